Source: an optimization exercise on an open RTL-to-GDS flow (aim: small area and few clock cycles). Production flows keep margins and buffers that such runs may drop.
RTL that was checked went through simulation tests only; none was proved equivalent to the original.
The runs stand in the order in which they began. Some may have run side by side, so a run need not build on the results above it, and the first need not be the original design.
Some runs may be left out. An edit can pass the tests and still lose a function that they never use.
Only the layout flow was run in runs 3 to 6; the RTL was not checked for function there.

===== run.sh =====
#!/bin/bash
# synth_recipe.tcl (not shown) runs the flow's synth.tcl, then flattens the netlist and writes it again
# the make line also repeats each setting of config.mk as NAME=value (left out here)
make -C /OpenROAD-flow-scripts/flow DESIGN_CONFIG=/design/flow/config.mk WORK_HOME=/design/flow/orfs CLKGATE_MAP_FILE= SYNTH_SCRIPT=/design/flow/synth_recipe.tcl finish

===== config.mk =====
export PLATFORM = sky130hd
export DESIGN_NAME = lmac_core
export DESIGN_NICKNAME = lmac_core
export VERILOG_FILES = /design/flow/design.v
export SDC_FILE = /design/flow/constraint.sdc
export NUM_CORES = 4
export LEC_CHECK = 0
export CAP_MARGIN = 20
export CORE_MARGIN = 2
export CORE_UTILIZATION = 40
export SLEW_MARGIN = 20

===== constraint.sdc =====
create_clock -name core_clock -period 8.0 [get_ports {clk}]
set_input_delay 1.6000 -clock core_clock [delete_from_list [all_inputs] [get_ports {clk}]]
set_output_delay 1.6000 -clock core_clock [all_outputs]
set_load 0.01 [all_outputs]

===== design.v =====
module lmac_core (
    input  wire       clk,
    input  wire       rst,
    input  wire       rx_valid,
    input  wire [7:0] rx_data,
    output wire       rx_ready,
    input  wire       cmd_valid,
    input  wire [3:0] cmd_op,
    input  wire [7:0] cmd_data,
    input  wire [1:0] cmd_flags,
    output wire       cmd_ready,
    output reg        rsp_valid,
    output reg  [3:0] rsp_status,
    output wire       tx_valid,
    output reg  [7:0] tx_data,
    input  wire       tx_ready,
    output reg        pay_valid,
    output reg  [7:0] pay_data,
    output reg        err_valid,
    output reg  [3:0] err_code
);
    localparam integer CAP         = 128;
    localparam integer OVERHEAD    = 5;
    localparam integer MAX_PAYLOAD = CAP - OVERHEAD;
    localparam [7:0] MARKER       = 8'h80;
    localparam [7:0] END_MARKER   = 8'h7F;
    localparam [7:0] ADDRESS_LAST = 8'h7F;
    localparam [7:0] ADDRESS_MAX  = 8'h7E;
    localparam [3:0] OP_INIT    = 4'h0;
    localparam [3:0] OP_DEINIT  = 4'h1;
    localparam [3:0] OP_RXEN    = 4'h2;
    localparam [3:0] OP_RXDIS   = 4'h3;
    localparam [3:0] OP_WRITE   = 4'h4;
    localparam [3:0] OP_SETDEST = 4'h5;
    localparam [3:0] ST_SUCCESS           = 4'd0;
    localparam [3:0] ST_NULL_CALLBACK     = 4'd1;
    localparam [3:0] ST_SELF_ADDR_INVALID = 4'd2;
    localparam [3:0] ST_DEST_ADDR_INVALID = 4'd3;
    localparam [3:0] ST_PAYLOAD_TOO_LARGE = 4'd4;
    localparam [3:0] ST_INVALID_PAYLOAD   = 4'd5;
    localparam [3:0] ST_DEST_MISMATCH     = 4'd6;
    localparam [3:0] ST_SRC_MISMATCH      = 4'd7;
    localparam [3:0] ST_CK_MISMATCH       = 4'd8;
    localparam [3:0] ST_FRAME_TOO_LARGE   = 4'd9;
    reg       initialized;
    reg       err_cb_present;
    reg [7:0] self_address;
    reg [7:0] destination_address;
    reg [7:0] rx_len;
    reg [7:0] rx_buf [0:CAP-1];
    localparam [1:0] R_IDLE    = 2'd0;
    localparam [1:0] R_SUM     = 2'd1;
    localparam [1:0] R_JUDGE   = 2'd2;
    localparam [1:0] R_DELIVER = 2'd3;
    reg [1:0] rstate;
    reg [7:0] frame_len;    
    reg [7:0] ridx;
    reg [6:0] ck_low;
    reg [6:0] ck_high;
    localparam [1:0] C_IDLE   = 2'd0;
    localparam [1:0] C_PAY    = 2'd1;
    localparam [1:0] C_DECIDE = 2'd2;
    localparam [1:0] C_SEND   = 2'd3;
    reg [1:0] cstate;
    reg [7:0] wr_len;
    reg [7:0] wr_cnt;
    reg       wr_bad_byte;
    reg [6:0] tx_low;
    reg [6:0] tx_high;
    reg [7:0] tx_idx;
    reg [7:0] tx_buf [0:MAX_PAYLOAD-1];
    wire idle = (rstate == R_IDLE) && (cstate == C_IDLE);
    assign rx_ready  = idle;
    assign cmd_ready = (rstate == R_IDLE) &&
                       ((cstate == C_IDLE && !rx_valid) || cstate == C_PAY);
    wire rx_fire  = rx_valid && rx_ready;
    wire cmd_fire = cmd_valid && cmd_ready;
    wire [6:0] sum_low  = ck_low + rx_buf[ridx[6:0]][6:0];
    wire [6:0] sum_high = ck_high + sum_low;
    wire [6:0] fin_low  = (ck_low  == 7'h7F) ? 7'h00 : ck_low;
    wire [6:0] fin_high = (ck_high == 7'h7F) ? 7'h00 : ck_high;
    wire [6:0] wr_low  = tx_low + cmd_data[6:0];
    wire [6:0] wr_high = tx_high + wr_low;
    wire tx_last = (tx_idx == wr_len + 8'd4);
    assign tx_valid = (cstate == C_SEND);
    always @(*) begin
        if (tx_idx == 8'd0)
            tx_data = destination_address | MARKER;
        else if (tx_idx == 8'd1)
            tx_data = self_address;
        else if (tx_idx < wr_len + 8'd2)
            tx_data = tx_buf[tx_idx - 8'd2];
        else if (tx_idx == wr_len + 8'd2)
            tx_data = {1'b0, (tx_high == 7'h7F) ? 7'h00 : tx_high};
        else if (tx_idx == wr_len + 8'd3)
            tx_data = {1'b0, (tx_low == 7'h7F) ? 7'h00 : tx_low};
        else
            tx_data = END_MARKER;
    end
    integer i;
    always @(posedge clk) begin
        if (rst) begin
            initialized         <= 1'b0;
            err_cb_present      <= 1'b0;
            self_address        <= ADDRESS_LAST;
            destination_address <= ADDRESS_LAST;
            rx_len              <= 8'd0;
            rstate              <= R_IDLE;
            cstate              <= C_IDLE;
            frame_len           <= 8'd0;
            ridx                <= 8'd0;
            ck_low              <= 7'd0;
            ck_high             <= 7'd0;
            wr_len              <= 8'd0;
            wr_cnt              <= 8'd0;
            wr_bad_byte         <= 1'b0;
            tx_low              <= 7'd0;
            tx_high             <= 7'd0;
            tx_idx              <= 8'd0;
            rsp_valid           <= 1'b0;
            rsp_status          <= 4'd0;
            pay_valid           <= 1'b0;
            pay_data            <= 8'd0;
            err_valid           <= 1'b0;
            err_code            <= 4'd0;
        end else begin
            rsp_valid <= 1'b0;
            pay_valid <= 1'b0;
            err_valid <= 1'b0;
            case (rstate)
                R_IDLE: begin
                    if (rx_fire && initialized) begin
                        if (rx_len == CAP) begin
                            rx_len <= 8'd0;
                            if (err_cb_present) begin
                                err_valid <= 1'b1;
                                err_code  <= ST_FRAME_TOO_LARGE;
                            end
                        end else begin
                            rx_buf[rx_len[6:0]] <= rx_data;
                            rx_len <= rx_len + 8'd1;
                            if (rx_data == END_MARKER) begin
                                frame_len <= rx_len + 8'd1;
                                if (rx_len + 8'd1 < OVERHEAD) begin
                                    rx_len <= 8'd0;
                                    if (err_cb_present) begin
                                        err_valid <= 1'b1;
                                        err_code  <= ST_CK_MISMATCH;
                                    end
                                end else begin
                                    rstate  <= R_SUM;
                                    ridx    <= 8'd0;
                                    ck_low  <= 7'd0;
                                    ck_high <= 7'd0;
                                end
                            end
                        end
                    end
                end
                R_SUM: begin
                    ck_low  <= sum_low;
                    ck_high <= sum_high;
                    ridx    <= ridx + 8'd1;
                    if (ridx == frame_len - 8'd4)
                        rstate <= R_JUDGE;
                end
                R_JUDGE: begin
                    rx_len <= 8'd0;
                    rstate <= R_IDLE;
                    if ({1'b0, fin_low}  != rx_buf[frame_len - 8'd2] ||
                        {1'b0, fin_high} != rx_buf[frame_len - 8'd3]) begin
                        if (err_cb_present) begin
                            err_valid <= 1'b1;
                            err_code  <= ST_CK_MISMATCH;
                        end
                    end else if (rx_buf[0] != (self_address | MARKER)) begin
                        if (err_cb_present) begin
                            err_valid <= 1'b1;
                            err_code  <= ST_DEST_MISMATCH;
                        end
                    end else if (rx_buf[1] != destination_address) begin
                        if (err_cb_present) begin
                            err_valid <= 1'b1;
                            err_code  <= ST_SRC_MISMATCH;
                        end
                    end else if (frame_len > OVERHEAD) begin
                        rstate <= R_DELIVER;
                        ridx   <= 8'd2;
                    end
                end
                R_DELIVER: begin
                    pay_valid <= 1'b1;
                    pay_data  <= rx_buf[ridx[6:0]];
                    ridx      <= ridx + 8'd1;
                    if (ridx == frame_len - 8'd4)
                        rstate <= R_IDLE;
                end
                default: rstate <= R_IDLE;
            endcase
            case (cstate)
                C_IDLE: begin
                    if (cmd_fire) begin
                        case (cmd_op)
                            OP_INIT: begin
                                rsp_valid <= 1'b1;
                                if (!cmd_flags[0]) begin
                                    rsp_status <= ST_NULL_CALLBACK;
                                end else if (cmd_data > ADDRESS_MAX) begin
                                    rsp_status <= ST_SELF_ADDR_INVALID;
                                end else begin
                                    rsp_status          <= ST_SUCCESS;
                                    self_address        <= cmd_data;
                                    destination_address <= ADDRESS_LAST;
                                    rx_len              <= 8'd0;
                                    err_cb_present      <= cmd_flags[1];
                                    initialized         <= 1'b1;
                                end
                            end
                            OP_DEINIT: begin
                                rsp_valid           <= 1'b1;
                                rsp_status          <= ST_SUCCESS;
                                self_address        <= ADDRESS_LAST;
                                destination_address <= ADDRESS_LAST;
                                rx_len              <= 8'd0;
                                err_cb_present      <= 1'b0;
                                initialized         <= 1'b0;
                            end
                            OP_SETDEST: begin
                                rsp_valid <= 1'b1;
                                if (cmd_data > ADDRESS_MAX) begin
                                    rsp_status <= ST_DEST_ADDR_INVALID;
                                end else begin
                                    rsp_status          <= ST_SUCCESS;
                                    destination_address <= cmd_data;
                                end
                            end
                            OP_WRITE: begin
                                wr_len      <= cmd_data;
                                wr_cnt      <= 8'd0;
                                wr_bad_byte <= 1'b0;
                                tx_low  <= destination_address[6:0] + self_address[6:0];
                                tx_high <= destination_address[6:0] + destination_address[6:0]
                                           + self_address[6:0];
                                if (cmd_data == 8'd0)
                                    cstate <= C_DECIDE;
                                else
                                    cstate <= C_PAY;
                            end
                            default: begin
                                rsp_valid  <= 1'b1;
                                rsp_status <= ST_SUCCESS;
                            end
                        endcase
                    end
                end
                C_PAY: begin
                    if (cmd_fire) begin
                        if (wr_cnt < MAX_PAYLOAD)
                            tx_buf[wr_cnt[6:0]] <= cmd_data;
                        if (cmd_data >= END_MARKER)
                            wr_bad_byte <= 1'b1;
                        tx_low  <= wr_low;
                        tx_high <= wr_high;
                        wr_cnt  <= wr_cnt + 8'd1;
                        if (wr_cnt == wr_len - 8'd1)
                            cstate <= C_DECIDE;
                    end
                end
                C_DECIDE: begin
                    if (destination_address > ADDRESS_MAX) begin
                        rsp_valid  <= 1'b1;
                        rsp_status <= ST_DEST_ADDR_INVALID;
                        rx_len     <= 8'd0;
                        cstate     <= C_IDLE;
                    end else if (wr_len > MAX_PAYLOAD) begin
                        rsp_valid  <= 1'b1;
                        rsp_status <= ST_PAYLOAD_TOO_LARGE;
                        rx_len     <= 8'd0;
                        cstate     <= C_IDLE;
                    end else if (wr_bad_byte) begin
                        rsp_valid  <= 1'b1;
                        rsp_status <= ST_INVALID_PAYLOAD;
                        rx_len     <= 8'd0;
                        cstate     <= C_IDLE;
                    end else begin
                        tx_idx <= 8'd0;
                        cstate <= C_SEND;
                    end
                end
                C_SEND: begin
                    if (tx_ready) begin
                        tx_idx <= tx_idx + 8'd1;
                        if (tx_last) begin
                            rsp_valid  <= 1'b1;
                            rsp_status <= ST_SUCCESS;
                            rx_len     <= 8'd0;
                            cstate     <= C_IDLE;
                        end
                    end
                end
                default: cstate <= C_IDLE;
            endcase
        end
    end
endmodule

==> metrics.md, run 1 <==
| Metric | Value |
|---|---|
| Outcome | finished clean |
| Setup_tns | 0 ps |
| Hold depth | 2 |
| Largest area contributor in the netlist | edfxtp_1 |
| CTS tree | built |
| Pin count of the biggest net entering global routing | 111 |
| Overall routing resource usage | 0.250 |
| PostCTS Resize Cnt | 0 |
| WS Path Type | reg2out |
| Core area | 0.257 mm^2 |
| FFs w/ async S/R, synth | 0 |
| Post-synthesis cell area | 0.104 mm^2 |
| First-pass GRT wire length | 471,000 um |
| CTS Hold Bufs | 0 |
| NumNets Final | 6,064 |
| PortBufs | 55 |
| Slowest cell on crit path | xor2_4 |
| WP data required | 6400 ps |
| Crit-path max FO | 20 |
| Syn Inst Count | 5,809 |
| Distinct cells, synth | 87 |
| Via count | 62,300 |
| Die height | 513 um |
| Clk slew on worst S/H paths | 60 ps |
| Final slew viol count | 0 |
| Share of cells above drive strength 1 | 0.301 |
| CTS Buf Count | 225 |
| Final Hold Viols | 0 |
| 1st-pass router iterations | 7 |
| Synth Flop Type | edfxtp_1 |
| Die Span X | 513 um |
| CP Data Arrival Time | 5790 ps |
| Post-synthesis sequential area ratio | 0.606 |
| Mean post-synth cell area | 17.8 um^2 |
| CP bufs+invs | 3 |
| CP endpoint kind | primary output |
| Final WL | 334,000 um |
| Top cell type's share of synthesized area | 0.582 |
| Worst R2R Path Depth | 13 |
| CP most frequent cell | a21oi_1 |
| Final number of setup-violating endpoints | 0 |
| Grt met3 use | 0.0545 |
| Critical path cell sequence | clkinv_1 -> ha_4 -> xor2_4 -> buf_12 -> mux4_2 -> mux2i_1 -> nand2_1 -> o21ai_0 -> a21oi_1 -> nor2_1 -> a21oi_1 -> mux2i_1 -> a21oi_1 -> clkdlybuf4s50_1 |
| Clock root buffer | clkbuf_16 |
| Post-route DRC | 0 |
| GR Layer Usage met1 | 0.329 |
| Period minus WS final | 7390 ps |
| Initial Util | 0.403 |
| DR WL/cell | 35.1 um |
| CTS max path bufs | 4 |
| Vias in the first global route | 60,900 |
| Number of cells on the critical path | 14 |
| Syn-to-layout area delta | 12.3% |
| Worst Hold Class | reg2reg |
| H-tree levels | 4 |
| Post-synth EDFFs | 2,008 |
| Hold_ws | 460 ps |
| Final Skew | 70.4 ps |
| Placer congestion estimate | 0.991 |
| Met2 Use GR | 0.388 |
| DP HPWL | 222,000 um |
| FP Rows | 186 |
| Starting DRT DRC Count | 8,876 |
| Slowest stage delay, CP | 620 ps |
| Worst-skew pair later-pin latency | 900 ps |
| Worst slew margin relative to its limit | 0.169 |
| Congestion Overflow GR | 0 |
| Slew @ Worst Pin | 1230 ps |
| Initial antenna violation count | 11 |
| Largest delay share family, worst path | buffers and inverters |
| Vias/cell | 6.54 |
| RSZ-0062 raised after global routing | no |
| Period utilisation layout | 0.923 |
| CTS sink count | 2,132 |
| Max Cap Violations | 0 |
| Post-route ant nets | 0 |
| I/O pins | 57 |
| FF+latch count, synth | 2,132 |
| Number of setup buffers added after CTS | 0 |
| Syn nets | 5,919 |
| Synth warnings | 1 |
| Largest cells by area after synthesis | edfxtp_1 58%, mux4_2 25%, dfxtp_1 2.4% |
| Max Freq | 135 MHz |
| CP Launch Type | register |
| Die area | 0.263 mm^2 |
| Busiest grt layer | met2 |
==> cell usage after synthesis, drive strengths merged (60+ instances only) <==
cell type     n
clkbuf      190
ha           77
nand3        88
mux4       1135
a21oi       124
nor3         65
nand2       338
nor2        448
dfxtp       124
mux2i       221
xnor2        88
a22oi        60
buf         227
edfxtp     2008
==> worst register-to-register path, stage by stage, from the launching register on <==
cell and delay (ps):
dfxtp_4 710, clkinv_1 460, ha_4 870, buf_4 530
mux4_2 260, mux2i_1 140, a311oi_1 880, a22oi_1 430
mux2i_1 290, xnor2_1 110, nor4_1 360, and4_1 720
a21oi_2 320, o41ai_1 430
==> state kept, by name, indices dropped and copies added (netlist names), 3 cells and up, named ones only <==
register	count
ridx	8
tx_buf	984
destination_address	8
err_code	4
wr_len	8
pay_data	8
ck_low	7
tx_idx	8
tx_low	7
ck_high	7
wr_cnt	8
rsp_status	3
rx_buf	1024
frame_len	8
rx_len	8
self_address	8
tx_high	7
==> cells in the final DEF, fill, tap and decap left out, drive strengths merged, types with 65 or more instances in the layout <==
cell	Yosys	routed
mux4	1135	1135
a21oi	124	124
nor2	448	448
clkbuf	190	280
nor3	65	65
nand3	88	88
mux2i	221	221
xnor2	88	88
nand2	338	338
edfxtp	2008	2008
dfxtp	124	124
buf	227	297
clkinv	2	94
ha	77	77
==> layer usage <==
metal / part of all wire / wire length (um)
met5: 0.00012 / 41
met4: 0.064 / 21500
met3: 0.10 / 33500
met2: 0.46 / 155000
met1: 0.37 / 125000
==> area by class of cell <==
| class | instances | area, um^2 |
|---|---|---|
| repair buffers | 335 | 2950 |
| clock buffers | 280 | 5940 |
| diodes | 4 | 10.0 |
| inverters | 58 | 218 |
| clock inverters | 130 | 1280 |
| flip-flops and latches | 2132 | 62800 |
| multi-input cells | 3202 | 38900 |
| well taps | 3384 | 4230 |
| fillers | 21800 | 141000 |
==> cells by family after synthesis <==
group                    synth area share
AO/OA/AOI/OAI                      0.0322
XOR/XNOR                           0.0118
adder cells (fa/ha/maj)            0.0105
buffers and inverters              0.0217
flip-flops                          0.606
multiplexers                        0.270
other                           0.0000362
AND/OR/NAND/NOR                    0.0481
==> final timing paths <==
check                               endpoint  slack, ps                       start
setup reg to reg                    register       1310   frame_len[1]$_SDFFE_PP0P_
setup / recovery                  tx_data[5]        610      tx_idx[1]$_SDFFE_PP0P_
hold / removal    rsp_status[2]$_SDFFE_PP0P_        460  rsp_status[2]$_SDFFE_PP0P_
hold reg to reg   rsp_status[2]$_SDFFE_PP0P_        460  rsp_status[2]$_SDFFE_PP0P_
==> stage by stage <==
stage	cells	setup WS [ps]	utilization	cell area [um^2]
floorplan	5809	1340	-	104000
global placement	9102	1460	0.424	109000
detailed placement	9107	1480	0.424	109000
CTS	9517	492	0.452	116000
global route	9522	273	0.452	116000
finish	9525	614	0.452	116000
Testbench counts, summed over its fixed seeds: cycles 63,775.
Power of run 1 is not shown: the default activity estimate is doubtful for this run.
==> run 2, diff against run 1 <==
==> design.v (replaced) <==
module lmac_core (
    input  wire       clk,
    input  wire       rst,
    input  wire       rx_valid,
    input  wire [7:0] rx_data,
    output wire       rx_ready,
    input  wire       cmd_valid,
    input  wire [3:0] cmd_op,
    input  wire [7:0] cmd_data,
    input  wire [1:0] cmd_flags,
    output wire       cmd_ready,
    output reg        rsp_valid,
    output reg  [3:0] rsp_status,
    output wire       tx_valid,
    output wire [7:0] tx_data,
    input  wire       tx_ready,
    output reg        pay_valid,
    output reg  [7:0] pay_data,
    output reg        err_valid,
    output reg  [3:0] err_code
);
    localparam integer CAP  = 128;
    localparam integer MAXP = CAP - 5;
    localparam integer N    = 128;    
    localparam integer QD   = 4;      
    localparam integer QB   = 2;      
    localparam integer QE   = 4;      
    localparam integer EB   = 2;      
    localparam [3:0] OP_INIT    = 4'h0;
    localparam [3:0] OP_DEINIT  = 4'h1;
    localparam [3:0] OP_WRITE   = 4'h4;
    localparam [3:0] OP_SETDEST = 4'h5;
    function [6:0] inc_m(input [6:0] x);
        inc_m = (x == N - 1) ? 7'd0 : x + 7'd1;
    endfunction
    function [6:0] sub_m(input [6:0] a, input [6:0] b);
        reg [7:0] t;
        begin
            t = {1'b0, a} - {1'b0, b};
            if (a < b) t = t + N;
            sub_m = t[6:0];
        end
    endfunction
    reg       initialized;
    reg       err_en;
    reg [6:0] self7;       
    reg [6:0] dest7;       
    reg [8*N-1:0] ring;    
    reg [6:0]     cs;      
    wire [6:0]    rs = inc_m(inc_m(cs));        
    wire [7:0]    ring_tap = ring[8*(N-3) +: 8];
    reg       ring_we;
    reg [7:0] ring_wd;
    always @(posedge clk)
        ring <= {ring[8*(N-1)-1:0], ring_we ? ring_wd : ring[8*(N-1) +: 8]};
    reg [6:0] wp;          
    reg       cur_act;     
    reg [6:0] cur_start;   
    reg [6:0] rp;          
    reg       rd_active;   
    reg          sq_k [0:QD-1];    
    reg [6:0]    sq_a [0:QD-1];
    reg [6:0]    sq_b [0:QD-1];
    reg [QB-1:0] sq_hd, sq_tl;
    reg [QB:0]   sq_cnt;
    wire         sq_full = (sq_cnt == QD);
    wire         sq_nemp = (sq_cnt != 0);
    wire         h_k = sq_k[sq_hd];
    wire [6:0]   h_a = sq_a[sq_hd];
    wire [6:0]   h_b = sq_b[sq_hd];
    reg [1:0]    eq_c [0:QE-1];
    reg [2:0]    eq_t [0:QE-1];
    reg [EB-1:0] eq_hd, eq_tl;
    reg [EB:0]   eq_cnt;
    wire         eq_full = (eq_cnt == QE);
    wire         eq_nemp = (eq_cnt != 0);
    reg [2:0]    pc, pd;       
    wire         err_due = eq_nemp && (eq_t[eq_hd] == pd);
    wire [6:0] rd_sel = rd_active ? rp : h_a;
    wire       empty  = !sq_nemp && !cur_act;
    wire [6:0] base   = sq_nemp ? rd_sel : cur_start;
    wire       nfull  = inc_m(cs) != base;
    wire       wr_ok  = cur_act ? ((cs == wp) && nfull)
                                : (empty || ((sub_m(cs, base) >= sub_m(wp, base)) && nfull));
    reg [7:0] rx_len;
    reg       h0ok;        
    reg [7:0] b1;          
    reg [7:0] d1, d2;      
    reg [6:0] ck_lo, ck_hi;
    wire is_end  = (rx_data == 8'h7F);
    wire rx_ovf  = rx_len[7];
    wire rx_need_wr = initialized && !rx_ovf && !is_end &&
                      (rx_len >= 8'd4) && (rx_len <= 8'd126);
    wire rx_may_push = initialized && (rx_ovf || is_end);
    reg wr_act;            
    assign rx_ready = !wr_act && (!rx_need_wr || wr_ok) &&
                      (!rx_may_push || !(sq_full || eq_full));
    wire rx_fire = rx_valid && rx_ready;
    wire [6:0] f_lo = (ck_lo == 7'h7F) ? 7'h00 : ck_lo;
    wire [6:0] f_hi = (ck_hi == 7'h7F) ? 7'h00 : ck_hi;
    wire       rx_ck_ok = (d1 == {1'b0, f_lo}) && (d2 == {1'b0, f_hi});
    wire [6:0] ck_lo_n = ck_lo + d2[6:0];
    wire [6:0] ck_hi_n = ck_hi + ck_lo_n;
    reg [7:0] wr_len;
    reg [7:0] wr_cnt;
    reg       wr_bad;
    reg       wr_writes;   
    reg [6:0] acc_lo, acc_hi;
    reg [6:0] tf_d  [0:1];
    reg [6:0] tf_lo [0:1];
    reg [6:0] tf_hi [0:1];
    reg       tf_s  [0:1];    
    reg       tf_hd, tf_tl;
    reg [1:0] tf_cnt;
    wire      tf_full = tf_cnt[1];
    reg [2:0] rq [0:3];
    reg [1:0] rq_hd, rq_tl;
    reg [2:0] rq_cnt;
    wire      rq_full = rq_cnt[2];
    reg [1:0] tx_done;        
    wire wr_last = (wr_cnt == wr_len - 8'd1);
    wire first_ok = !rx_valid && !rq_full && !sq_full &&
                    ((cmd_op == OP_WRITE) ? !tf_full :
                     (cmd_op == OP_INIT || cmd_op == OP_DEINIT) ? (tf_cnt == 2'd0) : 1'b1);
    assign cmd_ready = wr_act ? ((!wr_writes || wr_ok) && !(wr_last && sq_full)) : first_ok;
    wire cmd_fire = cmd_valid && cmd_ready;
    wire [6:0] wr_lo_n = acc_lo + cmd_data[6:0];
    wire [6:0] wr_hi_n = acc_hi + wr_lo_n;
    wire [6:0] fin_lo = (wr_lo_n == 7'h7F) ? 7'h00 : wr_lo_n;
    wire [6:0] fin_hi = (wr_hi_n == 7'h7F) ? 7'h00 : wr_hi_n;
    wire [6:0] h_lo0 = dest7 + self7;
    wire [6:0] h_hi0 = dest7 + h_lo0;
    wire [6:0] fin_lo0 = (h_lo0 == 7'h7F) ? 7'h00 : h_lo0;
    wire [6:0] fin_hi0 = (h_hi0 == 7'h7F) ? 7'h00 : h_hi0;
    localparam [2:0] T_IDLE = 3'd0, T_H0 = 3'd1, T_H1 = 3'd2, T_PAY = 3'd3,
                     T_CKH = 3'd4, T_CKL = 3'd5, T_END = 3'd6;
    reg       tx_v;
    reg [7:0] tx_out;
    reg       tx_lastb;    
    reg [2:0] tph;
    assign tx_valid = tx_v;
    assign tx_data  = tx_out;
    wire tx_free = !tx_v || tx_ready;
    wire at_slot   = (rs == rd_sel);
    wire last_slot = (inc_m(rs) == h_b);
    always @(*) begin
        ring_we = 1'b0;
        ring_wd = d2;
        if (rx_fire && rx_need_wr) ring_we = 1'b1;
        if (cmd_fire && wr_act && wr_writes) begin
            ring_we = 1'b1;
            ring_wd = cmd_data;
        end
    end
    wire [6:0] seg_start_now = cur_act ? cur_start : cs;
    reg       spush, spop, epush, epop;
    reg       spush_k;
    reg [6:0] spush_a, spush_b;
    reg [1:0] epush_c;
    reg       rpush, rpop, tpush, tpop, tpush_s, tdone;
    reg [2:0] rpush_v, rq_h;
    reg [6:0] tpush_lo, tpush_hi;
    always @(posedge clk) begin
        spush = 1'b0; spush_k = 1'b0; spush_a = cur_start; spush_b = wp;
        epush = 1'b0; epush_c = 2'd0;
        spop = 1'b0; epop = 1'b0;
        rpush = 1'b0; rpush_v = 3'd0; rpop = 1'b0; rq_h = 3'd0;
        tpush = 1'b0; tpush_s = 1'b0; tpush_lo = 7'd0; tpush_hi = 7'd0; tpop = 1'b0; tdone = 1'b0;
        if (rst) begin
            initialized <= 1'b0;
            err_en      <= 1'b0;
            self7       <= 7'h7F;
            dest7       <= 7'h7F;
            cs          <= 7'd0;
            wp          <= 7'd0;
            cur_act     <= 1'b0;
            rp          <= 7'd0;
            rd_active   <= 1'b0;
            sq_hd       <= 0;
            sq_tl       <= 0;
            sq_cnt      <= 0;
            eq_hd       <= 0;
            eq_tl       <= 0;
            eq_cnt      <= 0;
            pc          <= 3'd0;
            pd          <= 3'd0;
            rx_len      <= 8'd0;
            wr_act      <= 1'b0;
            tf_hd       <= 1'b0;
            tf_tl       <= 1'b0;
            tf_cnt      <= 2'd0;
            rq_hd       <= 2'd0;
            rq_tl       <= 2'd0;
            rq_cnt      <= 3'd0;
            tx_done     <= 2'd0;
            tx_v        <= 1'b0;
            tx_lastb    <= 1'b0;
            tph         <= T_IDLE;
            rsp_valid   <= 1'b0;
            pay_valid   <= 1'b0;
            err_valid   <= 1'b0;
        end else begin
            cs <= inc_m(cs);
            rsp_valid <= 1'b0;
            pay_valid <= 1'b0;
            err_valid <= 1'b0;
            if (ring_we) begin
                wp <= inc_m(cs);
                if (!cur_act) begin
                    cur_act   <= 1'b1;
                    cur_start <= cs;
                end
            end
            if (rx_fire && initialized) begin
                if (rx_ovf) begin
                    rx_len  <= 8'd0;
                    cur_act <= 1'b0;
                    if (err_en) begin epush = 1'b1; epush_c = 2'd3; end
                end else if (!is_end) begin
                    rx_len <= rx_len + 8'd1;
                    d1 <= rx_data;
                    d2 <= d1;
                    if (rx_len < 8'd2) begin
                        ck_lo <= 7'd0;
                        ck_hi <= 7'd0;
                    end else begin
                        ck_lo <= ck_lo_n;
                        ck_hi <= ck_hi_n;
                    end
                    if (rx_len == 8'd0) h0ok <= (rx_data == {1'b1, self7});
                    if (rx_len == 8'd1) b1 <= rx_data;
                end else begin
                    rx_len  <= 8'd0;
                    cur_act <= 1'b0;
                    if (rx_len < 8'd4 || !rx_ck_ok) begin
                        if (err_en) begin epush = 1'b1; epush_c = 2'd2; end
                    end else if (!h0ok) begin
                        if (err_en) begin epush = 1'b1; epush_c = 2'd0; end
                    end else if (b1 != {1'b0, dest7}) begin
                        if (err_en) begin epush = 1'b1; epush_c = 2'd1; end
                    end else if (rx_len != 8'd4) begin
                        spush = 1'b1; spush_k = 1'b0; spush_a = cur_start; spush_b = wp;
                    end
                end
            end
            if (cmd_fire) begin
                if (!wr_act) begin
                    case (cmd_op)
                        OP_INIT: begin
                            rpush = 1'b1;
                            if (!cmd_flags[0]) rpush_v = 3'd1;
                            else if (cmd_data > 8'h7E) rpush_v = 3'd2;
                            else begin
                                self7       <= cmd_data[6:0];
                                dest7       <= 7'h7F;
                                rx_len      <= 8'd0;
                                cur_act     <= 1'b0;
                                err_en      <= cmd_flags[1];
                                initialized <= 1'b1;
                            end
                        end
                        OP_DEINIT: begin
                            rpush       = 1'b1;
                            self7       <= 7'h7F;
                            dest7       <= 7'h7F;
                            rx_len      <= 8'd0;
                            cur_act     <= 1'b0;
                            err_en      <= 1'b0;
                            initialized <= 1'b0;
                        end
                        OP_SETDEST: begin
                            rpush = 1'b1;
                            if (cmd_data > 8'h7E) rpush_v = 3'd3;
                            else dest7 <= cmd_data[6:0];
                        end
                        OP_WRITE: begin
                            rx_len    <= 8'd0;
                            cur_act   <= 1'b0;
                            wr_len    <= cmd_data;
                            wr_cnt    <= 8'd0;
                            wr_bad    <= 1'b0;
                            wr_writes <= (cmd_data <= MAXP);
                            acc_lo    <= h_lo0;
                            acc_hi    <= h_hi0;
                            if (cmd_data != 8'd0) wr_act <= 1'b1;
                            else if (dest7 == 7'h7F) begin
                                rpush = 1'b1; rpush_v = 3'd3;
                            end else begin
                                rpush = 1'b1; rpush_v = 3'd7;
                                tpush = 1'b1; tpush_s = 1'b0;
                                tpush_lo = fin_lo0; tpush_hi = fin_hi0;
                            end
                        end
                        default: rpush = 1'b1;
                    endcase
                end else begin
                    acc_lo <= wr_lo_n;
                    acc_hi <= wr_hi_n;
                    wr_cnt <= wr_cnt + 8'd1;
                    if (cmd_data >= 8'h7F) wr_bad <= 1'b1;
                    if (wr_last) begin
                        wr_act  <= 1'b0;
                        cur_act <= 1'b0;
                        rpush = 1'b1;
                        if (dest7 == 7'h7F) rpush_v = 3'd3;
                        else if (!wr_writes) rpush_v = 3'd4;
                        else if (wr_bad || cmd_data >= 8'h7F) rpush_v = 3'd5;
                        else begin
                            rpush_v = 3'd7;
                            tpush = 1'b1; tpush_s = 1'b1;
                            tpush_lo = fin_lo; tpush_hi = fin_hi;
                            spush = 1'b1; spush_k = 1'b1;
                            spush_a = seg_start_now; spush_b = inc_m(cs);
                        end
                    end
                end
            end
            if (err_due) begin
                err_valid <= 1'b1;
                err_code  <= 4'd6 + {2'b00, eq_c[eq_hd]};
                epop = 1'b1;
            end else if (sq_nemp && !h_k && at_slot) begin
                pay_valid <= 1'b1;
                pay_data  <= ring_tap;
                rp        <= inc_m(rs);
                rd_active <= 1'b1;
                if (last_slot) begin
                    rd_active <= 1'b0;
                    spop = 1'b1;
                    pd <= pd + 3'd1;
                end
            end
            if (tx_v && tx_ready) begin
                tx_v <= 1'b0;
                if (tx_lastb) begin
                    tx_lastb <= 1'b0;
                    tdone = 1'b1;
                end
            end
            if (tx_free) begin
                case (tph)
                    T_IDLE: if (tf_cnt != 2'd0) begin
                        tx_v <= 1'b1; tx_out <= {1'b1, tf_d[tf_hd]}; tph <= T_H1;
                    end
                    T_H1: begin
                        tx_v <= 1'b1; tx_out <= {1'b0, self7};
                        tph <= tf_s[tf_hd] ? T_PAY : T_CKH;
                    end
                    T_PAY: begin
                        if (sq_nemp && h_k && at_slot) begin
                            tx_v      <= 1'b1;
                            tx_out    <= ring_tap;
                            rp        <= inc_m(rs);
                            rd_active <= 1'b1;
                            if (last_slot) begin
                                rd_active <= 1'b0;
                                spop = 1'b1;
                                tph  <= T_CKH;
                            end
                        end
                    end
                    T_CKH: begin
                        tx_v <= 1'b1; tx_out <= {1'b0, tf_hi[tf_hd]}; tph <= T_CKL;
                    end
                    T_CKL: begin
                        tx_v <= 1'b1; tx_out <= {1'b0, tf_lo[tf_hd]}; tph <= T_END;
                    end
                    default: begin  
                        tx_v <= 1'b1; tx_out <= 8'h7F; tx_lastb <= 1'b1; tph <= T_IDLE;
                        tpop = 1'b1;
                    end
                endcase
            end
            rq_h = rq[rq_hd];
            if (rq_cnt != 3'd0 && (rq_h != 3'd7 || tx_done != 2'd0)) begin
                rsp_valid  <= 1'b1;
                rsp_status <= (rq_h == 3'd7) ? 4'd0 : {1'b0, rq_h};
                rpop = 1'b1;
            end
            tx_done <= tx_done + tdone - (rpop && rq_h == 3'd7);
            if (rpush) begin
                rq[rq_tl] <= rpush_v;
                rq_tl <= rq_tl + 2'd1;
            end
            if (rpop) rq_hd <= rq_hd + 2'd1;
            rq_cnt <= rq_cnt + rpush - rpop;
            if (tpush) begin
                tf_d[tf_tl]  <= dest7;
                tf_lo[tf_tl] <= tpush_lo;
                tf_hi[tf_tl] <= tpush_hi;
                tf_s[tf_tl]  <= tpush_s;
                tf_tl <= ~tf_tl;
            end
            if (tpop) tf_hd <= ~tf_hd;
            tf_cnt <= tf_cnt + tpush - tpop;
            if (spush) begin
                sq_k[sq_tl] <= spush_k;
                sq_a[sq_tl] <= spush_a;
                sq_b[sq_tl] <= spush_b;
                sq_tl <= sq_tl + 1'b1;
                if (!spush_k) pc <= pc + 3'd1;
            end
            if (spop) sq_hd <= sq_hd + 1'b1;
            sq_cnt <= sq_cnt + spush - spop;
            if (epush) begin
                eq_c[eq_tl] <= epush_c;
                eq_t[eq_tl] <= pc;
                eq_tl <= eq_tl + 1'b1;
            end
            if (epop) eq_hd <= eq_hd + 1'b1;
            eq_cnt <= eq_cnt + epush - epop;
        end
    end
endmodule
==> metrics.md, run 2 <==
| Metric | Value |
|---|---|
| Share of cells above drive strength 1 | 0.100 |
| Largest cells by area after synthesis | dfxtp_1 58%, edfxtp_1 18%, ha_1 2.9% |
| Simple-gate share of the synthesized area | 0.0693 |
| Top cell type's share of synthesized area | 0.579 |
| Final Hold Viols | 0 |
| Clk slew on worst S/H paths | 60 ps |
| Via count | 19,800 |
| WS Path Type | reg2out |
| Post-route ant nets | 0 |
| PortBufs | 55 |
| Die area | 0.0993 mm^2 |
| CP endpoint kind | primary output |
| Mean post-synth cell area | 14.4 um^2 |
| H-tree levels | 4 |
| CP Data Arrival Time | 5620 ps |
| Syn nets | 2,806 |
| Main combinational cell family by area after synthesis | simple AND/OR/NAND/NOR gates |
| FFs w/ async S/R, synth | 0 |
| Placed cell areas | 0.0407 mm^2 |
| Vias/cell | 4.72 |
| Number of setup buffers added after CTS | 0 |
| Clock root buffer | clkbuf_16 |
| Fillers | 8,371 |
| Initial Util | 0.402 |
| Period minus WS final | 7220 ps |
| XOR/XNOR Fraction of Synth Area | 0.0322 |
| Max reg flops | 1,024 |
| Initial antenna violation count | 4 |
| Synth warnings | 1 |
| Die height | 315 um |
| Syn Inst Count | 2,679 |
| Largest area contributor in the netlist | dfxtp_1 |
| Syn-to-layout area delta | 16.7% |
| FF+latch count, synth | 1,356 |
| Worst Hold Class | reg2reg |
| Setup_tns | 0 ps |
| Synth Flop Type | dfxtp_1 |
| Worst-skew pair later-pin latency | 730 ps |
| CTS Buf Count | 133 |
| Starting DRT DRC Count | 1,327 |
| Core area | 0.0963 mm^2 |
| Die Span X | 315 um |
| Final number of setup-violating endpoints | 0 |
| Outcome | finished clean |
| Adder-Cell Fraction of Synth Area | 0.0345 |
| CTS tree | built |
| Max Cap Violations | 0 |
| PostCTS Resize Cnt | 0 |
| WP data required | 6400 ps |
| First-pass GRT wire length | 112,000 um |
| Mux cell area share after synthesis | 0.0289 |
| Util after Layout | 0.469 |
| CTS Hold Bufs | 0 |
| CTS sink count | 1,356 |
| Most common cell after layout, fill and taps aside | dfxtp_1 |
| Post-synthesis compound-gate area fraction | 0.0578 |
| Final slew viol count | 0 |
| Final Skew | 28.7 ps |
| Post-synth EDFFs | 236 |
| Final WL | 70,500 um |
| Vias in the first global route | 20,200 |
| Period utilisation layout | 0.903 |
| CP Launch Type | register |
| RSZ-0062 raised after global routing | no |
| CTS max path bufs | 3 |
| Placer congestion estimate | 0.844 |
| Overall routing resource usage | 0.145 |
| Post-route DRC | 0 |
| DP HPWL | 46,300 um |
| Fin area | 0.0452 mm^2 |
| 1st-pass router iterations | 6 |
| NumNets Final | 2,947 |
| Worst slew margin relative to its limit | 0.327 |
| Congestion Overflow GR | 0 |
| Post-synthesis sequential area ratio | 0.762 |
| Distinct cells, synth | 91 |
| I/O pins | 57 |
| Top-count cell post-synth | dfxtp_1 |
| Max Freq | 138 MHz |
| FF-to-FF setup slack | 2000 ps |
| Slew @ Worst Pin | 1010 ps |
| FP Rows | 114 |
| DR WL/cell | 16.8 um |
| Synth top cells by count | 1,120 x dfxtp_1, 236 x edfxtp_1, 130 x nor2_1 |
| Leading cell types in the layout, fill and taps excluded | 1,120 x dfxtp_1, 236 x edfxtp_1, 138 x clkbuf_16 |
| Crit-path max FO | 13 |
| Pin count of the biggest net entering global routing | 59 |
| Post-synthesis cell area | 0.0387 mm^2 |
[run 2: changes by cell type after synthesis, moves of 147 or more]
cell      before   now
mux2i_1      221    51
nor2_1       448   130
clkbuf_1     190    43
nand2_1      338   102
mux4_2      1132    16
dfxtp_1      124  1120
edfxtp_1    2008   236
[run 2: area by class of cell]
type	count	area, um^2	area share
tap	1276	1600	0.0354
timing repair buffer	73	683	0.0151
multi-input combinational	1179	8650	0.192
antenna	2	5.00	0.000111
sequential	1356	29500	0.653
clock inverter	58	706	0.0156
inverter	77	289	0.00640
clock buffer	179	3720	0.0823
[run 2: critical path, stage by stage, from the launching register on]
cell             delay (ps)
dfxtp_1                 630
mux2i_1                 260
o221ai_1                180
mux2i_1                 450
inv_1                   170
fa_1                    460
inv_1                    70
a21oi_1                  60
o21bai_1                220
a21o_1                  160
a21oi_1                  70
xnor2_1                 130
ha_1                    310
a2111oi_0               360
o21ai_0                 170
o211ai_1                130
buf_4                   230
nand3_1                 110
nand2_1                  90
a21oi_1                 120
clkdlybuf4s50_1         520
[run 2: final timing paths]
path,end,cells after the start,start
worst max-delay path,rx_ready,20,register
worst min-delay path,ring[600]$_DFF_P_,0,ring[592]$_DFF_P_
worst max register to register,sq_cnt[2]$_SDFF_PP0_,26,register
worst min register to register,ring[600]$_DFF_P_,0,ring[592]$_DFF_P_
[run 2: kinds of logic (layout without fill, tap and decap cells)]
group                      Yosys count  count (layout)
AOI/OAI and AO/OA                  329             329
xor gates and xnor gates           138             138
adders and majority gates          100             100
buffers and inverters              144             387
DFF                               1356            1356
muxes                               89              89
other                                1               3
and+or+nand+nor                    522             522
[run 2: stage by stage]
stage	hold WS (ps)	setup WS, ps	instances
finish	309	778	4200
global route	317	226	4198
CTS	314	649	4198
detailed placement	312	1480	3961
global placement	310	1390	3961
floorplan	310	1560	2679
[run 2: routing by layer]
| metal | share of wire | global-route usage |
|---|---|---|
| met1 | 0.47 | 0.198 |
| met2 | 0.45 | 0.222 |
| met3 | 0.057 | 0.0341 |
| met4 | 0.027 | 0.0579 |
| met5 | 0 | 0 |
Testbench counts for the RTL of run 2, summed over its fixed seeds: cycles 28,610.
Power of run 2 is not shown: the default activity estimate is doubtful for this run.
==> run 3, diff against run 2 <==
==> design.v (replaced) <==
module lmac_core (
    input  wire       clk,
    input  wire       rst,
    input  wire       rx_valid,
    input  wire [7:0] rx_data,
    output wire       rx_ready,
    input  wire       cmd_valid,
    input  wire [3:0] cmd_op,
    input  wire [7:0] cmd_data,
    input  wire [1:0] cmd_flags,
    output wire       cmd_ready,
    output reg        rsp_valid,
    output reg  [3:0] rsp_status,
    output wire       tx_valid,
    output wire [7:0] tx_data,
    input  wire       tx_ready,
    output reg        pay_valid,
    output wire [7:0] pay_data,
    output reg        err_valid,
    output reg  [3:0] err_code
);
    localparam integer CAP  = 128;
    localparam integer MAXP = CAP - 5;
    localparam integer N    = 128;    
    localparam integer RA   = 4;      
    localparam integer QD   = 4;      
    localparam integer QB   = 2;      
    localparam integer QE   = 2;      
    localparam integer EB   = 1;      
    localparam [3:0] OP_INIT    = 4'h0;
    localparam [3:0] OP_DEINIT  = 4'h1;
    localparam [3:0] OP_WRITE   = 4'h4;
    localparam [3:0] OP_SETDEST = 4'h5;
    function [6:0] inc_m(input [6:0] x);
        inc_m = x + 7'd1;
    endfunction
    function [6:0] sub_m(input [6:0] a, input [6:0] b);
        sub_m = a - b;
    endfunction
    reg       initialized;
    reg       err_en;
    reg [6:0] self7;       
    reg [6:0] dest7;       
    reg [8*N-1:0] ring;    
    reg [6:0]     cs;      
    wire [6:0]    cs1 = inc_m(cs);
    wire [6:0]    rs  = cs + RA;                
    wire [7:0]    ring_tap = ring[8*(N-1-RA) +: 8];
    reg       ring_we;
    reg [7:0] ring_wd;
    always @(posedge clk)
        ring <= {ring[8*(N-1)-1:0], ring_we ? ring_wd : ring[8*(N-1) +: 8]};
    assign pay_data = ring[8*(N-RA) +: 8];
    reg [6:0] wp;          
    reg       cur_act;     
    reg [6:0] cur_start;   
    reg [6:0] rp;          
    reg       rd_active;   
    reg          sq_k [0:QD-1];    
    reg [6:0]    sq_a [0:QD-1];
    reg [6:0]    sq_b [0:QD-1];
    reg [QB-1:0] sq_hd, sq_tl;
    reg [QB:0]   sq_cnt;
    wire         sq_full = (sq_cnt == QD);
    wire         sq_nemp = (sq_cnt != 0);
    wire         h_k = sq_k[sq_hd];
    wire [6:0]   h_a = sq_a[sq_hd];
    wire [6:0]   h_b = sq_b[sq_hd];
    reg [1:0]    eq_c [0:QE-1];    
    reg [2:0]    eq_t [0:QE-1];    
    reg [EB-1:0] eq_hd, eq_tl;
    reg [EB:0]   eq_cnt;
    wire         eq_full = (eq_cnt == QE);
    wire         eq_nemp = (eq_cnt != 0);
    reg [2:0]    pc, pd;           
    wire         err_due = eq_nemp && (eq_t[eq_hd] == pd);
    wire [6:0] rd_sel = rd_active ? rp : h_a;
    wire       empty  = !sq_nemp && !cur_act;
    wire [6:0] base   = sq_nemp ? rd_sel : cur_start;
    wire       nfull  = cs1 != base;
    wire       cont_ok = (cs == wp) && nfull;
    wire       new_ok  = empty || ((sub_m(cs, base) >= sub_m(wp, base)) && nfull);
    wire       wr_ok   = cur_act ? cont_ok : new_ok;
    wire       room4   = empty || (sub_m(base, cs) >= 7'd4);
    reg [7:0] rx_len;
    reg       h0ok;        
    reg [7:0] b1;          
    reg [7:0] d1, d2;      
    reg [6:0] ck_lo, ck_hi;
    wire is_end  = (rx_data == 8'h7F);
    wire rx_ovf  = rx_len[7];
    wire rx_need_wr = initialized && !rx_ovf && !is_end &&
                      (rx_len >= 8'd4) && (rx_len <= 8'd126);
    wire rx_may_push = initialized && (rx_ovf || is_end);
    reg wr_act;            
    assign rx_ready = !wr_act && (!rx_need_wr || wr_ok) &&
                      (!rx_may_push || !(sq_full || eq_full));
    wire rx_fire = rx_valid && rx_ready;
    wire [6:0] f_lo = (ck_lo == 7'h7F) ? 7'h00 : ck_lo;
    wire [6:0] f_hi = (ck_hi == 7'h7F) ? 7'h00 : ck_hi;
    wire       rx_ck_ok = (d1 == {1'b0, f_lo}) && (d2 == {1'b0, f_hi});
    wire [6:0] ck_lo_n = ck_lo + d2[6:0];
    wire [6:0] ck_hi_n = ck_hi + ck_lo_n;
    reg [7:0] wr_rem;      
    reg       wr_bad;
    reg       wr_writes;   
    reg [6:0] acc_lo, acc_hi;
    reg [1:0] ckw;         
    reg [1:0] tf_cnt;
    reg [6:0] tx_end_last;  
    reg [2:0] rq [0:3];
    reg [1:0] rq_hd, rq_tl;
    reg [2:0] rq_cnt;
    wire      rq_full = rq_cnt[2];
    reg [1:0] tx_done;        
    localparam [1:0] T_IDLE = 2'd0, T_H1 = 2'd1, T_PAY = 2'd2, T_END = 2'd3;
    reg [1:0] tph;
    wire need_dest = (tph == T_IDLE) ? (tf_cnt != 2'd0) : tf_cnt[1];   
    wire tx_gap_ok = (tf_cnt == 2'd0) || (sub_m(cs, tx_end_last) >= 7'd3);
    wire wr_last = (wr_rem == 8'd1);
    reg  first_ok;
    always @(*) begin
        first_ok = !rx_valid && !rq_full;
        case (cmd_op)
            OP_WRITE:
                if (tf_cnt == 2'd3 || sq_full || ckw != 2'd0) first_ok = 1'b0;
                else if (cmd_data == 8'd0 && !(new_ok && room4 && tx_gap_ok)) first_ok = 1'b0;
            OP_INIT, OP_DEINIT:
                if (tf_cnt != 2'd0) first_ok = 1'b0;
            OP_SETDEST:
                if (need_dest) first_ok = 1'b0;
            default: ;
        endcase
    end
    wire beat_ok = !wr_writes ||
                   (wr_ok && (cur_act || tx_gap_ok) && (!wr_last || (room4 && !sq_full)));
    assign cmd_ready = wr_act ? beat_ok : first_ok;
    wire cmd_fire = cmd_valid && cmd_ready;
    wire [6:0] wr_lo_n = acc_lo + cmd_data[6:0];
    wire [6:0] wr_hi_n = acc_hi + wr_lo_n;
    wire [6:0] h_lo0 = dest7 + self7;
    wire [6:0] h_hi0 = dest7 + h_lo0;
    wire [6:0] a_lo = (acc_lo == 7'h7F) ? 7'h00 : acc_lo;
    wire [6:0] a_hi = (acc_hi == 7'h7F) ? 7'h00 : acc_hi;
    reg       tx_v;
    reg [7:0] tx_out;
    reg       tx_lastb;    
    assign tx_valid = tx_v;
    assign tx_data  = tx_out;
    wire tx_free = !tx_v || tx_ready;
    wire at_slot   = (rs == rd_sel);
    wire last_slot = (inc_m(rs) == h_b);
    wire wr_beat = cmd_fire && wr_act && wr_writes;
    always @(*) begin
        ring_we = 1'b0;
        ring_wd = d2;
        if (rx_fire && rx_need_wr) ring_we = 1'b1;
        if (wr_beat) begin
            ring_we = 1'b1;
            ring_wd = cmd_data;
        end
        if (ckw != 2'd0) begin
            ring_we = 1'b1;
            ring_wd = {1'b0, (ckw == 2'd1) ? a_hi : a_lo};
        end
    end
    wire [6:0] seg_start_now = cur_act ? cur_start : cs;
    wire [6:0] cs3 = inc_m(inc_m(cs1));
    reg       spush, spop, epush, epop;
    reg       spush_k;
    reg [6:0] spush_a;
    reg [1:0] epush_c;
    reg       rpush, rpop, tpush, tpop, tdone;
    reg [2:0] rpush_v, rq_h;
    always @(posedge clk) begin
        spush = 1'b0; spush_k = 1'b0; spush_a = cur_start;
        epush = 1'b0; epush_c = 2'd0;
        spop = 1'b0; epop = 1'b0;
        rpush = 1'b0; rpush_v = 3'd0; rpop = 1'b0; rq_h = rq[rq_hd];
        tpush = 1'b0; tpop = 1'b0; tdone = 1'b0;
        if (rst) begin
            initialized <= 1'b0;
            err_en      <= 1'b0;
            self7       <= 7'h7F;
            dest7       <= 7'h7F;
            cs          <= 7'd0;
            wp          <= 7'd0;
            cur_act     <= 1'b0;
            rp          <= 7'd0;
            rd_active   <= 1'b0;
            sq_hd       <= 0;
            sq_tl       <= 0;
            sq_cnt      <= 0;
            eq_hd       <= 0;
            eq_tl       <= 0;
            eq_cnt      <= 0;
            pc          <= 3'd0;
            pd          <= 3'd0;
            rx_len      <= 8'd0;
            wr_act      <= 1'b0;
            ckw         <= 2'd0;
            tf_cnt      <= 2'd0;
            rq_hd       <= 2'd0;
            rq_tl       <= 2'd0;
            rq_cnt      <= 3'd0;
            tx_done     <= 2'd0;
            tx_v        <= 1'b0;
            tx_lastb    <= 1'b0;
            tph         <= T_IDLE;
            rsp_valid   <= 1'b0;
            pay_valid   <= 1'b0;
            err_valid   <= 1'b0;
        end else begin
            cs <= cs1;
            rsp_valid <= 1'b0;
            pay_valid <= 1'b0;
            err_valid <= 1'b0;
            if (ring_we) wp <= cs1;
            if (ring_we && ckw == 2'd0 && !cur_act) begin
                cur_act   <= 1'b1;
                cur_start <= cs;
            end
            if (ckw != 2'd0) ckw <= ckw + 2'd1 == 2'd3 ? 2'd0 : ckw + 2'd1;
            if (rx_fire && initialized) begin
                if (rx_ovf) begin
                    rx_len  <= 8'd0;
                    cur_act <= 1'b0;
                    if (err_en) begin epush = 1'b1; epush_c = 2'd3; end
                end else if (!is_end) begin
                    rx_len <= rx_len + 8'd1;
                    d1 <= rx_data;
                    d2 <= d1;
                    if (rx_len < 8'd2) begin
                        ck_lo <= 7'd0;
                        ck_hi <= 7'd0;
                    end else begin
                        ck_lo <= ck_lo_n;
                        ck_hi <= ck_hi_n;
                    end
                    if (rx_len == 8'd0) h0ok <= (rx_data == {1'b1, self7});
                    if (rx_len == 8'd1) b1 <= rx_data;
                end else begin
                    rx_len  <= 8'd0;
                    cur_act <= 1'b0;
                    if (rx_len < 8'd4 || !rx_ck_ok) begin
                        if (err_en) begin epush = 1'b1; epush_c = 2'd2; end
                    end else if (!h0ok) begin
                        if (err_en) begin epush = 1'b1; epush_c = 2'd0; end
                    end else if (b1 != {1'b0, dest7}) begin
                        if (err_en) begin epush = 1'b1; epush_c = 2'd1; end
                    end else if (rx_len != 8'd4) begin
                        spush = 1'b1; spush_k = 1'b0; spush_a = cur_start;
                    end
                end
            end
            if (cmd_fire) begin
                if (!wr_act) begin
                    rpush = 1'b1;
                    case (cmd_op)
                        OP_INIT: begin
                            if (!cmd_flags[0]) rpush_v = 3'd1;
                            else if (cmd_data > 8'h7E) rpush_v = 3'd2;
                            else begin
                                self7       <= cmd_data[6:0];
                                dest7       <= 7'h7F;
                                rx_len      <= 8'd0;
                                cur_act     <= 1'b0;
                                err_en      <= cmd_flags[1];
                                initialized <= 1'b1;
                            end
                        end
                        OP_DEINIT: begin
                            self7       <= 7'h7F;
                            dest7       <= 7'h7F;
                            rx_len      <= 8'd0;
                            cur_act     <= 1'b0;
                            err_en      <= 1'b0;
                            initialized <= 1'b0;
                        end
                        OP_SETDEST: begin
                            if (cmd_data > 8'h7E) rpush_v = 3'd3;
                            else dest7 <= cmd_data[6:0];
                        end
                        OP_WRITE: begin
                            rx_len    <= 8'd0;
                            cur_act   <= 1'b0;
                            wr_rem    <= cmd_data;
                            wr_bad    <= 1'b0;
                            wr_writes <= (cmd_data <= MAXP);
                            acc_lo    <= h_lo0;
                            acc_hi    <= h_hi0;
                            if (cmd_data != 8'd0) begin
                                wr_act <= 1'b1;
                                rpush  = 1'b0;
                            end else if (dest7 == 7'h7F) rpush_v = 3'd3;
                            else begin
                                rpush_v = 3'd7;
                                tpush = 1'b1;
                                ckw <= 2'd1;
                                spush = 1'b1; spush_k = 1'b1; spush_a = cs1;
                            end
                        end
                        default: ;
                    endcase
                end else begin
                    acc_lo <= wr_lo_n;
                    acc_hi <= wr_hi_n;
                    wr_rem <= wr_rem - 8'd1;
                    if (cmd_data >= 8'h7F) wr_bad <= 1'b1;
                    if (wr_last) begin
                        wr_act  <= 1'b0;
                        cur_act <= 1'b0;
                        rpush = 1'b1;
                        if (dest7 == 7'h7F) rpush_v = 3'd3;
                        else if (!wr_writes) rpush_v = 3'd4;
                        else if (wr_bad || cmd_data >= 8'h7F) rpush_v = 3'd5;
                        else begin
                            rpush_v = 3'd7;
                            tpush = 1'b1;
                            ckw <= 2'd1;
                            spush = 1'b1; spush_k = 1'b1; spush_a = seg_start_now;
                        end
                    end
                end
            end
            if (err_due) begin
                err_valid <= 1'b1;
                err_code  <= 4'd6 + {2'b00, eq_c[eq_hd]};
                epop = 1'b1;
            end else if (sq_nemp && !h_k && at_slot) begin
                pay_valid <= 1'b1;
                rp        <= inc_m(rs);
                rd_active <= 1'b1;
                if (last_slot) begin
                    rd_active <= 1'b0;
                    spop = 1'b1;
                    pd <= pd + 3'd1;
                end
            end
            if (tx_v && tx_ready) begin
                tx_v <= 1'b0;
                if (tx_lastb) begin
                    tx_lastb <= 1'b0;
                    tdone = 1'b1;
                end
            end
            if (tx_free) begin
                case (tph)
                    T_IDLE: if (tf_cnt != 2'd0) begin
                        tx_v <= 1'b1; tx_out <= {1'b1, dest7}; tph <= T_H1;
                    end
                    T_H1: begin
                        tx_v <= 1'b1; tx_out <= {1'b0, self7}; tph <= T_PAY;
                    end
                    T_PAY: begin
                        if (sq_nemp && h_k && at_slot) begin
                            tx_v      <= 1'b1;
                            tx_out    <= ring_tap;
                            rp        <= inc_m(rs);
                            rd_active <= 1'b1;
                            if (last_slot) begin
                                rd_active <= 1'b0;
                                spop = 1'b1;
                                tph  <= T_END;
                            end
                        end
                    end
                    default: begin  
                        tx_v <= 1'b1; tx_out <= 8'h7F; tx_lastb <= 1'b1; tph <= T_IDLE;
                        tpop = 1'b1;
                    end
                endcase
            end
            if (rq_cnt != 3'd0 && (rq_h != 3'd7 || tx_done != 2'd0)) begin
                rsp_valid  <= 1'b1;
                rsp_status <= (rq_h == 3'd7) ? 4'd0 : {1'b0, rq_h};
                rpop = 1'b1;
            end
            tx_done <= tx_done + tdone - (rpop && rq_h == 3'd7);
            if (rpush) begin
                rq[rq_tl] <= rpush_v;
                rq_tl <= rq_tl + 2'd1;
            end
            if (rpop) rq_hd <= rq_hd + 2'd1;
            rq_cnt <= rq_cnt + rpush - rpop;
            if (tpush) tx_end_last <= cs3;
            tf_cnt <= tf_cnt + tpush - tpop;
            if (spush) begin
                sq_k[sq_tl] <= spush_k;
                sq_a[sq_tl] <= spush_a;
                sq_b[sq_tl] <= spush_k ? cs3 : wp;
                sq_tl <= sq_tl + 1'b1;
                if (!spush_k) pc <= pc + 3'd1;
            end
            if (spop) sq_hd <= sq_hd + 1'b1;
            sq_cnt <= sq_cnt + spush - spop;
            if (epush) begin
                eq_c[eq_tl] <= epush_c;
                eq_t[eq_tl] <= pc;
                eq_tl <= eq_tl + 1'b1;
            end
            if (epop) eq_hd <= eq_hd + 1'b1;
            eq_cnt <= eq_cnt + epush - epop;
        end
    end
endmodule
==> metrics.md, run 3 <==
| Metric | Value |
|---|---|
| Outcome | finished clean |
| DP Worst Slack | 1040 ps |
| Critical path cell sequence | buf_4 -> mux4_2 -> mux2i_4 -> a21o_4 -> inv_1 -> fa_1 -> nor2b_1 -> o21ai_0 -> nand2b_1 -> a21o_1 -> a21oi_1 -> xnor2_1 -> ha_1 -> nand4_1 -> o221a_2 -> a21o_1 -> a31oi_1 -> or2_4 -> o21ai_0 -> a21oi_1 -> clkdlybuf4s50_1 |
| Initial antenna violation count | 4 |
| Vias/cell | 4.55 |
| Syn-to-layout area delta | 16.3% |
| Largest cells by area after synthesis | dfxtp_1 62%, edfxtp_1 15%, ha_1 3.6% |
| Synth warnings | 1 |
| Met2 Use GR | 0.202 |
| Max Cap Violations | 0 |
| Post-route DRC | 0 |
| Max reg flops | 1,024 |
| Post-synthesis cell area | 0.0358 mm^2 |
| CTS tree | built |
| Placer congestion estimate | 0.871 |
| Worst-skew pair later-pin latency | 690 ps |
| First-pass GRT wire length | 99,700 um |
| Period utilisation layout | 0.945 |
| Worst Hold Class | reg2reg |
| Final Hold Viols | 0 |
| GR Layer Usage met1 | 0.199 |
| Most common cell after layout, fill and taps aside | dfxtp_1 |
| CP Data Arrival Time | 5960 ps |
| Busiest grt layer | met2 |
| FF+latch count, synth | 1,287 |
| Die area | 0.0919 mm^2 |
| Max Freq | 132 MHz |
| Initial Util | 0.404 |
| Top cell type's share of synthesized area | 0.623 |
| CP endpoint kind | primary output |
| Util after Layout | 0.470 |
| Slowest stage delay, CP | 620 ps |
| Final Skew | 37.6 ps |
| WS Path Type | reg2out |
| Post-synth EDFFs | 173 |
| Setup_tns | 0 ps |
| NumNets Final | 2,712 |
| FFs w/ async S/R, synth | 0 |
| Clock root buffer | clkbuf_16 |
| Final WL | 63,100 um |
| DP HPWL | 41,300 um |
| Synth top cells by count | 1,114 x dfxtp_1, 173 x edfxtp_1, 132 x nor2_1 |
| Synth Flop Type | dfxtp_1 |
| Crit-path max FO | 12 |
| H-tree levels | 3 |
| Worst R2R Path Depth | 30 |
| PortBufs | 55 |
| Clk slew on worst S/H paths | 60 ps |
| Largest area contributor in the netlist | dfxtp_1 |
| Distinct cells, synth | 98 |
| Post-synthesis sequential area ratio | 0.768 |
| Slew @ Worst Pin | 1020 ps |
| Final number of setup-violating endpoints | 0 |
| Mean post-synth cell area | 14.7 um^2 |
| Starting DRT DRC Count | 1,082 |
| DR WL/cell | 16.4 um |
| Overall routing resource usage | 0.140 |
| I/O pins | 57 |
| Pin count of the biggest net entering global routing | 52 |
| Slowest cell on crit path | clkdlybuf4s50_1 |
| CTS sink count | 1,287 |
| 1st-pass router iterations | 6 |
| RSZ-0062 raised after global routing | no |
| Syn nets | 2,575 |
| Hold depth | 0 |
| CP Launch Type | register |
| Core area | 0.0885 mm^2 |
| Leading cell types in the layout, fill and taps excluded | 1,114 x dfxtp_1, 173 x edfxtp_1, 132 x nor2_1 |
| CTS Hold Bufs | 0 |
| Share of cells above drive strength 1 | 0.101 |
| Top-count cell post-synth | dfxtp_1 |
| Final slew viol count | 0 |
| Final WS setup | 442 ps |
| Via count | 17,500 |
| Die Span X | 303 um |
| Congestion Overflow GR | 0 |
| Worst slew margin relative to its limit | 0.312 |
| WP data required | 6400 ps |
| Syn Inst Count | 2,434 |
| Vias in the first global route | 17,500 |
| Hold_ws | 317 ps |
| Die height | 303 um |
| CTS max path bufs | 3 |
| Post-route ant nets | 0 |
| Period minus WS final | 7560 ps |
| FF-to-FF setup slack | 1790 ps |
| CTS Buf Count | 118 |
| Grt met3 use | 0.0349 |
| FP Rows | 109 |
-- run 3: changes by cell type after synthesis, moves of 15 or more --
| cell | before | now |
|---|---|---|
| edfxtp_1 | 236 | 173 |
| mux2_2 | 22 | 3 |
| nand3_1 | 42 | 26 |
| and2_1 | 36 | 12 |
| mux2i_1 | 51 | 27 |
| nand2b_1 | 28 | 7 |
| o21ai_0 | 50 | 34 |
| clkbuf_1 | 43 | 23 |
| xor2_1 | 41 | 56 |
-- run 3: layer usage --
| layer | wire, um | share of wire | vias to the layer above |
|---|---|---|---|
| met2 | 26800 | 0.42 | 389 |
| met3 | 3900 | 0.062 | 108 |
| met1 | 30600 | 0.48 | 8388 |
| met5 | 36 | 0.00057 | - |
| li1 | - | - | 8570 |
| met4 | 1840 | 0.029 | 6 |
-- run 3: path summary, 6_finish.rpt --
kind                    start                   end
max reg2reg          register  sq_cnt[2]$_SDFF_PP0_
min reg2reg  ring[43]$_DFF_P_      ring[51]$_DFF_P_
max                  register              rx_ready
min          ring[43]$_DFF_P_      ring[51]$_DFF_P_
-- run 3: repair_timing --
item / 4_1_cts / 5_1_grt
setup buffers: 0 / 0
hold endpoints to repair: 0 / 0
setup endpoints to repair: 0 / 1
resized for setup: 0 / 2
-- run 3: logic make-up (layout without fill, tap and decap cells) --
group / count (synthesis) / count (layout) / synth area share
flops: 1287 / 1287 / 0.768
simple gates: 419 / 419 / 0.0600
compound gates: 280 / 280 / 0.0547
xor+xnor: 142 / 142 / 0.0352
buf+inv: 136 / 375 / 0.0174
fa+ha+maj: 114 / 114 / 0.0422
mux: 55 / 55 / 0.0221
other cells: 1 / 4 / 0.000105
-- run 3: layout make-up --
| class | count | area (um^2) |
|---|---|---|
| well taps | 1165 | 1460 |
| inverters | 80 | 300 |
| multi-input cells | 1011 | 7680 |
| diodes | 3 | 7.51 |
| fillers | 7498 | 46900 |
| repair buffers | 73 | 678 |
| flip-flops and latches | 1287 | 27500 |
| clock buffers | 172 | 3460 |
| clock inverters | 50 | 548 |
-- run 3: worst max-delay path: cells and delay by family, from the launching register on --
family / cells / cell delay [ps]
buffers and inverters: 3 / 990
AND/OR/NAND/NOR: 4 / 580
multiplexers: 2 / 750
AO/OA/AOI/OAI: 9 / 1700
adder cells (fa/ha/maj): 2 / 740
flip-flops: 1 / 350
XOR/XNOR: 1 / 130
-- run 3: metrics by stage --
| step | area [um^2] | cells |
|---|---|---|
| after global placement | 37600 | 3615 |
| after floorplan | 35800 | 2434 |
| after global routing | 41600 | 3838 |
| after detailed placement | 37600 | 3616 |
| after CTS | 41600 | 3838 |
| final | 41600 | 3841 |
Power of run 3 is not shown: the default activity estimate is doubtful for this run.
==> run 4, diff against run 3 <==
--- a/config.mk
+++ b/config.mk
@@ -8,4 +8,5 @@
 export CAP_MARGIN = 20
 export CORE_MARGIN = 2
 export CORE_UTILIZATION = 40
+export CTS_BUF_LIST = sky130_fd_sc_hd__clkbuf_8
 export SLEW_MARGIN = 20
==> metrics.md, run 4 <==
| Metric | Value |
|---|---|
| Synth Flop Type | dfxtp_1 |
| Placed cell areas | 0.0376 mm^2 |
| Via count | 17,900 |
| Congestion Overflow GR | 0 |
| Number of setup buffers added after CTS | 0 |
| Final WL | 64,400 um |
| CTS sink count | 1,287 |
| Post-synthesis sequential area ratio | 0.768 |
| Vias/cell | 4.51 |
| CTS Hold Bufs | 0 |
| Synth top cells by count | 1,114 x dfxtp_1, 173 x edfxtp_1, 132 x nor2_1 |
| Max reg flops | 1,024 |
| PortBufs | 55 |
| Max Freq | 132 MHz |
| Core area | 0.0885 mm^2 |
| Outcome | finished clean |
| Worst slew margin relative to its limit | 0.302 |
| Post-synthesis cell area | 0.0358 mm^2 |
| Final number of setup-violating endpoints | 0 |
| Overall routing resource usage | 0.143 |
| Leading cell types in the layout, fill and taps excluded | 1,114 x dfxtp_1, 241 x clkbuf_8, 173 x edfxtp_1 |
| Synth warnings | 1 |
| Fin area | 0.0419 mm^2 |
| Pin count of the biggest net entering global routing | 52 |
| Critical path cell sequence | buf_4 -> mux4_2 -> mux2i_4 -> a21o_4 -> inv_1 -> fa_1 -> nor2b_1 -> o21ai_0 -> nand2b_1 -> a21o_1 -> a21oi_1 -> xnor2_1 -> ha_1 -> nand4_1 -> o221a_2 -> a21o_1 -> a31oi_1 -> or2_4 -> o21ai_0 -> a21oi_2 -> clkdlybuf4s50_1 |
| Post-route ant nets | 0 |
| Crit-path max FO | 12 |
| CTS tree | built |
| CTS Buf Count | 187 |
| WS Path Type | reg2out |
| 1st-pass router iterations | 6 |
| Post-route DRC | 0 |
| Adder-Cell Fraction of Synth Area | 0.0422 |
| Period minus WS final | 7570 ps |
| FFs w/ async S/R, synth | 0 |
| Largest delay share family, worst path | compound AO/OA/AOI/OAI gates |
| RSZ-0062 raised after global routing | no |
| Mean post-synth cell area | 14.7 um^2 |
| FP Rows | 109 |
| Slew @ Worst Pin | 1040 ps |
| DP HPWL | 41,300 um |
| Vias in the first global route | 18,200 |
| DR WL/cell | 16.2 um |
| Placer congestion estimate | 0.871 |
| CP Launch Type | register |
| Worst Hold Class | reg2reg |
| Distinct cells, synth | 98 |
| Worst-skew pair later-pin latency | 830 ps |
| Largest cells by area after synthesis | dfxtp_1 62%, edfxtp_1 15%, ha_1 3.6% |
| H-tree levels | 4 |
| Final Skew | 40.0 ps |
| Post-synth EDFFs | 173 |
| Die Span X | 303 um |
| Top-count cell post-synth | dfxtp_1 |
| CP endpoint kind | primary output |
| Clock root buffer | clkbuf_8 |
| FF+latch count, synth | 1,287 |
| Most common cell after layout, fill and taps aside | dfxtp_1 |
| Syn nets | 2,575 |
| XOR/XNOR Fraction of Synth Area | 0.0352 |
| First-pass GRT wire length | 102,000 um |
| Main combinational cell family by area after synthesis | simple AND/OR/NAND/NOR gates |
| Setup_tns | 0 ps |
| Largest area contributor in the netlist | dfxtp_1 |
| Starting DRT DRC Count | 1,038 |
| CP Data Arrival Time | 5970 ps |
| PostCTS Resize Cnt | 0 |
| Post-synthesis compound-gate area fraction | 0.0547 |
| Final slew viol count | 0 |
| Slowest stage delay, CP | 590 ps |
| Syn Inst Count | 2,434 |
| WP data required | 6400 ps |
| CP bufs+invs | 3 |
| Share of cells above drive strength 1 | 0.136 |
| Die area | 0.0919 mm^2 |
| Period utilisation layout | 0.946 |
| Simple-gate share of the synthesized area | 0.0600 |
| NumNets Final | 2,781 |
| I/O pins | 57 |
| Clk slew on worst S/H paths | 60 ps |
| Max Cap Violations | 0 |
| CTS max path bufs | 3 |
| Mux cell area share after synthesis | 0.0221 |
| Syn-to-layout area delta | 16.9% |
| Initial antenna violation count | 5 |
| Die height | 303 um |
| Slowest cell on crit path | clkdlybuf4s50_1 |
| Initial Util | 0.404 |
| Final Hold Viols | 0 |
| Top cell type's share of synthesized area | 0.623 |
[run 4: metrics by stage]
step,hold WS [ps],instances,setup slack [ps],utilization
finish,293,3968,434,0.473
global route,300,3967,72.5,0.473
CTS,289,3966,63.6,0.473
detailed placement,312,3616,1040,0.425
global placement,310,3615,1050,0.425
floorplan,310,2434,1180,-
[run 4: final timing paths]
path | start | end | slack (ps) | depth (start not counted)
setup reg to reg | register | sq_cnt[2]$_SDFF_PP0_ | 1790 | 30
hold reg to reg | ring[433]$_DFF_P_ | ring[441]$_DFF_P_ | 290 | 0
setup / recovery | register | rx_ready | 430 | 21
hold / removal | ring[433]$_DFF_P_ | ring[441]$_DFF_P_ | 290 | 0
[run 4: final cells by class]
class	instances	area, um^2
Timing Repair Buffer	73	678
Inverter	80	300
Clock inverter	109	915
Sequential cell	1287	27500
Tap cell	1165	1460
Fill cell	7571	46700
Antenna cell	2	5.00
Clock buffer	241	3320
Multi-Input combinational cell	1011	7680
[run 4: cells by family (layout without fill, tap and decap cells)]
logic type / count (synthesis) / after routing
buffers and inverters: 136 / 503
muxes: 55 / 55
DFF: 1287 / 1287
other: 1 / 3
xor gates and xnor gates: 142 / 142
and+or+nand+nor: 419 / 419
AOI/OAI and AO/OA: 280 / 280
adders and majority gates: 114 / 114
[run 4: layer usage]
layer  track usage  wire [um]  vias to the layer above
met2         0.205      27400                      397
met1         0.199      31100                     8578
met3        0.0436       3910                      138
li1              -          -                     8757
met5             0         37                        -
met4        0.0687       2050                        6
Power of run 4 is not shown: the default activity estimate is doubtful for this run.
==> run 5, diff against run 4 <==
--- a/config.mk
+++ b/config.mk
@@ -7,6 +7,6 @@
 export LEC_CHECK = 0
 export CAP_MARGIN = 20
 export CORE_MARGIN = 2
-export CORE_UTILIZATION = 40
-export CTS_BUF_LIST = sky130_fd_sc_hd__clkbuf_8
+export CORE_UTILIZATION = 60
+export PLACE_DENSITY = 0.75
 export SLEW_MARGIN = 20
==> metrics.md, run 5 <==
| Metric | Value |
|---|---|
| Core area | 0.0590 mm^2 |
| H-tree levels | 3 |
| First-pass GRT wire length | 105,000 um |
| Largest cells by area after synthesis | dfxtp_1 62%, edfxtp_1 15%, ha_1 3.6% |
| Final number of setup-violating endpoints | 0 |
| Max Freq | 131 MHz |
| Post-synthesis cell area | 0.0358 mm^2 |
| CTS Hold Bufs | 0 |
| Slowest cell on crit path | or3_1 |
| Synth top cells by count | 1,114 x dfxtp_1, 173 x edfxtp_1, 132 x nor2_1 |
| PortBufs | 55 |
| Number of setup buffers added after CTS | 0 |
| CTS Buf Count | 109 |
| FF+latch count, synth | 1,287 |
| Syn nets | 2,575 |
| DP HPWL | 39,900 um |
| Pin count of the biggest net entering global routing | 49 |
| CP bufs+invs | 2 |
| Worst Hold End | ring[39]$_DFF_P_ |
| NumNets Final | 2,700 |
| Post-synth EDFFs | 173 |
| Final WL | 67,600 um |
| CP most frequent cell | o21ai_0 |
| Reg2reg end | sq_cnt[2]$_SDFF_PP0_ |
| Post-route DRC | 0 |
| CTS max path bufs | 3 |
| Period minus WS final | 7610 ps |
| WP data required | 6400 ps |
| Worst-skew pair later-pin latency | 690 ps |
| CP Launch Type | register |
| Worst R2R Path Depth | 29 |
| Slew @ Worst Pin | 997 ps |
| Die height | 248 um |
| PostCTS Resize Cnt | 0 |
| CTS tree | built |
| Initial antenna violation count | 9 |
| Syn Inst Count | 2,434 |
| Post-synthesis sequential area ratio | 0.768 |
| Origin of the critical flop-to-flop path | sq_cnt[1]$_SDFF_PP0_ |
| Placed cell areas | 0.0371 mm^2 |
| Mean post-synth cell area | 14.7 um^2 |
| Die Span X | 248 um |
| Largest area contributor in the netlist | dfxtp_1 |
| Most common cell after layout, fill and taps aside | dfxtp_1 |
| Die area | 0.0616 mm^2 |
| Fin area | 0.0410 mm^2 |
| Setup_tns | 0 ps |
| Starting DRT DRC Count | 1,341 |
| CP Data Arrival Time | 6010 ps |
| Top-count cell post-synth | dfxtp_1 |
| Util after Layout | 0.695 |
| Final Skew | 75.9 ps |
| DR WL/cell | 19.7 um |
| Top cell type's share of synthesized area | 0.623 |
| Placer congestion estimate | 0.894 |
| Clk slew on worst S/H paths | 70 ps |
| Final Hold Viols | 0 |
| Post-route ant nets | 0 |
| Max reg flops | 1,024 |
| Critical path cell sequence | or3_1 -> o21ai_0 -> inv_1 -> ha_1 -> fa_1 -> nor2b_1 -> o21ai_0 -> nand2b_1 -> a21o_1 -> a21oi_1 -> xnor2_1 -> ha_1 -> nand4_1 -> o221a_2 -> a21o_1 -> a31oi_1 -> or2_1 -> o21ai_0 -> a21oi_1 -> clkdlybuf4s50_1 |
| Outcome | finished clean |
| Worst Hold Launch | ring[31]$_DFF_P_ |
| Clock root buffer | clkbuf_16 |
| Final slew viol count | 0 |
| Via count | 17,900 |
| Share of cells above drive strength 1 | 0.102 |
| CTS sink count | 1,287 |
| 1st-pass router iterations | 7 |
| CP endpoint kind | primary output |
| Period utilisation layout | 0.952 |
| Leading cell types in the layout, fill and taps excluded | 1,114 x dfxtp_1, 173 x edfxtp_1, 132 x nor2_1 |
| Slowest stage delay, CP | 640 ps |
| WS Path Type | reg2out |
| Synth warnings | 1 |
| Congestion Overflow GR | 0 |
| Largest delay share family, worst path | compound AO/OA/AOI/OAI gates |
| RSZ-0062 raised after global routing | no |
| Worst Hold Class | reg2reg |
| Max Cap Violations | 0 |
| Vias/cell | 5.22 |
| Crit-path max FO | 9 |
| Initial Util | 0.606 |
| Synth Flop Type | dfxtp_1 |
| FP Rows | 89 |
| Worst slew margin relative to its limit | 0.331 |
| Syn-to-layout area delta | 14.6% |
| I/O pins | 57 |
| Vias in the first global route | 18,600 |
| Hold depth | 0 |
| Distinct cells, synth | 98 |
| FF-to-FF setup slack | 1740 ps |
| FFs w/ async S/R, synth | 0 |
| Overall routing resource usage | 0.225 |
run 5: final cells by class:
cell class              instances  area (um^2)
diodes                          7         17.5
clock buffers                 152         3230
fillers                      3736        18000
inverters                      80          300
flip-flops and latches       1287        27500
multi-input cells            1011         7680
well taps                     773          967
clock inverters                56          651
repair buffers                 70          658
run 5: worst reg2reg max path, delay by kind of cell (launching register included):
family	cells	cell delay [ps]
AO/OA/AOI/OAI	7	1360
XOR/XNOR	3	470
adder cells (fa/ha/maj)	6	1760
buffers and inverters	4	530
flip-flops	1	360
AND/OR/NAND/NOR	9	1660
run 5: worst max-delay path by stage:
stage                         startpoint               to  slack, ps  cells after the start
detailed placement              register         rx_ready       1080                     22
CTS                 sq_cnt[1]$_SDFF_PP0_         rx_ready        310                     20
floorplan                       register  b1[0]$_DFFE_PP_       1180                     22
global route                    register         rx_ready         70                     22
finish              sq_cnt[1]$_SDFF_PP0_         rx_ready        390                     20
global placement    sq_cnt[1]$_SDFF_PP0_         rx_ready       1160                     20
run 5: cells by family after synthesis:
| logic type | count (synthesis) | share of synthesized area |
|---|---|---|
| AO/OA/AOI/OAI | 280 | 0.0547 |
| XOR/XNOR | 142 | 0.0352 |
| adder cells (fa/ha/maj) | 114 | 0.0422 |
| buffers and inverters | 136 | 0.0174 |
| flip-flops | 1287 | 0.768 |
| multiplexers | 55 | 0.0221 |
| other | 1 | 0.000105 |
| AND/OR/NAND/NOR | 419 | 0.0600 |
run 5: metrics by stage:
stage	setup WS, ps	std cells	hold slack [ps]
after floorplan	1180	2434	310
after global placement	1160	3221	310
after detailed placement	1080	3221	312
after CTS	312	3429	252
after global routing	71.5	3431	251
final	386	3436	255
run 5: per-layer routing:
layer | vias up | share of wire | wire length [um] | global-route usage
li1 | 8549 | - | - | -
met4 | 6 | 0.025 | 1700 | 0.0704
met3 | 145 | 0.063 | 4280 | 0.0586
met2 | 523 | 0.46 | 31300 | 0.359
met5 | - | 0.0020 | 137 | 0.0135
met1 | 8723 | 0.45 | 30200 | 0.302
Power of run 5 is not shown: the default activity estimate is doubtful for this run.
==> run 6, diff against run 5 <==
--- a/config.mk
+++ b/config.mk
@@ -7,6 +7,8 @@
 export LEC_CHECK = 0
 export CAP_MARGIN = 20
 export CORE_MARGIN = 2
-export CORE_UTILIZATION = 60
-export PLACE_DENSITY = 0.75
+export CORE_UTILIZATION = 40
+export CTS_BUF_LIST = sky130_fd_sc_hd__clkbuf_16
+export CTS_CLUSTER_DIAMETER = 120
+export CTS_CLUSTER_SIZE = 25
 export SLEW_MARGIN = 20
==> metrics.md, run 6 <==
| Metric | Value |
|---|---|
| Die area | 0.0919 mm^2 |
| DR WL/cell | 16.6 um |
| CTS Buf Count | 58 |
| Number of setup buffers added after CTS | 0 |
| Die Span X | 303 um |
| Starting DRT DRC Count | 1,070 |
| Placer congestion estimate | 0.871 |
| Post-route DRC | 0 |
| DP HPWL | 41,300 um |
| Top-count cell post-synth | dfxtp_1 |
| FFs w/ async S/R, synth | 0 |
| Crit-path max FO | 12 |
| Largest area contributor in the netlist | dfxtp_1 |
| Die height | 303 um |
| Max Freq | 134 MHz |
| WS Path Type | reg2out |
| WP data required | 6400 ps |
| Final number of setup-violating endpoints | 0 |
| RSZ-0062 raised after global routing | no |
| Initial antenna violation count | 4 |
| PortBufs | 55 |
| Worst Hold Class | reg2reg |
| Period minus WS final | 7490 ps |
| CTS sink count | 1,287 |
| Max reg flops | 1,024 |
| PostCTS Resize Cnt | 0 |
| Leading cell types in the layout, fill and taps excluded | 1,114 x dfxtp_1, 173 x edfxtp_1, 132 x nor2_1 |
| Clock root buffer | clkbuf_16 |
| CP Launch Type | register |
| Post-synthesis cell area | 0.0358 mm^2 |
| Pin count of the biggest net entering global routing | 52 |
| Final Skew | 27.3 ps |
| Util after Layout | 0.444 |
| Slew @ Worst Pin | 1010 ps |
| Vias in the first global route | 16,800 |
| Overall routing resource usage | 0.135 |
| Post-route ant nets | 0 |
| Syn-to-layout area delta | 9.70% |
| CTS tree | built |
| Worst R2R Path Depth | 30 |
| Outcome | finished clean |
| Synth top cells by count | 1,114 x dfxtp_1, 173 x edfxtp_1, 132 x nor2_1 |
| Final Hold Viols | 0 |
| Worst slew margin relative to its limit | 0.328 |
| Reg2reg end | sq_cnt[2]$_SDFF_PP0_ |
| Core area | 0.0885 mm^2 |
| Distinct cells, synth | 98 |
| Final WL | 61,500 um |
| FP Rows | 109 |
| Share of cells above drive strength 1 | 0.0583 |
| Via count | 17,000 |
| CP endpoint kind | primary output |
| Syn Inst Count | 2,434 |
| Final slew viol count | 0 |
| Hold_ws | 315 ps |
| Max Cap Violations | 0 |
| Most common cell after layout, fill and taps aside | dfxtp_1 |
| Clk slew on worst S/H paths | 100 ps |
| Congestion Overflow GR | 0 |
| Largest cells by area after synthesis | dfxtp_1 62%, edfxtp_1 15%, ha_1 3.6% |
| Largest delay share family, worst path | compound AO/OA/AOI/OAI gates |
| Number of cells on the critical path | 21 |
| Initial Util | 0.404 |
| Top cell type's share of synthesized area | 0.623 |
| I/O pins | 57 |
| CTS Hold Bufs | 0 |
| Post-synthesis sequential area ratio | 0.768 |
| Worst Setup EP | rx_ready |
| Synth warnings | 1 |
| Slowest cell on crit path | clkdlybuf4s50_1 |
| NumNets Final | 2,652 |
| FF+latch count, synth | 1,287 |
| Post-synth EDFFs | 173 |
| Period utilisation layout | 0.936 |
| CP Data Arrival Time | 5890 ps |
| Vias/cell | 4.58 |
| FF-to-FF setup slack | 1780 ps |
| Setup_tns | 0 ps |
| H-tree levels | 2 |
| 1st-pass router iterations | 5 |
| First-pass GRT wire length | 96,800 um |
| Syn nets | 2,575 |
| Critical path cell sequence | buf_4 -> mux4_2 -> mux2i_4 -> a21o_4 -> inv_1 -> fa_1 -> nor2b_1 -> o21ai_0 -> nand2b_1 -> a21o_1 -> a21oi_1 -> xnor2_1 -> ha_1 -> nand4_1 -> o221a_2 -> a21o_1 -> a31oi_1 -> or2_4 -> o21ai_0 -> a21oi_1 -> clkdlybuf4s50_1 |
| CP bufs+invs | 3 |
| Slowest stage delay, CP | 620 ps |
| Mean post-synth cell area | 14.7 um^2 |
| Worst-skew pair later-pin latency | 650 ps |
| Synth Flop Type | dfxtp_1 |
| CTS max path bufs | 3 |
## run 6: cell counts after synthesis
No cell type changed its count.
## run 6: kinds of logic (layout without fill, tap and decap cells)
kind of cell,Yosys count,after routing,share of synthesized area
other,1,4,0.000105
adder cells (fa/ha/maj),114,114,0.0422
AO/OA/AOI/OAI,280,280,0.0547
flip-flops,1287,1287,0.768
buffers and inverters,136,240,0.0174
AND/OR/NAND/NOR,419,419,0.0600
multiplexers,55,55,0.0221
XOR/XNOR,142,142,0.0352
## run 6: layer usage
metal	vias to the layer above	part of all wire	GRT usage
met3	77	0.054	0.0295
met1	8198	0.49	0.196
met4	6	0.021	0.0354
li1	8377	-	-
met2	303	0.43	0.203
met5	-	0.00059	0
## run 6: worst min path at each step
stage | endpoint | slack, ps | depth (start not counted) | start
3_3_place_gp | ring[823]$_DFF_P_ | 310 | 0 | ring[815]$_DFF_P_
6_report | ring[988]$_DFF_P_ | 320 | 0 | ring[980]$_DFF_P_
3_5_place_dp | ring[189]$_DFF_P_ | 310 | 0 | ring[181]$_DFF_P_
2_1_floorplan | ring[1008]$_DFF_P_ | 310 | 0 | ring[1000]$_DFF_P_
5_1_grt | ring[428]$_DFF_P_ | 320 | 0 | ring[420]$_DFF_P_
4_1_cts | ring[988]$_DFF_P_ | 310 | 0 | ring[980]$_DFF_P_
## run 6: final cells by class
class	count	area, um^2
Clock buffer	58	1450
Antenna cell	3	7.51
Clock inverter	29	188
Tap cell	1165	1460
Inverter	80	300
Multi-Input combinational cell	1011	7680
Timing Repair Buffer	73	678
Fill cell	7713	49300
Sequential cell	1287	27500
## run 6: worst register-to-register path: cells and delay by family, from the launching register on
kind                       cells  cell delay, ps
muxes                          2             760
AOI/OAI and AO/OA              7            1190
buffers and inverters          5             790
and+or+nand+nor                8            1010
DFF                            1             360
xor gates and xnor gates       3             440
adders and majority gates      5            1510
## run 6: metrics by stage
| stage | area [um^2] | setup WS [ps] | instances |
|---|---|---|---|
| 2_1_floorplan | 35800 | 1180 | 2434 |
| 3_3_place_gp | 37600 | 1050 | 3615 |
| 3_5_place_dp | 37600 | 1040 | 3616 |
| 4_1_cts | 39200 | 285 | 3703 |
| 5_1_grt | 39300 | 123 | 3703 |
| 6_report | 39300 | 509 | 3706 |
Power of run 6 is not shown: the default activity estimate is doubtful for this run.
==> run 7, diff against run 6 <==
--- a/design.v
+++ b/design.v
@@ -9,15 +9,15 @@
     input  wire [7:0] cmd_data,
     input  wire [1:0] cmd_flags,
     output wire       cmd_ready,
-    output reg        rsp_valid,
-    output reg  [3:0] rsp_status,
+    output wire       rsp_valid,
+    output wire [3:0] rsp_status,
     output wire       tx_valid,
     output wire [7:0] tx_data,
     input  wire       tx_ready,
-    output reg        pay_valid,
+    output wire       pay_valid,
     output wire [7:0] pay_data,
-    output reg        err_valid,
-    output reg  [3:0] err_code
+    output wire       err_valid,
+    output wire [3:0] err_code
 );
     localparam integer CAP  = 128;
     localparam integer MAXP = CAP - 5;
@@ -50,7 +50,7 @@
     reg [7:0] ring_wd;
     always @(posedge clk)
         ring <= {ring[8*(N-1)-1:0], ring_we ? ring_wd : ring[8*(N-1) +: 8]};
-    assign pay_data = ring[8*(N-RA) +: 8];
+    assign pay_data = ring_tap;
     reg [6:0] wp;          
     reg       cur_act;     
     reg [6:0] cur_start;   
@@ -81,7 +81,6 @@
     wire       cont_ok = (cs == wp) && nfull;
     wire       new_ok  = empty || ((sub_m(cs, base) >= sub_m(wp, base)) && nfull);
     wire       wr_ok   = cur_act ? cont_ok : new_ok;
-    wire       room4   = empty || (sub_m(base, cs) >= 7'd4);
     reg [7:0] rx_len;
     reg       h0ok;        
     reg [7:0] b1;          
@@ -104,8 +103,6 @@
     reg [7:0] wr_rem;      
     reg       wr_bad;
     reg       wr_writes;   
-    reg [6:0] acc_lo, acc_hi;
-    reg [1:0] ckw;         
     reg [1:0] tf_cnt;
     reg [6:0] tx_end_last;  
     reg [2:0] rq [0:3];
@@ -113,18 +110,18 @@
     reg [2:0] rq_cnt;
     wire      rq_full = rq_cnt[2];
     reg [1:0] tx_done;        
-    localparam [1:0] T_IDLE = 2'd0, T_H1 = 2'd1, T_PAY = 2'd2, T_END = 2'd3;
-    reg [1:0] tph;
+    localparam [2:0] T_IDLE = 3'd0, T_H1 = 3'd1, T_PAY = 3'd2, T_CKH = 3'd3,
+                     T_CKL = 3'd4, T_END = 3'd5;
+    reg [2:0] tph;
     wire need_dest = (tph == T_IDLE) ? (tf_cnt != 2'd0) : tf_cnt[1];   
-    wire tx_gap_ok = (tf_cnt == 2'd0) || (sub_m(cs, tx_end_last) >= 7'd3);
+    wire tx_gap_ok = (tf_cnt == 2'd0) || (sub_m(cs, tx_end_last) >= 7'd5);
     wire wr_last = (wr_rem == 8'd1);
     reg  first_ok;
     always @(*) begin
         first_ok = !rx_valid && !rq_full;
         case (cmd_op)
             OP_WRITE:
-                if (tf_cnt == 2'd3 || sq_full || ckw != 2'd0) first_ok = 1'b0;
-                else if (cmd_data == 8'd0 && !(new_ok && room4 && tx_gap_ok)) first_ok = 1'b0;
+                if (tf_cnt == 2'd3 || sq_full) first_ok = 1'b0;
             OP_INIT, OP_DEINIT:
                 if (tf_cnt != 2'd0) first_ok = 1'b0;
             OP_SETDEST:
@@ -133,23 +130,24 @@
         endcase
     end
     wire beat_ok = !wr_writes ||
-                   (wr_ok && (cur_act || tx_gap_ok) && (!wr_last || (room4 && !sq_full)));
+                   (wr_ok && (cur_act || tx_gap_ok) && (!wr_last || !sq_full));
     assign cmd_ready = wr_act ? beat_ok : first_ok;
     wire cmd_fire = cmd_valid && cmd_ready;
-    wire [6:0] wr_lo_n = acc_lo + cmd_data[6:0];
-    wire [6:0] wr_hi_n = acc_hi + wr_lo_n;
-    wire [6:0] h_lo0 = dest7 + self7;
-    wire [6:0] h_hi0 = dest7 + h_lo0;
-    wire [6:0] a_lo = (acc_lo == 7'h7F) ? 7'h00 : acc_lo;
-    wire [6:0] a_hi = (acc_hi == 7'h7F) ? 7'h00 : acc_hi;
     reg       tx_v;
     reg [7:0] tx_out;
     reg       tx_lastb;    
+    reg [6:0] tx_lo, tx_hi;   
     assign tx_valid = tx_v;
     assign tx_data  = tx_out;
     wire tx_free = !tx_v || tx_ready;
     wire at_slot   = (rs == rd_sel);
     wire last_slot = (inc_m(rs) == h_b);
+    assign err_valid = err_due;
+    assign err_code  = 4'd6 + {2'b00, eq_c[eq_hd]};
+    assign pay_valid = !err_due && sq_nemp && !h_k && at_slot;
+    wire [2:0] rq_h = rq[rq_hd];
+    assign rsp_valid  = (rq_cnt != 3'd0) && (rq_h != 3'd7 || tx_done != 2'd0);
+    assign rsp_status = (rq_h == 3'd7) ? 4'd0 : {1'b0, rq_h};
     wire wr_beat = cmd_fire && wr_act && wr_writes;
     always @(*) begin
         ring_we = 1'b0;
@@ -159,24 +157,22 @@
             ring_we = 1'b1;
             ring_wd = cmd_data;
         end
-        if (ckw != 2'd0) begin
-            ring_we = 1'b1;
-            ring_wd = {1'b0, (ckw == 2'd1) ? a_hi : a_lo};
-        end
     end
     wire [6:0] seg_start_now = cur_act ? cur_start : cs;
-    wire [6:0] cs3 = inc_m(inc_m(cs1));
+    wire [6:0] tx_add  = (tph == T_H1) ? self7 : ring_tap[6:0];
+    wire [6:0] tx_lo_n = tx_lo + tx_add;
+    wire [6:0] tx_hi_n = tx_hi + tx_lo_n;
     reg       spush, spop, epush, epop;
     reg       spush_k;
-    reg [6:0] spush_a;
+    reg [6:0] spush_a, spush_b;
     reg [1:0] epush_c;
     reg       rpush, rpop, tpush, tpop, tdone;
-    reg [2:0] rpush_v, rq_h;
+    reg [2:0] rpush_v;
     always @(posedge clk) begin
-        spush = 1'b0; spush_k = 1'b0; spush_a = cur_start;
+        spush = 1'b0; spush_k = 1'b0; spush_a = cur_start; spush_b = wp;
         epush = 1'b0; epush_c = 2'd0;
         spop = 1'b0; epop = 1'b0;
-        rpush = 1'b0; rpush_v = 3'd0; rpop = 1'b0; rq_h = rq[rq_hd];
+        rpush = 1'b0; rpush_v = 3'd0; rpop = 1'b0;
         tpush = 1'b0; tpop = 1'b0; tdone = 1'b0;
         if (rst) begin
             initialized <= 1'b0;
@@ -198,7 +194,6 @@
             pd          <= 3'd0;
             rx_len      <= 8'd0;
             wr_act      <= 1'b0;
-            ckw         <= 2'd0;
             tf_cnt      <= 2'd0;
             rq_hd       <= 2'd0;
             rq_tl       <= 2'd0;
@@ -207,20 +202,15 @@
             tx_v        <= 1'b0;
             tx_lastb    <= 1'b0;
             tph         <= T_IDLE;
-            rsp_valid   <= 1'b0;
-            pay_valid   <= 1'b0;
-            err_valid   <= 1'b0;
         end else begin
             cs <= cs1;
-            rsp_valid <= 1'b0;
-            pay_valid <= 1'b0;
-            err_valid <= 1'b0;
-            if (ring_we) wp <= cs1;
-            if (ring_we && ckw == 2'd0 && !cur_act) begin
-                cur_act   <= 1'b1;
-                cur_start <= cs;
+            if (ring_we) begin
+                wp <= cs1;
+                if (!cur_act) begin
+                    cur_act   <= 1'b1;
+                    cur_start <= cs;
+                end
             end
-            if (ckw != 2'd0) ckw <= ckw + 2'd1 == 2'd3 ? 2'd0 : ckw + 2'd1;
             if (rx_fire && initialized) begin
                 if (rx_ovf) begin
                     rx_len  <= 8'd0;
@@ -287,8 +277,6 @@
                             wr_rem    <= cmd_data;
                             wr_bad    <= 1'b0;
                             wr_writes <= (cmd_data <= MAXP);
-                            acc_lo    <= h_lo0;
-                            acc_hi    <= h_hi0;
                             if (cmd_data != 8'd0) begin
                                 wr_act <= 1'b1;
                                 rpush  = 1'b0;
@@ -296,15 +284,13 @@
                             else begin
                                 rpush_v = 3'd7;
                                 tpush = 1'b1;
-                                ckw <= 2'd1;
-                                spush = 1'b1; spush_k = 1'b1; spush_a = cs1;
+                                tx_end_last <= wp;
+                                spush = 1'b1; spush_k = 1'b1; spush_a = wp; spush_b = wp;
                             end
                         end
                         default: ;
                     endcase
                 end else begin
-                    acc_lo <= wr_lo_n;
-                    acc_hi <= wr_hi_n;
                     wr_rem <= wr_rem - 8'd1;
                     if (cmd_data >= 8'h7F) wr_bad <= 1'b1;
                     if (wr_last) begin
@@ -317,18 +303,16 @@
                         else begin
                             rpush_v = 3'd7;
                             tpush = 1'b1;
-                            ckw <= 2'd1;
-                            spush = 1'b1; spush_k = 1'b1; spush_a = seg_start_now;
+                            tx_end_last <= cs1;
+                            spush = 1'b1; spush_k = 1'b1;
+                            spush_a = seg_start_now; spush_b = cs1;
                         end
                     end
                 end
             end
             if (err_due) begin
-                err_valid <= 1'b1;
-                err_code  <= 4'd6 + {2'b00, eq_c[eq_hd]};
                 epop = 1'b1;
-            end else if (sq_nemp && !h_k && at_slot) begin
-                pay_valid <= 1'b1;
+            end else if (pay_valid) begin
                 rp        <= inc_m(rs);
                 rd_active <= 1'b1;
                 if (last_slot) begin
@@ -348,34 +332,47 @@
                 case (tph)
                     T_IDLE: if (tf_cnt != 2'd0) begin
                         tx_v <= 1'b1; tx_out <= {1'b1, dest7}; tph <= T_H1;
+                        tx_lo <= dest7; tx_hi <= dest7;
                     end
                     T_H1: begin
                         tx_v <= 1'b1; tx_out <= {1'b0, self7}; tph <= T_PAY;
+                        tx_lo <= tx_lo_n; tx_hi <= tx_hi_n;
                     end
                     T_PAY: begin
-                        if (sq_nemp && h_k && at_slot) begin
-                            tx_v      <= 1'b1;
-                            tx_out    <= ring_tap;
-                            rp        <= inc_m(rs);
-                            rd_active <= 1'b1;
-                            if (last_slot) begin
-                                rd_active <= 1'b0;
+                        if (sq_nemp && h_k) begin
+                            if (h_a == h_b) begin
                                 spop = 1'b1;
-                                tph  <= T_END;
+                                tph  <= T_CKH;
+                            end else if (at_slot) begin
+                                tx_v      <= 1'b1;
+                                tx_out    <= ring_tap;
+                                tx_lo     <= tx_lo_n;
+                                tx_hi     <= tx_hi_n;
+                                rp        <= inc_m(rs);
+                                rd_active <= 1'b1;
+                                if (last_slot) begin
+                                    rd_active <= 1'b0;
+                                    spop = 1'b1;
+                                    tph  <= T_CKH;
+                                end
                             end
                         end
                     end
+                    T_CKH: begin
+                        tx_v <= 1'b1; tph <= T_CKL;
+                        tx_out <= {1'b0, (tx_hi == 7'h7F) ? 7'h00 : tx_hi};
+                    end
+                    T_CKL: begin
+                        tx_v <= 1'b1; tph <= T_END;
+                        tx_out <= {1'b0, (tx_lo == 7'h7F) ? 7'h00 : tx_lo};
+                    end
                     default: begin  
                         tx_v <= 1'b1; tx_out <= 8'h7F; tx_lastb <= 1'b1; tph <= T_IDLE;
                         tpop = 1'b1;
                     end
                 endcase
             end
-            if (rq_cnt != 3'd0 && (rq_h != 3'd7 || tx_done != 2'd0)) begin
-                rsp_valid  <= 1'b1;
-                rsp_status <= (rq_h == 3'd7) ? 4'd0 : {1'b0, rq_h};
-                rpop = 1'b1;
-            end
+            rpop = rsp_valid;
             tx_done <= tx_done + tdone - (rpop && rq_h == 3'd7);
             if (rpush) begin
                 rq[rq_tl] <= rpush_v;
@@ -383,12 +380,11 @@
             end
             if (rpop) rq_hd <= rq_hd + 2'd1;
             rq_cnt <= rq_cnt + rpush - rpop;
-            if (tpush) tx_end_last <= cs3;
             tf_cnt <= tf_cnt + tpush - tpop;
             if (spush) begin
                 sq_k[sq_tl] <= spush_k;
                 sq_a[sq_tl] <= spush_a;
-                sq_b[sq_tl] <= spush_k ? cs3 : wp;
+                sq_b[sq_tl] <= spush_b;
                 sq_tl <= sq_tl + 1'b1;
                 if (!spush_k) pc <= pc + 3'd1;
             end
--- a/config.mk
+++ b/config.mk
@@ -9,6 +9,6 @@
 export CORE_MARGIN = 2
 export CORE_UTILIZATION = 40
 export CTS_BUF_LIST = sky130_fd_sc_hd__clkbuf_16
-export CTS_CLUSTER_DIAMETER = 120
-export CTS_CLUSTER_SIZE = 25
+export CTS_CLUSTER_DIAMETER = 100
+export CTS_CLUSTER_SIZE = 30
 export SLEW_MARGIN = 20
==> metrics.md, run 7 <==
| Metric | Value |
|---|---|
| Outcome | finished clean |
| Congestion Overflow GR | 0 |
| Reg2reg end | rq_cnt[2]$_SDFF_PP0_ |
| Worst Hold Class | reg2reg |
| WP data required | 6400 ps |
| Vias in the first global route | 17,000 |
| Leading cell types in the layout, fill and taps excluded | 1,109 x dfxtp_1, 167 x edfxtp_1, 143 x nor2_1 |
| Hold depth | 0 |
| CTS Buf Count | 51 |
| Final Hold Viols | 0 |
| Vias/cell | 4.66 |
| Period minus WS final | 7640 ps |
| Syn nets | 2,549 |
| Post-synth EDFFs | 167 |
| CP endpoint kind | primary output |
| Overall routing resource usage | 0.138 |
| Number of setup buffers added after CTS | 0 |
| Clock root buffer | clkbuf_16 |
| CP Launch Type | register |
| Worst Hold Launch | ring[102]$_DFF_P_ |
| CTS sink count | 1,277 |
| Die height | 302 um |
| Synth warnings | 1 |
| Worst Hold End | ring[110]$_DFF_P_ |
| Post-route DRC | 0 |
| Largest cells by area after synthesis | dfxtp_1 63%, edfxtp_1 14%, ha_1 2.8% |
| Util after Layout | 0.442 |
| PostCTS Resize Cnt | 0 |
| Worst R2R Path Depth | 28 |
| 1st-pass router iterations | 4 |
| WS Path Type | reg2out |
| Hold_ws | 325 ps |
| DP HPWL | 42,100 um |
| NumNets Final | 2,613 |
| Synth Flop Type | dfxtp_1 |
| Final WL | 62,500 um |
| Starting DRT DRC Count | 924 |
| Max Cap Violations | 0 |
| Syn-to-layout area delta | 9.73% |
| Initial antenna violation count | 11 |
| First-pass GRT wire length | 98,400 um |
| Core area | 0.0881 mm^2 |
| Final number of setup-violating endpoints | 0 |
| Synth top cells by count | 1,110 x dfxtp_1, 167 x edfxtp_1, 143 x nor2_1 |
| Top-count cell post-synth | dfxtp_1 |
| Post-synthesis sequential area ratio | 0.768 |
| FP Rows | 109 |
| FFs w/ async S/R, synth | 0 |
| Setup_tns | 0 ps |
| Slew @ Worst Pin | 984 ps |
| Via count | 17,200 |
| Worst-skew pair later-pin latency | 660 ps |
| Mean post-synth cell area | 14.6 um^2 |
| DR WL/cell | 16.9 um |
| Die Span X | 302 um |
| Max Freq | 131 MHz |
| H-tree levels | 2 |
| CTS max path bufs | 3 |
| CTS Hold Bufs | 0 |
| Post-synthesis cell area | 0.0355 mm^2 |
| Distinct cells, synth | 88 |
| Period utilisation layout | 0.955 |
| Pin count of the biggest net entering global routing | 68 |
| FF-to-FF setup slack | 1690 ps |
| Post-route ant nets | 0 |
| Syn Inst Count | 2,435 |
| Worst slew margin relative to its limit | 0.339 |
| PortBufs | 55 |
| CTS tree | built |
| Initial Util | 0.402 |
| RSZ-0062 raised after global routing | no |
| Placer congestion estimate | 0.823 |
| Die area | 0.0910 mm^2 |
| Max reg flops | 1,024 |
| CP Data Arrival Time | 6040 ps |
| FF+latch count, synth | 1,277 |
| Most common cell after layout, fill and taps aside | dfxtp_1 |
| Largest area contributor in the netlist | dfxtp_1 |
| I/O pins | 57 |
| Final Skew | 27.3 ps |
| Share of cells above drive strength 1 | 0.0665 |
| Clk slew on worst S/H paths | 110 ps |
| Final slew viol count | 0 |
| Crit-path max FO | 7 |
| Top cell type's share of synthesized area | 0.627 |
## run 7: cell types whose count changed after synthesis, sizes merged, moves of 11 or more
cell / delta
mux2: +18
a21oi: +27
buf: -11
nand2: -28
nor3: +11
clkbuf: +21
xor2: -20
a22oi: -13
o22a: -14
ha: -25
## run 7: worst max-delay path, stage by stage (launching register included)
cell             delay, ps
dfxtp_2                470
mux4_2                 570
mux2i_1                310
nand2_1                100
o21ai_0                310
inv_1                  210
fa_1                   470
inv_1                   80
a21oi_1                 60
o21bai_1               210
a21o_1                 150
a21oi_1                 70
xnor2_1                130
ha_1                   310
o2111ai_1              110
a21oi_1                160
o31a_1                 260
clkinv_1               140
buf_4                  190
nor2_1                  80
o21ai_0                 90
a21oi_1                160
buf_4                  180
clkdlybuf4s50_1        550
## run 7: cells by family after synthesis
group,share of synthesized area
AO/OA/AOI/OAI,0.0503
XOR/XNOR,0.0333
adder cells (fa/ha/maj),0.0326
buffers and inverters,0.0168
flip-flops,0.768
multiplexers,0.0323
other,0.000106
AND/OR/NAND/NOR,0.0663
## run 7: cell type report
cell class	count	area, um^2
fillers	7841	49200
flip-flops and latches	1277	27200
multi-input cells	1020	7660
well taps	1165	1460
clock buffers	52	1300
repair buffers	77	711
inverters	72	270
clock inverters	27	259
diodes	1	2.50
## run 7: per-stage QoR
step / area [um^2] / setup slack [ps] / std cells
floorplan: 35500 / 1450 / 2435
detailed placement: 37300 / 1020 / 3611
global route: 38900 / 9.94 / 3691
global placement: 37300 / 954 / 3611
CTS: 38900 / 226 / 3690
finish: 38900 / 357 / 3691
## run 7: worst max-delay path by stage
stage	end	from	slack, ps
after floorplan	ck_hi[0]$_SDFFCE_PN0P_	register	1450
after global placement	rx_ready	register	950
after detailed placement	rx_ready	register	1020
after CTS	rx_ready	register	230
after global routing	rx_ready	register	10
final	rx_ready	register	360
## run 7: metal layers
layer  GRT usage  share of wire
met2       0.215           0.43
met3      0.0287          0.051
met4      0.0358          0.024
met5           0         0.0020
met1       0.195           0.49
Testbench counts for the RTL of run 7, summed over its fixed seeds: cycles 27,527.
Power of run 7 is not shown: the default activity estimate is doubtful for this run.
==> run 8, diff against run 7 <==
--- a/config.mk
+++ b/config.mk
@@ -7,8 +7,9 @@
 export LEC_CHECK = 0
 export CAP_MARGIN = 20
 export CORE_MARGIN = 2
-export CORE_UTILIZATION = 40
+export CORE_UTILIZATION = 60
 export CTS_BUF_LIST = sky130_fd_sc_hd__clkbuf_16
-export CTS_CLUSTER_DIAMETER = 100
-export CTS_CLUSTER_SIZE = 30
+export CTS_CLUSTER_DIAMETER = 120
+export CTS_CLUSTER_SIZE = 25
+export PLACE_DENSITY = 0.75
 export SLEW_MARGIN = 20
==> metrics.md, run 8 <==
| Metric | Value |
|---|---|
| Syn nets | 2,549 |
| Mean post-synth cell area | 14.6 um^2 |
| Reg2reg end | sq_cnt[1]$_SDFF_PP0_ |
| Max Cap Violations | 0 |
| Synth warnings | 1 |
| Post-synthesis cell area | 0.0355 mm^2 |
| Register area | 0.0272 mm^2 |
| Number of setup buffers added after CTS | 0 |
| Slew @ Worst Pin | 894 ps |
| WP data required | 6400 ps |
| Pin count of the biggest net entering global routing | 66 |
| Final number of setup-violating endpoints | 0 |
| Overall routing resource usage | 0.211 |
| Worst slew margin relative to its limit | 0.403 |
| Synth Flop Type | dfxtp_1 |
| First-pass GRT wire length | 98,800 um |
| Placer congestion estimate | 0.895 |
| Worst Hold Class | reg2reg |
| Syn Inst Count | 2,435 |
| Die height | 247 um |
| Post-synth EDFFs | 167 |
| Outcome | finished clean |
| CTS sink count | 1,277 |
| Worst-skew pair later-pin latency | 660 ps |
| H-tree levels | 2 |
| NumNets Final | 2,616 |
| CTS Buf Count | 57 |
| Slowest stage delay, CP | 650 ps |
| Clk slew on worst S/H paths | 100 ps |
| Max reg flops | 1,024 |
| Leading cell types in the layout, fill and taps excluded | 1,110 x dfxtp_1, 167 x edfxtp_1, 142 x nor2_1 |
| Post-route ant nets | 0 |
| Fillers | 4,005 |
| DR WL/cell | 19.0 um |
| PostCTS Resize Cnt | 0 |
| Final Hold Viols | 0 |
| Final Skew | 39.4 ps |
| CTS max path bufs | 3 |
| Slowest cell on crit path | clkdlybuf4s50_1 |
| FF+latch count, synth | 1,277 |
| Vias in the first global route | 17,100 |
| Core area | 0.0587 mm^2 |
| Most common cell after layout, fill and taps aside | dfxtp_1 |
| Post-synthesis sequential area ratio | 0.768 |
| Initial Util | 0.604 |
| Critical path cell sequence | mux4_2 -> mux2i_1 -> nand2_1 -> o21ai_0 -> inv_1 -> fa_1 -> inv_1 -> a21oi_1 -> o21bai_1 -> a21o_1 -> a21oi_1 -> xnor2_1 -> ha_1 -> o2111ai_1 -> a21oi_1 -> o31a_1 -> clkinv_1 -> nor2_1 -> o21ai_0 -> a21oi_1 -> clkdlybuf4s50_1 |
| RSZ-0062 raised after global routing | no |
| CP Launch Type | register |
| Multi-input logic area | 0.00767 mm^2 |
| Vias/cell | 5.21 |
| CP endpoint kind | primary output |
| CP Data Arrival Time | 5940 ps |
| Final slew viol count | 0 |
| PortBufs | 55 |
| Largest area contributor in the netlist | dfxtp_1 |
| Max Freq | 133 MHz |
| FFs w/ async S/R, synth | 0 |
| FP Rows | 89 |
| Synth top cells by count | 1,110 x dfxtp_1, 167 x edfxtp_1, 143 x nor2_1 |
| Setup_tns | 0 ps |
| WS Path Type | reg2out |
| Period utilisation layout | 0.943 |
| Top-count cell post-synth | dfxtp_1 |
| Hold depth | 0 |
| CTS Hold Bufs | 0 |
| Congestion Overflow GR | 0 |
| Syn-to-layout area delta | 8.44% |
| Crit-path max FO | 5 |
| Worst R2R Path Depth | 24 |
| Initial antenna violation count | 5 |
| FF-to-FF setup slack | 1750 ps |
| Worst Setup EP | rx_ready |
| CTS tree | built |
| 1st-pass router iterations | 5 |
| Top cell type's share of synthesized area | 0.627 |
| Diode count | 0 |
| Share of cells above drive strength 1 | 0.0647 |
| Starting DRT DRC Count | 1,282 |
| Final WL | 62,600 um |
| Post-route DRC | 0 |
| DP HPWL | 39,400 um |
| CP most frequent cell | a21oi_1 |
| Die area | 0.0610 mm^2 |
| Period minus WS final | 7540 ps |
| Via count | 17,200 |
| Distinct cells, synth | 88 |
| Largest cells by area after synthesis | dfxtp_1 63%, edfxtp_1 14%, ha_1 2.8% |
| I/O pins | 57 |
| Die Span X | 247 um |
| Clock root buffer | clkbuf_16 |
run 8: cell families (layout without fill, tap and decap cells):
| family | after synthesis | in the layout | share of synthesized area |
|---|---|---|---|
| XOR/XNOR | 130 | 130 | 0.0333 |
| flip-flops | 1277 | 1277 | 0.768 |
| AND/OR/NAND/NOR | 447 | 447 | 0.0663 |
| other | 1 | 1 | 0.000106 |
| multiplexers | 83 | 83 | 0.0323 |
| AO/OA/AOI/OAI | 272 | 272 | 0.0503 |
| adder cells (fa/ha/maj) | 87 | 87 | 0.0326 |
| buffers and inverters | 138 | 224 | 0.0168 |
run 8: critical path: cells and delay by family, from the launching register on:
family	cells	cell delay, ps
simple gates	2	210
xor+xnor	1	130
mux	2	920
buf+inv	4	1040
flops	1	510
fa+ha+maj	2	760
compound gates	10	1710
run 8: per-stage QoR:
stage | instances | utilization | cell area (um^2) | setup slack, ps | hold WS (ps)
finish | 3294 | 0.655 | 38400 | 458 | 301
global route | 3294 | 0.655 | 38400 | 38.2 | 317
CTS | 3294 | 0.655 | 38400 | 217 | 310
detailed placement | 3216 | 0.627 | 36800 | 984 | 312
global placement | 3216 | 0.627 | 36800 | 1000 | 310
floorplan | 2435 | - | 35500 | 1450 | 310
run 8: final cells by class:
type,instances,area share
clock buffers,57,0.0371
clock inverters,21,0.00478
well taps,773,0.0252
multi-input cells,1020,0.200
inverters,72,0.00703
flip-flops and latches,1277,0.709
repair buffers,74,0.0179
run 8: worst min path at each step:
stage	to	from
after floorplan	ring[1000]$_DFF_P_	ring[992]$_DFF_P_
after global placement	ring[811]$_DFF_P_	ring[803]$_DFF_P_
after CTS	ring[944]$_DFF_P_	ring[936]$_DFF_P_
final	ring[944]$_DFF_P_	ring[936]$_DFF_P_
after detailed placement	ring[1001]$_DFF_P_	ring[993]$_DFF_P_
after global routing	ring[926]$_DFF_P_	ring[918]$_DFF_P_
run 8: per-layer routing:
metal | global-route usage | share of wire | up-vias
met5 | 0 | 0.00056 | -
met4 | 0.0501 | 0.020 | 6
met3 | 0.0355 | 0.052 | 98
met2 | 0.335 | 0.46 | 383
met1 | 0.304 | 0.47 | 8309
li1 | - | - | 8377
Power of run 8 is not shown: the default activity estimate is doubtful for this run.
==> run 9, diff against run 8 <==
--- a/design.v
+++ b/design.v
@@ -48,8 +48,10 @@
     wire [7:0]    ring_tap = ring[8*(N-1-RA) +: 8];
     reg       ring_we;
     reg [7:0] ring_wd;
-    always @(posedge clk)
+    always @(posedge clk) begin
         ring <= {ring[8*(N-1)-1:0], ring_we ? ring_wd : ring[8*(N-1) +: 8]};
+        cs   <= cs1;
+    end
     assign pay_data = ring_tap;
     reg [6:0] wp;          
     reg       cur_act;     
@@ -104,7 +106,6 @@
     reg       wr_bad;
     reg       wr_writes;   
     reg [1:0] tf_cnt;
-    reg [6:0] tx_end_last;  
     reg [2:0] rq [0:3];
     reg [1:0] rq_hd, rq_tl;
     reg [2:0] rq_cnt;
@@ -114,7 +115,7 @@
                      T_CKL = 3'd4, T_END = 3'd5;
     reg [2:0] tph;
     wire need_dest = (tph == T_IDLE) ? (tf_cnt != 2'd0) : tf_cnt[1];   
-    wire tx_gap_ok = (tf_cnt == 2'd0) || (sub_m(cs, tx_end_last) >= 7'd5);
+    wire tx_gap_ok = (tf_cnt == 2'd0) || (sub_m(cs, wp) >= 7'd5);
     wire wr_last = (wr_rem == 8'd1);
     reg  first_ok;
     always @(*) begin
@@ -179,10 +180,7 @@
             err_en      <= 1'b0;
             self7       <= 7'h7F;
             dest7       <= 7'h7F;
-            cs          <= 7'd0;
-            wp          <= 7'd0;
             cur_act     <= 1'b0;
-            rp          <= 7'd0;
             rd_active   <= 1'b0;
             sq_hd       <= 0;
             sq_tl       <= 0;
@@ -203,7 +201,6 @@
             tx_lastb    <= 1'b0;
             tph         <= T_IDLE;
         end else begin
-            cs <= cs1;
             if (ring_we) begin
                 wp <= cs1;
                 if (!cur_act) begin
@@ -284,7 +281,6 @@
                             else begin
                                 rpush_v = 3'd7;
                                 tpush = 1'b1;
-                                tx_end_last <= wp;
                                 spush = 1'b1; spush_k = 1'b1; spush_a = wp; spush_b = wp;
                             end
                         end
@@ -303,7 +299,6 @@
                         else begin
                             rpush_v = 3'd7;
                             tpush = 1'b1;
-                            tx_end_last <= cs1;
                             spush = 1'b1; spush_k = 1'b1;
                             spush_a = seg_start_now; spush_b = cs1;
                         end
--- a/config.mk
+++ b/config.mk
@@ -9,7 +9,7 @@
 export CORE_MARGIN = 2
 export CORE_UTILIZATION = 60
 export CTS_BUF_LIST = sky130_fd_sc_hd__clkbuf_16
-export CTS_CLUSTER_DIAMETER = 120
-export CTS_CLUSTER_SIZE = 25
+export CTS_CLUSTER_DIAMETER = 80
+export CTS_CLUSTER_SIZE = 20
 export PLACE_DENSITY = 0.75
 export SLEW_MARGIN = 20
==> metrics.md, run 9 <==
| Metric | Value |
|---|---|
| CTS tree | built |
| Max Freq | 134 MHz |
| Post-synthesis sequential area ratio | 0.775 |
| Die Span X | 246 um |
| PortBufs | 55 |
| Pin count of the biggest net entering global routing | 55 |
| Synth top cells by count | 1,096 x dfxtp_1, 174 x edfxtp_1, 93 x nor2_1 |
| Setup_tns | 0 ps |
| Fin cells | 3,230 |
| FFs w/ async S/R, synth | 0 |
| CTS max path bufs | 3 |
| Clock root buffer | clkbuf_16 |
| Share of cells above drive strength 1 | 0.0807 |
| FP Rows | 88 |
| Crit-path max FO | 8 |
| CTS Hold Bufs | 0 |
| CP endpoint kind | primary output |
| Initial Util | 0.608 |
| Distinct cells, synth | 88 |
| Most common cell after layout, fill and taps aside | dfxtp_1 |
| Post-synthesis cell area | 0.0351 mm^2 |
| Outcome | finished clean |
| Synth warnings | 1 |
| DP HPWL | 38,600 um |
| Fillers | 3,895 |
| WP data required | 6400 ps |
| CTS Buf Count | 74 |
| Clk slew on worst S/H paths | 90 ps |
| Worst Hold Class | reg2reg |
| Syn nets | 2,452 |
| WS Path Type | reg2out |
| Vias in the first global route | 17,600 |
| Period minus WS final | 7440 ps |
| H-tree levels | 3 |
| Post-route ant nets | 0 |
| Slew @ Worst Pin | 1040 ps |
| Via count | 16,900 |
| Max Cap Violations | 0 |
| Number of setup buffers added after CTS | 0 |
| 1st-pass router iterations | 5 |
| Final WL | 61,900 um |
| Diode count | 0 |
| Final number of setup-violating endpoints | 0 |
| DR WL/cell | 19.2 um |
| Core area | 0.0577 mm^2 |
| Mean post-synth cell area | 15.0 um^2 |
| Starting DRT DRC Count | 1,139 |
| NumNets Final | 2,548 |
| Max reg flops | 1,024 |
| RSZ-0062 raised after global routing | no |
| CP Data Arrival Time | 5840 ps |
| Period utilisation layout | 0.930 |
| Final Hold Viols | 0 |
| Leading cell types in the layout, fill and taps excluded | 1,095 x dfxtp_1, 174 x edfxtp_1, 93 x nor2_1 |
| Overall routing resource usage | 0.210 |
| CTS sink count | 1,270 |
| Vias/cell | 5.23 |
| Top-count cell post-synth | dfxtp_1 |
| Final Skew | 40.7 ps |
| Synth Flop Type | dfxtp_1 |
| Top cell type's share of synthesized area | 0.626 |
| Initial antenna violation count | 0 |
| Worst-skew pair later-pin latency | 660 ps |
| FF+latch count, synth | 1,270 |
| Worst slew margin relative to its limit | 0.304 |
| Syn Inst Count | 2,338 |
| Die height | 246 um |
| First-pass GRT wire length | 98,200 um |
| Congestion Overflow GR | 0 |
| I/O pins | 57 |
| Final slew viol count | 0 |
| Util after Layout | 0.670 |
| Syn-to-layout area delta | 10.2% |
| Largest area contributor in the netlist | dfxtp_1 |
| Post-synth EDFFs | 174 |
| Largest cells by area after synthesis | dfxtp_1 63%, edfxtp_1 15%, ha_1 2.8% |
| CP Launch Type | register |
| Die area | 0.0604 mm^2 |
| Placed cell count | 3,123 |
| Placer congestion estimate | 0.894 |
| Post-route DRC | 0 |
==> run 9: cell types whose count changed after synthesis, sizes merged, moves of 8 or more <==
cell | before | now
a31oi | 7 | 19
a21oi | 113 | 62
nor2 | 143 | 94
nor4 | 14 | 23
and2 | 21 | 8
a22oi | 1 | 10
dfxtp | 1110 | 1096
mux2i | 38 | 46
mux2 | 27 | 48
o22ai | 4 | 15
nor2b | 23 | 33
clkbuf | 44 | 32
==> run 9: cell families (layout without fill, tap and decap cells) <==
group / after synthesis / in the layout / share of synthesized area
XOR/XNOR: 123 / 123 / 0.0325
adder cells (fa/ha/maj): 87 / 87 / 0.0330
multiplexers: 110 / 110 / 0.0389
AO/OA/AOI/OAI: 239 / 239 / 0.0466
buffers and inverters: 121 / 248 / 0.0151
other: 1 / 1 / 0.000107
flip-flops: 1270 / 1270 / 0.775
AND/OR/NAND/NOR: 387 / 387 / 0.0591
==> run 9: worst paths after layout <==
path	from	endpoint	slack, ps	depth (start not counted)
worst min register to register	ring[916]$_DFF_P_	ring[924]$_DFF_P_	290	0
worst max-delay path	register	rx_ready	560	19
worst max register to register	register	sq_cnt[1]$_SDFF_PP0_	1890	22
worst min-delay path	ring[916]$_DFF_P_	ring[924]$_DFF_P_	290	0
==> run 9: layout make-up <==
cell class	instances	area, um^2	share of cell area
clock buffers	74	1850	0.0479
clock inverters	33	313	0.00810
inverters	68	255	0.00661
flip-flops and latches	1270	27200	0.703
well taps	765	957	0.0248
multi-input cells	947	7410	0.192
repair buffers	73	681	0.0176
==> run 9: layer usage <==
layer / GRT usage / wire length (um) / vias up
li1: - / - / 8178
met1: 0.288 / 28500 / 8236
met2: 0.344 / 29300 / 371
met3: 0.0332 / 2460 / 114
met4: 0.0711 / 1660 / 0
met5: 0 / 0 / -
==> run 9: per-stage QoR <==
step	instance area [um^2]	setup WS, ps	hold slack (ps)
global route	38600	77.7	299
finish	38600	560	291
floorplan	35100	1320	310
detailed placement	36500	1020	312
global placement	36500	1090	310
CTS	38600	295	293
==> run 9: worst max-delay path, cell delays in order, from the launching register on <==
cell             delay, ps
dfxtp_1                570
mux4_2                 590
mux2i_1                220
nand2_1                 70
o21ai_0                200
inv_1                  170
fa_1                   450
nor2b_1                120
o21ai_0                 80
nand2b_1               120
a21o_1                 130
a21oi_1                 70
xnor2_1                130
ha_1                   290
nand2_1                 60
o21ai_0                420
o21a_1                 230
a21oi_1                 80
a311oi_1               540
clkdlybuf4s50_1        650
==> run 9: timing repair <==
action,in CTS,in global routing
resized for setup,0,2
hold endpoints to repair,0,0
endpoints found under the setup margin,0,2
Testbench counts for the RTL of run 9, summed over its fixed seeds: cycles 27,563.
Power of run 9 is not shown: the default activity estimate is doubtful for this run.
==> run 10, diff against run 9 <==
--- a/config.mk
+++ b/config.mk
@@ -9,7 +9,7 @@
 export CORE_MARGIN = 2
 export CORE_UTILIZATION = 60
 export CTS_BUF_LIST = sky130_fd_sc_hd__clkbuf_16
-export CTS_CLUSTER_DIAMETER = 80
-export CTS_CLUSTER_SIZE = 20
+export CTS_CLUSTER_DIAMETER = 60
+export CTS_CLUSTER_SIZE = 25
 export PLACE_DENSITY = 0.75
 export SLEW_MARGIN = 20
==> metrics.md, run 10 <==
| Metric | Value |
|---|---|
| Largest area contributor in the netlist | dfxtp_1 |
| Overall routing resource usage | 0.210 |
| DR WL met2 | 29,400 um |
| Post-synthesis sequential area ratio | 0.775 |
| Main combinational cell family by area after synthesis | simple AND/OR/NAND/NOR gates |
| 1st-pass router iterations | 5 |
| Vias/cell | 5.24 |
| Slowest cell on crit path | clkdlybuf4s50_1 |
| Worst Hold Class | reg2reg |
| Fin area | 0.0386 mm^2 |
| CTS sink count | 1,270 |
| Share of cells above drive strength 1 | 0.0837 |
| CTS Buf Count | 68 |
| CP most frequent cell | o21ai_0 |
| Critical path cell sequence | mux4_2 -> mux2i_1 -> nand2_1 -> o21ai_0 -> inv_1 -> fa_1 -> nor2b_1 -> o21ai_0 -> nand2b_1 -> a21o_1 -> a21oi_1 -> xnor2_1 -> ha_1 -> nand2_1 -> o21ai_0 -> o21a_1 -> a21oi_1 -> a311oi_1 -> clkdlybuf4s50_1 |
| WS Path Type | reg2out |
| DR WL/cell | 19.1 um |
| Adder-Cell Fraction of Synth Area | 0.0330 |
| CP endpoint kind | primary output |
| NumNets Final | 2,542 |
| Starting DRT DRC Count | 1,054 |
| Period minus WS final | 7530 ps |
| Synth top cells by count | 1,096 x dfxtp_1, 174 x edfxtp_1, 93 x nor2_1 |
| Clk slew on worst S/H paths | 90 ps |
| Post-route ant nets | 0 |
| Synth warnings | 1 |
| Via count | 16,900 |
| PortBufs | 55 |
| Top cell type's share of synthesized area | 0.626 |
| Simple-gate share of the synthesized area | 0.0591 |
| Slowest stage delay, CP | 670 ps |
| Syn Inst Count | 2,338 |
| Pin count of the biggest net entering global routing | 55 |
| Most common cell after layout, fill and taps aside | dfxtp_1 |
| Post-synthesis cell area | 0.0351 mm^2 |
| Syn nets | 2,452 |
| Placer congestion estimate | 0.894 |
| Wire length on met1 | 27,900 um |
| Outcome | finished clean |
| Die Span X | 246 um |
| H-tree levels | 3 |
| Max Cap Violations | 0 |
| Period utilisation layout | 0.941 |
| Congestion Overflow GR | 0 |
| Final number of setup-violating endpoints | 0 |
| CP Data Arrival Time | 5930 ps |
| Largest cells by area after synthesis | dfxtp_1 63%, edfxtp_1 15%, ha_1 2.8% |
| WP data required | 6400 ps |
| FFs w/ async S/R, synth | 0 |
| Mux cell area share after synthesis | 0.0389 |
| First-pass GRT wire length | 98,100 um |
| Placed cell count | 3,123 |
| FF+latch count, synth | 1,270 |
| Post-synthesis compound-gate area fraction | 0.0466 |
| Clock root buffer | clkbuf_16 |
| Crit-path max FO | 8 |
| Diode count | 0 |
| Worst slew margin relative to its limit | 0.313 |
| Post-route DRC | 0 |
| Post-synth EDFFs | 174 |
| Die height | 246 um |
| RSZ-0062 raised after global routing | no |
| Worst-skew pair later-pin latency | 640 ps |
| Leading cell types in the layout, fill and taps excluded | 1,095 x dfxtp_1, 174 x edfxtp_1, 93 x nor2_1 |
| Initial antenna violation count | 0 |
| Syn-to-layout area delta | 10.2% |
| Slew @ Worst Pin | 1030 ps |
| Fin cells | 3,227 |
| Setup_tns | 0 ps |
| Mean post-synth cell area | 15.0 um^2 |
| CTS max path bufs | 3 |
| I/O pins | 57 |
| Synth Flop Type | dfxtp_1 |
| Number of setup buffers added after CTS | 0 |
| CTS Hold Bufs | 0 |
| Die area | 0.0604 mm^2 |
| CTS tree | built |
| Core area | 0.0577 mm^2 |
| CP Launch Type | register |
| DP HPWL | 38,600 um |
| Final WL | 61,600 um |
| Top-count cell post-synth | dfxtp_1 |
| Final Skew | 31.8 ps |
| Final slew viol count | 0 |
| XOR/XNOR Fraction of Synth Area | 0.0325 |
| Distinct cells, synth | 88 |
| Met3 Routed Length | 2730 um |
| Vias in the first global route | 17,600 |
| Initial Util | 0.608 |
| Placed cell areas | 0.0365 mm^2 |
| Max Freq | 133 MHz |
| Max reg flops | 1,024 |
| Final Hold Viols | 0 |
| FP Rows | 88 |
| Top layer in use | met4 |
| Hold_ws | 320 ps |
==> run 10: cell counts after synthesis <==
Identical to the previous run, type by type.
==> run 10: critical path: cells and delay by family (launching register included) <==
| family | cells | cell delay, ps |
|---|---|---|
| compound gates | 8 | 1840 |
| xor+xnor | 1 | 130 |
| fa+ha+maj | 2 | 740 |
| simple gates | 4 | 370 |
| mux | 2 | 810 |
| flops | 1 | 570 |
| buf+inv | 2 | 840 |
==> run 10: cell type report <==
class / count / area (um^2)
Inverter: 68 / 255
Clock inverter: 36 / 452
Clock buffer: 68 / 1700
Timing Repair Buffer: 73 / 681
Tap cell: 765 / 957
Sequential cell: 1270 / 27200
Fill cell: 3877 / 19100
Multi-Input combinational cell: 947 / 7410
==> run 10: stage by stage <==
step | utilization | worst slack [ps]
after floorplan | - | 1320
after global placement | 0.632 | 1090
after detailed placement | 0.632 | 1020
after CTS | 0.669 | 313
after global routing | 0.670 | 61.4
final | 0.670 | 473
==> run 10: path summary, 6_finish.rpt <==
check / startpoint / end / slack [ps] / depth (start not counted)
worst max-delay path: register / rx_ready / 470 / 19
worst min-delay path: ring[184]$_DFF_P_ / ring[192]$_DFF_P_ / 320 / 0
worst max register to register: register / sq_cnt[1]$_SDFF_PP0_ / 1870 / 22
worst min register to register: ring[184]$_DFF_P_ / ring[192]$_DFF_P_ / 320 / 0
==> run 10: logic make-up (layout without fill, tap and decap cells) <==
logic type	count (synthesis)	count (layout)
compound gates	239	239
other cells	1	1
flops	1270	1270
xor+xnor	123	123
fa+ha+maj	87	87
mux	110	110
buf+inv	121	245
simple gates	387	387
==> run 10: what timing repair did <==
item,CTS,global route
gates resized for setup,0,2
endpoints found under the setup margin,0,2
hold endpoints to repair,0,0
==> run 10: routing by layer <==
layer	vias up	global-route usage
li1	8184	-
met1	8216	0.285
met2	393	0.347
met3	105	0.0359
met4	0	0.0645
met5	-	0
Power of run 10 is not shown: the default activity estimate is doubtful for this run.
==> run 11, diff against run 10 <==
--- a/config.mk
+++ b/config.mk
@@ -9,7 +9,7 @@
 export CORE_MARGIN = 2
 export CORE_UTILIZATION = 60
 export CTS_BUF_LIST = sky130_fd_sc_hd__clkbuf_16
-export CTS_CLUSTER_DIAMETER = 60
+export CTS_CLUSTER_DIAMETER = 90
 export CTS_CLUSTER_SIZE = 25
 export PLACE_DENSITY = 0.75
 export SLEW_MARGIN = 20
==> metrics.md, run 11 <==
| Metric | Value |
|---|---|
| Final WL | 61,300 um |
| Distinct cells, synth | 88 |
| CP most frequent cell | o21ai_0 |
| Wire length on met1 | 28,300 um |
| Critical path cell sequence | mux4_2 -> mux2i_1 -> nand2_1 -> o21ai_0 -> inv_1 -> fa_1 -> nor2b_1 -> o21ai_0 -> nand2b_1 -> a21o_1 -> a21oi_1 -> xnor2_1 -> ha_1 -> nand2_1 -> o21ai_0 -> o21a_1 -> a21oi_1 -> a311oi_1 -> clkdlybuf4s50_1 |
| Clock root buffer | clkbuf_16 |
| Post-synth EDFFs | 174 |
| Syn nets | 2,452 |
| FFs w/ async S/R, synth | 0 |
| Worst Hold Class | reg2reg |
| Diode count | 0 |
| Slowest stage delay, CP | 670 ps |
| First-pass GRT wire length | 97,000 um |
| Crit-path max FO | 8 |
| CP Launch Type | register |
| Syn Inst Count | 2,338 |
| CTS Buf Count | 57 |
| Clk slew on worst S/H paths | 100 ps |
| CTS tree | built |
| Max reg flops | 1,024 |
| PostCTS Resize Cnt | 0 |
| Setup_tns | 0 ps |
| DP HPWL | 38,600 um |
| Outcome | finished clean |
| Post-route DRC | 0 |
| Core area | 0.0577 mm^2 |
| Initial Util | 0.608 |
| Slowest cell on crit path | clkdlybuf4s50_1 |
| PortBufs | 55 |
| Share of cells above drive strength 1 | 0.0713 |
| Die area | 0.0604 mm^2 |
| H-tree levels | 2 |
| Worst-skew pair later-pin latency | 670 ps |
| Top layer in use | met4 |
| CTS max path bufs | 3 |
| CP Data Arrival Time | 5920 ps |
| Syn-to-layout area delta | 8.61% |
| Final number of setup-violating endpoints | 0 |
| Starting DRT DRC Count | 1,043 |
| Period utilisation layout | 0.940 |
| CTS sink count | 1,270 |
| Post-synthesis sequential area ratio | 0.775 |
| Synth warnings | 1 |
| DR WL/cell | 19.1 um |
| Die Span X | 246 um |
| Post-route ant nets | 0 |
| WP data required | 6400 ps |
| FP Rows | 88 |
| Met3 Routed Length | 2690 um |
| Congestion Overflow GR | 0 |
| Synth top cells by count | 1,096 x dfxtp_1, 174 x edfxtp_1, 93 x nor2_1 |
| Leading cell types in the layout, fill and taps excluded | 1,095 x dfxtp_1, 174 x edfxtp_1, 93 x nor2_1 |
| Pin count of the biggest net entering global routing | 55 |
| Vias/cell | 5.23 |
| Period minus WS final | 7520 ps |
| Mean post-synth cell area | 15.0 um^2 |
| Final Hold Viols | 0 |
| Final Skew | 37.2 ps |
| Placer congestion estimate | 0.894 |
| Largest cells by area after synthesis | dfxtp_1 63%, edfxtp_1 15%, ha_1 2.8% |
| Initial antenna violation count | 1 |
| Via count | 16,800 |
| Most common cell after layout, fill and taps aside | dfxtp_1 |
| Die height | 246 um |
| Max Cap Violations | 0 |
| Slew @ Worst Pin | 1040 ps |
| CTS Hold Bufs | 0 |
| Top-count cell post-synth | dfxtp_1 |
| WS Path Type | reg2out |
| Overall routing resource usage | 0.207 |
| Number of setup buffers added after CTS | 0 |
| Post-synthesis cell area | 0.0351 mm^2 |
| Top cell type's share of synthesized area | 0.626 |
| Synth Flop Type | dfxtp_1 |
| FF+latch count, synth | 1,270 |
| Worst slew margin relative to its limit | 0.306 |
| CP endpoint kind | primary output |
| DR WL met2 | 28,800 um |
| Max Freq | 133 MHz |
| I/O pins | 57 |
| Vias in the first global route | 17,300 |
| Final slew viol count | 0 |
| 1st-pass router iterations | 5 |
| Largest area contributor in the netlist | dfxtp_1 |
| RSZ-0062 raised after global routing | no |
| NumNets Final | 2,531 |
run 11: routing by layer:
layer | up-vias | GRT usage
met3 | 106 | 0.0274
met2 | 385 | 0.338
met4 | 0 | 0.0670
met5 | - | 0
met1 | 8144 | 0.288
li1 | 8133 | -
run 11: stage by stage:
stage	hold WS, ps	cells	utilization	worst slack [ps]	cell area [um^2]
2_1_floorplan	310	2338	-	1320	35100
3_3_place_gp	310	3123	0.632	1090	36500
3_5_place_dp	312	3123	0.632	1020	36500
4_1_cts	311	3205	0.660	267	38100
5_1_grt	321	3205	0.660	24.1	38100
6_report	310	3205	0.660	480	38100
run 11: layout make-up:
cell class | count | area, um^2
Clock buffer | 57 | 1430
Clock inverter | 25 | 184
Fill cell | 3966 | 19600
Inverter | 68 | 255
Multi-Input combinational cell | 947 | 7410
Sequential cell | 1270 | 27200
Tap cell | 765 | 957
Timing Repair Buffer | 73 | 681
run 11: logic make-up (layout without fill, tap and decap cells):
family | Yosys count | count (layout) | share of synthesized area
mux | 110 | 110 | 0.0389
flops | 1270 | 1270 | 0.775
xor+xnor | 123 | 123 | 0.0325
simple gates | 387 | 387 | 0.0591
fa+ha+maj | 87 | 87 | 0.0330
buf+inv | 121 | 223 | 0.0151
other cells | 1 | 1 | 0.000107
compound gates | 239 | 239 | 0.0466
run 11: worst paths after layout:
| kind | startpoint | endpoint | slack (ps) | cells after the start |
|---|---|---|---|---|
| min reg2reg | ring[144]$_DFF_P_ | ring[152]$_DFF_P_ | 310 | 0 |
| min | ring[144]$_DFF_P_ | ring[152]$_DFF_P_ | 310 | 0 |
| max reg2reg | register | sq_cnt[1]$_SDFF_PP0_ | 1910 | 22 |
| max | register | rx_ready | 480 | 19 |
run 11: critical path: cells and delay by family, from the launching register on:
family	cells	cell delay, ps
flip-flops	1	570
adder cells (fa/ha/maj)	2	740
AND/OR/NAND/NOR	4	370
multiplexers	2	810
AO/OA/AOI/OAI	8	1790
XOR/XNOR	1	130
buffers and inverters	2	840
Power of run 11 is not shown: the default activity estimate is doubtful for this run.
==> run 12, diff against run 11 <==
--- a/design.v
+++ b/design.v
@@ -106,20 +106,22 @@
     reg       wr_bad;
     reg       wr_writes;   
     reg [1:0] tf_cnt;
-    reg [2:0] rq [0:3];
-    reg [1:0] rq_hd, rq_tl;
-    reg [2:0] rq_cnt;
-    wire      rq_full = rq_cnt[2];
+    reg [2:0] ph_cnt;         
     reg [1:0] tx_done;        
+    reg       st_v;           
+    reg [2:0] st_s;
+    reg [2:0] st_after;       
     localparam [2:0] T_IDLE = 3'd0, T_H1 = 3'd1, T_PAY = 3'd2, T_CKH = 3'd3,
                      T_CKL = 3'd4, T_END = 3'd5;
     reg [2:0] tph;
     wire need_dest = (tph == T_IDLE) ? (tf_cnt != 2'd0) : tf_cnt[1];   
     wire tx_gap_ok = (tf_cnt == 2'd0) || (sub_m(cs, wp) >= 7'd5);
     wire wr_last = (wr_rem == 8'd1);
+    wire st_due    = st_v && (st_after == 3'd0);
+    wire slot_free = !st_v || st_due;
     reg  first_ok;
     always @(*) begin
-        first_ok = !rx_valid && !rq_full;
+        first_ok = !rx_valid && (slot_free || (cmd_op == OP_WRITE && cmd_data != 8'd0));
         case (cmd_op)
             OP_WRITE:
                 if (tf_cnt == 2'd3 || sq_full) first_ok = 1'b0;
@@ -132,7 +134,9 @@
     end
     wire beat_ok = !wr_writes ||
                    (wr_ok && (cur_act || tx_gap_ok) && (!wr_last || !sq_full));
-    assign cmd_ready = wr_act ? beat_ok : first_ok;
+    wire wr_fails = (dest7 == 7'h7F) || !wr_writes || wr_bad || (cmd_data >= 8'h7F);
+    wire last_ok  = !wr_last || slot_free || !wr_fails;
+    assign cmd_ready = wr_act ? (beat_ok && last_ok) : first_ok;
     wire cmd_fire = cmd_valid && cmd_ready;
     reg       tx_v;
     reg [7:0] tx_out;
@@ -146,9 +150,8 @@
     assign err_valid = err_due;
     assign err_code  = 4'd6 + {2'b00, eq_c[eq_hd]};
     assign pay_valid = !err_due && sq_nemp && !h_k && at_slot;
-    wire [2:0] rq_h = rq[rq_hd];
-    assign rsp_valid  = (rq_cnt != 3'd0) && (rq_h != 3'd7 || tx_done != 2'd0);
-    assign rsp_status = (rq_h == 3'd7) ? 4'd0 : {1'b0, rq_h};
+    assign rsp_valid  = st_due || (tx_done != 2'd0);
+    assign rsp_status = st_due ? {1'b0, st_s} : 4'd0;
     wire wr_beat = cmd_fire && wr_act && wr_writes;
     always @(*) begin
         ring_we = 1'b0;
@@ -193,9 +196,8 @@
             rx_len      <= 8'd0;
             wr_act      <= 1'b0;
             tf_cnt      <= 2'd0;
-            rq_hd       <= 2'd0;
-            rq_tl       <= 2'd0;
-            rq_cnt      <= 3'd0;
+            ph_cnt      <= 3'd0;
+            st_v        <= 1'b0;
             tx_done     <= 2'd0;
             tx_v        <= 1'b0;
             tx_lastb    <= 1'b0;
@@ -367,14 +369,16 @@
                     end
                 endcase
             end
-            rpop = rsp_valid;
-            tx_done <= tx_done + tdone - (rpop && rq_h == 3'd7);
-            if (rpush) begin
-                rq[rq_tl] <= rpush_v;
-                rq_tl <= rq_tl + 2'd1;
+            rpop = rsp_valid && !st_due;      
+            if (st_due) st_v <= 1'b0;
+            else if (rpop && st_v) st_after <= st_after - 3'd1;
+            tx_done <= tx_done + tdone - rpop;
+            ph_cnt  <= ph_cnt + tpush - rpop;
+            if (rpush && rpush_v != 3'd7) begin
+                st_v     <= 1'b1;
+                st_s     <= rpush_v;
+                st_after <= ph_cnt - rpop;
             end
-            if (rpop) rq_hd <= rq_hd + 2'd1;
-            rq_cnt <= rq_cnt + rpush - rpop;
             tf_cnt <= tf_cnt + tpush - tpop;
             if (spush) begin
                 sq_k[sq_tl] <= spush_k;
==> metrics.md, run 12 <==
| Metric | Value |
|---|---|
| Overall routing resource usage | 0.199 |
| Initial antenna violation count | 0 |
| Syn Inst Count | 2,287 |
| Post-route DRC | 0 |
| Placer congestion estimate | 0.875 |
| FFs w/ async S/R, synth | 0 |
| Outcome | finished clean |
| WS Path Type | reg2out |
| Crit-path max FO | 6 |
| Period utilisation layout | 0.933 |
| DR WL/cell | 18.4 um |
| Top cell type's share of synthesized area | 0.639 |
| Final Skew | 62.8 ps |
| RSZ-0062 raised after global routing | no |
| DP HPWL | 36,100 um |
| Die area | 0.0589 mm^2 |
| Largest cells by area after synthesis | dfxtp_1 64%, edfxtp_1 15%, ha_1 2.9% |
| Final WL | 57,800 um |
| Period minus WS final | 7470 ps |
| Distinct cells, synth | 75 |
| Pin count of the biggest net entering global routing | 49 |
| Largest area contributor in the netlist | dfxtp_1 |
| Worst-skew pair later-pin latency | 670 ps |
| CP Data Arrival Time | 5870 ps |
| CTS tree | built |
| Worst slew margin relative to its limit | 0.289 |
| Slew @ Worst Pin | 1060 ps |
| WP data required | 6400 ps |
| Max reg flops | 1,024 |
| CTS sink count | 1,259 |
| Final Hold Viols | 0 |
| Worst Hold Launch | ring[953]$_DFF_P_ |
| Diode count | 0 |
| First-pass GRT wire length | 92,300 um |
| Congestion Overflow GR | 0 |
| NumNets Final | 2,483 |
| Fillers | 3,907 |
| Die height | 243 um |
| Post-synthesis cell area | 0.0342 mm^2 |
| CP Launch Type | register |
| Worst Hold Class | reg2reg |
| CTS Hold Bufs | 0 |
| I/O pins | 57 |
| Placed cell count | 3,066 |
| 1st-pass router iterations | 5 |
| PostCTS Resize Cnt | 0 |
| Synth top cells by count | 1,091 x dfxtp_1, 168 x edfxtp_1, 116 x nor2_1 |
| Max Cap Violations | 0 |
| Synth warnings | 1 |
| CTS max path bufs | 3 |
| Starting DRT DRC Count | 995 |
| Max Freq | 134 MHz |
| Fin cells | 3,147 |
| Mean post-synth cell area | 15.0 um^2 |
| Final number of setup-violating endpoints | 0 |
| Most common cell after layout, fill and taps aside | dfxtp_1 |
| H-tree levels | 2 |
| Core area | 0.0564 mm^2 |
| Register area | 0.0269 mm^2 |
| Die Span X | 243 um |
| Final slew viol count | 0 |
| CTS Buf Count | 57 |
| PortBufs | 55 |
| Number of setup buffers added after CTS | 0 |
| Synth Flop Type | dfxtp_1 |
| Vias in the first global route | 16,400 |
| Post-route ant nets | 0 |
| FP Rows | 87 |
| Syn-to-layout area delta | 8.90% |
| Leading cell types in the layout, fill and taps excluded | 1,091 x dfxtp_1, 168 x edfxtp_1, 115 x nor2_1 |
| Via count | 16,000 |
| CP endpoint kind | primary output |
| Share of cells above drive strength 1 | 0.0598 |
| Clock root buffer | clkbuf_16 |
| Top-count cell post-synth | dfxtp_1 |
| Setup_tns | 0 ps |
| Util after Layout | 0.661 |
| Initial Util | 0.607 |
| Post-synthesis sequential area ratio | 0.786 |
| FF+latch count, synth | 1,259 |
| Syn nets | 2,401 |
| Clk slew on worst S/H paths | 100 ps |
| Vias/cell | 5.08 |
| Post-synth EDFFs | 168 |
| Multi-input logic area | 0.00677 mm^2 |
==> run 12: cell count changes after synthesis, moves of 6 or more <==
cell      delta
mux2i_1     -11
nor4_1      -14
a21boi_0     +7
nor2_1      +23
nor2b_1     -10
mux2_2      -19
a21oi_1     +16
a221oi_1     +6
o22ai_1      -6
a31oi_1     -11
edfxtp_1     -6
nor3_1      -15
inv_1       +19
nand3_1      -8
==> run 12: worst paths after layout <==
path	endpoint	slack [ps]	cells past startpoint
setup reg to reg	ph_cnt[2]$_SDFF_PP0_	1370	27
hold reg to reg	ring[961]$_DFF_P_	280	0
setup / recovery	cmd_ready	530	19
hold / removal	ring[961]$_DFF_P_	280	0
==> run 12: kinds of logic after synthesis <==
kind of cell	Yosys count	share of synthesized area
xor gates and xnor gates	126	0.0335
buffers and inverters	138	0.0168
and+or+nand+nor	353	0.0524
DFF	1259	0.786
adders and majority gates	87	0.0338
muxes	79	0.0297
other	1	0.000110
AOI/OAI and AO/OA	244	0.0476
==> run 12: cell type report <==
| class | count | share of cell area |
|---|---|---|
| clock inverters | 24 | 0.00534 |
| repair buffers | 74 | 0.0186 |
| inverters | 87 | 0.00877 |
| clock buffers | 57 | 0.0383 |
| well taps | 756 | 0.0254 |
| multi-input cells | 890 | 0.182 |
| flip-flops and latches | 1259 | 0.722 |
==> run 12: routing by layer <==
| metal | wire [um] | track usage | share of wire |
|---|---|---|---|
| met4 | 1010 | 0.0451 | 0.018 |
| met5 | 0 | 0 | 0 |
| met2 | 27300 | 0.327 | 0.47 |
| met1 | 26900 | 0.281 | 0.47 |
| met3 | 2590 | 0.0324 | 0.045 |
==> run 12: worst max-delay path, cell delays in order (launching register included) <==
cell and delay, ps:
dfxtp_1 550, mux4_2 580, mux2i_1 320, a21oi_1 180, ha_1 260, fa_1 410, inv_1 70, a21oi_1 60
o21bai_1 240, a21o_1 160, a21oi_1 80, xnor2_1 130, ha_1 310, a211oi_1 200, nor2_1 60, a211o_1 290
o41a_1 190, o211a_1 270, or2_0 300, clkdlybuf4s50_1 570
==> run 12: through the flow <==
step	instance area (um^2)	hold slack, ps	worst slack [ps]
after floorplan	34200	310	2130
after global placement	35600	310	1190
after detailed placement	35600	312	1170
after CTS	37200	280	463
after global routing	37200	273	114
final	37200	285	533
Testbench counts for the RTL of run 12, summed over its fixed seeds: cycles 27,617.
Power of run 12 is not shown: the default activity estimate is doubtful for this run.
==> run 13, diff against run 12 <==
--- a/config.mk
+++ b/config.mk
@@ -7,9 +7,9 @@
 export LEC_CHECK = 0
 export CAP_MARGIN = 20
 export CORE_MARGIN = 2
-export CORE_UTILIZATION = 60
+export CORE_UTILIZATION = 70
 export CTS_BUF_LIST = sky130_fd_sc_hd__clkbuf_16
 export CTS_CLUSTER_DIAMETER = 90
 export CTS_CLUSTER_SIZE = 25
-export PLACE_DENSITY = 0.75
+export PLACE_DENSITY = 0.85
 export SLEW_MARGIN = 20
==> metrics.md, run 13 <==
| Metric | Value |
|---|---|
| Slowest cell on crit path | mux4_2 |
| Final slew viol count | 0 |
| Die area | 0.0506 mm^2 |
| CP most frequent cell | a21oi_1 |
| Fillers | 2,432 |
| Period minus WS final | 7500 ps |
| Pin count of the biggest net entering global routing | 49 |
| Simple-gate share of the synthesized area | 0.0524 |
| Synth top cells by count | 1,091 x dfxtp_1, 168 x edfxtp_1, 116 x nor2_1 |
| Worst slew margin relative to its limit | 0.309 |
| Starting DRT DRC Count | 1,763 |
| Max reg flops | 1,024 |
| CP Data Arrival Time | 5900 ps |
| WP data required | 6400 ps |
| Adder-Cell Fraction of Synth Area | 0.0338 |
| Register area | 0.0269 mm^2 |
| Post-route ant nets | 0 |
| First-pass GRT wire length | 108,000 um |
| Slew @ Worst Pin | 1040 ps |
| CP Launch Type | register |
| CP bufs+invs | 2 |
| RSZ-0062 raised after global routing | no |
| Syn Inst Count | 2,287 |
| Syn-to-layout area delta | 8.36% |
| Via count | 17,300 |
| 1st-pass router iterations | 6 |
| DR WL/cell | 23.4 um |
| CTS Buf Count | 57 |
| FFs w/ async S/R, synth | 0 |
| Initial antenna violation count | 4 |
| FF+latch count, synth | 1,259 |
| Overall routing resource usage | 0.285 |
| PortBufs | 55 |
| Final WL | 70,400 um |
| Syn nets | 2,401 |
| Number of setup buffers added after CTS | 0 |
| Clk slew on worst S/H paths | 120 ps |
| Outcome | finished clean |
| WS Path Type | reg2out |
| Top-count cell post-synth | dfxtp_1 |
| Final number of setup-violating endpoints | 0 |
| PostCTS Resize Cnt | 0 |
| FP Rows | 80 |
| Mean post-synth cell area | 15.0 um^2 |
| Max Cap Violations | 0 |
| CTS tree | built |
| Synth warnings | 1 |
| CTS sink count | 1,259 |
| CP endpoint kind | primary output |
| I/O pins | 57 |
| Congestion Overflow GR | 0 |
| Mux cell area share after synthesis | 0.0297 |
| Leading cell types in the layout, fill and taps excluded | 1,091 x dfxtp_1, 168 x edfxtp_1, 115 x nor2_1 |
| Synth Flop Type | dfxtp_1 |
| Setup_tns | 0 ps |
| Placer congestion estimate | 0.890 |
| Die Span X | 225 um |
| Top cell type's share of synthesized area | 0.639 |
| Post-synth EDFFs | 168 |
| Share of cells above drive strength 1 | 0.0586 |
| Post-route DRC | 0 |
| Period utilisation layout | 0.938 |
| Post-synthesis compound-gate area fraction | 0.0476 |
| CTS max path bufs | 3 |
| NumNets Final | 2,483 |
| Largest area contributor in the netlist | dfxtp_1 |
| H-tree levels | 2 |
| Largest delay share family, worst path | compound AO/OA/AOI/OAI gates |
| Main combinational cell family by area after synthesis | simple AND/OR/NAND/NOR gates |
| Worst Hold Launch | ring[516]$_DFF_P_ |
| CTS Hold Bufs | 0 |
| Crit-path max FO | 6 |
| Vias/cell | 5.74 |
| DP HPWL | 40,000 um |
| Distinct cells, synth | 75 |
| Vias in the first global route | 17,700 |
| Worst-skew pair later-pin latency | 670 ps |
| Clock root buffer | clkbuf_16 |
| Die height | 225 um |
| Initial Util | 0.713 |
| Worst Hold Class | reg2reg |
| XOR/XNOR Fraction of Synth Area | 0.0335 |
| Multi-input logic area | 0.00677 mm^2 |
| Slowest stage delay, CP | 600 ps |
| Largest cells by area after synthesis | dfxtp_1 64%, edfxtp_1 15%, ha_1 2.9% |
| Post-synthesis cell area | 0.0342 mm^2 |
| Most common cell after layout, fill and taps aside | dfxtp_1 |
| Final Hold Viols | 0 |
| Max Freq | 133 MHz |
| Post-synthesis sequential area ratio | 0.786 |
| Core area | 0.0479 mm^2 |
| Final Skew | 55.8 ps |
| Critical path cell sequence | mux4_2 -> mux2i_1 -> a21oi_1 -> ha_1 -> fa_1 -> inv_1 -> a21oi_1 -> o21bai_1 -> a21o_1 -> a21oi_1 -> xnor2_1 -> ha_1 -> a211oi_1 -> nor2_1 -> a211o_1 -> o41a_1 -> o211a_1 -> or2_0 -> clkdlybuf4s50_1 |
## run 13: layout make-up
type | instances | share of cell area
Clock inverter | 22 | 0.00510
Clock buffer | 57 | 0.0385
Timing Repair Buffer | 74 | 0.0187
Inverter | 87 | 0.00881
Antenna cell | 1 | 0.0000675
Multi-Input combinational cell | 890 | 0.183
Sequential cell | 1259 | 0.725
Tap cell | 615 | 0.0208
## run 13: metal layers
metal  GRT usage  share of wire  vias up
met5           0        0.00031        -
met4      0.0840          0.031        4
met3      0.0417          0.069      192
met2       0.490           0.50      864
met1       0.379           0.40     8355
li1            -              -     7842
## run 13: final timing paths
kind	to	slack (ps)	cells after the start
max	cmd_ready	500	19
min	ring[524]$_DFF_P_	310	0
min reg2reg	ring[524]$_DFF_P_	310	0
max reg2reg	ph_cnt[2]$_SDFF_PP0_	1320	27
## run 13: worst reg2reg max path, cell delays in order, from the launching register on
cell      delay, ps
dfxtp_1         580
mux4_2          600
mux2i_1         330
a21oi_1         160
ha_1            260
fa_1            410
inv_1            80
a21oi_1          60
o21bai_1        210
a21o_1          160
a21oi_1          70
xnor2_1         130
ha_1            310
a211oi_1        210
nor2_1           60
a211o_1         290
o41a_1          190
o211a_1         280
or2_0           310
nand3_1         490
ha_1            330
inv_1            60
ha_1            130
inv_1            50
fa_1            370
xnor2_1         180
xnor2_1         130
nor2_1           50
## run 13: stage by stage
| step | instance area [um^2] | util | hold slack (ps) | worst slack (ps) | instances |
|---|---|---|---|---|---|
| final | 37100 | 0.773 | 307 | 499 | 3005 |
| after global routing | 37100 | 0.773 | 309 | 82.0 | 3005 |
| after CTS | 37100 | 0.773 | 315 | 473 | 3004 |
| after detailed placement | 35400 | 0.739 | 312 | 1220 | 2925 |
| after global placement | 35400 | 0.739 | 310 | 1310 | 2925 |
| after floorplan | 34200 | - | 310 | 2130 | 2287 |
## run 13: kinds of logic (layout without fill, tap and decap cells)
| group | after synthesis | in the layout |
|---|---|---|
| DFF | 1259 | 1259 |
| and+or+nand+nor | 353 | 353 |
| AOI/OAI and AO/OA | 244 | 244 |
| buffers and inverters | 138 | 240 |
| xor gates and xnor gates | 126 | 126 |
| adders and majority gates | 87 | 87 |
| muxes | 79 | 79 |
| other | 1 | 2 |
Power of run 13 is not shown: the default activity estimate is doubtful for this run.
==> run 14, diff against run 13 <==
--- a/design.v
+++ b/design.v
@@ -50,7 +50,7 @@
     reg [7:0] ring_wd;
     always @(posedge clk) begin
         ring <= {ring[8*(N-1)-1:0], ring_we ? ring_wd : ring[8*(N-1) +: 8]};
-        cs   <= cs1;
+        cs   <= rst ? 7'd0 : cs1;
     end
     assign pay_data = ring_tap;
     reg [6:0] wp;          
--- a/config.mk
+++ b/config.mk
@@ -7,9 +7,9 @@
 export LEC_CHECK = 0
 export CAP_MARGIN = 20
 export CORE_MARGIN = 2
-export CORE_UTILIZATION = 70
+export CORE_UTILIZATION = 60
 export CTS_BUF_LIST = sky130_fd_sc_hd__clkbuf_16
 export CTS_CLUSTER_DIAMETER = 90
 export CTS_CLUSTER_SIZE = 25
-export PLACE_DENSITY = 0.85
+export PLACE_DENSITY = 0.75
 export SLEW_MARGIN = 20
==> metrics.md, run 14 <==
| Metric | Value |
|---|---|
| NumNets Final | 2,547 |
| Syn nets | 2,482 |
| Core area | 0.0576 mm^2 |
| Post-synthesis cell area | 0.0348 mm^2 |
| FFs w/ async S/R, synth | 0 |
| Syn-to-layout area delta | 8.24% |
| Final WL | 61,400 um |
| Setup_tns | 0 ps |
| Clock root buffer | clkbuf_16 |
| Die Span X | 245 um |
| Slew @ Worst Pin | 927 ps |
| Synth top cells by count | 1,091 x dfxtp_1, 168 x edfxtp_1, 117 x nor2_1 |
| WS Path Type | reg2out |
| Worst Hold Launch | ring[6]$_DFF_P_ |
| Slowest stage delay, CP | 640 ps |
| Top cell type's share of synthesized area | 0.627 |
| Mean post-synth cell area | 14.7 um^2 |
| Reg2reg end | ph_cnt[2]$_SDFF_PP0_ |
| CTS Buf Count | 56 |
| CP Launch Type | register |
| Post-route DRC | 0 |
| Worst slew margin relative to its limit | 0.376 |
| Overall routing resource usage | 0.208 |
| Top-count cell post-synth | dfxtp_1 |
| Pin count of the biggest net entering global routing | 74 |
| Final Skew | 24.2 ps |
| Synth warnings | 1 |
| Multi-input logic area | 0.00738 mm^2 |
| PortBufs | 55 |
| Period minus WS final | 7570 ps |
| Placer congestion estimate | 0.911 |
| Leading cell types in the layout, fill and taps excluded | 1,091 x dfxtp_1, 168 x edfxtp_1, 117 x nor2_1 |
| Share of cells above drive strength 1 | 0.0648 |
| Post-synth EDFFs | 168 |
| Worst Hold End | ring[14]$_DFF_P_ |
| Hold_ws | 319 ps |
| CP endpoint kind | primary output |
| Max Cap Violations | 0 |
| Final number of setup-violating endpoints | 0 |
| FF+latch count, synth | 1,259 |
| Post-synthesis sequential area ratio | 0.772 |
| Fillers | 3,957 |
| RSZ-0062 raised after global routing | no |
| Vias/cell | 5.28 |
| Worst-skew pair later-pin latency | 650 ps |
| Initial Util | 0.605 |
| Largest cells by area after synthesis | dfxtp_1 63%, edfxtp_1 14%, ha_1 2.8% |
| Max Freq | 132 MHz |
| DR WL/cell | 19.1 um |
| Clk slew on worst S/H paths | 110 ps |
| Final slew viol count | 0 |
| Worst R2R Path Depth | 28 |
| FF-to-FF setup slack | 1430 ps |
| Starting DRT DRC Count | 1,357 |
| CP Data Arrival Time | 5970 ps |
| Crit-path max FO | 13 |
| WP data required | 6400 ps |
| Register area | 0.0269 mm^2 |
| Period utilisation layout | 0.947 |
| Largest delay share family, worst path | compound AO/OA/AOI/OAI gates |
| Via count | 17,000 |
| Syn Inst Count | 2,368 |
| H-tree levels | 2 |
| 1st-pass router iterations | 5 |
| Largest area contributor in the netlist | dfxtp_1 |
| Worst Hold Class | reg2reg |
| Post-route ant nets | 0 |
| Max reg flops | 1,024 |
| Critical path cell sequence | buf_4 -> mux2i_1 -> o221ai_1 -> nand2b_1 -> o21ai_0 -> inv_1 -> fa_1 -> inv_1 -> a21oi_1 -> o21bai_1 -> a21o_1 -> a21oi_1 -> xnor2_1 -> ha_1 -> nand2_1 -> o21ai_0 -> nand2_1 -> o311ai_0 -> o31ai_1 -> a31oi_1 -> clkdlybuf4s50_1 |
| Util after Layout | 0.655 |
| First-pass GRT wire length | 96,600 um |
| DP HPWL | 40,800 um |
| Most common cell after layout, fill and taps aside | dfxtp_1 |
| Congestion Overflow GR | 0 |
| FP Rows | 88 |
| CTS tree | built |
| PostCTS Resize Cnt | 0 |
| Die height | 245 um |
| Final Hold Viols | 0 |
| CTS Hold Bufs | 0 |
| Initial antenna violation count | 3 |
| CP bufs+invs | 4 |
| Outcome | finished clean |
| Distinct cells, synth | 92 |
| Synth Flop Type | dfxtp_1 |
| CTS sink count | 1,259 |
| CTS max path bufs | 3 |
| Slowest cell on crit path | clkdlybuf4s50_1 |
| Number of setup buffers added after CTS | 0 |
| Vias in the first global route | 17,100 |
| I/O pins | 57 |
| Hold depth | 0 |
| Die area | 0.0600 mm^2 |
run 14: cell count changes after synthesis, sizes merged, moves of 10 or more:
cell   delta
nand4    +12
o21ai    +13
nor3     +13
xnor2    -13
inv      -12
nand2    -10
nand3    +11
run 14: worst max path at each step:
stage,cells past startpoint,to,startpoint
floorplan,20,ck_hi[0]$_SDFFCE_PN0P_,register
global placement,19,cmd_ready,register
detailed placement,21,cmd_ready,register
CTS,21,cmd_ready,register
global route,21,rx_ready,register
finish,21,rx_ready,register
run 14: final cells by class:
type | count | area share
sequential | 1259 | 0.713
clock buffer | 56 | 0.0372
timing repair buffer | 68 | 0.0171
tap | 765 | 0.0254
multi-input combinational | 972 | 0.196
clock inverter | 22 | 0.00368
antenna | 3 | 0.000199
inverter | 76 | 0.00757
run 14: metal layers:
metal  share of wire  global-route usage
met3           0.055              0.0332
met4           0.024              0.0597
met5               0                   0
met2            0.44               0.319
met1            0.48               0.309
run 14: logic make-up (layout without fill, tap and decap cells):
group | Yosys count | in the layout | synth area share
simple gates | 406 | 406 | 0.0624
other cells | 1 | 4 | 0.000108
xor+xnor | 121 | 121 | 0.0313
buf+inv | 137 | 222 | 0.0167
compound gates | 273 | 273 | 0.0540
fa+ha+maj | 87 | 87 | 0.0332
mux | 84 | 84 | 0.0305
flops | 1259 | 1259 | 0.772
run 14: per-stage QoR:
stage	cell area [um^2]	cells	setup slack (ps)
after global routing	37700	3219	21.5
after global placement	36100	3140	1030
after floorplan	34800	2368	1500
after CTS	37700	3218	288
after detailed placement	36100	3140	984
final	37700	3221	426
Testbench counts for the RTL of run 14, summed over its fixed seeds: cycles 27,617.
Power of run 14 is not shown: the default activity estimate is doubtful for this run.
==> run 15, diff against run 14 <==
--- a/config.mk
+++ b/config.mk
@@ -11,5 +11,7 @@
 export CTS_BUF_LIST = sky130_fd_sc_hd__clkbuf_16
 export CTS_CLUSTER_DIAMETER = 90
 export CTS_CLUSTER_SIZE = 25
+export GPL_ROUTABILITY_DRIVEN = 0
+export GPL_TIMING_DRIVEN = 0
 export PLACE_DENSITY = 0.75
 export SLEW_MARGIN = 20
==> metrics.md, run 15 <==
| Metric | Value |
|---|---|
| Largest cells by area after synthesis | dfxtp_1 63%, edfxtp_1 14%, ha_1 2.8% |
| FF+latch count, synth | 1,259 |
| Clock root buffer | clkbuf_16 |
| Pin count of the biggest net entering global routing | 27 |
| WP data required | 6400 ps |
| CTS Hold Bufs | 0 |
| First-pass GRT wire length | 94,200 um |
| Final Skew | 17.3 ps |
| Post-synthesis compound-gate area fraction | 0.0540 |
| Die height | 245 um |
| PortBufs | 54 |
| 1st-pass router iterations | 5 |
| Outcome | finished clean |
| Post-route ant nets | 0 |
| CTS Buf Count | 57 |
| Period minus WS final | 7640 ps |
| WS Path Type | reg2out |
| Most common cell after layout, fill and taps aside | dfxtp_1 |
| CTS sink count | 1,259 |
| DP Worst Slack | 856 ps |
| DP HPWL | 39,900 um |
| Vias in the first global route | 17,300 |
| Final Hold Viols | 0 |
| Fillers | 3,963 |
| DR WL/cell | 18.4 um |
| Final slew viol count | 0 |
| Period utilisation layout | 0.956 |
| Final number of setup-violating endpoints | 0 |
| Final WL | 60,100 um |
| Post-synth EDFFs | 168 |
| Crit-path max FO | 10 |
| Via count | 17,500 |
| Slowest cell on crit path | clkdlybuf4s50_1 |
| H-tree levels | 2 |
| Main combinational cell family by area after synthesis | simple AND/OR/NAND/NOR gates |
| CP most frequent cell | a21oi_1 |
| Post-route DRC | 0 |
| NumNets Final | 2,598 |
| Fin cells | 3,270 |
| Mux cell area share after synthesis | 0.0305 |
| Max Freq | 131 MHz |
| Initial Util | 0.605 |
| Worst slew margin relative to its limit | 0.256 |
| Post-synthesis cell area | 0.0348 mm^2 |
| Congestion Overflow GR | 0 |
| Post-synthesis sequential area ratio | 0.772 |
| Simple-gate share of the synthesized area | 0.0624 |
| FF-to-FF setup slack | 1140 ps |
| FFs w/ async S/R, synth | 0 |
| Distinct cells, synth | 92 |
| Max Cap Violations | 0 |
| Synth top cells by count | 1,091 x dfxtp_1, 168 x edfxtp_1, 117 x nor2_1 |
| Slowest stage delay, CP | 600 ps |
| Critical path cell sequence | buf_6 -> buf_4 -> mux4_2 -> mux2i_2 -> a21oi_1 -> ha_1 -> fa_1 -> inv_1 -> a21oi_1 -> o21bai_1 -> a21o_1 -> a21oi_1 -> xnor2_1 -> ha_1 -> nand4_1 -> a211o_1 -> nor4bb_1 -> or3_1 -> o21ai_1 -> clkdlybuf4s50_1 |
| Syn-to-layout area delta | 9.10% |
| XOR/XNOR Fraction of Synth Area | 0.0313 |
| Overall routing resource usage | 0.201 |
| Top-count cell post-synth | dfxtp_1 |
| Final WS setup | 356 ps |
| Die Span X | 245 um |
| Mean post-synth cell area | 14.7 um^2 |
| Syn Inst Count | 2,368 |
| Slew @ Worst Pin | 1100 ps |
| I/O pins | 57 |
| Worst Hold Class | reg2reg |
| Core area | 0.0576 mm^2 |
| Share of cells above drive strength 1 | 0.0703 |
| Synth Flop Type | dfxtp_1 |
| Top cell type's share of synthesized area | 0.627 |
| Number of setup buffers added after CTS | 0 |
| Leading cell types in the layout, fill and taps excluded | 1,091 x dfxtp_1, 168 x edfxtp_1, 116 x nor2_1 |
| Syn nets | 2,482 |
| Register area | 0.0269 mm^2 |
| CP Data Arrival Time | 6040 ps |
| Worst-skew pair later-pin latency | 650 ps |
| Adder-Cell Fraction of Synth Area | 0.0332 |
| FP Rows | 88 |
| Max reg flops | 1,024 |
| Die area | 0.0600 mm^2 |
| CP endpoint kind | primary output |
| Vias/cell | 5.34 |
| Starting DRT DRC Count | 1,248 |
| Multi-input logic area | 0.00740 mm^2 |
| RSZ-0062 raised after global routing | no |
| CTS max path bufs | 3 |
| Largest area contributor in the netlist | dfxtp_1 |
| CP Launch Type | register |
| CTS tree | built |
| Placed cell count | 3,190 |
| Initial antenna violation count | 6 |
| Clk slew on worst S/H paths | 100 ps |
| Synth warnings | 1 |
[run 15: timing repair]
item                                    in CTS  in global routing
endpoints found under the setup margin       0                  2
hold endpoints to repair                     0                  0
resized for setup                            0                  3
[run 15: worst paths after layout]
| check | start | endpoint | cells after the start |
|---|---|---|---|
| worst max register to register | register | sq_cnt[2]$_SDFF_PP0_ | 26 |
| worst min-delay path | ring[876]$_DFF_P_ | ring[884]$_DFF_P_ | 0 |
| worst max-delay path | register | cmd_ready | 20 |
| worst min register to register | ring[876]$_DFF_P_ | ring[884]$_DFF_P_ | 0 |
[run 15: cell type report]
class / instances / share of cell area
clock inverters: 21 / 0.00412
plain buffers: 61 / 0.00780
inverters: 76 / 0.00751
diodes: 1 / 0.0000659
flip-flops and latches: 1259 / 0.708
multi-input cells: 972 / 0.195
well taps: 765 / 0.0252
repair buffers: 57 / 0.0148
clock buffers: 58 / 0.0382
[run 15: metrics by stage]
step / util / TNS (ps) / cell area (um^2) / hold WS [ps]
after floorplan: - / 0 / 34800 / 310
after global placement: 0.631 / -7890 / 36300 / 311
after detailed placement: 0.632 / 0 / 36400 / 312
after CTS: 0.660 / 0 / 38000 / 322
after global routing: 0.660 / 0 / 38000 / 323
final: 0.660 / 0 / 38000 / 321
[run 15: kinds of logic (layout without fill, tap and decap cells)]
group                    count (synthesis)  in the layout
buffers and inverters                  137            273
flip-flops                            1259           1259
adder cells (fa/ha/maj)                 87             87
multiplexers                            84             84
AO/OA/AOI/OAI                          273            273
other                                    1              2
AND/OR/NAND/NOR                        406            406
XOR/XNOR                               121            121
[run 15: critical path, delay by kind of cell, from the launching register on]
| family | cells | cell delay, ps |
|---|---|---|
| AO/OA/AOI/OAI | 7 | 1270 |
| XOR/XNOR | 1 | 140 |
| adder cells (fa/ha/maj) | 3 | 1000 |
| buffers and inverters | 4 | 1110 |
| flip-flops | 1 | 340 |
| multiplexers | 2 | 860 |
| AND/OR/NAND/NOR | 3 | 670 |
[run 15: routing by layer]
layer	share of wire	GRT usage	up-vias
met5	0.00072	0	-
met4	0.028	0.0687	6
met3	0.069	0.0318	121
met2	0.45	0.312	580
met1	0.45	0.290	8471
li1	-	-	8288
Power of run 15 is not shown: the default activity estimate is doubtful for this run.
==> run 16, diff against run 15 <==
--- a/config.mk
+++ b/config.mk
@@ -5,13 +5,12 @@
 export SDC_FILE = /design/flow/constraint.sdc
 export NUM_CORES = 4
 export LEC_CHECK = 0
+export ABC_CLOCK_PERIOD_IN_PS = 20000
 export CAP_MARGIN = 20
 export CORE_MARGIN = 2
 export CORE_UTILIZATION = 60
 export CTS_BUF_LIST = sky130_fd_sc_hd__clkbuf_16
 export CTS_CLUSTER_DIAMETER = 90
 export CTS_CLUSTER_SIZE = 25
-export GPL_ROUTABILITY_DRIVEN = 0
-export GPL_TIMING_DRIVEN = 0
 export PLACE_DENSITY = 0.75
 export SLEW_MARGIN = 20
==> metrics.md, run 16 <==
| Metric | Value |
|---|---|
| Crit-path max FO | 13 |
| Synth Flop Type | dfxtp_1 |
| Final slew viol count | 0 |
| Via count | 17,000 |
| Top cell type's share of synthesized area | 0.627 |
| CP bufs+invs | 4 |
| Post-route DRC | 0 |
| Die height | 245 um |
| Die Span X | 245 um |
| Slew @ Worst Pin | 927 ps |
| Distinct cells, synth | 92 |
| Util after Layout | 0.655 |
| WP data required | 6400 ps |
| Top-count cell post-synth | dfxtp_1 |
| Overall routing resource usage | 0.208 |
| Syn-to-layout area delta | 8.24% |
| NumNets Final | 2,547 |
| Outcome | finished clean |
| Share of cells above drive strength 1 | 0.0648 |
| Max Freq | 132 MHz |
| Initial antenna violation count | 3 |
| PostCTS Resize Cnt | 0 |
| WS Path Type | reg2out |
| DP Worst Slack | 984 ps |
| Number of setup buffers added after CTS | 0 |
| Mean post-synth cell area | 14.7 um^2 |
| Worst Hold End | ring[14]$_DFF_P_ |
| Syn nets | 2,482 |
| CP Data Arrival Time | 5970 ps |
| Worst Hold Class | reg2reg |
| CTS sink count | 1,259 |
| DR WL/cell | 19.1 um |
| Clock root buffer | clkbuf_16 |
| Starting DRT DRC Count | 1,357 |
| Largest delay share family, worst path | compound AO/OA/AOI/OAI gates |
| Final number of setup-violating endpoints | 0 |
| Core area | 0.0576 mm^2 |
| Slowest cell on crit path | clkdlybuf4s50_1 |
| Pin count of the biggest net entering global routing | 74 |
| Synth warnings | 1 |
| Final Skew | 24.2 ps |
| PortBufs | 55 |
| Largest area contributor in the netlist | dfxtp_1 |
| FFs w/ async S/R, synth | 0 |
| CP endpoint kind | primary output |
| Period minus WS final | 7570 ps |
| Worst R2R Path Depth | 28 |
| Congestion Overflow GR | 0 |
| Final WL | 61,400 um |
| Final Hold Viols | 0 |
| Slowest stage delay, CP | 640 ps |
| FP Rows | 88 |
| Clk slew on worst S/H paths | 110 ps |
| Syn Inst Count | 2,368 |
| CTS tree | built |
| Placer congestion estimate | 0.911 |
| H-tree levels | 2 |
| Setup_tns | 0 ps |
| CTS max path bufs | 3 |
| I/O pins | 57 |
| Synth top cells by count | 1,091 x dfxtp_1, 168 x edfxtp_1, 117 x nor2_1 |
| Fillers | 3,957 |
| Placed cell count | 3,140 |
| Vias in the first global route | 17,100 |
| Post-synthesis sequential area ratio | 0.772 |
| CTS Buf Count | 56 |
| Max Cap Violations | 0 |
| Period utilisation layout | 0.947 |
| CP Launch Type | register |
| Post-synth EDFFs | 168 |
| Max reg flops | 1,024 |
| Fin cells | 3,221 |
| Critical path cell sequence | buf_4 -> mux2i_1 -> o221ai_1 -> nand2b_1 -> o21ai_0 -> inv_1 -> fa_1 -> inv_1 -> a21oi_1 -> o21bai_1 -> a21o_1 -> a21oi_1 -> xnor2_1 -> ha_1 -> nand2_1 -> o21ai_0 -> nand2_1 -> o311ai_0 -> o31ai_1 -> a31oi_1 -> clkdlybuf4s50_1 |
| Reg2reg end | ph_cnt[2]$_SDFF_PP0_ |
| FF-to-FF setup slack | 1430 ps |
| Most common cell after layout, fill and taps aside | dfxtp_1 |
| Leading cell types in the layout, fill and taps excluded | 1,091 x dfxtp_1, 168 x edfxtp_1, 117 x nor2_1 |
| First-pass GRT wire length | 96,600 um |
| 1st-pass router iterations | 5 |
| CTS Hold Bufs | 0 |
| Final WS setup | 426 ps |
| Worst Hold Launch | ring[6]$_DFF_P_ |
| Worst-skew pair later-pin latency | 650 ps |
| Vias/cell | 5.28 |
| RSZ-0062 raised after global routing | no |
| Die area | 0.0600 mm^2 |
| Hold depth | 0 |
| Initial Util | 0.605 |
| Largest cells by area after synthesis | dfxtp_1 63%, edfxtp_1 14%, ha_1 2.8% |
| Post-route ant nets | 0 |
| DP HPWL | 40,800 um |
| FF+latch count, synth | 1,259 |
| Worst slew margin relative to its limit | 0.376 |
| Post-synthesis cell area | 0.0348 mm^2 |
==> run 16: cell types whose count changed in the layout (fill, tap and decap cells not counted), moves of 2 or more <==
cell,previous run,this run
buf_2,9,1
clkbuf_16,58,56
buf_1,7,0
diode_2,1,3
buf_6,2,0
clkbuf_1,32,0
==> run 16: metrics by stage <==
step	cell area, um^2	hold WS [ps]
after detailed placement	36100	312
after CTS	37700	320
after global placement	36100	310
after global routing	37700	320
final	37700	319
after floorplan	34800	310
==> run 16: cell type report <==
cell class                 instances  area (um^2)  area share
timing repair buffer              68          643      0.0171
tap                              765          957      0.0254
inverter                          76          285     0.00757
clock inverter                    22          139     0.00368
clock buffer                      56         1400      0.0372
sequential                      1259        26900       0.713
multi-input combinational        972         7380       0.196
antenna                            3         7.51    0.000199
==> run 16: layer usage <==
metal | vias up | global-route usage | part of all wire
met2 | 433 | 0.319 | 0.44
met1 | 8298 | 0.309 | 0.48
met4 | 0 | 0.0597 | 0.024
met3 | 95 | 0.0332 | 0.055
met5 | - | 0 | 0
li1 | 8176 | - | -
==> run 16: worst max path at each step <==
stage              from                     end  slack [ps]  depth (start not counted)
2_1_floorplan  register  ck_hi[0]$_SDFFCE_PN0P_        1500                         20
3_3_place_gp   register               cmd_ready        1030                         19
6_report       register                rx_ready         430                         21
5_1_grt        register                rx_ready          20                         21
4_1_cts        register               cmd_ready         290                         21
3_5_place_dp   register               cmd_ready         980                         21
==> run 16: logic make-up (layout without fill, tap and decap cells) <==
kind of cell | after synthesis | in the layout | share of synthesized area
AO/OA/AOI/OAI | 273 | 273 | 0.0540
XOR/XNOR | 121 | 121 | 0.0313
adder cells (fa/ha/maj) | 87 | 87 | 0.0332
buffers and inverters | 137 | 222 | 0.0167
flip-flops | 1259 | 1259 | 0.772
multiplexers | 84 | 84 | 0.0305
other | 1 | 4 | 0.000108
AND/OR/NAND/NOR | 406 | 406 | 0.0624
Power of run 16 is not shown: the default activity estimate is doubtful for this run.
==> run 17, diff against run 16 <==
--- a/design.v
+++ b/design.v
@@ -102,7 +102,6 @@
     wire       rx_ck_ok = (d1 == {1'b0, f_lo}) && (d2 == {1'b0, f_hi});
     wire [6:0] ck_lo_n = ck_lo + d2[6:0];
     wire [6:0] ck_hi_n = ck_hi + ck_lo_n;
-    reg [7:0] wr_rem;      
     reg       wr_bad;
     reg       wr_writes;   
     reg [1:0] tf_cnt;
@@ -116,7 +115,7 @@
     reg [2:0] tph;
     wire need_dest = (tph == T_IDLE) ? (tf_cnt != 2'd0) : tf_cnt[1];   
     wire tx_gap_ok = (tf_cnt == 2'd0) || (sub_m(cs, wp) >= 7'd5);
-    wire wr_last = (wr_rem == 8'd1);
+    wire wr_last = (rx_len == 8'd1);
     wire st_due    = st_v && (st_after == 3'd0);
     wire slot_free = !st_v || st_due;
     reg  first_ok;
@@ -271,9 +270,8 @@
                             else dest7 <= cmd_data[6:0];
                         end
                         OP_WRITE: begin
-                            rx_len    <= 8'd0;
+                            rx_len    <= cmd_data;
                             cur_act   <= 1'b0;
-                            wr_rem    <= cmd_data;
                             wr_bad    <= 1'b0;
                             wr_writes <= (cmd_data <= MAXP);
                             if (cmd_data != 8'd0) begin
@@ -289,7 +287,7 @@
                         default: ;
                     endcase
                 end else begin
-                    wr_rem <= wr_rem - 8'd1;
+                    rx_len <= rx_len - 8'd1;
                     if (cmd_data >= 8'h7F) wr_bad <= 1'b1;
                     if (wr_last) begin
                         wr_act  <= 1'b0;
--- a/config.mk
+++ b/config.mk
@@ -5,7 +5,6 @@
 export SDC_FILE = /design/flow/constraint.sdc
 export NUM_CORES = 4
 export LEC_CHECK = 0
-export ABC_CLOCK_PERIOD_IN_PS = 20000
 export CAP_MARGIN = 20
 export CORE_MARGIN = 2
 export CORE_UTILIZATION = 60
==> metrics.md, run 17 <==
| Metric | Value |
|---|---|
| Outcome | finished clean |
| Die area | 0.0592 mm^2 |
| Vias/cell | 5.24 |
| CTS Buf Count | 59 |
| Post-synth EDFFs | 160 |
| Simple-gate share of the synthesized area | 0.0585 |
| FFs w/ async S/R, synth | 0 |
| Distinct cells, synth | 81 |
| Worst R2R Path Depth | 26 |
| Number of setup buffers added after CTS | 0 |
| NumNets Final | 2,518 |
| Post-synthesis compound-gate area fraction | 0.0555 |
| Max Freq | 140 MHz |
| Core area | 0.0565 mm^2 |
| Clock root buffer | clkbuf_16 |
| Final slew viol count | 0 |
| Reg2reg end | ph_cnt[2]$_SDFF_PP0_ |
| Top cell type's share of synthesized area | 0.636 |
| 1st-pass router iterations | 5 |
| WS Path Type | reg2out |
| FF+latch count, synth | 1,251 |
| Syn Inst Count | 2,338 |
| Syn-to-layout area delta | 8.91% |
| Share of cells above drive strength 1 | 0.0641 |
| CP Data Arrival Time | 5550 ps |
| H-tree levels | 2 |
| Adder-Cell Fraction of Synth Area | 0.0333 |
| CTS max path bufs | 3 |
| Final Skew | 28.5 ps |
| Synth top cells by count | 1,091 x dfxtp_1, 160 x edfxtp_1, 106 x nor2_1 |
| Mean post-synth cell area | 14.7 um^2 |
| Period utilisation layout | 0.893 |
| Post-synthesis sequential area ratio | 0.776 |
| PostCTS Resize Cnt | 0 |
| CTS Hold Bufs | 0 |
| Synth Flop Type | dfxtp_1 |
| Congestion Overflow GR | 0 |
| Final number of setup-violating endpoints | 0 |
| Largest cells by area after synthesis | dfxtp_1 64%, edfxtp_1 14%, ha_1 2.8% |
| Worst Hold Class | reg2reg |
| PortBufs | 55 |
| Crit-path max FO | 7 |
| DR WL/cell | 18.4 um |
| Max reg flops | 1,024 |
| Multi-input logic area | 0.00714 mm^2 |
| Period minus WS final | 7150 ps |
| Max Cap Violations | 0 |
| WP data required | 6400 ps |
| Post-synthesis cell area | 0.0343 mm^2 |
| CTS tree | built |
| Hold depth | 0 |
| Synth warnings | 1 |
| Die Span X | 243 um |
| Clk slew on worst S/H paths | 90 ps |
| Mux cell area share after synthesis | 0.0285 |
| Top-count cell post-synth | dfxtp_1 |
| Initial antenna violation count | 8 |
| First-pass GRT wire length | 92,800 um |
| Final WL | 58,800 um |
| Starting DRT DRC Count | 1,288 |
| Overall routing resource usage | 0.200 |
| RSZ-0062 raised after global routing | no |
| CTS sink count | 1,251 |
| XOR/XNOR Fraction of Synth Area | 0.0317 |
| Largest area contributor in the netlist | dfxtp_1 |
| Initial Util | 0.608 |
| Register area | 0.0266 mm^2 |
| CP endpoint kind | primary output |
| Syn nets | 2,451 |
| Leading cell types in the layout, fill and taps excluded | 1,091 x dfxtp_1, 160 x edfxtp_1, 105 x nor2_1 |
| Post-route DRC | 0 |
| CP Launch Type | register |
| Die height | 243 um |
| Via count | 16,700 |
| Worst-skew pair later-pin latency | 650 ps |
| Vias in the first global route | 16,600 |
| Placer congestion estimate | 0.875 |
| DP HPWL | 38,300 um |
| Setup_tns | 0 ps |
| Pin count of the biggest net entering global routing | 34 |
| Worst slew margin relative to its limit | 0.346 |
| Main combinational cell family by area after synthesis | simple AND/OR/NAND/NOR gates |
| Worst Hold End | ring[181]$_DFF_P_ |
| Slew @ Worst Pin | 979 ps |
| Post-route ant nets | 0 |
| FF-to-FF setup slack | 2070 ps |
| I/O pins | 57 |
| Worst Hold Launch | ring[173]$_DFF_P_ |
| Final Hold Viols | 0 |
| Fillers | 3,903 |
| FP Rows | 87 |
| Most common cell after layout, fill and taps aside | dfxtp_1 |
==> run 17: changes by cell type in the layout (fill, tap and decap cells not counted), moves of 5 or more <==
cell       delta
o31a_1        -6
xnor2_1      +13
o32ai_1      +18
a2bb2oi_1     +6
a221o_1       +5
edfxtp_1      -8
xor2_1       -13
nor2_1       -12
nand4_1       -5
a21oi_1       +7
mux2i_1       -8
nor3b_1       +6
==> run 17: worst max path at each step <==
stage | from | to | slack, ps
floorplan | register | ck_hi[0]$_SDFFCE_PN0P_ | 2010
global placement | register | cmd_ready | 1580
detailed placement | register | cmd_ready | 1490
CTS | register | cmd_ready | 790
global route | register | cmd_ready | 510
finish | register | cmd_ready | 850
==> run 17: cells by family after synthesis <==
logic type               Yosys count
AO/OA/AOI/OAI                    281
multiplexers                      77
adder cells (fa/ha/maj)           86
other                              1
AND/OR/NAND/NOR                  385
XOR/XNOR                         121
buffers and inverters            136
flip-flops                      1251
==> run 17: critical path: stages (launching register included) <==
cell             delay, ps
dfxtp_1                490
mux4_2                 580
mux2i_1                240
a21oi_1                170
ha_1                   250
fa_1                   410
inv_1                   80
a21oi_1                 60
o21bai_1               210
a21o_1                 160
a21oi_1                 70
xnor2_1                130
ha_1                   210
or3_1                  340
a31oi_1                150
a31o_2                 240
o211ai_1               150
a21oi_2                310
inv_1                  140
clkdlybuf4s50_1        500
==> run 17: layout make-up <==
class,instances,area share
multi-input combinational,951,0.191
antenna,4,0.000268
clock inverter,28,0.00659
timing repair buffer,69,0.0174
sequential,1251,0.712
inverter,73,0.00732
clock buffer,60,0.0401
tap,756,0.0253
==> run 17: through the flow <==
step	setup slack [ps]	hold slack, ps	std cells	instance area (um^2)	util
CTS	793	314	3188	37400	0.662
detailed placement	1490	312	3100	35600	0.631
global placement	1580	310	3100	35600	0.631
finish	854	311	3192	37400	0.662
floorplan	2010	310	2338	34300	-
global route	512	314	3188	37400	0.662
==> run 17: layer usage <==
metal | GRT usage | vias up | wire, um
met1 | 0.299 | 8106 | 28300
met2 | 0.301 | 448 | 25500
met5 | 0 | - | 61
li1 | - | 8082 | -
met3 | 0.0416 | 87 | 3880
met4 | 0.0464 | 10 | 1030
Testbench counts for the RTL of run 17, summed over its fixed seeds: cycles 27,617.
Power of run 17 is not shown: the default activity estimate is doubtful for this run.
==> run 18, diff against run 17 <==
--- a/design.v
+++ b/design.v
@@ -61,21 +61,20 @@
     reg          sq_k [0:QD-1];    
     reg [6:0]    sq_a [0:QD-1];
     reg [6:0]    sq_b [0:QD-1];
-    reg [QB-1:0] sq_hd, sq_tl;
-    reg [QB:0]   sq_cnt;
-    wire         sq_full = (sq_cnt == QD);
-    wire         sq_nemp = (sq_cnt != 0);
-    wire         h_k = sq_k[sq_hd];
-    wire [6:0]   h_a = sq_a[sq_hd];
-    wire [6:0]   h_b = sq_b[sq_hd];
+    reg [QB:0]   sq_hd, sq_tl;     
+    wire         sq_full = (sq_tl[QB-1:0] == sq_hd[QB-1:0]) && (sq_tl[QB] != sq_hd[QB]);
+    wire         sq_nemp = (sq_tl != sq_hd);
+    wire         h_k = sq_k[sq_hd[QB-1:0]];
+    wire [6:0]   h_a = sq_a[sq_hd[QB-1:0]];
+    wire [6:0]   h_b = sq_b[sq_hd[QB-1:0]];
     reg [1:0]    eq_c [0:QE-1];    
-    reg [2:0]    eq_t [0:QE-1];    
+    reg [QB:0]   eq_t [0:QE-1];    
     reg [EB-1:0] eq_hd, eq_tl;
     reg [EB:0]   eq_cnt;
     wire         eq_full = (eq_cnt == QE);
     wire         eq_nemp = (eq_cnt != 0);
-    reg [2:0]    pc, pd;           
-    wire         err_due = eq_nemp && (eq_t[eq_hd] == pd);
+    wire [QB:0]  err_dist = sq_hd - eq_t[eq_hd];
+    wire         err_due  = eq_nemp && (err_dist < 4);
     wire [6:0] rd_sel = rd_active ? rp : h_a;
     wire       empty  = !sq_nemp && !cur_act;
     wire [6:0] base   = sq_nemp ? rd_sel : cur_start;
@@ -186,12 +185,9 @@
             rd_active   <= 1'b0;
             sq_hd       <= 0;
             sq_tl       <= 0;
-            sq_cnt      <= 0;
             eq_hd       <= 0;
             eq_tl       <= 0;
             eq_cnt      <= 0;
-            pc          <= 3'd0;
-            pd          <= 3'd0;
             rx_len      <= 8'd0;
             wr_act      <= 1'b0;
             tf_cnt      <= 2'd0;
@@ -313,7 +309,6 @@
                 if (last_slot) begin
                     rd_active <= 1'b0;
                     spop = 1'b1;
-                    pd <= pd + 3'd1;
                 end
             end
             if (tx_v && tx_ready) begin
@@ -379,17 +374,15 @@
             end
             tf_cnt <= tf_cnt + tpush - tpop;
             if (spush) begin
-                sq_k[sq_tl] <= spush_k;
-                sq_a[sq_tl] <= spush_a;
-                sq_b[sq_tl] <= spush_b;
+                sq_k[sq_tl[QB-1:0]] <= spush_k;
+                sq_a[sq_tl[QB-1:0]] <= spush_a;
+                sq_b[sq_tl[QB-1:0]] <= spush_b;
                 sq_tl <= sq_tl + 1'b1;
-                if (!spush_k) pc <= pc + 3'd1;
             end
             if (spop) sq_hd <= sq_hd + 1'b1;
-            sq_cnt <= sq_cnt + spush - spop;
             if (epush) begin
                 eq_c[eq_tl] <= epush_c;
-                eq_t[eq_tl] <= pc;
+                eq_t[eq_tl] <= sq_tl;
                 eq_tl <= eq_tl + 1'b1;
             end
             if (epop) eq_hd <= eq_hd + 1'b1;
==> metrics.md, run 18 <==
| Metric | Value |
|---|---|
| Outcome | finished clean |
| NumNets Final | 2,475 |
| Die Span X | 242 um |
| CTS Buf Count | 56 |
| Pin count of the biggest net entering global routing | 39 |
| CTS max path bufs | 3 |
| Post-synthesis compound-gate area fraction | 0.0561 |
| CP bufs+invs | 1 |
| FF+latch count, synth | 1,244 |
| Largest cells by area after synthesis | dfxtp_1 64%, edfxtp_1 14%, ha_1 2.8% |
| Final WS setup | 732 ps |
| Placer congestion estimate | 0.865 |
| Synth warnings | 1 |
| Worst R2R Path Depth | 20 |
| Origin of the critical flop-to-flop path | sq_tl[1]$_SDFFE_PP0N_ |
| Worst-skew pair later-pin latency | 650 ps |
| Share of cells above drive strength 1 | 0.0562 |
| Synth Flop Type | dfxtp_1 |
| Period minus WS final | 7270 ps |
| Largest delay share family, worst path | simple AND/OR/NAND/NOR gates |
| Fin cells | 3,141 |
| Die area | 0.0586 mm^2 |
| Leading cell types in the layout, fill and taps excluded | 1,084 x dfxtp_1, 160 x edfxtp_1, 120 x nor2_1 |
| Post-synth EDFFs | 160 |
| Post-synthesis sequential area ratio | 0.779 |
| Number of setup buffers added after CTS | 0 |
| Clock root buffer | clkbuf_16 |
| Simple-gate share of the synthesized area | 0.0555 |
| Die height | 242 um |
| CP Data Arrival Time | 5670 ps |
| Distinct cells, synth | 87 |
| Syn Inst Count | 2,305 |
| RSZ-0062 raised after global routing | no |
| Post-synthesis cell area | 0.0340 mm^2 |
| Overall routing resource usage | 0.207 |
| Final slew viol count | 0 |
| Hold_ws | 321 ps |
| Core area | 0.0563 mm^2 |
| Most common cell after layout, fill and taps aside | dfxtp_1 |
| CTS sink count | 1,244 |
| Initial antenna violation count | 3 |
| Vias/cell | 5.24 |
| Worst Hold End | ring[359]$_DFF_P_ |
| Reg2reg end | cur_start[1]$_DFFE_PP_ |
| Syn-to-layout area delta | 8.26% |
| FP Rows | 87 |
| Congestion Overflow GR | 0 |
| Slowest cell on crit path | and3_1 |
| Period utilisation layout | 0.909 |
| FF-to-FF setup slack | 1230 ps |
| Syn nets | 2,415 |
| WS Path Type | reg2out |
| 1st-pass router iterations | 6 |
| Max Freq | 138 MHz |
| Worst Hold Launch | ring[351]$_DFF_P_ |
| Max reg flops | 1,024 |
| Top-count cell post-synth | dfxtp_1 |
| Max Cap Violations | 0 |
| DP Worst Slack | 1360 ps |
| FFs w/ async S/R, synth | 0 |
| Adder-Cell Fraction of Synth Area | 0.0323 |
| First-pass GRT wire length | 94,900 um |
| XOR/XNOR Fraction of Synth Area | 0.0311 |
| Clk slew on worst S/H paths | 100 ps |
| Final WL | 60,000 um |
| Final Hold Viols | 0 |
| Worst Hold Class | reg2reg |
| Mux cell area share after synthesis | 0.0295 |
| Setup_tns | 0 ps |
| DR WL/cell | 19.1 um |
| Post-route DRC | 0 |
| Final Skew | 37.3 ps |
| PortBufs | 55 |
| Top cell type's share of synthesized area | 0.638 |
| Slew @ Worst Pin | 1140 ps |
| Largest area contributor in the netlist | dfxtp_1 |
| Via count | 16,500 |
| I/O pins | 57 |
| Initial Util | 0.605 |
| Placed cell count | 3,063 |
| Crit-path max FO | 14 |
| Worst slew margin relative to its limit | 0.232 |
| Final number of setup-violating endpoints | 0 |
| Mean post-synth cell area | 14.8 um^2 |
| WP data required | 6400 ps |
| Starting DRT DRC Count | 1,331 |
| Post-route ant nets | 0 |
| H-tree levels | 2 |
| DP HPWL | 39,600 um |
| Slowest stage delay, CP | 650 ps |
| Critical path cell sequence | xnor2_1 -> and3_1 -> nand2_1 -> and2_1 -> ha_1 -> nor2b_1 -> o21ai_0 -> nand2b_1 -> a21o_1 -> a21oi_1 -> xor2_1 -> ha_1 -> a21o_1 -> a2111oi_0 -> a22oi_1 -> nand3_1 -> a21oi_1 -> or2_2 -> clkdlybuf4s50_1 |
| CP Launch Type | register |
| Main combinational cell family by area after synthesis | compound AO/OA/AOI/OAI gates |
| Synth top cells by count | 1,084 x dfxtp_1, 160 x edfxtp_1, 121 x nor2_1 |
| Vias in the first global route | 16,700 |
| CTS Hold Bufs | 0 |
| CP endpoint kind | primary output |
| Hold depth | 0 |
| PostCTS Resize Cnt | 0 |
| CTS tree | built |
run 18: metal layers:
layer  global-route usage  up-vias  part of all wire
met4               0.0697        4             0.029
li1                     -     7934                 -
met1                0.291     8003              0.46
met2                0.320      416              0.45
met3               0.0454      112             0.062
met5                    0        -           0.00045
run 18: how the worst max path moves through the flow:
stage                                from                      to  cells after the start
floorplan                        register  ck_hi[0]$_SDFFCE_PN0P_                     21
global placement    sq_tl[1]$_SDFFE_PP0N_               cmd_ready                     19
detailed placement  sq_tl[1]$_SDFFE_PP0N_         wp[1]$_DFFE_PP_                     20
CTS                 sq_tl[1]$_SDFFE_PP0N_               cmd_ready                     19
global route        sq_tl[1]$_SDFFE_PP0N_               cmd_ready                     19
finish              sq_tl[1]$_SDFFE_PP0N_               cmd_ready                     19
run 18: stage by stage:
step | utilization | cell area [um^2]
floorplan | - | 34000
global placement | 0.627 | 35300
detailed placement | 0.627 | 35300
CTS | 0.654 | 36800
global route | 0.654 | 36800
finish | 0.654 | 36800
run 18: logic make-up (layout without fill, tap and decap cells):
| logic type | Yosys count | count (layout) |
|---|---|---|
| and+or+nand+nor | 370 | 370 |
| other | 1 | 2 |
| muxes | 79 | 79 |
| adders and majority gates | 83 | 83 |
| AOI/OAI and AO/OA | 282 | 282 |
| xor gates and xnor gates | 119 | 119 |
| buffers and inverters | 127 | 206 |
| DFF | 1244 | 1244 |
run 18: area by class of cell:
cell class,count,area [um^2]
flip-flops and latches,1244,26500
fillers,3955,19400
multi-input cells,934,6990
clock buffers,56,1400
well taps,756,946
repair buffers,61,591
inverters,68,255
clock inverters,21,146
diodes,1,2.50
Testbench counts for the RTL of run 18, summed over its fixed seeds: cycles 27,641.
Power of run 18 is not shown: the default activity estimate is doubtful for this run.

==> afterwards: timing with drivers on the ports <==
How much do the figures lean on ideal ports? The routed layouts below were timed once more, with nothing changed but the port constraints. Step 1, drivers: a clkbuf_16 drives clk and a buf_2 each remaining input, both assumed. Step 2 times the ports against the registers' clock, not the clock port: input delays grow and output delays shrink by t, the midpoint of the rising clock arrivals with the driver on. Slacks: ideal / step 1 / step 2; pairs: ideal / step 1.
run | t, ns | setup slack, ns | clock arrival spread, ns
run 1 | 0.970 | 0.614 / 0.517 / 1.314 | 0.095 / 0.095
run 2 | 0.782 | 0.778 / 0.709 / 1.492 | 0.032 / 0.033
run 3 | 0.731 | 0.442 / 0.383 / 1.114 | 0.038 / 0.038
run 4 | 0.863 | 0.434 / 0.378 / 1.241 | 0.054 / 0.054
run 5 | 0.709 | 0.386 / 0.326 / 1.035 | 0.077 / 0.077
run 6 | 0.694 | 0.509 / 0.449 / 1.143 | 0.032 / 0.032
run 7 | 0.714 | 0.357 / 0.293 / 1.006 | 0.028 / 0.027
run 8 | 0.706 | 0.458 / 0.396 / 1.102 | 0.041 / 0.041
run 9 | 0.705 | 0.560 / 0.499 / 1.204 | 0.058 / 0.057
run 10 | 0.685 | 0.473 / 0.412 / 1.098 | 0.039 / 0.039
run 11 | 0.707 | 0.480 / 0.421 / 1.128 | 0.038 / 0.038
run 12 | 0.694 | 0.533 / 0.475 / 1.169 | 0.064 / 0.064
run 13 | 0.704 | 0.499 / 0.438 / 1.142 | 0.067 / 0.067
run 14 | 0.690 | 0.426 / 0.369 / 1.058 | 0.031 / 0.031
run 15 | 0.699 | 0.356 / 0.298 / 0.997 | 0.021 / 0.022
run 16 | 0.690 | 0.426 / 0.369 / 1.058 | 0.031 / 0.031
run 17 | 0.700 | 0.854 / 0.794 / 1.494 | 0.031 / 0.032
run 18 | 0.688 | 0.732 / 0.673 / 1.230 | 0.039 / 0.038
After both steps every run listed still meets setup and hold.
